Source: an optimization exercise on an open RTL-to-GDS flow (aim: small area). Production flows keep margins and buffers that such runs may drop. The RTL was checked by simulation tests, not by an equivalence proof against the original design. Order is by start time. A run may have started before the one above it ended, and the first run may already hold edits. Some runs may be left out. An edit can pass the tests and still lose a function that they never use. The clock cells of runs 19 to 21 come from the design's own scripts or RTL, not from TritonCTS. The clock port is modelled as an ideal driver, which makes a skipped or thinned clock tree look cheaper than it is; a real chip needs a root buffer or a tree. Power is estimated from default activity; no workload was simulated.

===== flow/config.mk =====
export PLATFORM = sky130hd
export DESIGN_NAME = serprog_engine
export DESIGN_NICKNAME = serprog_engine
export VERILOG_FILES = /design/flow/design.v
export SDC_FILE = /design/flow/constraint.sdc
export NUM_CORES = 4
export LEC_CHECK = 0
export CAP_MARGIN = 20
export CORE_MARGIN = 2
export CORE_UTILIZATION = 40
export PLACE_DENSITY = 0.6
export SLEW_MARGIN = 20

===== flow/constraint.sdc =====
create_clock -name core_clock -period 10.0 [get_ports {clk}]
set_input_delay 2.0000 -clock core_clock [delete_from_list [all_inputs] [get_ports {clk}]]
set_output_delay 2.0000 -clock core_clock [all_outputs]
set_load 0.01 [all_outputs]

===== flow/design.v =====
module serprog_engine (
    input  wire        clk,
    input  wire        rst,         
    input  wire        in_valid,
    input  wire [7:0]  in_data,
    output wire        in_ready,
    output wire        out_valid,
    output wire [7:0]  out_data,
    input  wire        out_ready,
    output wire        reg_en,
    output wire        reg_we,
    output wire [1:0]  reg_addr,
    output wire [63:0] reg_wdata,
    input  wire [31:0] reg_rdata
);
    localparam [1:0] A_CTRL = 2'd0, A_STATUS = 2'd1, A_CMD = 2'd2, A_DATA = 2'd3;
    localparam [2:0] MODE_TX = 3'd3, MODE_RX = 3'd5;
    localparam [4:0] TX_HWM = 5'd8;
    localparam [7:0] ACK = 8'h06, NAK = 8'h15, BUS_SPI = 8'h08;
    localparam [3:0] P_AWAIT   = 4'd0,  P_ARG     = 4'd1,  P_REPLY   = 4'd2,
                     P_SPICTRL = 4'd3,  P_CMDGET  = 4'd4,  P_CMDPUT  = 4'd5,
                     P_TXPOLL  = 4'd6,  P_TXFILL  = 4'd7,  P_TXPUSH  = 4'd8,
                     P_RXPOLL  = 4'd9,  P_RXPOP   = 4'd10, P_RXEMIT  = 4'd11,
                     P_BUSY    = 4'd12;
    localparam [2:0] R_ACK = 3'd0, R_NAK = 3'd1, R_IFACE = 3'd2, R_CMDMAP = 3'd3,
                     R_PGMNAME = 3'd4, R_SERBUF = 3'd5, R_BUSTYPE = 3'd6,
                     R_SYNCNOP = 3'd7;
    reg [3:0]  phase;
    reg [7:0]  opcode;
    reg [47:0] args;
    reg [2:0]  argc;
    reg [2:0]  rkind;
    reg [5:0]  ridx;
    reg        after_spi;
    reg [23:0] cl, rl, len, cmd_rem, rem;
    reg        mode_rx;
    reg [7:0]  cbyte;
    reg [31:0] word;
    reg [2:0]  n, j;
    function [5:0] reply_len(input [2:0] k);
        case (k)
            R_ACK, R_NAK:          reply_len = 6'd1;
            R_IFACE, R_SERBUF:     reply_len = 6'd3;
            R_CMDMAP:              reply_len = 6'd33;
            R_PGMNAME:             reply_len = 6'd17;
            default:               reply_len = 6'd2;    
        endcase
    endfunction
    function [7:0] pgm_name(input [3:0] i);
        case (i)
            4'd0:  pgm_name = "m";
            4'd1:  pgm_name = "8";
            4'd2:  pgm_name = "8";
            4'd3:  pgm_name = "c";
            4'd4:  pgm_name = "s";
            4'd5:  pgm_name = "8";
            4'd6:  pgm_name = "0";
            4'd7:  pgm_name = "0";
            4'd8:  pgm_name = "1";
            4'd9:  pgm_name = " ";
            4'd10: pgm_name = "f";
            4'd11: pgm_name = "l";
            4'd12: pgm_name = "a";
            4'd13: pgm_name = "s";
            4'd14: pgm_name = "h";
            default: pgm_name = 8'h00;
        endcase
    endfunction
    function [7:0] reply_byte(input [2:0] k, input [5:0] i);
        begin
            reply_byte = 8'h00;
            case (k)
                R_ACK:     reply_byte = ACK;
                R_NAK:     reply_byte = NAK;
                R_IFACE:   reply_byte = (i == 0) ? ACK : (i == 1) ? 8'h01 : 8'h00;
                R_CMDMAP:  case (i)
                               6'd0: reply_byte = ACK;
                               6'd1: reply_byte = 8'h3F;
                               6'd3: reply_byte = 8'h2D;
                               default: reply_byte = 8'h00;
                           endcase
                R_PGMNAME: reply_byte = (i == 0) ? ACK : pgm_name(i[3:0] - 4'd1);
                R_SERBUF:  reply_byte = (i == 0) ? ACK : 8'hFF;
                R_BUSTYPE: reply_byte = (i == 0) ? ACK : BUS_SPI;
                R_SYNCNOP: reply_byte = (i == 0) ? NAK : ACK;
            endcase
        end
    endfunction
    wire        st_busy     = reg_rdata[0];
    wire [4:0]  st_tx_level = reg_rdata[12:8];
    wire [4:0]  st_rx_level = reg_rdata[20:16];
    wire get_fire = in_valid  & in_ready;
    wire put_fire = out_valid & out_ready;
    wire [47:0] args_next = {in_data, args[47:8]};
    wire [23:0] cl_next   = args_next[23:0];
    wire [23:0] rl_next   = args_next[47:24];
    wire [2:0]  n_first   = (rem >= 24'd4) ? 3'd4 : rem[2:0];
    assign in_ready  = (phase == P_AWAIT) | (phase == P_ARG) |
                       (phase == P_CMDGET) | (phase == P_TXFILL);
    assign out_valid = (phase == P_REPLY) | (phase == P_RXEMIT);
    assign out_data  = (phase == P_REPLY) ? reply_byte(rkind, ridx)
                                          : word[8*j +: 8];
    assign reg_en    = (phase == P_SPICTRL) | (phase == P_CMDPUT) |
                       (phase == P_TXPOLL)  | (phase == P_TXPUSH) |
                       (phase == P_RXPOLL)  | (phase == P_RXPOP)  |
                       (phase == P_BUSY);
    assign reg_we    = (phase == P_SPICTRL) | (phase == P_CMDPUT) |
                       (phase == P_TXPUSH);
    assign reg_addr  = (phase == P_SPICTRL) ? A_CTRL :
                       (phase == P_CMDPUT)  ? A_CMD  :
                       (phase == P_TXPUSH || phase == P_RXPOP) ? A_DATA : A_STATUS;
    assign reg_wdata = (phase == P_SPICTRL) ? {13'd0, (mode_rx ? MODE_RX : MODE_TX), cl, len} :
                       (phase == P_CMDPUT)  ? {56'd0, cbyte} :
                                              {32'd0, word};
    wire [3:0] burst_phase = mode_rx ? P_RXPOLL : (rem != 24'd0) ? P_TXPOLL : P_BUSY;
    always @(posedge clk) begin
        if (rst) begin
            phase <= P_AWAIT;
        end else begin
            case (phase)
                P_AWAIT: if (get_fire) begin
                    opcode    <= in_data;
                    after_spi <= 1'b0;
                    ridx      <= 6'd0;
                    args      <= 48'd0;
                    case (in_data)
                        8'h00: begin rkind <= R_ACK;     phase <= P_REPLY; end
                        8'h01: begin rkind <= R_IFACE;   phase <= P_REPLY; end
                        8'h02: begin rkind <= R_CMDMAP;  phase <= P_REPLY; end
                        8'h03: begin rkind <= R_PGMNAME; phase <= P_REPLY; end
                        8'h04: begin rkind <= R_SERBUF;  phase <= P_REPLY; end
                        8'h05: begin rkind <= R_BUSTYPE; phase <= P_REPLY; end
                        8'h10: begin rkind <= R_SYNCNOP; phase <= P_REPLY; end
                        8'h12: begin argc <= 3'd1;       phase <= P_ARG;   end
                        8'h13: begin argc <= 3'd6;       phase <= P_ARG;   end
                        8'h15: begin argc <= 3'd1;       phase <= P_ARG;   end
                        default: begin rkind <= R_NAK;   phase <= P_REPLY; end
                    endcase
                end
                P_ARG: if (get_fire) begin
                    args <= args_next;
                    argc <= argc - 3'd1;
                    if (argc == 3'd1) begin
                        phase <= P_REPLY;
                        case (opcode)
                            8'h12: rkind <= (in_data == BUS_SPI) ? R_ACK : R_NAK;
                            8'h15: rkind <= R_ACK;
                            default: begin    
                                rkind     <= R_ACK;
                                after_spi <= 1'b1;
                                cl        <= cl_next;
                                rl        <= rl_next;
                                if (rl_next != 24'd0) begin
                                    mode_rx <= 1'b1;
                                    len     <= rl_next;
                                end else begin
                                    mode_rx <= 1'b0;
                                    len     <= cl_next;
                                end
                            end
                        endcase
                    end
                end
                P_REPLY: if (put_fire) begin
                    ridx <= ridx + 6'd1;
                    if (ridx == reply_len(rkind) - 6'd1)
                        phase <= after_spi ? P_SPICTRL : P_AWAIT;
                end
                P_SPICTRL: begin
                    cmd_rem <= cl;
                    rem     <= len;
                    if (cl != 24'd0)
                        phase <= P_CMDGET;
                    else if (mode_rx)
                        phase <= P_RXPOLL;
                    else if (len != 24'd0)
                        phase <= P_TXPOLL;
                    else
                        phase <= P_BUSY;
                end
                P_CMDGET: if (get_fire) begin
                    cbyte <= in_data;
                    phase <= P_CMDPUT;
                end
                P_CMDPUT: begin
                    cmd_rem <= cmd_rem - 24'd1;
                    if (cmd_rem != 24'd1)
                        phase <= P_CMDGET;
                    else
                        phase <= burst_phase;
                end
                P_TXPOLL: if (st_tx_level < TX_HWM) begin
                    n     <= n_first;
                    j     <= 3'd0;
                    word  <= 32'd0;
                    phase <= P_TXFILL;
                end
                P_TXFILL: if (get_fire) begin
                    word[8*j +: 8] <= in_data;
                    j <= j + 3'd1;
                    if (j + 3'd1 == n)
                        phase <= P_TXPUSH;
                end
                P_TXPUSH: begin
                    rem <= rem - {21'd0, n};
                    if (rem != {21'd0, n})
                        phase <= P_TXPOLL;
                    else
                        phase <= P_BUSY;
                end
                P_RXPOLL: if (st_rx_level != 5'd0)
                    phase <= P_RXPOP;
                P_RXPOP: begin
                    word  <= reg_rdata;
                    n     <= n_first;
                    j     <= 3'd0;
                    phase <= P_RXEMIT;
                end
                P_RXEMIT: if (put_fire) begin
                    j <= j + 3'd1;
                    if (j + 3'd1 == n) begin
                        rem <= rem - {21'd0, n};
                        if (rem != {21'd0, n})
                            phase <= P_RXPOLL;
                        else
                            phase <= P_BUSY;
                    end
                end
                P_BUSY: if (!st_busy)
                    phase <= P_AWAIT;
                default: phase <= P_AWAIT;
            endcase
        end
    end
endmodule

===== flow/run.sh =====
#!/bin/bash
# synth_recipe.tcl (not shown) runs the flow's synth.tcl, then flattens the netlist and writes it again
# the make line also repeats each setting of config.mk as NAME=value (left out here)
make -C /OpenROAD-flow-scripts/flow DESIGN_CONFIG=/design/flow/config.mk WORK_HOME=/design/flow/orfs CLKGATE_MAP_FILE= SYNTH_SCRIPT=/design/flow/synth_recipe.tcl finish

==> results.json, run 1 <==
{
  "globalplace.congestion": 0.889,
  "synth_area_um2": 11800,
  "grt.total_usage_pct": 23.0,
  "clkTransAtPathRegs_ns": 0.06,
  "final_common_cell": "edfxtp_1",
  "drc": 0,
  "hp-start": "args[13]",
  "syn_to_final_growth_pct": 18.3,
  "dr_total_vias": 9347,
  "post-route-min-period_ns": 5.68,
  "ys_seq_elements": 208,
  "cp_cell_sequence": "nor2_4 > buf_4 > nand2_1 > clkinv_1 > nor2_2 > buf_4 > a22o_1 > clkdlybuf4s50_1",
  "cp-startpoint": "phase[2]",
  "endpoint_kind": "output port",
  "io_buffers": 108,
  "slew_violations": 0,
  "drive_above_1_share_pct": 7.58,
  "yosysSeqAreaShare_pct": 52.6,
  "synth.avg_cell_area_um2": 10.5,
  "synthArstFlopShare_pct": 0,
  "die-area_um2": 30900,
  "die_h_um": 176,
  "cts_tree": "done",
  "routedWlPerCell_um": 22.4,
  "skew_ns": 0.0140,
  "synth_edf_count": 204,
  "postLayoutCoreUtil_pct": 48.3,
  "cpPeakStageDelay_ns": 0.81,
  "cp_num_buf_inv": 4,
  "clock-sinks": 208,
  "crit_top_cell": "buf_4",
  "dr.pass1.iters": 5,
  "ant_nets": 0,
  "cts-root-buf": "clkbuf_16",
  "final_cell_mix": "edfxtp_1, nand2_1, clkdlybuf4s50_1, nor2_1, o21ai_0",
  "fmax_ghz": 0.176,
  "diodes": 0,
  "maxCapViolations": 0,
  "rsz0062_at_grt": "no",
  "cts.repair.resized": 0,
  "ir_drop_uv": 117,
  "wirelength_um": 35800,
  "finalHoldViolCount": 0,
  "fp.dieW_um": 176,
  "finalCritPeriodShare_pct": 56.8,
  "relSlewSlack_pct": 24.8,
  "fp-row-count": 62,
  "power_density_nw_per_um2": 211,
  "grt_max_degree": 61,
  "grt_pass1_wl_um": 54400,
  "setup_viol": 0,
  "initial_core_util_pct": 40.9,
  "clk_path_buf_depth": 3,
  "ys.flop_type": "edfxtp_1",
  "start_kind": "flop",
  "min_path_type": "flop to flop",
  "ys_warn_count": 1,
  "core-area_um2": 28900,
  "crit_type": "flop to output port",
  "yosysUniqueCellTypes": 73,
  "clock_latency_ns": 0.53,
  "crit_family": "buffers and inverters",
  "worst_pin_slew_ns": 1.12,
  "regToRegStartpoint": "j[0]",
  "layout.nets": 1260,
  "antenna_found_initial": 2,
  "cts_buffers": 23,
  "io_pins": 122,
  "tns_ns": 0,
  "worstPathMaxFanout": 60,
  "cts_setup_buffers": 0,
  "synth_cells": 1120,
  "status": "complete, no violations",
  "grt_pass1_vias": 8743,
  "fin_hold_ws_ns": 0.456,
  "ctsHoldBuffers": 0,
  "vias_per_cell": 5.85,
  "first_iter_violations": 1140,
  "htree_levels": 1,
  "dp_hpwl_um": 25900,
  "grt_overflow": 0,
  "crit_required_ns": 8.00,
  "arrival_ns": 3.68,
  "p_leak_nw": 5.00,
  "cp_slowest_cell": "dfxtp_1"
}
## flip-flops by register name, summed over array words and instances, names as in the netlist, 4 cells and up
register and cells:
cmd_rem 24, phase 4, ridx 6, opcode 8, cbyte 8, rem 24
word 32, cl 24, len 24, args 40
## path summary, 6_finish.rpt
kind | endpoint | slack (ns) | cells after the start
hold reg to reg | cl[5] | 0.46 | 0
hold / removal | cl[5] | 0.46 | 0
setup / recovery | reg_wdata[28] | 4.32 | 8
setup reg to reg | word[12] | 6.60 | 9
## through the flow
step / setup WS (ns) / instances / power [mW] / area (um2)
final: 4.32 / 1597 / 2.95 / 13900
after global routing: 4.10 / 1597 / 3.09 / 13900
after CTS: 4.34 / 1597 / 2.96 / 13900
after detailed placement: 4.92 / 1556 / 2.08 / 13200
after global placement: 5.00 / 1556 / 2.07 / 13200
after floorplan: 3.70 / 1132 / 1.72 / 11800
## power breakdown
part / leakage, nW / internal (mW) / total [mW] / switching, mW
Sequential: 1.90 / 1.08 / 1.19 / 0.113
Combinational: 2.73 / 0.359 / 0.874 / 0.515
Clock: 0.378 / 0.529 / 0.880 / 0.352
Total: 5.00 / 1.97 / 2.95 / 0.980
## routing by layer
layer  wire length, um  vias to the layer above  track usage, %
met2             16800                      444            37.3
met5                13                        -               0
li1                  -                     4322               -
met3              2950                       41            3.81
met4               653                        2            4.79
met1             15400                     4538            32.5
## cell type report
type	count	area, um2
Tap cell	384	480
Sequential cell	208	6210
Inverter	32	120
Clock buffer	28	594
Fill cell	2641	14900
Clock inverter	13	179
Timing Repair Buffer	126	1220
Multi-Input combinational cell	806	5150
## cell usage after synthesis, types with 6 or more instances
master	n	area [um2]
nand4_1	9	56.3
nand3_1	14	70.1
ha_1	18	225
xor2_1	21	184
a211oi_1	6	45.0
nand2b_1	11	68.8
nor2b_1	10	62.6
o21ai_0	84	420
buf_1	8	30.0
xnor2_1	36	315
a22o_1	24	210
mux4_2	9	203
o22ai_1	6	37.5
buf_2	11	55.1
nor3_1	26	130
a21o_1	27	203
and3_1	60	375
nor2_1	88	330
a21oi_1	53	265
nor4_1	29	181
inv_1	31	116
a22oi_1	35	263
o21ai_1	10	50.1
edfxtp_1	204	6130
or3_1	9	56.3
nand2_1	123	462
buf_4	13	97.6
mux2i_1	9	90.1
clkbuf_1	52	195
## logic make-up (layout without fill, tap and decap cells)
family,count (synthesis),in the layout,synth area share (%)
flip-flops,208,208,52.6
adder cells (fa/ha/maj),19,19,2.08
AO/OA/AOI/OAI,278,278,15.1
multiplexers,18,18,2.48
other,1,13,0.0318
XOR/XNOR,58,58,4.44
buffers and inverters,118,199,4.41
AND/OR/NAND/NOR,420,420,18.8
==> inputs of run 2 (changes only) <==
==> flow/design.v (replaced) <==
module serprog_engine (
    input  wire        clk,
    input  wire        rst,         
    input  wire        in_valid,
    input  wire [7:0]  in_data,
    output wire        in_ready,
    output wire        out_valid,
    output wire [7:0]  out_data,
    input  wire        out_ready,
    output wire        reg_en,
    output wire        reg_we,
    output wire [1:0]  reg_addr,
    output wire [63:0] reg_wdata,
    input  wire [31:0] reg_rdata
);
    localparam [7:0] ACK = 8'h06, NAK = 8'h15;
    localparam [4:0] S_AWAIT = 5'd0,  S_ARG1 = 5'd1,  S_ARG6 = 5'd2,  S_REPLY = 5'd3,
                     S_RSPI  = 5'd4,  S_SETA = 5'd5,  S_CTRL = 5'd6,  S_CMD   = 5'd7,
                     S_CWR   = 5'd8,  S_BDEC = 5'd9,  S_POLL = 5'd10, S_POP   = 5'd11,
                     S_PUT   = 5'd12, S_GETB = 5'd13, S_WR   = 5'd14, S_ZERO  = 5'd15,
                     S_WRL   = 5'd16, S_BUSY = 5'd17;
    localparam [5:0] A_NAK = 6'd0, A_SYNC = 6'd1, A_ACK = 6'd2, A_BUS = 6'd3,
                     A_IFACE = 6'd5, A_SERBUF = 6'd8, A_PGM = 6'd11, A_CMDMAP = 6'd31;
    reg [7:0] r0, r1, r2, r3, r4, r5, r6;
    reg [2:0] pos;
    reg [4:0] st;
    reg [5:0] ptr;           
    reg       rx;            
    reg       bor;           
    wire [1:0] j = ptr[1:0];
    reg [8:0] rom;
    always @* begin
        case (ptr)
            6'd0:  rom = {1'b1, NAK};
            6'd1:  rom = {1'b0, NAK};
            6'd2:  rom = {1'b1, ACK};
            6'd3:  rom = {1'b0, ACK};
            6'd4:  rom = {1'b1, 8'h08};
            6'd5:  rom = {1'b0, ACK};
            6'd6:  rom = {1'b0, 8'h01};
            6'd7:  rom = {1'b1, 8'h00};
            6'd8:  rom = {1'b0, ACK};
            6'd9:  rom = {1'b0, 8'hFF};
            6'd10: rom = {1'b1, 8'hFF};
            6'd11: rom = {1'b0, ACK};
            6'd12: rom = {1'b0, "m"};
            6'd13: rom = {1'b0, "8"};
            6'd14: rom = {1'b0, "8"};
            6'd15: rom = {1'b0, "c"};
            6'd16: rom = {1'b0, "s"};
            6'd17: rom = {1'b0, "8"};
            6'd18: rom = {1'b0, "0"};
            6'd19: rom = {1'b0, "0"};
            6'd20: rom = {1'b0, "1"};
            6'd21: rom = {1'b0, " "};
            6'd22: rom = {1'b0, "f"};
            6'd23: rom = {1'b0, "l"};
            6'd24: rom = {1'b0, "a"};
            6'd25: rom = {1'b0, "s"};
            6'd26: rom = {1'b0, "h"};
            6'd27: rom = {1'b1, 8'h00};
            6'd31: rom = {1'b0, ACK};
            6'd32: rom = {1'b0, 8'h3F};
            6'd34: rom = {1'b0, 8'h2D};
            6'd63: rom = {1'b1, 8'h00};
            default: rom = {1'b0, 8'h00};
        endcase
    end
    wire get_fire = in_valid  & in_ready;
    wire put_fire = out_valid & out_ready;
    wire at_j    = (pos == {1'b0, j} + 3'd3);
    wire in_lo   = (pos == 3'd0) | (pos == 3'd1) | (pos == 3'd2);
    wire in_mid  = (pos == 3'd3) | (pos == 3'd4) | (pos == 3'd5);
    wire tx_ok = ~reg_rdata[12] & ~reg_rdata[11];           
    wire rx_ok = |reg_rdata[20:16];                         
    wire st_busy = reg_rdata[0];
    reg        rot, wr_in, wr_zero, cp, chain;
    reg        ird, ova, ren, rwe;
    reg [1:0]  radr;
    always @* begin
        rot = 1'b0; wr_in = 1'b0; wr_zero = 1'b0; cp = 1'b0; chain = 1'b0;
        ird = 1'b0; ova = 1'b0; ren = 1'b0; rwe = 1'b0; radr = 2'd1;
        case (st)
            S_AWAIT: ird = 1'b1;
            S_ARG1:  ird = 1'b1;
            S_ARG6:  if (pos == 3'd6) rot = 1'b1;
                     else begin ird = 1'b1; rot = in_valid; wr_in = 1'b1; end
            S_REPLY: ova = 1'b1;
            S_RSPI:  ova = 1'b1;
            S_SETA:  begin rot = 1'b1; cp = ~rx & in_lo; end
            S_CTRL:  begin rot = 1'b1; if (pos == 3'd0) begin ren = 1'b1; rwe = 1'b1; radr = 2'd0; end end
            S_CMD:   if (pos != 3'd6) begin rot = 1'b1; chain = in_mid; end
                     else if (!bor) begin ird = 1'b1; rot = in_valid; wr_in = 1'b1; end
            S_CWR:   begin rot = 1'b1; if (pos == 3'd6) begin ren = 1'b1; rwe = 1'b1; radr = 2'd2; end end
            S_BDEC:  if (pos != 3'd3) begin rot = 1'b1; chain = in_lo; end
            S_POLL:  ren = 1'b1;
            S_POP:   begin ren = 1'b1; radr = 2'd3; end
            S_PUT:   if (!at_j) rot = 1'b1; else begin ova = 1'b1; rot = out_ready; end
            S_GETB:  if (!at_j) rot = 1'b1; else begin ird = 1'b1; rot = in_valid; wr_in = 1'b1; end
            S_WR:    begin rot = 1'b1; if (pos == 3'd3) begin ren = 1'b1; rwe = 1'b1; radr = 2'd3; end end
            S_ZERO:  begin rot = 1'b1; wr_zero = (pos[1:0] - 2'd3) >= j; end
            S_WRL:   if (pos != 3'd3) rot = 1'b1; else begin ren = 1'b1; rwe = 1'b1; radr = 2'd3; end
            S_BUSY:  ren = 1'b1;
            default: ;
        endcase
    end
    assign in_ready  = ird;
    assign out_valid = ova;
    assign out_data  = (st == S_REPLY) ? rom[7:0] : (st == S_RSPI) ? ACK : r0;
    assign reg_en    = ren;
    assign reg_we    = rwe;
    assign reg_addr  = radr;
    assign reg_wdata = {13'd0,
                        (st == S_CTRL) & rx, (st == S_CTRL) & ~rx, (st == S_CTRL),
                        (st == S_CTRL) ? {r5, r4} : 16'd0,
                        (st == S_CWR) ? 24'd0 : {r3, r2, r1},
                        r0};
    wire [7:0] src  = r0 | (cp ? r3 : 8'd0);
    wire       bin  = chain & bor;
    wire [7:0] dec  = src - {7'd0, bin};
    wire [7:0] r6_n = wr_in ? in_data : wr_zero ? 8'd0 : dec;
    always @(posedge clk) begin
        if (st == S_POP) begin
            {r3, r2, r1, r0} <= reg_rdata;
        end else if (rot) begin
            r0 <= r1; r1 <= r2; r2 <= r3; r3 <= r4; r4 <= r5; r5 <= r6; r6 <= r6_n;
        end
    end
    always @(posedge clk) begin
        if (rot)
            pos <= (pos == 3'd6) ? 3'd0 : pos + 3'd1;
        else if (st == S_AWAIT)
            pos <= 3'd3;
    end
    always @(posedge clk) begin
        if (rot) begin
            if (pos == 3'd6 || (st == S_CMD && pos == 3'd2))
                bor <= 1'b1;
            else if (chain)
                bor <= bor & (r0 == 8'd0);
        end
    end
    always @(posedge clk) begin
        if (rst) begin
            st <= S_AWAIT;
        end else begin
            case (st)
                S_AWAIT: if (get_fire) begin
                    rx <= 1'b0;
                    case (in_data)
                        8'h00: begin ptr <= A_ACK;    st <= S_REPLY; end
                        8'h01: begin ptr <= A_IFACE;  st <= S_REPLY; end
                        8'h02: begin ptr <= A_CMDMAP; st <= S_REPLY; end
                        8'h03: begin ptr <= A_PGM;    st <= S_REPLY; end
                        8'h04: begin ptr <= A_SERBUF; st <= S_REPLY; end
                        8'h05: begin ptr <= A_BUS;    st <= S_REPLY; end
                        8'h10: begin ptr <= A_SYNC;   st <= S_REPLY; end
                        8'h12: begin ptr <= A_NAK;    st <= S_ARG1;  end
                        8'h13: begin                  st <= S_ARG6;  end
                        8'h15: begin ptr <= A_ACK;    st <= S_ARG1;  end
                        default: begin ptr <= A_NAK;  st <= S_REPLY; end
                    endcase
                end
                S_ARG1: if (get_fire) begin
                    if (in_data == 8'h08) ptr <= A_ACK;
                    st <= S_REPLY;
                end
                S_ARG6: if (get_fire) begin
                    if (in_lo && in_data != 8'd0) rx <= 1'b1;
                    if (pos == 3'd2) st <= S_RSPI;
                end
                S_REPLY: if (put_fire) begin
                    ptr <= ptr + 6'd1;
                    if (rom[8]) st <= S_AWAIT;
                end
                S_RSPI: if (put_fire) st <= S_SETA;
                S_SETA: if (pos == 3'd2) st <= S_CTRL;
                S_CTRL: if (pos == 3'd0) begin ptr <= 6'd0; st <= S_CMD; end
                S_CMD: if (pos == 3'd6) begin
                    if (bor) st <= S_BDEC;
                    else if (get_fire) st <= S_CWR;
                end
                S_CWR: if (pos == 3'd6) st <= S_CMD;
                S_BDEC: if (pos == 3'd3) begin
                    if (bor) st <= (j != 2'd0 && !rx) ? S_ZERO : S_BUSY;
                    else if (j == 2'd0) st <= S_POLL;
                    else st <= rx ? S_PUT : S_GETB;
                end
                S_POLL: if (rx ? rx_ok : tx_ok) st <= rx ? S_POP : S_GETB;
                S_POP: st <= S_PUT;
                S_PUT: if (put_fire) begin ptr <= ptr + 6'd1; st <= S_BDEC; end
                S_GETB: if (get_fire) begin
                    ptr <= ptr + 6'd1;
                    st <= (j == 2'd3) ? S_WR : S_BDEC;
                end
                S_WR: if (pos == 3'd3) st <= S_BDEC;
                S_ZERO: if (pos == 3'd6) st <= S_WRL;
                S_WRL: if (pos == 3'd3) st <= S_BUSY;
                S_BUSY: if (!st_busy) st <= S_AWAIT;
                default: st <= S_AWAIT;
            endcase
        end
    end
endmodule
==> run 2 against run 1 <==
  * Via count is 48% lower
  * Combinational power is 2.5% higher
  * Clock skew is 0.0025 ns lower
  * Wire length is 52% lower
  * Flip-flop and latch count is 127 lower
  * Clock power is 65% lower
  * Sequential power is 49% lower
  * Critical path type is now input port to flop
  * Largest cell class is now multi-input gates
==> results.json, run 2 <==
{
  "status": "complete, no violations",
  "wirelength_um": 17100,
  "cp_cell_sequence": "clkdlybuf4s50_1 > nor4_4 > a311oi_1 > a211o_1 > a311oi_4 > nand2_2 > inv_2 > mux2i_1 > nor4_1 > and2_1 > a311o_1",
  "dr.pass1.iters": 5,
  "diodes": 0,
  "finalCritPeriodShare_pct": 56.3,
  "final_common_cell": "clkdlybuf4s50_1",
  "ys_seq_elements": 81,
  "power_density_nw_per_um2": 259,
  "initial_core_util_pct": 40.7,
  "grt_pass1_wl_um": 25300,
  "fillers": 1270,
  "synth_area_um2": 5630,
  "io_pins": 122,
  "clk_path_buf_depth": 2,
  "met2WireLength_um": 8340,
  "fmax_ghz": 0.178,
  "wl_met1_um": 7520,
  "p_leak_nw": 2.57,
  "dp_hpwl_um": 12700,
  "cts.repair.resized": 0,
  "maxCapViolations": 0,
  "synth_edf_count": 67,
  "synthTopCellsByCount": "edfxtp_1, nand2_1, a21oi_1",
  "dr_wl_met3_um": 858,
  "synthTopCellsByArea": "edfxtp_1, mux2_2, dfxtp_1, ha_1, a21oi_1",
  "clock_latency_ns": 0.34,
  "post-route-min-period_ns": 5.63,
  "finalHoldViolCount": 0,
  "antenna_found_initial": 0,
  "routedWlPerCell_um": 20.3,
  "layout_setup_ws_ns": 4.37,
  "ys_warn_count": 1,
  "min_path_type": "flop to flop",
  "postLayoutCoreUtil_pct": 50.6,
  "rsz0062_at_grt": "no",
  "placed_cell_area_um2": 6730,
  "grt_pass1_vias": 4527,
  "vias_per_cell": 5.72,
  "synth.avg_cell_area_um2": 9.83,
  "crit_family": "compound AO/OA/AOI/OAI gates",
  "worstPathMaxFanout": 16,
  "post-synth-top-area-cell": "edfxtp_1",
  "relSlewSlack_pct": 33.7,
  "drive_above_1_share_pct": 11.5,
  "core-area_um2": 13800,
  "layout.nets": 717,
  "arrival_ns": 5.85,
  "pre_cts_ws_ns": 4.08,
  "fin_hold_ws_ns": 0.419,
  "io_buffers": 108,
  "htree_levels": 3,
  "ir_drop_uv": 153,
  "die_h_um": 123,
  "ys.flop_type": "edfxtp_1",
  "endpoint_kind": "flop",
  "syn_to_final_growth_pct": 24.4,
  "top_layer": "met4",
  "first_iter_violations": 434,
  "cp_slowest_cell": "mux2i_1",
  "die-area_um2": 15000,
  "cts_tree": "done",
  "skew_ns": 0.0115,
  "largest_register_ffs": 9,
  "cts-root-buf": "clkbuf_16",
  "globalplace.congestion": 0.966,
  "dr_total_vias": 4819,
  "slew_violations": 0,
  "synth_cells": 572,
  "place_inst": 826,
  "ant_nets": 0,
  "cts_setup_buffers": 0,
  "synthMostInstantiatedCell": "edfxtp_1",
  "crit_required_ns": 10.22,
  "p_total_mw": 1.81,
  "synthArstFlopShare_pct": 0,
  "cp_num_buf_inv": 2,
  "grt_overflow": 0,
  "drc": 0,
  "yosysSeqAreaShare_pct": 40.7,
  "worst_pin_slew_ns": 0.988,
  "cpPeakStageDelay_ns": 0.84,
  "grt.total_usage_pct": 22.6,
  "clock-sinks": 81,
  "cts_buffers": 9,
  "netlist.area_leader.share_pct": 35.8,
  "tns_ns": 0,
  "finalNonFillerCells": 842,
  "setup_viol": 0,
  "ctsHoldBuffers": 0,
  "clkTransAtPathRegs_ns": 0.06,
  "grt_max_degree": 33,
  "fp-row-count": 43,
  "yosysUniqueCellTypes": 82,
  "crit_type": "input port to flop",
  "start_kind": "input port",
  "fin_area_um2": 7000,
  "final_cell_mix": "clkdlybuf4s50_1, edfxtp_1, nand2_1, a21oi_1, mux2_2",
  "fp.dieW_um": 123
}
[run 2: logic make-up after synthesis]
kind of cell / synth area share, %
XOR/XNOR: 2.02
multiplexers: 9.48
flip-flops: 40.7
other: 0.0667
buffers and inverters: 6.49
adder cells (fa/ha/maj): 3.56
AND/OR/NAND/NOR: 19.6
AO/OA/AOI/OAI: 18.0
[run 2: final cells by class]
class	instances	area [um2]	area share (%)
repair buffers	112	1110	15.9
inverters	21	78.8	1.13
well taps	180	225	3.22
clock inverters	3	17.5	0.250
flip-flops and latches	81	2290	32.8
multi-input cells	432	3020	43.2
clock buffers	13	250	3.58
[run 2: per-layer routing]
layer / track usage, % / up-vias
met5: 0 / -
met4: 7.90 / 0
met3: 3.39 / 22
met2: 38.5 / 188
met1: 29.1 / 2337
li1: - / 2272
[run 2: worst reg2reg max path, cell delays in order (launching register included)]
cell      delay (ns)
dfxtp_1         0.58
nor3_2          0.93
nand2_2         0.31
inv_2           0.18
a211o_1         0.21
a311oi_4        0.08
nand2_2         0.13
inv_2           0.16
o21ai_1         0.54
inv_1           0.15
ha_1            0.27
mux2i_1         0.20
mux2i_1         0.10
a311o_1         0.38
[run 2: path summary, 6_finish.rpt]
kind / startpoint / to / slack (ns) / depth (start not counted)
max: in_data[4] / rom[1] / 4.37 / 11
min: r6[4] / r5[4] / 0.42 / 0
max reg2reg: st[3] / rom[1] / 5.66 / 13
min reg2reg: r6[4] / r5[4] / 0.42 / 0
[run 2: report_power, final]
part	internal, mW	switching (mW)
Combinational	0.382	0.514
Sequential	0.516	0.0928
Clock	0.175	0.132
==> inputs of run 3 (changes only) <==
==> flow/design.v (replaced) <==
module serprog_engine (
    input  wire        clk,
    input  wire        rst,         
    input  wire        in_valid,
    input  wire [7:0]  in_data,
    output wire        in_ready,
    output wire        out_valid,
    output wire [7:0]  out_data,
    input  wire        out_ready,
    output wire        reg_en,
    output wire        reg_we,
    output wire [1:0]  reg_addr,
    output wire [63:0] reg_wdata,
    input  wire [31:0] reg_rdata
);
    localparam [3:0] S_AWAIT = 4'b0000, S_ARG1 = 4'b0001, S_ARG6 = 4'b0010, S_REPLY = 4'b0100,
                     S_RSPI  = 4'b0101, S_SETA = 4'b0011, S_CMD  = 4'b0110, S_BDEC  = 4'b0111,
                     S_CTRL  = 4'b1000, S_POLL = 4'b1001, S_CWR  = 4'b1010, S_POP   = 4'b1011,
                     S_PUT   = 4'b1100, S_BUSY = 4'b1101, S_GETB = 4'b1110, S_WRZ   = 4'b1111;
    localparam [5:0] A_IFACE = 6'd2, A_SYNC = 6'd5, A_ACK = 6'd6, A_CMDMAP = 6'd7,
                     A_SERBUF = 6'd40, A_BUS = 6'd43, A_NAK = 6'd45, A_PGM = 6'd46;
    reg [7:0] r0, r1, r2, r3, r4, r5, r6;
    reg [2:0] pos;
    reg [3:0] st;
    reg [5:0] ptr;           
    reg       rx;            
    reg       bor;           
    wire [1:0] j = ptr[1:0];
    wire [8:0] rom =
        (ptr == 6'd2)  ? {1'b0, 8'h06} :
        (ptr == 6'd3)  ? {1'b0, 8'h01} :
        (ptr == 6'd4)  ? {1'b1, 8'h00} :
        (ptr == 6'd5)  ? {1'b0, 8'h15} :
        (ptr == 6'd6)  ? {1'b1, 8'h06} :
        (ptr == 6'd7)  ? {1'b0, 8'h06} :
        (ptr == 6'd8)  ? {1'b0, 8'h3F} :
        (ptr == 6'd10) ? {1'b0, 8'h2D} :
        (ptr == 6'd39) ? {1'b1, 8'h00} :
        (ptr == 6'd40) ? {1'b0, 8'h06} :
        (ptr == 6'd41) ? {1'b0, 8'hFF} :
        (ptr == 6'd42) ? {1'b1, 8'hFF} :
        (ptr == 6'd43) ? {1'b0, 8'h06} :
        (ptr == 6'd44) ? {1'b1, 8'h08} :
        (ptr == 6'd45) ? {1'b1, 8'h15} :
        (ptr == 6'd46) ? {1'b0, 8'h06} :
        (ptr == 6'd47) ? {1'b0, "m"} :
        (ptr == 6'd48) ? {1'b0, "8"} :
        (ptr == 6'd49) ? {1'b0, "8"} :
        (ptr == 6'd50) ? {1'b0, "c"} :
        (ptr == 6'd51) ? {1'b0, "s"} :
        (ptr == 6'd52) ? {1'b0, "8"} :
        (ptr == 6'd53) ? {1'b0, "0"} :
        (ptr == 6'd54) ? {1'b0, "0"} :
        (ptr == 6'd55) ? {1'b0, "1"} :
        (ptr == 6'd56) ? {1'b0, " "} :
        (ptr == 6'd57) ? {1'b0, "f"} :
        (ptr == 6'd58) ? {1'b0, "l"} :
        (ptr == 6'd59) ? {1'b0, "a"} :
        (ptr == 6'd60) ? {1'b0, "s"} :
        (ptr == 6'd61) ? {1'b0, "h"} :
        (ptr == 6'd62) ? {1'b1, 8'h00} :
        9'd0;
    wire get_fire = in_valid  & in_ready;
    wire put_fire = out_valid & out_ready;
    wire at_j    = (pos == {1'b0, j} + 3'd3);
    wire in_lo   = (pos == 3'd0) | (pos == 3'd1) | (pos == 3'd2);
    wire in_mid  = (pos == 3'd3) | (pos == 3'd4) | (pos == 3'd5);
    wire tx_ok   = ~reg_rdata[12] & ~reg_rdata[11];         
    wire rx_ok   = |reg_rdata[20:16];                       
    wire st_busy = reg_rdata[0];
    reg        rot, wr_in, wr_zero, cp, chain;
    reg        ird, ova, ren, rwe;
    always @* begin
        rot = 1'b0; wr_in = 1'b0; wr_zero = 1'b0; cp = 1'b0; chain = 1'b0;
        ird = 1'b0; ova = 1'b0; ren = 1'b0; rwe = 1'b0;
        case (st)
            S_AWAIT: ird = 1'b1;
            S_ARG1:  ird = 1'b1;
            S_ARG6:  if (pos == 3'd6) rot = 1'b1;
                     else begin ird = 1'b1; rot = in_valid; wr_in = 1'b1; end
            S_REPLY: ova = 1'b1;
            S_RSPI:  ova = 1'b1;
            S_SETA:  begin rot = 1'b1; cp = ~rx & in_lo; end
            S_CTRL:  begin rot = 1'b1; if (pos == 3'd0) begin ren = 1'b1; rwe = 1'b1; end end
            S_CMD:   if (pos != 3'd6) begin rot = 1'b1; chain = in_mid; end
                     else if (!bor) begin ird = 1'b1; rot = in_valid; wr_in = 1'b1; end
            S_CWR:   begin rot = 1'b1; if (pos == 3'd6) begin ren = 1'b1; rwe = 1'b1; end end
            S_BDEC:  if (pos != 3'd3) begin rot = 1'b1; chain = in_lo; end
                     else rot = bor & (j != 2'd0) & ~rx;
            S_POLL:  ren = 1'b1;
            S_POP:   ren = 1'b1;
            S_PUT:   if (!at_j) rot = 1'b1; else begin ova = 1'b1; rot = out_ready; end
            S_GETB:  if (!at_j) rot = 1'b1; else begin ird = 1'b1; rot = in_valid; wr_in = 1'b1; end
            S_WRZ:   begin
                         rot = 1'b1;
                         wr_zero = (j != 2'd0) & ((pos[1:0] - 2'd3) >= j);
                         if (pos == 3'd3) begin ren = 1'b1; rwe = 1'b1; end
                     end
            S_BUSY:  ren = 1'b1;
            default: ;
        endcase
    end
    assign in_ready  = ird;
    assign out_valid = ova;
    assign out_data  = st[3] ? r0 : rom[7:0];
    assign reg_en    = ren;
    assign reg_we    = rwe;
    assign reg_addr  = st[1:0];
    wire g_hi  = ~st[1];
    wire g_mid = st[0] | ~st[1];
    assign reg_wdata = {13'd0, g_hi & rx, g_hi & ~rx, g_hi,
                        {r5, r4} & {16{g_hi}},
                        {r3, r2, r1} & {24{g_mid}},
                        r0};
    wire [7:0] src  = r0 | (cp ? r3 : 8'd0);
    wire       bin  = chain & bor;
    wire [7:0] dec  = src - {7'd0, bin};
    wire [7:0] r6_n = wr_in ? in_data : wr_zero ? 8'd0 : dec;
    always @(posedge clk) begin
        if (st == S_POP) begin
            {r3, r2, r1, r0} <= reg_rdata;
        end else if (rot) begin
            r0 <= r1; r1 <= r2; r2 <= r3; r3 <= r4; r4 <= r5; r5 <= r6; r6 <= r6_n;
        end
    end
    always @(posedge clk) begin
        if (rot)
            pos <= (pos == 3'd6) ? 3'd0 : pos + 3'd1;
        else if (st == S_AWAIT)
            pos <= 3'd3;
    end
    always @(posedge clk) begin
        if (rot) begin
            if (pos == 3'd6 || (st == S_CMD && pos == 3'd2))
                bor <= 1'b1;
            else if (chain)
                bor <= bor & (r0 == 8'd0);
        end
    end
    always @(posedge clk) begin
        if (rst) begin
            st <= S_AWAIT;
        end else begin
            case (st)
                S_AWAIT: if (get_fire) begin
                    rx <= 1'b0;
                    case (in_data)
                        8'h00: begin ptr <= A_ACK;    st <= S_REPLY; end
                        8'h01: begin ptr <= A_IFACE;  st <= S_REPLY; end
                        8'h02: begin ptr <= A_CMDMAP; st <= S_REPLY; end
                        8'h03: begin ptr <= A_PGM;    st <= S_REPLY; end
                        8'h04: begin ptr <= A_SERBUF; st <= S_REPLY; end
                        8'h05: begin ptr <= A_BUS;    st <= S_REPLY; end
                        8'h10: begin ptr <= A_SYNC;   st <= S_REPLY; end
                        8'h12: begin ptr <= A_NAK;    st <= S_ARG1;  end
                        8'h13: begin ptr <= A_ACK;    st <= S_ARG6;  end
                        8'h15: begin ptr <= A_ACK;    st <= S_ARG1;  end
                        default: begin ptr <= A_NAK;  st <= S_REPLY; end
                    endcase
                end
                S_ARG1: if (get_fire) begin
                    if (in_data == 8'h08) ptr <= A_ACK;
                    st <= S_REPLY;
                end
                S_ARG6: if (get_fire) begin
                    if (in_lo && in_data != 8'd0) rx <= 1'b1;
                    if (pos == 3'd2) st <= S_RSPI;
                end
                S_REPLY: if (put_fire) begin
                    ptr <= ptr + 6'd1;
                    if (rom[8]) st <= S_AWAIT;
                end
                S_RSPI: if (put_fire) st <= S_SETA;
                S_SETA: if (pos == 3'd2) st <= S_CTRL;
                S_CTRL: if (pos == 3'd0) begin ptr <= 6'd0; st <= S_CMD; end
                S_CMD: if (pos == 3'd6) begin
                    if (bor) st <= S_BDEC;
                    else if (get_fire) st <= S_CWR;
                end
                S_CWR: if (pos == 3'd6) st <= S_CMD;
                S_BDEC: if (pos == 3'd3) begin
                    if (bor) st <= (j != 2'd0 && !rx) ? S_WRZ : S_BUSY;
                    else if (j == 2'd0) st <= S_POLL;
                    else st <= rx ? S_PUT : S_GETB;
                end
                S_POLL: if (rx ? rx_ok : tx_ok) st <= rx ? S_POP : S_GETB;
                S_POP: st <= S_PUT;
                S_PUT: if (put_fire) begin ptr <= ptr + 6'd1; st <= S_BDEC; end
                S_GETB: if (get_fire) begin
                    ptr <= ptr + 6'd1;
                    if (j == 2'd3) st <= S_WRZ;
                    else st <= S_BDEC;
                end
                S_WRZ: if (pos == 3'd3) st <= (j == 2'd0) ? S_BDEC : S_BUSY;
                S_BUSY: if (!st_busy) st <= S_AWAIT;
                default: st <= S_AWAIT;
            endcase
        end
    end
endmodule
==> flow/flow/run.sh (new file) <==
#!/bin/bash
# The standard layout (standard.sh), with two changes:
#  - synthesis is the standard flow's own script (synth_recipe.tcl, registers untouched),
#    except that the combinational mapping uses flow/abc.script, an
#    area-oriented ABC script, in place of ORFS's abc_area.script;
#  - the port buffers are made from the smallest buffer cell (buf_1).
set -euo pipefail
W=$(pwd)
{
  head -n 1 synth_recipe.tcl
  cat <<'T'
proc abc {args} {
  set out {}
  set skip 0
  foreach a $args {
    if {$skip} { set skip 0; continue }
    if {$a eq "-script"} { set skip 1; continue }
    if {$a eq "-D"} { set skip 1; continue }
    lappend out $a
  }
  yosys abc -script $::env(FLOW_ABC_SCRIPT) {*}$out
}
T
  tail -n +2 synth_recipe.tcl
} > flow_synth.tcl
sed "s#SYNTH_SCRIPT=[^ ]*#SYNTH_SCRIPT=$W/flow_synth.tcl#" standard.sh > flow_standard.sh
grep -q "SYNTH_SCRIPT=$W/flow_synth.tcl" flow_standard.sh
export FLOW_ABC_SCRIPT=$W/flow/abc.script
export BUFFER_PORTS_ARGS="-buffer_cell sky130_fd_sc_hd__buf_1"
bash flow_standard.sh > flow_standard.log 2>&1
==> flow/flow/abc.script (new file) <==
strash
ifraig
scorr
dc2
strash
&get -n
&dch -f
&nf -R 1000 -p
&put
strash
&get -n
&dch -f
&nf -R 1000 -p
&put
==> flow/standard.sh (new file) <==
#!/bin/bash
# synth_recipe.tcl (not shown) runs the flow's synth.tcl, then flattens the netlist and writes it again
# the make line also repeats each setting of config.mk as NAME=value (left out here)
make -C /OpenROAD-flow-scripts/flow DESIGN_CONFIG=/design/flow/config.mk WORK_HOME=/design/flow/orfs CLKGATE_MAP_FILE= SYNTH_SCRIPT=/design/flow/synth_recipe.tcl "${@:-finish}"
--- a/flow/config.mk
+++ b/flow/config.mk
@@ -5,6 +5,7 @@
 export SDC_FILE = /design/flow/constraint.sdc
 export NUM_CORES = 4
 export LEC_CHECK = 0
+export ABC_AREA = 1
 export CAP_MARGIN = 20
 export CORE_MARGIN = 2
 export CORE_UTILIZATION = 40
removed: flow/run.sh
==> run 3 against run 2 <==
  * Still clean
  * Critical path depth is 3 higher
  * Total power is 2.1% lower
  * Core utilization is 2.8 points lower
  * Sequential power is 3.3% higher
  * Non-clock buffer count is 1 lower
  * Wire length is 16% lower
  * Die area is 13% lower
  * First-iteration DRC count is 11% higher
  * Clock-buffer cell count is 4 lower
  * Cell count is 6.4% lower
==> results.json, run 3 <==
{
  "regToRegStartpoint": "st[0]",
  "synth_edf_count": 67,
  "cp_slowest_cell": "ha_1",
  "syn_to_final_growth_pct": 17.3,
  "status": "complete, no violations",
  "clock-sinks": 71,
  "arrival_ns": 3.34,
  "synthTopCellsByCount": "edfxtp_1, nand2_1, nor2_1",
  "maxCapViolations": 0,
  "dp_hpwl_um": 10700,
  "fp.dieW_um": 114,
  "grt_pass1_vias": 4143,
  "tns_ns": 0,
  "clkTransAtPathRegs_ns": 0.06,
  "worstPathMaxFanout": 16,
  "endpoint_kind": "output port",
  "finalHoldViolCount": 0,
  "dr.pass1.iters": 5,
  "crit_family": "compound AO/OA/AOI/OAI gates",
  "netlist.area_leader.share_pct": 41.4,
  "die_h_um": 114,
  "core-area_um2": 11900,
  "drive_above_1_share_pct": 2.81,
  "power_density_nw_per_um2": 311,
  "start_kind": "flop",
  "skew_ns": 0.00684,
  "fmax_ghz": 0.187,
  "clk_path_buf_depth": 2,
  "relSlewSlack_pct": 38.1,
  "first_iter_violations": 482,
  "post-route-min-period_ns": 5.34,
  "globalplace.congestion": 0.913,
  "p_leak_nw": 2.02,
  "ys.flop_type": "edfxtp_1",
  "ys_seq_elements": 71,
  "slew_violations": 0,
  "crit_type": "flop to output port",
  "final_cell_mix": "buf_1, nand2_1, edfxtp_1, nor2_1, a21oi_1",
  "diodes": 0,
  "final_common_cell": "buf_1",
  "grt.total_usage_pct": 21.6,
  "setup_viol": 0,
  "rsz0062_at_grt": "no",
  "min_path_type": "flop to flop",
  "dr_total_vias": 4479,
  "cp_num_buf_inv": 2,
  "yosysSeqAreaShare_pct": 43.0,
  "layout.nets": 699,
  "hp-start": "r6[1]",
  "finalCritPeriodShare_pct": 53.4,
  "cts.repair.resized": 0,
  "synthTopCellsByArea": "edfxtp_1, mux2_1, nand2_1, ha_1, nor2b_1",
  "ys_warn_count": 1,
  "wirelength_um": 14300,
  "fillers": 1175,
  "htree_levels": 3,
  "ctsHoldBuffers": 0,
  "cpPeakStageDelay_ns": 0.55,
  "cp_cell_sequence": "clkinv_1 > ha_1 > o21ai_0 > nor3_1 > nand2b_1 > nand2_1 > a21oi_1 > nor2b_1 > o21ai_0 > a21oi_1 > o21ai_0 > nand2_1 > a22o_1 > buf_1",
  "cts_buffers": 9,
  "cts-root-buf": "clkbuf_16",
  "vias_per_cell": 5.68,
  "die-area_um2": 13000,
  "yosysUniqueCellTypes": 49,
  "io_buffers": 108,
  "io_pins": 122,
  "clock_latency_ns": 0.33,
  "routedWlPerCell_um": 18.2,
  "synth_cells": 518,
  "fp-row-count": 40,
  "crit_top_cell": "o21ai_0",
  "antenna_found_initial": 0,
  "ant_nets": 0,
  "cts_setup_buffers": 0,
  "initial_core_util_pct": 40.8,
  "post-synth-top-area-cell": "edfxtp_1",
  "grt_pass1_wl_um": 22200,
  "grt_overflow": 0,
  "postLayoutCoreUtil_pct": 47.8,
  "drc": 0,
  "grt_max_degree": 39,
  "cts_tree": "done",
  "synth_area_um2": 4860,
  "synthArstFlopShare_pct": 0,
  "crit_required_ns": 8.00,
  "ir_drop_uv": 128,
  "synth.avg_cell_area_um2": 9.38,
  "worst_pin_slew_ns": 0.927,
  "cp-startpoint": "ptr[0]"
}
run 3: stage by stage:
stage	instances	area, um2	setup slack, ns	hold WS (ns)	total power [mW]
final	788	5700	4.66	0.421	1.77
after global routing	788	5700	4.40	0.423	1.90
after CTS	788	5700	4.59	0.422	1.77
after detailed placement	772	5400	4.95	0.407	1.44
after global placement	772	5400	5.04	0.405	1.44
after floorplan	530	4900	5.54	0.400	1.15
run 3: per-layer routing:
metal  global-route usage (%)  part of all wire (%)  vias to the layer above
li1                         -                     -                     2151
met1                     31.3                    46                     2097
met2                     34.6                    45                      217
met3                     2.75                   6.9                       14
met4                     5.12                   1.3                        0
met5                        0                     0                        -
run 3: kinds of logic (layout without fill, tap and decap cells):
kind of cell / Yosys count / count (layout) / synth area share (%)
AO/OA/AOI/OAI: 117 / 117 / 15.0
XOR/XNOR: 8 / 8 / 1.44
adder cells (fa/ha/maj): 19 / 19 / 4.89
buffers and inverters: 29 / 140 / 3.48
flip-flops: 71 / 71 / 43.0
multiplexers: 35 / 35 / 8.03
other: 1 / 13 / 0.0772
AND/OR/NAND/NOR: 238 / 238 / 24.0
run 3: cell type report:
class / count / area, um2 / area share, %
Multi-Input combinational cell: 430 / 2640 / 46.4
Sequential cell: 71 / 2090 / 36.7
Timing Repair Buffer: 111 / 428 / 7.51
Clock buffer: 9 / 225 / 3.95
Tap cell: 147 / 184 / 3.23
Clock inverter: 7 / 76.3 / 1.34
Inverter: 13 / 48.8 / 0.856
run 3: path summary, 6_finish.rpt:
| kind | end | slack [ns] | depth (start not counted) |
|---|---|---|---|
| worst max-delay path | out_data[0] | 4.66 | 14 |
| worst min-delay path | r5[1] | 0.42 | 0 |
| worst max register to register | st[0] | 5.58 | 12 |
| worst min register to register | r5[1] | 0.42 | 0 |
run 3: power breakdown:
group          switching, mW  internal, mW  leakage [nW]  total [mW]
logic                  0.534         0.279          1.23       0.814
registers              0.114         0.516         0.652       0.629
clock network          0.135         0.196         0.145       0.331
total                  0.783         0.991          2.02        1.77
==> inputs of run 4 (changes only) <==
==> flow/design.v (replaced) <==
module serprog_engine (
    input  wire        clk,
    input  wire        rst,         
    input  wire        in_valid,
    input  wire [7:0]  in_data,
    output wire        in_ready,
    output wire        out_valid,
    output wire [7:0]  out_data,
    input  wire        out_ready,
    output wire        reg_en,
    output wire        reg_we,
    output wire [1:0]  reg_addr,
    output wire [63:0] reg_wdata,
    input  wire [31:0] reg_rdata
);
    localparam [4:0] S_AWAIT = 5'b00000, S_ARG1  = 5'b00100, S_ARG6  = 5'b00001, S_ARG6I = 5'b00101,
                     S_REPLY = 5'b00010, S_RSPI  = 5'b00110, S_SET   = 5'b00011, S_CGET  = 5'b00111,
                     S_CINS  = 5'b01000, S_BDECW = 5'b01001, S_BDEC  = 5'b01010, S_PUTL  = 5'b01011,
                     S_PUT   = 5'b01100, S_GETB  = 5'b01101, S_GINS  = 5'b01110, S_CMD   = 5'b01111,
                     S_CTRL  = 5'b10000, S_POLL  = 5'b10001, S_CWR   = 5'b10010, S_POP   = 5'b10011,
                     S_BUSY  = 5'b10101, S_WRZ   = 5'b10111;
    localparam [5:0] A_IFACE = 6'd3, A_SYNC = 6'd6, A_ACK = 6'd7, A_NAK = 6'd8, A_SERBUF = 6'd9, A_PGM = 6'd12, A_BUS = 6'd29, A_CMDMAP = 6'd31;
    reg [7:0] r0, r1, r2, r3, r4, r5, r6;
    reg [7:0] ib;
    reg [2:0] pos;
    reg [4:0] st;
    reg [5:0] ptr;           
    reg       rx;            
    reg       bor;           
    wire [1:0] j = ptr[1:0];
    wire [8:0] rom =
        (ptr == 6'd3) ? {1'b0, 8'h06} :
        (ptr == 6'd4) ? {1'b0, 8'h01} :
        (ptr == 6'd5) ? {1'b1, 8'h00} :
        (ptr == 6'd6) ? {1'b0, 8'h15} :
        (ptr == 6'd7) ? {1'b1, 8'h06} :
        (ptr == 6'd8) ? {1'b1, 8'h15} :
        (ptr == 6'd9) ? {1'b0, 8'h06} :
        (ptr == 6'd10) ? {1'b0, 8'hFF} :
        (ptr == 6'd11) ? {1'b1, 8'hFF} :
        (ptr == 6'd12) ? {1'b0, 8'h06} :
        (ptr == 6'd13) ? {1'b0, "m"} :
        (ptr == 6'd14) ? {1'b0, "8"} :
        (ptr == 6'd15) ? {1'b0, "8"} :
        (ptr == 6'd16) ? {1'b0, "c"} :
        (ptr == 6'd17) ? {1'b0, "s"} :
        (ptr == 6'd18) ? {1'b0, "8"} :
        (ptr == 6'd19) ? {1'b0, "0"} :
        (ptr == 6'd20) ? {1'b0, "0"} :
        (ptr == 6'd21) ? {1'b0, "1"} :
        (ptr == 6'd22) ? {1'b0, " "} :
        (ptr == 6'd23) ? {1'b0, "f"} :
        (ptr == 6'd24) ? {1'b0, "l"} :
        (ptr == 6'd25) ? {1'b0, "a"} :
        (ptr == 6'd26) ? {1'b0, "s"} :
        (ptr == 6'd27) ? {1'b0, "h"} :
        (ptr == 6'd28) ? {1'b1, 8'h00} :
        (ptr == 6'd29) ? {1'b0, 8'h06} :
        (ptr == 6'd30) ? {1'b1, 8'h08} :
        (ptr == 6'd31) ? {1'b0, 8'h06} :
        (ptr == 6'd32) ? {1'b0, 8'h3F} :
        (ptr == 6'd34) ? {1'b0, 8'h2D} :
        (ptr == 6'd63) ? {1'b1, 8'h00} :
        9'd0;
    wire get_fire = in_valid  & in_ready;
    wire put_fire = out_valid & out_ready;
    wire at_j  = (pos == {1'b0, j});               
    wire at_a  = (pos == ptr[2:0]);                
    wire hi3   = (pos == 3'd4) | (pos == 3'd5) | (pos == 3'd6);
    wire lo3   = (pos == 3'd0) | (pos == 3'd1) | (pos == 3'd2);
    wire tx_ok   = ~reg_rdata[12] & ~reg_rdata[11];         
    wire rx_ok   = |reg_rdata[20:16];                       
    wire st_busy = reg_rdata[0];
    reg        wr_ib, wr_zero, cp, chain, ld_ib;
    reg        ird, ova, ren, rwe;
    always @* begin
        wr_ib = 1'b0; wr_zero = 1'b0; cp = 1'b0; chain = 1'b0; ld_ib = 1'b0;
        ird = 1'b0; ova = 1'b0; ren = 1'b0; rwe = 1'b0;
        case (st)
            S_AWAIT: ird = 1'b1;
            S_ARG1:  ird = 1'b1;
            S_ARG6:  ird = (ptr[2:0] != 3'd3);
            S_ARG6I: wr_ib = at_a;
            S_REPLY: ova = 1'b1;
            S_RSPI:  begin ova = 1'b1; cp = ~rx & hi3; end
            S_SET:   cp = ~rx & hi3;
            S_CTRL:  if (pos == 3'd4) begin ren = 1'b1; rwe = 1'b1; end
            S_CMD:   chain = lo3;
            S_CGET:  ird = 1'b1;
            S_CINS:  wr_ib = (pos == 3'd3);
            S_CWR:   if (pos == 3'd3) begin ren = 1'b1; rwe = 1'b1; end
            S_BDEC:  chain = hi3;
            S_POLL:  ren = 1'b1;
            S_POP:   ren = (pos == 3'd6);
            S_PUTL:  ld_ib = at_j;
            S_PUT:   ova = 1'b1;
            S_GETB:  ird = 1'b1;
            S_GINS:  wr_ib = at_j;
            S_WRZ:   begin
                         wr_zero = (j != 2'd0) & ~pos[2] & (pos[1:0] >= j);
                         if (pos == 3'd0) begin ren = 1'b1; rwe = 1'b1; end
                     end
            S_BUSY:  ren = 1'b1;
            default: ;
        endcase
    end
    assign in_ready  = ird;
    assign out_valid = ova;
    assign out_data  = (st == S_PUT) ? ib : rom[7:0];
    assign reg_en    = ren;
    assign reg_we    = rwe;
    assign reg_addr  = st[1:0];
    wire g_hi  = ~st[1];
    wire g_mid = st[0] | ~st[1];
    assign reg_wdata = {13'd0, g_hi & rx, g_hi & ~rx, g_hi,
                        {r5, r4} & {16{g_hi}},
                        {r3, r2, r1} & {24{g_mid}},
                        r0};
    wire [7:0] src  = r0 | (cp ? r3 : 8'd0);
    wire       bin  = chain & bor;
    wire [7:0] dec  = src - {7'd0, bin};
    wire [7:0] r6_n = wr_ib ? ib : wr_zero ? 8'd0 : dec;
    wire pop = (st == S_POP) & (pos == 3'd6);
    always @(posedge clk) begin
        if (pop) begin
            {r3, r2, r1, r0} <= reg_rdata;
        end else begin
            r0 <= r1; r1 <= r2; r2 <= r3; r3 <= r4;
        end
        r4 <= r5; r5 <= r6; r6 <= r6_n;
        pos <= (rst || pos == 3'd6) ? 3'd0 : pos + 3'd1;
    end
    always @(posedge clk) begin
        if (get_fire)
            ib <= in_data;
        else if (ld_ib)
            ib <= r0;
    end
    always @(posedge clk) begin
        if ((st == S_CMD && pos == 3'd6) || (st == S_BDECW && pos == 3'd3))
            bor <= 1'b1;
        else if (chain)
            bor <= bor & (r0 == 8'd0);
    end
    always @(posedge clk) begin
        if (rst) begin
            st <= S_AWAIT;
        end else begin
            case (st)
                S_AWAIT: if (get_fire) begin
                    rx <= 1'b0;
                    case (in_data)
                        8'h00: begin ptr <= A_ACK;    st <= S_REPLY; end
                        8'h01: begin ptr <= A_IFACE;  st <= S_REPLY; end
                        8'h02: begin ptr <= A_CMDMAP; st <= S_REPLY; end
                        8'h03: begin ptr <= A_PGM;    st <= S_REPLY; end
                        8'h04: begin ptr <= A_SERBUF; st <= S_REPLY; end
                        8'h05: begin ptr <= A_BUS;    st <= S_REPLY; end
                        8'h10: begin ptr <= A_SYNC;   st <= S_REPLY; end
                        8'h12: begin ptr <= A_NAK;    st <= S_ARG1;  end
                        8'h13: begin ptr <= A_ACK - 6'd7; st <= S_ARG6; end
                        8'h15: begin ptr <= A_ACK;    st <= S_ARG1;  end
                        default: begin ptr <= A_NAK;  st <= S_REPLY; end
                    endcase
                end
                S_ARG1: if (get_fire) begin
                    if (in_data == 8'h08) ptr <= A_ACK;
                    st <= S_REPLY;
                end
                S_ARG6: if (ptr[2:0] == 3'd3) ptr <= ptr + 6'd1;
                        else if (get_fire) begin
                            if (ptr[2] && in_data != 8'd0) rx <= 1'b1;
                            st <= S_ARG6I;
                        end
                S_ARG6I: if (at_a) begin
                    ptr <= ptr + 6'd1;
                    st <= (ptr[2:0] == 3'd6) ? S_RSPI : S_ARG6;
                end
                S_REPLY: if (put_fire) begin
                    ptr <= ptr + 6'd1;
                    if (rom[8]) st <= S_AWAIT;
                end
                S_RSPI: if (put_fire) st <= S_SET;
                S_SET: if (pos == 3'd6) st <= S_CTRL;
                S_CTRL: if (pos == 3'd4) begin ptr <= 6'd0; st <= S_CMD; end
                S_CMD: if (pos == 3'd3) st <= bor ? S_BDEC : S_CGET;
                S_CGET: if (get_fire) st <= S_CINS;
                S_CINS: if (pos == 3'd3) st <= S_CWR;
                S_CWR: if (pos == 3'd3) st <= S_CMD;
                S_BDECW: if (pos == 3'd3) st <= S_BDEC;
                S_BDEC: if (pos == 3'd0) begin
                    if (bor) st <= (j != 2'd0 && !rx) ? S_WRZ : S_BUSY;
                    else if (j == 2'd0) st <= S_POLL;
                    else st <= rx ? S_PUTL : S_GETB;
                end
                S_POLL: if (rx ? rx_ok : tx_ok) st <= rx ? S_POP : S_GETB;
                S_POP: if (pos == 3'd6) st <= S_PUTL;
                S_PUTL: if (at_j) st <= S_PUT;
                S_PUT: if (put_fire) begin ptr <= ptr + 6'd1; st <= S_BDECW; end
                S_GETB: if (get_fire) st <= S_GINS;
                S_GINS: if (at_j) begin
                    ptr <= ptr + 6'd1;
                    st <= (j == 2'd3) ? S_WRZ : S_BDECW;
                end
                S_WRZ: if (pos == 3'd0) st <= (j == 2'd0) ? S_BDECW : S_BUSY;
                S_BUSY: if (!st_busy) st <= S_AWAIT;
                default: st <= S_AWAIT;
            endcase
        end
    end
endmodule
==> run 4 against run 3 <==
  * Non-clock buffer count stayed put
  * Register-to-register slack improved by 0.44 ns
  * Design area is 2.5% lower
  * Synthesized area down 3.1%
  * Cell count rose by 4.1%
  * Wire length rose by 0.87%
==> results.json, run 4 <==
{
  "syn_to_final_growth_pct": 18.0,
  "internal-power_uw": 718,
  "yosysSeqAreaShare_pct": 37.2,
  "skew_ns": 0.00472,
  "dr_total_vias": 4658,
  "tns_ns": 0,
  "synth_edf_count": 15,
  "slew_violations": 0,
  "core-area_um2": 11500,
  "finalHoldViolCount": 0,
  "combPwrFrac_pct": 36.5,
  "placed_cell_area_um2": 5250,
  "vias_per_cell": 5.68,
  "seq_power_share_pct": 35.2,
  "status": "complete, no violations",
  "cts_tree": "done",
  "cts.repair.resized": 0,
  "synthMostInstantiatedCell": "nand2_1",
  "p_switching_uw": 473,
  "fp-row-count": 39,
  "worst_pin_slew_ns": 1.03,
  "layout.nets": 735,
  "crit_type": "flop to output port",
  "ys_warn_count": 1,
  "dr.pass1.iters": 5,
  "maxCapViolations": 0,
  "endpoint_kind": "output port",
  "ir_drop_uv": 130,
  "final_common_cell": "buf_1",
  "first_iter_violations": 307,
  "clock_latency_ns": 0.34,
  "wirelength_um": 14400,
  "initial_core_util_pct": 41.1,
  "grt_max_degree": 36,
  "die-area_um2": 12700,
  "ys_seq_elements": 80,
  "power_density_nw_per_um2": 214,
  "ctsHoldBuffers": 0,
  "drive_above_1_share_pct": 2.95,
  "crit_required_ns": 8.00,
  "synth_area_um2": 4710,
  "netlist.area_leader.share_pct": 27.6,
  "synthArstFlopShare_pct": 0,
  "postLayoutCoreUtil_pct": 48.4,
  "worstPathMaxFanout": 11,
  "clk_path_buf_depth": 2,
  "start_kind": "flop",
  "fmax_ghz": 0.199,
  "globalplace.congestion": 0.949,
  "synthTopCellsByArea": "dfxtp_1, edfxtp_1, mux2_1, nand2_1, ha_1",
  "antenna_found_initial": 0,
  "power.share.switching_pct": 39.7,
  "synth_cells": 554,
  "fillers": 1129,
  "arrival_ns": 3.03,
  "min_path_type": "flop to flop",
  "relSlewSlack_pct": 30.5,
  "io_buffers": 108,
  "fin_area_um2": 5560,
  "yosysUniqueCellTypes": 49,
  "post-route-min-period_ns": 5.03,
  "drc": 0,
  "pwr-share-clk_pct": 28.4,
  "dp_hpwl_um": 11100,
  "grt_pass1_vias": 4431,
  "finalCritPeriodShare_pct": 50.3,
  "grt.total_usage_pct": 23.2,
  "die_h_um": 113,
  "clkTransAtPathRegs_ns": 0.06,
  "cts_setup_buffers": 0,
  "p_leak_nw": 2.19,
  "io_pins": 122,
  "ant_nets": 0,
  "cts_buffers": 9,
  "fin_hold_ws_ns": 0.325,
  "synthTopCellsByCount": "nand2_1, dfxtp_1, nor2_1",
  "rsz0062_at_grt": "no",
  "grt_pass1_wl_um": 23100,
  "clock-sinks": 80,
  "routedWlPerCell_um": 17.6,
  "p_total_mw": 1.19,
  "post-synth-top-area-cell": "dfxtp_1",
  "fp.dieW_um": 113,
  "setup_viol": 0,
  "ys.flop_type": "dfxtp_1",
  "final_cell_mix": "buf_1, nand2_1, dfxtp_1, nor2_1, a21oi_1",
  "grt_overflow": 0,
  "diodes": 0,
  "htree_levels": 3,
  "cts-root-buf": "clkbuf_16",
  "synth.avg_cell_area_um2": 8.50
}
[run 4: cells by family (layout without fill, tap and decap cells)]
logic type | after synthesis | in the layout | synth area share [%]
simple gates | 256 | 256 | 27.4
compound gates | 124 | 124 | 16.3
flops | 80 | 80 | 37.2
mux | 38 | 38 | 9.09
buf+inv | 29 | 140 | 3.59
fa+ha+maj | 19 | 19 | 5.05
xor+xnor | 7 | 7 | 1.30
other cells | 1 | 13 | 0.0796
[run 4: area by class of cell]
class	count	area [um2]	area share [%]
repair buffers	111	428	7.70
clock inverters	5	60.1	1.08
well taps	143	179	3.22
clock buffers	11	243	4.37
multi-input cells	457	2850	51.2
inverters	13	48.8	0.878
flip-flops and latches	80	1750	31.5
[run 4: per-stage QoR]
step / std cells / setup slack [ns]
finish: 820 / 4.97
CTS: 820 / 5.03
global route: 820 / 4.72
detailed placement: 804 / 5.40
floorplan: 566 / 4.17
global placement: 804 / 5.41
[run 4: layer usage]
layer,part of all wire (%),vias to the layer above,GRT usage [%]
li1,-,2242,-
met1,44,2146,29.5
met2,46,231,37.6
met3,7.0,39,6.53
met4,2.9,0,8.62
met5,0,-,0
[run 4: worst max-delay path, stage by stage (launching register included)]
cell and delay, ns:
edfxtp_1 0.47, nor2b_1 0.57, nand2_1 0.22, nor2_1 0.23, o22ai_1 0.14, a21boi_0 0.18, o21ai_0 0.14, nand4b_1 0.14
nand2_1 0.06, nand2_1 0.07, nand3_1 0.08, a21oi_1 0.22, buf_1 0.18
[run 4: final timing paths]
kind / start / to / slack (ns) / cells past startpoint
hold reg to reg: r6[4] / r5[4] / 0.33 / 0
setup / recovery: ptr[4] / out_data[1] / 4.97 / 12
hold / removal: r6[4] / r5[4] / 0.33 / 0
setup reg to reg: st[1] / r6[7] / 6.02 / 12
[run 4: power groups by stage]
stage               logic, mW  registers (mW)  clock network, mW
global placement        0.432           0.425                  0
global route            0.481           0.424              0.358
floorplan               0.290           0.418                  0
finish                  0.434           0.419              0.338
CTS                     0.430           0.418              0.346
detailed placement      0.427           0.425                  0
==> inputs of run 5 (changes only) <==
--- a/flow/flow/run.sh
+++ b/flow/flow/run.sh
@@ -3,7 +3,8 @@
 #  - synthesis is the standard flow's own script (synth_recipe.tcl, registers untouched),
 #    except that the combinational mapping uses flow/abc.script, an
 #    area-oriented ABC script, in place of ORFS's abc_area.script;
-#  - the port buffers are made from the smallest buffer cell (buf_1).
+#  - the port buffers are made from the smallest buffer cell (buf_1);
+#  - the clock tree uses clkbuf_4/8 and no dummy loads.
 set -euo pipefail
 W=$(pwd)
 {
@@ -27,4 +28,5 @@
 grep -q "SYNTH_SCRIPT=$W/flow_synth.tcl" flow_standard.sh
 export FLOW_ABC_SCRIPT=$W/flow/abc.script
 export BUFFER_PORTS_ARGS="-buffer_cell sky130_fd_sc_hd__buf_1"
+export CTS_ARGS="-sink_clustering_enable -repair_clock_nets -dont_use_dummy_load -buf_list {sky130_fd_sc_hd__clkbuf_4 sky130_fd_sc_hd__clkbuf_8} -root_buf sky130_fd_sc_hd__clkbuf_8 -sink_clustering_size 25"
 bash flow_standard.sh > flow_standard.log 2>&1
==> run 5 against run 4 <==
  * Clock skew rose by 0.014 ns
  * First-iteration DRC count fell by 0.33%
  * Worst setup slack got worse by 0.020 ns
  * Fmax fell by 0.39%
  * Design area fell by 3.2%
  * Flip-flop and latch count did not move
  * Critical path depth did not move
  * Non-clock buffer count did not move
  * Clock-buffer cell count fell by 2
  * Sequential share of layout area rose by 1.0 points
  * Total power fell by 13%
  * Sequential power barely moved
==> results.json, run 5 <==
{
  "status": "complete, no violations",
  "synth_area_um2": 4710,
  "dp_hpwl_um": 11100,
  "final_common_cell": "buf_1",
  "fmax_ghz": 0.198,
  "pre_cts_ws_ns": 5.40,
  "slew_violations": 0,
  "clock-sinks": 80,
  "grt_overflow": 0,
  "die-area_um2": 12700,
  "netlist.area_leader.share_pct": 27.6,
  "ant_nets": 0,
  "post-route-min-period_ns": 5.05,
  "endpoint_kind": "output port",
  "finalCritPeriodShare_pct": 50.5,
  "clkTransAtPathRegs_ns": 0.07,
  "fin_area_um2": 5380,
  "multiInputGateArea_um2": 2850,
  "ys_warn_count": 1,
  "synth_edf_count": 15,
  "clock_latency_ns": 0.36,
  "drc": 0,
  "combPwrFrac_pct": 41.8,
  "clk_path_buf_depth": 2,
  "vias_per_cell": 5.71,
  "seq_power_share_pct": 40.4,
  "synthMostInstantiatedCell": "nand2_1",
  "layout_setup_ws_ns": 4.95,
  "cts_tree": "done",
  "cts_buffers": 9,
  "ys.flop_type": "dfxtp_1",
  "synthTopCellsByCount": "nand2_1, dfxtp_1, nor2_1",
  "worstPathMaxFanout": 12,
  "yosysUniqueCellTypes": 49,
  "cp_num_buf_inv": 2,
  "synth.avg_cell_area_um2": 8.50,
  "ir_drop_uv": 85.9,
  "core-area_um2": 11500,
  "start_kind": "flop",
  "initial_core_util_pct": 41.1,
  "synthTopCellsByArea": "dfxtp_1, edfxtp_1, mux2_1, nand2_1, ha_1",
  "fp-row-count": 39,
  "fin_hold_ws_ns": 0.325,
  "p_leak_nw": 2.11,
  "cts_setup_buffers": 0,
  "p_switching_uw": 441,
  "crit_top_cell": "nand2_1",
  "routedWlPerCell_um": 17.6,
  "register_area_um2": 1750,
  "pwr-share-clk_pct": 17.7,
  "htree_levels": 3,
  "internal-power_uw": 596,
  "grt_pass1_vias": 4400,
  "power_density_nw_per_um2": 193,
  "ys_seq_elements": 80,
  "cp_slowest_cell": "edfxtp_1",
  "cts.repair.resized": 0,
  "synthArstFlopShare_pct": 0,
  "maxCapViolations": 0,
  "arrival_ns": 3.05,
  "crit_family": "compound AO/OA/AOI/OAI gates",
  "grt_max_degree": 36,
  "dr_total_vias": 4642,
  "fp.dieW_um": 113,
  "yosysSeqAreaShare_pct": 37.2,
  "dr.pass1.iters": 5,
  "layout.nets": 735,
  "crit_type": "flop to output port",
  "synth_cells": 554,
  "fillers": 1145,
  "cts-root-buf": "clkbuf_8",
  "wirelength_um": 14300,
  "worst_pin_slew_ns": 1.05,
  "drive_above_1_share_pct": 2.09,
  "syn_to_final_growth_pct": 14.2,
  "grt_pass1_wl_um": 22800,
  "skew_ns": 0.0186,
  "grt.total_usage_pct": 22.8,
  "diodes": 0,
  "setup_viol": 0,
  "power.share.switching_pct": 42.5,
  "placed_cell_area_um2": 5250,
  "io_buffers": 108,
  "first_iter_violations": 306,
  "rsz0062_at_grt": "no",
  "min_path_type": "flop to flop",
  "cp_cell_sequence": "clkinv_1 > ha_1 > nand2_1 > a21oi_1 > a31oi_1 > o21ai_0 > nand4b_1 > nand2_1 > nand2_1 > nand3_1 > a21oi_1 > buf_1",
  "globalplace.congestion": 0.949,
  "post-synth-top-area-cell": "dfxtp_1",
  "postLayoutCoreUtil_pct": 46.9,
  "finalHoldViolCount": 0,
  "antenna_found_initial": 0,
  "ctsHoldBuffers": 0,
  "cpPeakStageDelay_ns": 0.48,
  "crit_required_ns": 8.00,
  "die_h_um": 113,
  "final_cell_mix": "buf_1, nand2_1, dfxtp_1, nor2_1, a21oi_1",
  "io_pins": 122,
  "relSlewSlack_pct": 29.3,
  "tns_ns": 0
}
-- run 5: cell counts after synthesis --
No cell type changed its count.
-- run 5: power by group through the flow --
stage	clock network (mW)	logic, mW	registers [mW]
after floorplan	0	0.290	0.418
after global placement	0	0.432	0.425
after detailed placement	0	0.427	0.425
after CTS	0.192	0.430	0.418
after global routing	0.202	0.481	0.424
final	0.184	0.434	0.419
-- run 5: worst register-to-register path, stage by stage (launching register included) --
cell      delay [ns]
dfxtp_1         0.33
buf_4           0.36
nand2b_1        0.56
nor2_1          0.35
nand2_1         0.23
a211oi_1        0.82
a21oi_1         0.17
ha_1            0.25
and3_1          0.17
nand3_1         0.12
nor2_1          0.08
o21a_1          0.19
a22o_1          0.19
-- run 5: per-stage QoR --
stage	power [mW]	instances
finish	1.04	813
global route	1.11	813
CTS	1.04	813
detailed placement	0.852	804
global placement	0.857	804
floorplan	0.707	566
-- run 5: cell type report --
type / count / share of cell area (%)
clock buffers: 9 / 2.30
inverters: 13 / 0.908
multi-input cells: 457 / 52.9
flip-flops and latches: 80 / 32.6
well taps: 143 / 3.33
repair buffers: 111 / 7.96
-- run 5: kinds of logic (layout without fill, tap and decap cells) --
family	count (synthesis)	in the layout	synth area share, %
adder cells (fa/ha/maj)	19	19	5.05
AO/OA/AOI/OAI	124	124	16.3
flip-flops	80	80	37.2
multiplexers	38	38	9.09
AND/OR/NAND/NOR	256	256	27.4
XOR/XNOR	7	7	1.30
other	1	13	0.0796
buffers and inverters	29	133	3.59
-- run 5: final timing paths --
kind,start,end,slack [ns],cells after the start
worst min-delay path,r6[5],r5[5],0.33,0
worst min register to register,r6[5],r5[5],0.33,0
worst max register to register,st[1],r6[7],6.09,12
worst max-delay path,ptr[0],out_data[1],4.95,12
-- run 5: routing by layer --
layer  share of wire [%]  global-route usage [%]
met5                   0                       0
met1                  45                    29.4
met2                  46                    36.9
met4                 2.7                    7.64
met3                 6.8                    6.32
==> inputs of run 6 (changes only) <==
--- a/flow/design.v
+++ b/flow/design.v
@@ -13,17 +13,15 @@
     output wire [63:0] reg_wdata,
     input  wire [31:0] reg_rdata
 );
-    localparam [4:0] S_AWAIT = 5'b00000, S_ARG1  = 5'b00100, S_ARG6  = 5'b00001, S_ARG6I = 5'b00101,
-                     S_REPLY = 5'b00010, S_RSPI  = 5'b00110, S_SET   = 5'b00011, S_CGET  = 5'b00111,
-                     S_CINS  = 5'b01000, S_BDECW = 5'b01001, S_BDEC  = 5'b01010, S_PUTL  = 5'b01011,
-                     S_PUT   = 5'b01100, S_GETB  = 5'b01101, S_GINS  = 5'b01110, S_CMD   = 5'b01111,
-                     S_CTRL  = 5'b10000, S_POLL  = 5'b10001, S_CWR   = 5'b10010, S_POP   = 5'b10011,
-                     S_BUSY  = 5'b10101, S_WRZ   = 5'b10111;
+    localparam [3:0] S_AWAIT = 4'b0000, S_ARG1 = 4'b0001, S_ARG6  = 4'b0010, S_REPLY = 4'b0011,
+                     S_CMD   = 4'b0100, S_CGET = 4'b0101, S_BDECW = 4'b0110, S_BDEC  = 4'b0111,
+                     S_CTRL  = 4'b1000, S_POLL = 4'b1001, S_CIW   = 4'b1010, S_POP   = 4'b1011,
+                     S_PX    = 4'b1100, S_BUSY = 4'b1101, S_GX    = 4'b1110, S_WRZ   = 4'b1111;
     localparam [5:0] A_IFACE = 6'd3, A_SYNC = 6'd6, A_ACK = 6'd7, A_NAK = 6'd8, A_SERBUF = 6'd9, A_PGM = 6'd12, A_BUS = 6'd29, A_CMDMAP = 6'd31;
     reg [7:0] r0, r1, r2, r3, r4, r5, r6;
     reg [7:0] ib;
     reg [2:0] pos;
-    reg [4:0] st;
+    reg [3:0] st;
     reg [5:0] ptr;           
     reg       rx;            
     reg       bor;           
@@ -79,23 +77,24 @@
         case (st)
             S_AWAIT: ird = 1'b1;
             S_ARG1:  ird = 1'b1;
-            S_ARG6:  ird = (ptr[2:0] != 3'd3);
-            S_ARG6I: wr_ib = at_a;
-            S_REPLY: ova = 1'b1;
-            S_RSPI:  begin ova = 1'b1; cp = ~rx & hi3; end
-            S_SET:   cp = ~rx & hi3;
-            S_CTRL:  if (pos == 3'd4) begin ren = 1'b1; rwe = 1'b1; end
+            S_ARG6:  if (!bor) ird = (ptr[2:0] != 3'd3);
+                     else wr_ib = at_a;
+            S_REPLY: begin ova = 1'b1; cp = ~rx & hi3; end
+            S_CTRL:  begin
+                         cp = ~rx & hi3;
+                         if (pos == 3'd4 && !bor) begin ren = 1'b1; rwe = 1'b1; end
+                     end
             S_CMD:   chain = lo3;
             S_CGET:  ird = 1'b1;
-            S_CINS:  wr_ib = (pos == 3'd3);
-            S_CWR:   if (pos == 3'd3) begin ren = 1'b1; rwe = 1'b1; end
-            S_BDEC:  chain = hi3;
-            S_POLL:  ren = 1'b1;
-            S_POP:   ren = (pos == 3'd6);
-            S_PUTL:  ld_ib = at_j;
-            S_PUT:   ova = 1'b1;
-            S_GETB:  ird = 1'b1;
-            S_GINS:  wr_ib = at_j;
+            S_CIW:   if (pos == 3'd3) begin
+                         if (!bor) wr_ib = 1'b1;
+                         else begin ren = 1'b1; rwe = 1'b1; end
+                     end
+            S_BDEC:  begin chain = hi3; wr_zero = rx & (pos == 3'd0); end
+            S_POLL:  begin ren = 1'b1; wr_zero = ~pos[2]; end
+            S_POP:   begin ren = (pos == 3'd6); wr_zero = ~pos[2]; end
+            S_PX:    if (!bor) ld_ib = at_j; else ova = 1'b1;
+            S_GX:    if (!bor) ird = 1'b1; else wr_ib = at_j;
             S_WRZ:   begin
                          wr_zero = (j != 2'd0) & ~pos[2] & (pos[1:0] >= j);
                          if (pos == 3'd0) begin ren = 1'b1; rwe = 1'b1; end
@@ -106,7 +105,7 @@
     end
     assign in_ready  = ird;
     assign out_valid = ova;
-    assign out_data  = (st == S_PUT) ? ib : rom[7:0];
+    assign out_data  = st[3] ? ib : rom[7:0];
     assign reg_en    = ren;
     assign reg_we    = rwe;
     assign reg_addr  = st[1:0];
@@ -122,11 +121,7 @@
     wire [7:0] r6_n = wr_ib ? ib : wr_zero ? 8'd0 : dec;
     wire pop = (st == S_POP) & (pos == 3'd6);
     always @(posedge clk) begin
-        if (pop) begin
-            {r3, r2, r1, r0} <= reg_rdata;
-        end else begin
-            r0 <= r1; r1 <= r2; r2 <= r3; r3 <= r4;
-        end
+        {r3, r2, r1, r0} <= {r4, r3, r2, r1} | (reg_rdata & {32{pop}});
         r4 <= r5; r5 <= r6; r6 <= r6_n;
         pos <= (rst || pos == 3'd6) ? 3'd0 : pos + 3'd1;
     end
@@ -137,10 +132,20 @@
             ib <= r0;
     end
     always @(posedge clk) begin
-        if ((st == S_CMD && pos == 3'd6) || (st == S_BDECW && pos == 3'd3))
-            bor <= 1'b1;
-        else if (chain)
-            bor <= bor & (r0 == 8'd0);
+        case (st)
+            S_AWAIT: if (get_fire) bor <= 1'b0;
+            S_ARG6:  if (!bor) begin if (get_fire) bor <= 1'b1; end
+                     else if (at_a && ptr[2:0] != 3'd6) bor <= 1'b0;
+            S_CTRL:  if (pos == 3'd6) bor <= 1'b0;
+            S_CMD:   if (pos == 3'd6) bor <= 1'b1;
+                     else if (chain) bor <= bor & (r0 == 8'd0);
+            S_CIW:   if (pos == 3'd3) bor <= 1'b1;
+            S_BDECW: if (pos == 3'd3) bor <= 1'b1;
+            S_BDEC:  if (chain) bor <= bor & (r0 == 8'd0);
+            S_PX:    if (ld_ib) bor <= 1'b1;
+            S_GX:    if (get_fire) bor <= 1'b1;
+            default: ;
+        endcase
     end
     always @(posedge clk) begin
         if (rst) begin
@@ -167,38 +172,31 @@
                     if (in_data == 8'h08) ptr <= A_ACK;
                     st <= S_REPLY;
                 end
-                S_ARG6: if (ptr[2:0] == 3'd3) ptr <= ptr + 6'd1;
-                        else if (get_fire) begin
-                            if (ptr[2] && in_data != 8'd0) rx <= 1'b1;
-                            st <= S_ARG6I;
+                S_ARG6: if (!bor) begin
+                            if (ptr[2:0] == 3'd3) ptr <= ptr + 6'd1;
+                            else if (get_fire && ptr[2] && in_data != 8'd0) rx <= 1'b1;
+                        end else if (at_a) begin
+                            ptr <= ptr + 6'd1;
+                            if (ptr[2:0] == 3'd6) st <= S_REPLY;
                         end
-                S_ARG6I: if (at_a) begin
-                    ptr <= ptr + 6'd1;
-                    st <= (ptr[2:0] == 3'd6) ? S_RSPI : S_ARG6;
-                end
                 S_REPLY: if (put_fire) begin
                     ptr <= ptr + 6'd1;
-                    if (rom[8]) st <= S_AWAIT;
-                end
-                S_RSPI: if (put_fire) st <= S_SET;
-                S_SET: if (pos == 3'd6) st <= S_CTRL;
-                S_CTRL: if (pos == 3'd4) begin ptr <= 6'd0; st <= S_CMD; end
+                    if (rom[8]) st <= bor ? S_CTRL : S_AWAIT;
+                end
+                S_CTRL: if (pos == 3'd4 && !bor) begin ptr <= 6'd0; st <= S_CMD; end
                 S_CMD: if (pos == 3'd3) st <= bor ? S_BDEC : S_CGET;
-                S_CGET: if (get_fire) st <= S_CINS;
-                S_CINS: if (pos == 3'd3) st <= S_CWR;
-                S_CWR: if (pos == 3'd3) st <= S_CMD;
+                S_CGET: if (get_fire) st <= S_CIW;
+                S_CIW: if (pos == 3'd3 && bor) st <= S_CMD;
                 S_BDECW: if (pos == 3'd3) st <= S_BDEC;
                 S_BDEC: if (pos == 3'd0) begin
                     if (bor) st <= (j != 2'd0 && !rx) ? S_WRZ : S_BUSY;
                     else if (j == 2'd0) st <= S_POLL;
-                    else st <= rx ? S_PUTL : S_GETB;
-                end
-                S_POLL: if (rx ? rx_ok : tx_ok) st <= rx ? S_POP : S_GETB;
-                S_POP: if (pos == 3'd6) st <= S_PUTL;
-                S_PUTL: if (at_j) st <= S_PUT;
-                S_PUT: if (put_fire) begin ptr <= ptr + 6'd1; st <= S_BDECW; end
-                S_GETB: if (get_fire) st <= S_GINS;
-                S_GINS: if (at_j) begin
+                    else st <= rx ? S_PX : S_GX;
+                end
+                S_POLL: if (rx ? rx_ok : tx_ok) st <= rx ? S_POP : S_GX;
+                S_POP: if (pos == 3'd6) st <= S_PX;
+                S_PX: if (put_fire) begin ptr <= ptr + 6'd1; st <= S_BDECW; end
+                S_GX: if (bor && at_j) begin
                     ptr <= ptr + 6'd1;
                     st <= (j == 2'd3) ? S_WRZ : S_BDECW;
                 end
==> run 6 against run 5 <==
  * Clock power hardly changed
  * Sequential power is 39% higher
  * Clock skew is 0.0062 ns higher
  * Critical path depth stayed put
  * Synthesized area is 4.4% lower
  * Worst setup slack better by 0.050 ns
  * Largest cell class unchanged
  * Largest power group unchanged
==> results.json, run 6 <==
{
  "fp.dieW_um": 110,
  "synth-xor-area-share_pct": 1.17,
  "yosysUniqueCellTypes": 49,
  "crit_required_ns": 8.00,
  "synth_comb_area_leader": "simple AND/OR/NAND/NOR gates",
  "cp_cell_sequence": "nor2b_1 > nand2_1 > o22ai_1 > nor3_1 > a31oi_1 > nor2_1 > nor3_1 > nor2_1 > o21ai_0 > nand2_1 > o21ai_0 > buf_1",
  "min_to": "r5[0]",
  "clk_path_buf_depth": 2,
  "post-synth-top-area-cell": "dfxtp_1",
  "drc": 0,
  "worst_pin_slew_ns": 0.803,
  "ant_nets": 0,
  "start_kind": "flop",
  "fmax_ghz": 0.200,
  "seq_power_share_pct": 42.0,
  "core-area_um2": 10900,
  "dr.pass1.iters": 5,
  "p_leak_nw": 2.16,
  "synth.avg_cell_area_um2": 8.23,
  "combPwrFrac_pct": 44.7,
  "syn_to_final_growth_pct": 14.8,
  "clock-sinks": 79,
  "pre_cts_ws_ns": 5.40,
  "cts_tree": "done",
  "synthArstFlopShare_pct": 0,
  "initial_core_util_pct": 41.2,
  "ys.flop_type": "dfxtp_1",
  "internal-power_uw": 779,
  "tns_ns": 0,
  "htree_levels": 3,
  "layout.nets": 731,
  "synthSimpleGateAreaFrac_pct": 26.4,
  "slew_violations": 0,
  "rsz0062_at_grt": "no",
  "fp-row-count": 38,
  "pwr-share-clk_pct": 13.3,
  "grt_max_degree": 34,
  "clock_latency_ns": 0.35,
  "first_iter_violations": 329,
  "synth_area_um2": 4500,
  "post-route-min-period_ns": 5.00,
  "cts.repair.resized": 0,
  "drive_above_1_share_pct": 2.26,
  "power_density_nw_per_um2": 268,
  "maxCapViolations": 0,
  "arrival_ns": 3.00,
  "synthTopCellsByArea": "dfxtp_1, edfxtp_1, a21o_1, ha_1, nand2_1",
  "synth_edf_count": 16,
  "cp_slowest_cell": "nor2b_1",
  "ys_seq_elements": 79,
  "synthMostInstantiatedCell": "dfxtp_1",
  "hp-start": "r6[0]",
  "min_path_type": "flop to flop",
  "die-area_um2": 12100,
  "dp_hpwl_um": 11200,
  "grt_overflow": 0,
  "ys_warn_count": 1,
  "endpoint_kind": "output port",
  "synthTopCellsByCount": "dfxtp_1, nand2_1, nor2_1",
  "p_switching_uw": 605,
  "wirelength_um": 14600,
  "crit_family": "simple AND/OR/NAND/NOR gates",
  "grt.total_usage_pct": 25.1,
  "io_buffers": 108,
  "die_h_um": 110,
  "status": "complete, no violations",
  "relSlewSlack_pct": 46.3,
  "cpPeakStageDelay_ns": 0.63,
  "cp_num_buf_inv": 1,
  "finalHoldViolCount": 0,
  "final_cell_mix": "buf_1, dfxtp_1, nand2_1, nor2_1, o21ai_0",
  "cts_setup_buffers": 0,
  "worstPathMaxFanout": 12,
  "skew_ns": 0.0249,
  "min_path_cells": 0,
  "synth_compound_area_share_pct": 22.9,
  "synth_mux_area_share_pct": 1.25,
  "setup_viol": 0,
  "crit_type": "flop to output port",
  "cts-root-buf": "clkbuf_8",
  "cts_buffers": 9,
  "synth-adder-area-share_pct": 5.56,
  "io_pins": 122,
  "r2r_end": "ptr[1]",
  "antenna_found_initial": 0,
  "reg2reg_depth": 8,
  "finalCritPeriodShare_pct": 50.0,
  "final_common_cell": "buf_1",
  "grt_pass1_vias": 4347,
  "layout_setup_ws_ns": 5.00,
  "ctsHoldBuffers": 0,
  "netlist.area_leader.share_pct": 28.0,
  "globalplace.congestion": 0.964,
  "dr_total_vias": 4541,
  "yosysSeqAreaShare_pct": 38.7,
  "clkTransAtPathRegs_ns": 0.09,
  "power.share.switching_pct": 43.7,
  "vias_per_cell": 5.64,
  "regToRegSetupSlack_ns": 6.73,
  "regToRegStartpoint": "st[0]",
  "ir_drop_uv": 146,
  "grt_pass1_wl_um": 23000,
  "synth_cells": 547,
  "diodes": 0,
  "routedWlPerCell_um": 18.1
}
run 6: how the worst max path moves through the flow:
stage	startpoint	endpoint	slack (ns)	cells after the start
2_1_floorplan	st[1]	reg_en	5.74	4
3_3_place_gp	ptr[4]	out_data[4]	5.49	12
3_5_place_dp	ptr[4]	out_data[4]	5.40	12
4_1_cts	ptr[4]	out_data[4]	5.04	12
5_1_grt	ptr[4]	out_data[4]	4.69	12
6_report	ptr[4]	out_data[4]	5.00	12
run 6: area by class of cell:
class                           count  area (um2)
Clock buffer                        9         124
Fill cell                        1152        5760
Inverter                           16        60.1
Multi-Input combinational cell    448        2630
Sequential cell                    79        1740
Tap cell                          140         175
Timing Repair Buffer              113         443
run 6: cells by family after synthesis:
family | count (synthesis)
AND/OR/NAND/NOR | 242
AO/OA/AOI/OAI | 162
flip-flops | 79
buffers and inverters | 32
adder cells (fa/ha/maj) | 20
XOR/XNOR | 6
multiplexers | 5
other | 1
run 6: metrics by stage:
stage / instance area, um2 / utilization (%) / hold slack [ns] / power [mW] / cells
global route: 5170 / 47.3 / 0.323 / 1.49 / 805
finish: 5170 / 47.3 / 0.318 / 1.38 / 805
global placement: 5050 / 46.1 / 0.313 / 1.20 / 796
floorplan: 4550 / - / 0.310 / 0.970 / 559
CTS: 5170 / 47.3 / 0.323 / 1.39 / 805
detailed placement: 5050 / 46.2 / 0.312 / 1.20 / 796
run 6: power groups by stage:
stage	sequential, mW	combinational [mW]	clock (mW)
floorplan	0.560	0.410	0
global placement	0.583	0.614	0
detailed placement	0.587	0.612	0
CTS	0.582	0.617	0.192
global route	0.599	0.687	0.205
finish	0.582	0.618	0.184
run 6: metal layers:
layer	GRT usage, %	vias to the layer above	part of all wire (%)
met5	0	-	0
met4	12.6	0	3.7
met3	4.53	45	6.8
met2	39.6	208	45
met1	32.9	2087	44
li1	-	2201	-
==> inputs of run 7 (changes only) <==
==> flow/flow/abc.script (replaced) <==
strash
ifraig
scorr
dc2
strash
&get -n
&deepsyn -T 60
&put
strash
&get -n
&dch -f
&nf -R 1000 -p
&put
strash
&get -n
&dch -f
&nf -R 1000 -p
&put
==> run 7 against run 6 <==
  * Still clean
  * Register-to-register slack got worse by 0.51 ns
  * Largest power group unchanged
  * Fmax rose by 1.6%
  * Cell count shrank 8.2%
  * Wire length decreased by 12%
  * Critical path depth shrank 2
  * Synthesized area down 4.4%
  * Synthesized cell count decreased by 11%
  * Non-clock buffer count unchanged
  * Core utilization increased by 0.68 points
  * Largest cell class unchanged
  * Worst setup slack better by 0.081 ns
==> results.json, run 7 <==
{
  "synthArstFlopShare_pct": 0,
  "crit_type": "flop to output port",
  "htree_levels": 3,
  "clock_latency_ns": 0.35,
  "dp_hpwl_um": 9830,
  "ys_warn_count": 1,
  "ant_nets": 0,
  "synthTopCellsByArea": "dfxtp_1, edfxtp_1, a21o_1, ha_1, nor2b_1",
  "p_leak_nw": 2.10,
  "synth.avg_cell_area_um2": 8.88,
  "netlist.area_leader.share_pct": 29.3,
  "status": "complete, no violations",
  "tns_ns": 0,
  "endpoint_kind": "output port",
  "core-area_um2": 10400,
  "setup_viol": 0,
  "syn_to_final_growth_pct": 15.5,
  "globalplace.congestion": 0.955,
  "fin_area_um2": 4970,
  "dr.pass1.iters": 5,
  "synth_area_um2": 4310,
  "antenna_found_initial": 0,
  "die_h_um": 108,
  "yosysUniqueCellTypes": 52,
  "dr_total_vias": 4122,
  "synthMostInstantiatedCell": "dfxtp_1",
  "grt_max_degree": 34,
  "wirelength_um": 12900,
  "arrival_ns": 2.92,
  "drive_above_1_share_pct": 2.65,
  "final_common_cell": "buf_1",
  "final_cell_mix": "buf_1, dfxtp_1, nand2_1, a21o_1, nor2_1",
  "die-area_um2": 11600,
  "synthTopCellsByCount": "dfxtp_1, nand2_1, a21o_1",
  "fp-row-count": 37,
  "start_kind": "flop",
  "relSlewSlack_pct": 37.5,
  "fin_hold_ws_ns": 0.311,
  "synth_edf_count": 16,
  "crit_required_ns": 8.00,
  "vias_per_cell": 5.58,
  "routedWlPerCell_um": 17.4,
  "cts.repair.resized": 0,
  "post-route-min-period_ns": 4.92,
  "cts_setup_buffers": 0,
  "drc": 0,
  "power_density_nw_per_um2": 248,
  "post-synth-top-area-cell": "dfxtp_1",
  "ctsHoldBuffers": 0,
  "maxCapViolations": 0,
  "p_total_mw": 1.23,
  "synth_cells": 485,
  "ys_seq_elements": 79,
  "first_iter_violations": 329,
  "finalHoldViolCount": 0,
  "regToRegSetupSlack_ns": 6.22,
  "cts_tree": "done",
  "clkTransAtPathRegs_ns": 0.09,
  "ir_drop_uv": 92.3,
  "min_path_type": "flop to flop",
  "cts_buffers": 9,
  "grt.total_usage_pct": 22.2,
  "clock-sinks": 79,
  "fmax_ghz": 0.203,
  "grt_overflow": 0,
  "grt_pass1_vias": 3961,
  "finalCritPeriodShare_pct": 49.2,
  "initial_core_util_pct": 41.5,
  "slew_violations": 0,
  "grt_pass1_wl_um": 20200,
  "rsz0062_at_grt": "no",
  "placed_cell_area_um2": 4850,
  "worstPathMaxFanout": 16,
  "skew_ns": 0.0282,
  "cts-root-buf": "clkbuf_8",
  "worst_pin_slew_ns": 0.930,
  "layout.nets": 669,
  "diodes": 0,
  "clk_path_buf_depth": 2,
  "io_buffers": 108,
  "yosysSeqAreaShare_pct": 40.5,
  "fp.dieW_um": 108,
  "io_pins": 122,
  "ys.flop_type": "dfxtp_1"
}
## run 7: changes by cell type after synthesis, moves of 5 or more
cell      before  now
nor3_1        23   14
nand2_1       60   41
nand2b_1       1    6
a21oi_1       38   31
and3_1         9    2
o211ai_1       6    1
nor2_1        50   34
nand3_1       24   14
o21ai_0       40   29
a31oi_1       10    5
## run 7: through the flow
step | util (%) | worst slack [ns] | std cells
4_1_cts | 47.9 | 5.15 | 739
5_1_grt | 48.0 | 4.88 | 739
6_report | 48.0 | 5.08 | 739
3_3_place_gp | 46.7 | 5.63 | 730
2_1_floorplan | - | 5.59 | 497
3_5_place_dp | 46.7 | 5.51 | 730
## run 7: kinds of logic after synthesis
| family | count (synthesis) | share of synthesized area (%) |
|---|---|---|
| XOR/XNOR | 6 | 1.22 |
| other | 1 | 0.0871 |
| adder cells (fa/ha/maj) | 20 | 5.81 |
| AO/OA/AOI/OAI | 151 | 23.5 |
| AND/OR/NAND/NOR | 190 | 22.9 |
| flip-flops | 79 | 40.5 |
| buffers and inverters | 30 | 4.01 |
| multiplexers | 8 | 2.03 |
## run 7: cell type report
class | instances | area (um2)
clock buffers | 9 | 124
fillers | 1052 | 5400
inverters | 14 | 52.6
multi-input cells | 388 | 2440
flip-flops and latches | 79 | 1740
well taps | 136 | 170
repair buffers | 113 | 443
## run 7: where the power goes
part / internal, mW / leakage (nW) / switching, mW
registers: 0.420 / 0.667 / 0.0961
logic: 0.205 / 1.37 / 0.328
clock network: 0.0806 / 0.0647 / 0.103
## run 7: layer usage
metal | GRT usage, % | routed length (um) | part of all wire, %
met3 | 4.36 | 954 | 7.4
met5 | 0 | 0 | 0
met4 | 7.69 | 276 | 2.1
met1 | 31.6 | 5870 | 46
met2 | 33.5 | 5760 | 45
## run 7: worst max-delay path, stage by stage, from the launching register on
cell	delay (ns)
edfxtp_1	0.45
clkinv_1	0.18
ha_1	0.44
nor3_1	0.33
nor3_1	0.11
a32oi_1	0.29
nand3_1	0.18
a31oi_1	0.25
a21oi_1	0.10
nor2_1	0.10
buf_1	0.16
## run 7: worst paths after layout
check         start           to  depth (start not counted)
max reg2reg   st[1]          bor                          7
min reg2reg   r6[0]        r5[0]                          0
max          ptr[0]  out_data[4]                         10
min           r6[0]        r5[0]                          0
==> inputs of run 8 (changes only) <==
--- a/flow/design.v
+++ b/flow/design.v
@@ -183,7 +183,7 @@
                     ptr <= ptr + 6'd1;
                     if (rom[8]) st <= bor ? S_CTRL : S_AWAIT;
                 end
-                S_CTRL: if (pos == 3'd4 && !bor) begin ptr <= 6'd0; st <= S_CMD; end
+                S_CTRL: if (pos == 3'd4 && !bor) st <= S_CMD;    
                 S_CMD: if (pos == 3'd3) st <= bor ? S_BDEC : S_CGET;
                 S_CGET: if (get_fire) st <= S_CIW;
                 S_CIW: if (pos == 3'd3 && bor) st <= S_CMD;
--- a/flow/flow/run.sh
+++ b/flow/flow/run.sh
@@ -2,9 +2,9 @@
 # The standard layout (standard.sh), with two changes:
 #  - synthesis is the standard flow's own script (synth_recipe.tcl, registers untouched),
 #    except that the combinational mapping uses flow/abc.script, an
-#    area-oriented ABC script, in place of ORFS's abc_area.script;
+#    area-oriented ABC script (with &deepsyn), in place of ORFS's abc_area.script;
 #  - the port buffers are made from the smallest buffer cell (buf_1);
-#  - the clock tree uses clkbuf_4/8 and no dummy loads.
+#  - the clock tree uses clkbuf_4 leaves, a clkbuf_8 root and no dummy loads.
 set -euo pipefail
 W=$(pwd)
 {
@@ -28,5 +28,5 @@
 grep -q "SYNTH_SCRIPT=$W/flow_synth.tcl" flow_standard.sh
 export FLOW_ABC_SCRIPT=$W/flow/abc.script
 export BUFFER_PORTS_ARGS="-buffer_cell sky130_fd_sc_hd__buf_1"
-export CTS_ARGS="-sink_clustering_enable -repair_clock_nets -dont_use_dummy_load -buf_list {sky130_fd_sc_hd__clkbuf_4 sky130_fd_sc_hd__clkbuf_8} -root_buf sky130_fd_sc_hd__clkbuf_8 -sink_clustering_size 25"
+export CTS_ARGS="-sink_clustering_enable -repair_clock_nets -dont_use_dummy_load -buf_list {sky130_fd_sc_hd__clkbuf_4} -root_buf sky130_fd_sc_hd__clkbuf_8 -sink_clustering_size 16"
 bash flow_standard.sh > flow_standard.log 2>&1
==> run 8 against run 7 <==
  * Critical endpoint unchanged
  * Hold slack better by 0.0029 ns
  * Wire length down 0.44%
  * Design area about the same
  * Global-route usage about the same
  * Sequential power down 4.7%
  * First-iteration DRC count up 21%
  * Total power up 2.8%
  * Still clean
  * Largest power group unchanged
  * Fmax down 16%
==> results.json, run 8 <==
{
  "status": "complete, no violations",
  "power_density_nw_per_um2": 255,
  "cts_tree": "done",
  "cp_cell_sequence": "clkinv_1 > ha_1 > o21bai_1 > nor2_1 > a31oi_1 > nor2_1 > a21oi_1 > a32oi_1 > and3_1 > nor2_1 > nand2_1 > a31oi_1 > nand3_1 > a32o_1 > buf_1",
  "cts.repair.resized": 0,
  "start_kind": "flop",
  "synthTopCellsByCount": "dfxtp_1, nand2_1, nor2_1",
  "min_path_cells": 0,
  "grt.busiest_layer": "met1",
  "syn_to_final_growth_pct": 15.6,
  "slew_violations": 0,
  "synthTopCellsByArea": "dfxtp_1, edfxtp_1, a21o_1, ha_1, a21oi_1",
  "final_cell_mix": "buf_1, dfxtp_1, nand2_1, nor2_1, a21oi_1",
  "finalHoldViolCount": 0,
  "dr.pass1.iters": 5,
  "cts_buffers": 9,
  "wirelength_um": 12800,
  "grt_pass1_vias": 3738,
  "io_buffers": 108,
  "met3_usage_pct": 4.18,
  "hp-start": "r6[4]",
  "initial_core_util_pct": 41.5,
  "synth_area_um2": 4300,
  "cpPeakStageDelay_ns": 0.47,
  "finalCritPeriodShare_pct": 58.4,
  "maxCapViolations": 0,
  "skew_ns": 0.0265,
  "arrival_ns": 3.84,
  "clock-sinks": 79,
  "regToRegSetupSlack_ns": 6.62,
  "grt.total_usage_pct": 22.2,
  "relSlewSlack_pct": 36.8,
  "post-route-min-period_ns": 5.84,
  "yosysUniqueCellTypes": 45,
  "worstPathMaxFanout": 16,
  "post-synth-top-area-cell": "dfxtp_1",
  "vias_per_cell": 5.50,
  "ant_nets": 0,
  "ctsHoldBuffers": 0,
  "htree_levels": 3,
  "ir_drop_uv": 106,
  "grt_overflow": 0,
  "synth_cells": 499,
  "placed_cell_area_um2": 4850,
  "r2r_end": "rx",
  "globalplace.congestion": 0.957,
  "die-area_um2": 11600,
  "grt_max_degree": 41,
  "ys_seq_elements": 79,
  "final_common_cell": "buf_1",
  "crit_required_ns": 8.00,
  "fmax_ghz": 0.171,
  "drive_above_1_share_pct": 2.59,
  "first_iter_violations": 399,
  "tns_ns": 0,
  "clock_latency_ns": 0.35,
  "core-area_um2": 10400,
  "p_leak_nw": 2.09,
  "antenna_found_initial": 0,
  "synth.avg_cell_area_um2": 8.62,
  "routedWlPerCell_um": 17.0,
  "clkTransAtPathRegs_ns": 0.09,
  "setup_viol": 0,
  "min_to": "r5[4]",
  "clk_path_buf_depth": 2,
  "drc": 0,
  "synth_edf_count": 16,
  "worst_pin_slew_ns": 0.948,
  "yosysSeqAreaShare_pct": 40.5,
  "cp_slowest_cell": "edfxtp_1",
  "synthArstFlopShare_pct": 0,
  "dr_total_vias": 4147,
  "fp.dieW_um": 108,
  "regToRegStartpoint": "ptr[2]",
  "netlist.area_leader.share_pct": 29.3,
  "cts-root-buf": "clkbuf_8",
  "met2_usage_pct": 31.6,
  "met1_usage_pct": 33.0,
  "rsz0062_at_grt": "no",
  "ys.flop_type": "dfxtp_1",
  "endpoint_kind": "output port",
  "fin_area_um2": 4970,
  "synthMostInstantiatedCell": "dfxtp_1",
  "grt_pass1_wl_um": 19900,
  "io_pins": 122,
  "crit_top_cell": "nor2_1",
  "crit_type": "flop to output port",
  "reg2reg_depth": 7,
  "min_path_type": "flop to flop",
  "ys_warn_count": 1,
  "cts_setup_buffers": 0,
  "die_h_um": 108,
  "layout.nets": 684,
  "fp-row-count": 37,
  "dp_hpwl_um": 9630,
  "diodes": 0
}
## run 8: cell types whose count changed after synthesis, sizes merged, moves of 4 or more
cell and change:
nand2b +4, nor2 +9, a21oi +7, a31oi +6, a211oi -6, nor3 +5
## run 8: routing by layer
metal / vias to the layer above / part of all wire [%] / wire, um
met5: - / 0 / 0
met4: 0 / 2.4 / 306
met3: 20 / 6.7 / 856
met2: 182 / 42 / 5440
met1: 1948 / 48 / 6200
li1: 1997 / - / -
## run 8: how the worst max path moves through the flow
stage | startpoint | to | slack, ns | cells past startpoint
global placement | ptr[0] | out_data[4] | 4.79 | 15
detailed placement | ptr[0] | out_data[4] | 4.68 | 15
finish | ptr[0] | out_data[4] | 4.16 | 15
global route | ptr[0] | out_data[4] | 3.84 | 15
floorplan | ptr[0] | out_data[4] | 5.28 | 14
CTS | ptr[0] | out_data[4] | 4.29 | 15
## run 8: kinds of logic (layout without fill, tap and decap cells)
logic type | Yosys count | in the layout | share of synthesized area (%)
other | 1 | 13 | 0.0872
buffers and inverters | 31 | 138 | 4.10
XOR/XNOR | 8 | 8 | 1.63
adder cells (fa/ha/maj) | 20 | 20 | 5.82
AND/OR/NAND/NOR | 206 | 206 | 24.3
flip-flops | 79 | 79 | 40.5
AO/OA/AOI/OAI | 148 | 148 | 22.0
multiplexers | 6 | 6 | 1.57
## run 8: report_power, final
group	leakage (nW)	internal (mW)	switching [mW]
combinational	1.36	0.212	0.379
clock	0.0647	0.0806	0.104
sequential	0.669	0.419	0.0737
total	2.09	0.711	0.556
## run 8: critical path: cells and delay by family, from the launching register on
kind,cells,cell delay [ns]
adders and majority gates,1,0.40
AOI/OAI and AO/OA,6,1.59
and+or+nand+nor,6,0.78
DFF,1,0.47
buffers and inverters,2,0.28
## run 8: area by class of cell
type                            instances  area (um2)
Clock buffer                            9         124
Fill cell                            1080        5400
Inverter                               15        56.3
Multi-Input combinational cell        401        2430
Sequential cell                        79        1740
Tap cell                              136         170
Timing Repair Buffer                  114         450
## run 8: stage by stage
stage	cells	power (mW)	hold WS, ns	worst slack, ns	utilization (%)
after floorplan	511	0.880	0.310	5.28	-
after global placement	745	1.09	0.312	4.79	46.8
after detailed placement	745	1.08	0.315	4.68	46.8
after CTS	754	1.27	0.305	4.29	48.0
after global routing	754	1.36	0.308	3.84	48.0
final	754	1.27	0.314	4.16	48.0
==> inputs of run 9 (changes only) <==
==> flow/flow/run.sh (replaced) <==
#!/bin/bash
# The standard layout (standard.sh), with these changes:
#  - synthesis is the standard flow's own script (synth_recipe.tcl, registers untouched),
#    except that the combinational mapping uses flow/abc.script, an
#    area-oriented ABC script (with &deepsyn), in place of ORFS's abc_area.script,
#    and adders are not mapped to ha/fa cells beforehand (ADDER_MAP_FILE empty);
#  - the port buffers are made from the smallest buffer cell (buf_1);
#  - the clock tree uses clkbuf_4/8 and no dummy loads.
set -euo pipefail
W=$(pwd)
{
  head -n 1 synth_recipe.tcl
  cat <<'T'
proc abc {args} {
  set out {}
  set skip 0
  foreach a $args {
    if {$skip} { set skip 0; continue }
    if {$a eq "-script"} { set skip 1; continue }
    if {$a eq "-D"} { set skip 1; continue }
    lappend out $a
  }
  yosys abc -script $::env(FLOW_ABC_SCRIPT) {*}$out
}
T
  tail -n +2 synth_recipe.tcl
} > flow_synth.tcl
sed "s#SYNTH_SCRIPT=[^ ]*#SYNTH_SCRIPT=$W/flow_synth.tcl#" standard.sh > flow_standard.sh
grep -q "SYNTH_SCRIPT=$W/flow_synth.tcl" flow_standard.sh
export FLOW_ABC_SCRIPT=$W/flow/abc.script
export BUFFER_PORTS_ARGS="-buffer_cell sky130_fd_sc_hd__buf_1"
export CTS_ARGS="-sink_clustering_enable -repair_clock_nets -dont_use_dummy_load -buf_list {sky130_fd_sc_hd__clkbuf_4 sky130_fd_sc_hd__clkbuf_8} -root_buf sky130_fd_sc_hd__clkbuf_8 -sink_clustering_size 25"
# ADDER_MAP_FILE= : no separate adder mapping (no ha/fa cells); ABC maps the adders too
bash flow_standard.sh ADDER_MAP_FILE= finish > flow_standard.log 2>&1
==> run 9 against run 8 <==
  * Still clean
  * Design area shrank 6.8%
  * Combinational power grew 1%
  * Core utilization shrank 0.080 points
  * Register-to-register slack gained 0.11 ns
  * Die area shrank 7.8%
  * Global-route usage grew 0.39 points
  * Critical endpoint is now out_data[6]
==> results.json, run 9 <==
{
  "io_pins": 122,
  "crit_required_ns": 8.00,
  "fillers": 992,
  "vias_per_cell": 5.34,
  "rsz0062_at_grt": "no",
  "io_buffers": 108,
  "post-route-min-period_ns": 4.55,
  "dp_hpwl_um": 8800,
  "drc": 0,
  "fmax_ghz": 0.220,
  "synthSimpleGateAreaFrac_pct": 24.9,
  "grt.total_usage_pct": 22.6,
  "htree_levels": 3,
  "status": "complete, no violations",
  "ir_drop_uv": 134,
  "synthTopCellsByCount": "dfxtp_1, nor2_1, nand2_1",
  "clock_latency_ns": 0.35,
  "fin_hold_ws_ns": 0.314,
  "worstPathMaxFanout": 13,
  "core-area_um2": 9680,
  "fp.dieW_um": 103,
  "synth_comb_area_leader": "simple AND/OR/NAND/NOR gates",
  "cts.repair.resized": 0,
  "cts-root-buf": "clkbuf_8",
  "diodes": 0,
  "clock-sinks": 79,
  "min_path_type": "flop to flop",
  "cts_buffers": 9,
  "ys_warn_count": 1,
  "place_inst": 707,
  "dr_total_vias": 3827,
  "worst_pin_slew_ns": 1.07,
  "endpoint_kind": "output port",
  "multiInputGateArea_um2": 2090,
  "register_area_um2": 1740,
  "placed_cell_area_um2": 4510,
  "die-area_um2": 10700,
  "finalNonFillerCells": 716,
  "drive_above_1_share_pct": 3.09,
  "postLayoutCoreUtil_pct": 47.9,
  "dr.pass1.iters": 6,
  "setup_viol": 0,
  "synthMostInstantiatedCell": "dfxtp_1",
  "routedWlPerCell_um": 16.5,
  "crit_type": "flop to output port",
  "grt_pass1_vias": 3522,
  "synth_cells": 462,
  "skew_ns": 0.0242,
  "netlist.area_leader.share_pct": 31.9,
  "pre_cts_ws_ns": 5.83,
  "yosysSeqAreaShare_pct": 44.1,
  "maxCapViolations": 0,
  "final_common_cell": "buf_1",
  "wirelength_um": 11800,
  "layout.nets": 629,
  "cts_tree": "done",
  "first_iter_violations": 359,
  "finalHoldViolCount": 0,
  "synthArstFlopShare_pct": 0,
  "synth_compound_area_share_pct": 23.0,
  "grt_pass1_wl_um": 18300,
  "synth-xor-area-share_pct": 1.33,
  "antenna_found_initial": 0,
  "fin_area_um2": 4640,
  "clkTransAtPathRegs_ns": 0.08,
  "p_leak_nw": 1.93,
  "grt_overflow": 0,
  "tns_ns": 0,
  "synth-adder-area-share_pct": 0,
  "ctsHoldBuffers": 0,
  "layout_setup_ws_ns": 5.45,
  "synth.avg_cell_area_um2": 8.56,
  "arrival_ns": 2.55,
  "relSlewSlack_pct": 28.6,
  "synth_edf_count": 16,
  "synth_mux_area_share_pct": 2.28,
  "yosysUniqueCellTypes": 43,
  "cts_setup_buffers": 0,
  "p_total_mw": 1.35,
  "slew_violations": 0,
  "die_h_um": 103,
  "globalplace.congestion": 0.993,
  "post-synth-top-area-cell": "dfxtp_1",
  "syn_to_final_growth_pct": 17.3,
  "power_density_nw_per_um2": 292,
  "ant_nets": 0,
  "ys_seq_elements": 79,
  "start_kind": "flop",
  "fp-row-count": 36,
  "synthTopCellsByArea": "dfxtp_1, edfxtp_1, a21o_1, nor2_1, a21oi_1",
  "final_cell_mix": "buf_1, dfxtp_1, nor2_1, nand2_1, a21o_1",
  "grt_max_degree": 40,
  "initial_core_util_pct": 40.8,
  "synth_area_um2": 3950,
  "clk_path_buf_depth": 2,
  "ys.flop_type": "dfxtp_1",
  "finalCritPeriodShare_pct": 45.5
}
==> run 9: logic make-up after synthesis <==
group,count (synthesis)
AO/OA/AOI/OAI,142
multiplexers,8
flip-flops,79
AND/OR/NAND/NOR,196
XOR/XNOR,6
buffers and inverters,30
other,1
==> run 9: path summary, 6_finish.rpt <==
| kind | slack, ns | end | from | depth (start not counted) |
|---|---|---|---|---|
| max | 5.45 | out_data[6] | ptr[0] | 7 |
| min | 0.31 | r5[3] | r6[3] | 0 |
| max reg2reg | 6.73 | bor | st[1] | 12 |
| min reg2reg | 0.31 | r5[3] | r6[3] | 0 |
==> run 9: area by class of cell <==
cell class	instances	share of cell area [%]
inverter	14	1.13
tap	133	3.59
timing repair buffer	116	10.0
multi-input combinational	365	45.0
sequential	79	37.6
clock buffer	9	2.67
==> run 9: report_power, final <==
group | leakage (nW) | total [mW] | switching, mW | internal (mW)
clock | 0.0647 | 0.180 | 0.0999 | 0.0804
combinational | 1.19 | 0.598 | 0.369 | 0.229
sequential | 0.675 | 0.575 | 0.106 | 0.469
total | 1.93 | 1.35 | 0.574 | 0.779
==> run 9: per-layer routing <==
metal | up-vias | routed length [um] | GRT usage, % | part of all wire [%]
li1 | 1864 | - | - | -
met4 | 0 | 162 | 7.19 | 1.4
met1 | 1796 | 5490 | 32.3 | 47
met2 | 151 | 5240 | 33.0 | 44
met5 | - | 0 | 0 | 0
met3 | 16 | 903 | 6.12 | 7.7
==> run 9: critical path, cell delays in order, from the launching register on <==
cell	delay, ns
edfxtp_1	0.56
nor2_1	0.42
nor3_1	0.12
nor4_1	0.44
a21oi_1	0.18
o21a_1	0.16
nor3_1	0.16
buf_1	0.17
==> inputs of run 10 (changes only) <==
--- a/flow/config.mk
+++ b/flow/config.mk
@@ -6,8 +6,8 @@
 export NUM_CORES = 4
 export LEC_CHECK = 0
 export ABC_AREA = 1
-export CAP_MARGIN = 20
+export CAP_MARGIN = 0
 export CORE_MARGIN = 2
 export CORE_UTILIZATION = 40
 export PLACE_DENSITY = 0.6
-export SLEW_MARGIN = 20
+export SLEW_MARGIN = 0
==> run 10 against run 9 <==
  * Design area stayed put
  * Critical endpoint unchanged
  * Synthesized area stayed put
  * Die area stayed put
  * Clock-buffer cell count stayed put
  * Global-route usage stayed put
  * Clock skew stayed put
  * Synthesized cell count stayed put
  * Critical path depth stayed put
==> results.json, run 10 <==
{
  "status": "complete, no violations",
  "p_leak_nw": 1.93,
  "syn_to_final_growth_pct": 17.3,
  "synth_area_um2": 3950,
  "regToRegSetupSlack_ns": 6.73,
  "endpoint_kind": "output port",
  "clkTransAtPathRegs_ns": 0.08,
  "slew_violations": 0,
  "grt_overflow": 0,
  "ir_drop_uv": 134,
  "setup_viol": 0,
  "io_buffers": 108,
  "maxCapViolations": 0,
  "fillers": 992,
  "first_iter_violations": 359,
  "post-synth-top-area-cell": "dfxtp_1",
  "drc": 0,
  "vias_per_cell": 5.34,
  "layout.nets": 629,
  "core-area_um2": 9680,
  "routedWlPerCell_um": 16.5,
  "crit_required_ns": 8.00,
  "wirelength_um": 11800,
  "dr.pass1.iters": 6,
  "cp_slowest_cell": "edfxtp_1",
  "relSlewSlack_pct": 28.6,
  "ys_seq_elements": 79,
  "htree_levels": 3,
  "cts_tree": "done",
  "reg2reg_depth": 12,
  "fp-row-count": 36,
  "die_h_um": 103,
  "cp_cell_sequence": "nor2_1 > nor3_1 > nor4_1 > a21oi_1 > o21a_1 > nor3_1 > buf_1",
  "diodes": 0,
  "crit_type": "flop to output port",
  "synth_cells": 462,
  "tns_ns": 0,
  "dr_total_vias": 3827,
  "arrival_ns": 2.55,
  "drive_above_1_share_pct": 3.09,
  "final_common_cell": "buf_1",
  "crit_top_cell": "nor3_1",
  "clk_path_buf_depth": 2,
  "yosysSeqAreaShare_pct": 44.1,
  "initial_core_util_pct": 40.8,
  "worstPathMaxFanout": 13,
  "postLayoutCoreUtil_pct": 47.9,
  "clock_latency_ns": 0.35,
  "cts.repair.resized": 0,
  "finalCritPeriodShare_pct": 45.5,
  "cts_buffers": 9,
  "fmax_ghz": 0.220,
  "synth_edf_count": 16,
  "synthMostInstantiatedCell": "dfxtp_1",
  "worst_pin_slew_ns": 1.07,
  "netlist.area_leader.share_pct": 31.9,
  "ctsHoldBuffers": 0,
  "crit_family": "simple AND/OR/NAND/NOR gates",
  "regToRegStartpoint": "st[1]",
  "skew_ns": 0.0242,
  "io_pins": 122,
  "ys.flop_type": "dfxtp_1",
  "power_density_nw_per_um2": 292,
  "grt_pass1_wl_um": 18300,
  "synthArstFlopShare_pct": 0,
  "dp_hpwl_um": 8800,
  "hp-start": "r6[3]",
  "start_kind": "flop",
  "antenna_found_initial": 0,
  "cp_num_buf_inv": 1,
  "grt_pass1_vias": 3522,
  "clock-sinks": 79,
  "cts_setup_buffers": 0,
  "die-area_um2": 10700,
  "post-route-min-period_ns": 4.55,
  "min_path_type": "flop to flop",
  "rsz0062_at_grt": "no",
  "fp.dieW_um": 103,
  "final_cell_mix": "buf_1, dfxtp_1, nor2_1, nand2_1, a21o_1",
  "ant_nets": 0,
  "synthTopCellsByCount": "dfxtp_1, nor2_1, nand2_1",
  "synthTopCellsByArea": "dfxtp_1, edfxtp_1, a21o_1, nor2_1, a21oi_1",
  "finalHoldViolCount": 0,
  "cts-root-buf": "clkbuf_8",
  "min_path_cells": 0,
  "grt.total_usage_pct": 22.6,
  "globalplace.congestion": 0.993,
  "yosysUniqueCellTypes": 43,
  "r2r_end": "bor",
  "ys_warn_count": 1,
  "min_to": "r5[3]",
  "cpPeakStageDelay_ns": 0.56,
  "grt_max_degree": 40,
  "path_depth": 7,
  "synth.avg_cell_area_um2": 8.56
}
[run 10: cell type report]
class	count	area, um2	share of cell area, %
Multi-Input combinational cell	365	2090	45.0
Sequential cell	79	1740	37.6
Timing Repair Buffer	116	465	10.0
Tap cell	133	166	3.59
Clock buffer	9	124	2.67
Inverter	14	52.6	1.13
[run 10: cells by family (layout without fill, tap and decap cells)]
family / Yosys count / after routing / share of synthesized area, %
buffers and inverters: 30 / 139 / 4.37
muxes: 8 / 8 / 2.28
and+or+nand+nor: 196 / 196 / 24.9
other: 1 / 13 / 0.0948
xor gates and xnor gates: 6 / 6 / 1.33
DFF: 79 / 79 / 44.1
AOI/OAI and AO/OA: 142 / 142 / 23.0
[run 10: metal layers]
metal | routed length [um] | up-vias | GRT usage, %
met5 | 0 | - | 0
met4 | 162 | 0 | 7.19
met3 | 903 | 16 | 6.12
met2 | 5240 | 151 | 33.0
met1 | 5490 | 1796 | 32.3
li1 | - | 1864 | -
[run 10: worst max-delay path by stage]
stage | from | endpoint | slack, ns
floorplan | st[1] | reg_en | 5.49
global placement | st[2] | reg_en | 5.92
detailed placement | ptr[0] | out_data[6] | 5.83
CTS | ptr[0] | out_data[6] | 5.46
global route | ptr[0] | out_data[6] | 5.12
finish | ptr[0] | out_data[6] | 5.45
[run 10: through the flow]
stage | area, um2 | power (mW) | std cells | hold WS (ns) | worst slack [ns]
finish | 4640 | 1.35 | 716 | 0.314 | 5.45
global route | 4640 | 1.46 | 716 | 0.323 | 5.12
CTS | 4640 | 1.36 | 716 | 0.313 | 5.46
detailed placement | 4510 | 1.17 | 707 | 0.312 | 5.83
global placement | 4510 | 1.17 | 707 | 0.315 | 5.92
floorplan | 4000 | 0.955 | 474 | 0.310 | 5.49
[run 10: where the power goes]
part | switching (mW) | internal (mW)
sequential | 0.106 | 0.469
clock | 0.0999 | 0.0804
combinational | 0.369 | 0.229
[run 10: worst reg2reg max path, stage by stage (launching register included)]
cell and delay [ns]:
dfxtp_1 0.29, buf_4 0.25, nor2_1 0.32, a2bb2oi_1 0.18
or3_1 0.42, or3_1 0.44, nor3_1 0.34, nand2_1 0.21
nor3_1 0.28, nor2_1 0.09, nor2_1 0.10, nand3_1 0.07
o21ai_0 0.11
==> inputs of run 11 (changes only) <==
--- a/flow/flow/run.sh
+++ b/flow/flow/run.sh
@@ -29,6 +29,6 @@
 grep -q "SYNTH_SCRIPT=$W/flow_synth.tcl" flow_standard.sh
 export FLOW_ABC_SCRIPT=$W/flow/abc.script
 export BUFFER_PORTS_ARGS="-buffer_cell sky130_fd_sc_hd__buf_1"
-export CTS_ARGS="-sink_clustering_enable -repair_clock_nets -dont_use_dummy_load -buf_list {sky130_fd_sc_hd__clkbuf_4 sky130_fd_sc_hd__clkbuf_8} -root_buf sky130_fd_sc_hd__clkbuf_8 -sink_clustering_size 25"
+export CTS_ARGS="-sink_clustering_enable -repair_clock_nets -dont_use_dummy_load -buf_list {sky130_fd_sc_hd__clkbuf_16} -root_buf sky130_fd_sc_hd__clkbuf_16 -sink_clustering_size 40"
 # ADDER_MAP_FILE= : no separate adder mapping (no ha/fa cells); ABC maps the adders too
 bash flow_standard.sh ADDER_MAP_FILE= finish > flow_standard.log 2>&1
--- a/flow/config.mk
+++ b/flow/config.mk
@@ -6,8 +6,8 @@
 export NUM_CORES = 4
 export LEC_CHECK = 0
 export ABC_AREA = 1
-export CAP_MARGIN = 0
+export CAP_MARGIN = 20
 export CORE_MARGIN = 2
 export CORE_UTILIZATION = 40
 export PLACE_DENSITY = 0.6
-export SLEW_MARGIN = 0
+export SLEW_MARGIN = 20
==> run 11 against run 10 <==
  * Critical path depth stayed put
  * Clock skew fell by 0.0074 ns
  * Synthesized cell count unchanged
  * Flip-flop and latch count stayed put
  * Still clean
  * Die area unchanged
  * Critical endpoint unchanged
  * Via count is 2.0% higher
  * First-iteration DRC count rose by 4.5%
  * Highest routed layer unchanged
  * Worst setup slack better by 0.015 ns
==> results.json, run 11 <==
{
  "crit_type": "flop to output port",
  "fmax_ghz": 0.220,
  "grt.busiest_layer": "met2",
  "p_total_mw": 1.45,
  "routedWlPerCell_um": 16.5,
  "drc": 0,
  "slew_violations": 0,
  "cp_slowest_cell": "edfxtp_1",
  "vias_per_cell": 5.44,
  "die-area_um2": 10700,
  "clock_latency_ns": 0.34,
  "cts-root-buf": "clkbuf_16",
  "worstPathMaxFanout": 13,
  "dr.pass1.iters": 6,
  "min_path_cells": 0,
  "status": "complete, no violations",
  "final_cell_mix": "buf_1, dfxtp_1, nor2_1, nand2_1, a21o_1",
  "p_leak_nw": 1.99,
  "synth_edf_count": 16,
  "min_to": "r5[3]",
  "io_pins": 122,
  "cpPeakStageDelay_ns": 0.55,
  "regToRegSetupSlack_ns": 6.73,
  "ys.flop_type": "dfxtp_1",
  "io_buffers": 108,
  "synth-xor-area-share_pct": 1.33,
  "netlist.area_leader.share_pct": 31.9,
  "endpoint_kind": "output port",
  "start_kind": "flop",
  "met3_usage_pct": 5.44,
  "post-route-min-period_ns": 4.54,
  "crit_required_ns": 8.00,
  "synthMostInstantiatedCell": "dfxtp_1",
  "antenna_found_initial": 0,
  "drive_above_1_share_pct": 3.25,
  "ys_warn_count": 1,
  "clk_path_buf_depth": 2,
  "crit_top_cell": "nor3_1",
  "min_path_type": "flop to flop",
  "cp_cell_sequence": "nor2_1 > nor3_1 > nor4_1 > a21oi_1 > o21a_1 > nor3_1 > buf_1",
  "synthTopCellsByArea": "dfxtp_1, edfxtp_1, a21o_1, nor2_1, a21oi_1",
  "layout_setup_ws_ns": 5.46,
  "fin_area_um2": 4750,
  "synth_comb_area_leader": "simple AND/OR/NAND/NOR gates",
  "synth.avg_cell_area_um2": 8.56,
  "synthArstFlopShare_pct": 0,
  "layout.nets": 630,
  "ir_drop_uv": 148,
  "grt_pass1_wl_um": 18400,
  "met1_usage_pct": 32.1,
  "clkTransAtPathRegs_ns": 0.06,
  "synth_compound_area_share_pct": 23.0,
  "worst_pin_slew_ns": 0.589,
  "place_inst": 707,
  "synth_area_um2": 3950,
  "htree_levels": 3,
  "globalplace.congestion": 0.993,
  "postLayoutCoreUtil_pct": 49.0,
  "ant_nets": 0,
  "fp.dieW_um": 103,
  "synthTopCellsByCount": "dfxtp_1, nor2_1, nand2_1",
  "ys_seq_elements": 79,
  "regToRegStartpoint": "st[1]",
  "final_common_cell": "buf_1",
  "hp-start": "r6[3]",
  "finalHoldViolCount": 0,
  "grt.total_usage_pct": 22.5,
  "synth-adder-area-share_pct": 0,
  "synth_mux_area_share_pct": 2.28,
  "finalCritPeriodShare_pct": 45.4,
  "cts_tree": "done",
  "grt_overflow": 0,
  "power_density_nw_per_um2": 305,
  "rsz0062_at_grt": "no",
  "maxCapViolations": 0,
  "syn_to_final_growth_pct": 20.1,
  "tns_ns": 0,
  "setup_viol": 0,
  "grt_max_degree": 40,
  "cts_setup_buffers": 0,
  "r2r_end": "bor",
  "synth_cells": 462,
  "dr_total_vias": 3904,
  "core-area_um2": 9680,
  "synthSimpleGateAreaFrac_pct": 24.9,
  "fp-row-count": 36,
  "wirelength_um": 11800,
  "arrival_ns": 2.54,
  "relSlewSlack_pct": 60.7,
  "yosysUniqueCellTypes": 43,
  "reg2reg_depth": 12,
  "fin_hold_ws_ns": 0.316,
  "pre_cts_ws_ns": 5.83,
  "finalNonFillerCells": 717,
  "diodes": 0,
  "first_iter_violations": 375,
  "initial_core_util_pct": 40.8,
  "met2_usage_pct": 33.3,
  "placed_cell_area_um2": 4510,
  "post-synth-top-area-cell": "dfxtp_1",
  "grt_pass1_vias": 3560,
  "die_h_um": 103,
  "yosysSeqAreaShare_pct": 44.1,
  "cts.repair.resized": 0,
  "dp_hpwl_um": 8800,
  "skew_ns": 0.0168,
  "ctsHoldBuffers": 0,
  "cts_buffers": 9,
  "clock-sinks": 79
}
-- run 11: cell families after synthesis --
group,after synthesis
xor gates and xnor gates,6
AOI/OAI and AO/OA,142
and+or+nand+nor,196
other,1
DFF,79
muxes,8
buffers and inverters,30
-- run 11: per-layer routing --
layer,vias up,routed length (um)
met5,-,0
met4,0,178
met3,15,1080
met2,196,5220
met1,1816,5340
li1,1877,-
-- run 11: worst max-delay path: cells and delay by family (launching register included) --
family | cells | cell delay (ns)
buf+inv | 1 | 0.17
flops | 1 | 0.55
compound gates | 2 | 0.34
simple gates | 4 | 1.13
-- run 11: worst max path at each step --
stage                      start     endpoint  slack (ns)  cells past startpoint
after global placement     st[2]       reg_en        5.92                      7
after global routing      ptr[0]  out_data[6]        5.16                      7
after CTS                 ptr[0]  out_data[6]        5.48                      7
after detailed placement  ptr[0]  out_data[6]        5.83                      7
after floorplan            st[1]       reg_en        5.49                      5
final                     ptr[0]  out_data[6]        5.46                      7
-- run 11: where the power goes --
group	internal [mW]	switching [mW]	total, mW
Combinational	0.233	0.370	0.603
Clock	0.158	0.110	0.268
Sequential	0.470	0.106	0.576
-- run 11: cell type report --
type	instances	area (um2)
flip-flops and latches	79	1740
fillers	981	4930
clock buffers	9	225
well taps	133	166
inverters	14	52.6
repair buffers	117	477
multi-input cells	365	2090
==> inputs of run 12 (changes only) <==
--- a/flow/flow/run.sh
+++ b/flow/flow/run.sh
@@ -29,6 +29,6 @@
 grep -q "SYNTH_SCRIPT=$W/flow_synth.tcl" flow_standard.sh
 export FLOW_ABC_SCRIPT=$W/flow/abc.script
 export BUFFER_PORTS_ARGS="-buffer_cell sky130_fd_sc_hd__buf_1"
-export CTS_ARGS="-sink_clustering_enable -repair_clock_nets -dont_use_dummy_load -buf_list {sky130_fd_sc_hd__clkbuf_16} -root_buf sky130_fd_sc_hd__clkbuf_16 -sink_clustering_size 40"
+export CTS_ARGS="-sink_clustering_enable -repair_clock_nets -dont_use_dummy_load -buf_list {sky130_fd_sc_hd__clkbuf_4 sky130_fd_sc_hd__clkbuf_8} -root_buf sky130_fd_sc_hd__clkbuf_8 -sink_clustering_size 25"
 # ADDER_MAP_FILE= : no separate adder mapping (no ha/fa cells); ABC maps the adders too
-bash flow_standard.sh ADDER_MAP_FILE= finish > flow_standard.log 2>&1
+bash flow_standard.sh ADDER_MAP_FILE= SKIP_REPAIR_TIE_FANOUT=1 finish > flow_standard.log 2>&1
==> run 12 against run 11 <==
  * Critical path depth unchanged
  * Sequential share of layout area grew 1.4 points
  * Hold slack better by 0.0068 ns
  * Clock-buffer cell count unchanged
  * Wire length up 0.86%
  * Clock skew is 0.016 ns higher
  * Design area fell by 3.6%
  * Core utilization decreased by 1.8 points
  * Largest power group is now registers
==> results.json, run 12 <==
{
  "ir_drop_uv": 125,
  "synth.avg_cell_area_um2": 8.56,
  "first_iter_violations": 274,
  "slew_violations": 0,
  "worst_pin_slew_ns": 1.03,
  "rsz0062_at_grt": "no",
  "yosysUniqueCellTypes": 43,
  "final_common_cell": "buf_1",
  "cp-startpoint": "st[0]",
  "dp_hpwl_um": 8830,
  "p_leak_nw": 1.88,
  "layout.nets": 615,
  "cts_buffers": 9,
  "cts_tree": "done",
  "synthTopCellsByArea": "dfxtp_1, edfxtp_1, a21o_1, nor2_1, a21oi_1",
  "finalHoldViolCount": 0,
  "clkTransAtPathRegs_ns": 0.08,
  "wirelength_um": 11900,
  "endpoint_kind": "output port",
  "fp.dieW_um": 103,
  "ys_warn_count": 1,
  "regToRegStartpoint": "st[2]",
  "setup_viol": 0,
  "yosysSeqAreaShare_pct": 44.1,
  "dr_total_vias": 3861,
  "ys_seq_elements": 79,
  "drive_above_1_share_pct": 2.81,
  "fmax_ghz": 0.217,
  "tns_ns": 0,
  "grt_max_degree": 40,
  "diodes": 0,
  "grt_overflow": 0,
  "status": "complete, no violations",
  "initial_core_util_pct": 40.8,
  "wl_met1_um": 5570,
  "p_total_mw": 1.35,
  "synth_edf_count": 16,
  "cts.repair.resized": 0,
  "arrival_ns": 2.60,
  "postLayoutCoreUtil_pct": 47.3,
  "clk_path_buf_depth": 2,
  "synthTopCellsByCount": "dfxtp_1, nor2_1, nand2_1",
  "io_pins": 122,
  "core-area_um2": 9680,
  "io_buffers": 108,
  "power_density_nw_per_um2": 295,
  "finalCritPeriodShare_pct": 46.0,
  "clock_latency_ns": 0.35,
  "dr_wl_met3_um": 969,
  "synth_area_um2": 3950,
  "hp-start": "r6[5]",
  "htree_levels": 3,
  "die-area_um2": 10700,
  "synthArstFlopShare_pct": 0,
  "dr.pass1.iters": 5,
  "grt_pass1_vias": 3513,
  "syn_to_final_growth_pct": 15.8,
  "met2WireLength_um": 5210,
  "crit_required_ns": 8.00,
  "ys.flop_type": "dfxtp_1",
  "maxCapViolations": 0,
  "synthMostInstantiatedCell": "dfxtp_1",
  "ctsHoldBuffers": 0,
  "die_h_um": 103,
  "vias_per_cell": 5.50,
  "antenna_found_initial": 0,
  "final_cell_mix": "buf_1, dfxtp_1, nor2_1, nand2_1, a21o_1",
  "cts-root-buf": "clkbuf_8",
  "fp-row-count": 36,
  "ant_nets": 0,
  "crit_type": "flop to output port",
  "grt.total_usage_pct": 22.5,
  "skew_ns": 0.0330,
  "post-route-min-period_ns": 4.60,
  "routedWlPerCell_um": 17.0,
  "synth_cells": 462,
  "cts_setup_buffers": 0,
  "globalplace.congestion": 0.961,
  "clock-sinks": 79,
  "relSlewSlack_pct": 31.0,
  "post-synth-top-area-cell": "dfxtp_1",
  "min_path_type": "flop to flop",
  "grt_pass1_wl_um": 18400,
  "netlist.area_leader.share_pct": 31.9,
  "top_layer": "met4",
  "worstPathMaxFanout": 33,
  "start_kind": "flop",
  "drc": 0
}
==> run 12: cell counts after synthesis <==
Identical to the previous run, type by type.
==> run 12: critical path, stage by stage (launching register included) <==
cell and delay (ns):
dfxtp_1 0.81, nor2_1 0.23, a2bb2oi_1 0.34, nor2_2 0.05
buf_4 0.25, a211oi_1 0.32, clkinv_1 0.11, buf_1 0.14
==> run 12: kinds of logic (layout without fill, tap and decap cells) <==
logic type      Yosys count  count (layout)  synth area share (%)
buf+inv                  30             137                  4.37
xor+xnor                  6               6                  1.33
compound gates          142             142                  23.0
flops                    79              79                  44.1
mux                       8               8                  2.28
other cells               1               1                0.0948
simple gates            196             196                  24.9
==> run 12: path summary, 6_finish.rpt <==
| path | endpoint | slack [ns] | depth (start not counted) |
|---|---|---|---|
| setup / recovery | reg_en | 5.40 | 7 |
| hold / removal | r5[5] | 0.32 | 0 |
| setup reg to reg | r6[5] | 6.50 | 9 |
| hold reg to reg | r5[5] | 0.32 | 0 |
==> run 12: per-layer routing <==
layer	up-vias	track usage (%)
met5	-	0
met4	0	7.29
met3	15	4.37
met2	177	32.7
met1	1818	33.3
li1	1851	-
==> run 12: area by class of cell <==
class	count	area (um2)
fillers	979	5110
inverters	14	52.6
repair buffers	114	450
clock buffers	9	124
multi-input cells	353	2040
well taps	133	166
flip-flops and latches	79	1740
==> run 12: per-stage QoR <==
stage	instance area [um2]	setup WS, ns	cells	hold WS [ns]
after CTS	4580	5.40	702	0.323
after global routing	4580	5.20	702	0.326
after floorplan	3950	5.49	462	0.310
after global placement	4450	5.89	693	0.313
final	4580	5.40	702	0.323
after detailed placement	4450	5.79	693	0.314
==> run 12: power breakdown <==
group / total [mW] / switching, mW / leakage (nW) / internal (mW)
logic: 0.580 / 0.355 / 1.15 / 0.225
registers: 0.588 / 0.119 / 0.675 / 0.469
clock network: 0.185 / 0.104 / 0.0647 / 0.0806
total: 1.35 / 0.578 / 1.88 / 0.775
==> inputs of run 13 (changes only) <==
--- a/flow/flow/run.sh
+++ b/flow/flow/run.sh
@@ -5,7 +5,9 @@
 #    area-oriented ABC script (with &deepsyn), in place of ORFS's abc_area.script,
 #    and adders are not mapped to ha/fa cells beforehand (ADDER_MAP_FILE empty);
 #  - the port buffers are made from the smallest buffer cell (buf_1);
-#  - the clock tree uses clkbuf_4/8 and no dummy loads.
+#  - the clock tree uses clkbuf_4/8 and no dummy loads;
+#  - the constant outputs share the one tie cell that synthesis gives them
+#    (SKIP_REPAIR_TIE_FANOUT=1) instead of one tie cell each.
 set -euo pipefail
 W=$(pwd)
 {
==> run 13 against run 12 <==
  * Still clean on timing, DRC and antenna
  * Die area stayed put
  * First-iteration DRC count stayed put
  * Synthesized area stayed put
  * Via count stayed put
==> results.json, run 13 <==
{
  "status": "complete, no violations",
  "grt_overflow": 0,
  "ys_seq_elements": 79,
  "cpPeakStageDelay_ns": 0.81,
  "layout.nets": 615,
  "grt.total_usage_pct": 22.5,
  "synthMostInstantiatedCell": "dfxtp_1",
  "die_h_um": 103,
  "fin_area_um2": 4580,
  "ys_warn_count": 1,
  "post-route-min-period_ns": 4.60,
  "diodes": 0,
  "wirelength_um": 11900,
  "worstPathMaxFanout": 33,
  "dr.pass1.iters": 5,
  "relSlewSlack_pct": 31.0,
  "min_path_type": "flop to flop",
  "endpoint_kind": "output port",
  "synth_cells": 462,
  "worst_pin_slew_ns": 1.03,
  "met2_usage_pct": 32.7,
  "io_buffers": 108,
  "netlist.area_leader.share_pct": 31.9,
  "p_leak_nw": 1.88,
  "grt_max_degree": 40,
  "synthArstFlopShare_pct": 0,
  "htree_levels": 3,
  "finalHoldViolCount": 0,
  "skew_ns": 0.0330,
  "syn_to_final_growth_pct": 15.8,
  "met3_usage_pct": 4.37,
  "place_inst": 693,
  "antenna_found_initial": 0,
  "cp_slowest_cell": "dfxtp_1",
  "clock-sinks": 79,
  "final_cell_mix": "buf_1, dfxtp_1, nor2_1, nand2_1, a21o_1",
  "maxCapViolations": 0,
  "slew_violations": 0,
  "ys.flop_type": "dfxtp_1",
  "initial_core_util_pct": 40.8,
  "internal-power_uw": 775,
  "synthTopCellsByCount": "dfxtp_1, nor2_1, nand2_1",
  "p_total_mw": 1.35,
  "met1_usage_pct": 33.3,
  "yosysUniqueCellTypes": 43,
  "crit_required_ns": 8.00,
  "drive_above_1_share_pct": 2.81,
  "placed_cell_area_um2": 4450,
  "clkTransAtPathRegs_ns": 0.08,
  "power.share.switching_pct": 42.7,
  "first_iter_violations": 274,
  "grt_pass1_vias": 3513,
  "rsz0062_at_grt": "no",
  "dp_hpwl_um": 8830,
  "ir_drop_uv": 125,
  "cts_buffers": 9,
  "cts-root-buf": "clkbuf_8",
  "fillers": 979,
  "clock_latency_ns": 0.35,
  "synth_edf_count": 16,
  "combPwrFrac_pct": 42.9,
  "synth.avg_cell_area_um2": 8.56,
  "cp_cell_sequence": "nor2_1 > a2bb2oi_1 > nor2_2 > buf_4 > a211oi_1 > clkinv_1 > buf_1",
  "cts_tree": "done",
  "power_density_nw_per_um2": 295,
  "cts.repair.resized": 0,
  "yosysSeqAreaShare_pct": 44.1,
  "io_pins": 122,
  "synth_area_um2": 3950,
  "synthTopCellsByArea": "dfxtp_1, edfxtp_1, a21o_1, nor2_1, a21oi_1",
  "arrival_ns": 2.60,
  "finalCritPeriodShare_pct": 46.0,
  "pwr-share-clk_pct": 13.6,
  "core-area_um2": 9680,
  "p_switching_uw": 578,
  "start_kind": "flop",
  "grt.busiest_layer": "met1",
  "post-synth-top-area-cell": "dfxtp_1",
  "ant_nets": 0,
  "setup_viol": 0,
  "grt_pass1_wl_um": 18400,
  "globalplace.congestion": 0.961,
  "finalNonFillerCells": 702,
  "tns_ns": 0,
  "ctsHoldBuffers": 0,
  "routedWlPerCell_um": 17.0,
  "crit_type": "flop to output port",
  "fmax_ghz": 0.217,
  "vias_per_cell": 5.50,
  "drc": 0,
  "seq_power_share_pct": 43.5,
  "fp.dieW_um": 103,
  "final_common_cell": "buf_1",
  "cts_setup_buffers": 0,
  "clk_path_buf_depth": 2,
  "die-area_um2": 10700,
  "dr_total_vias": 3861,
  "fp-row-count": 36
}
-- run 13: cell counts after synthesis --
Identical to the previous run, type by type.
-- run 13: kinds of logic after synthesis --
group / after synthesis / share of synthesized area, %
flip-flops: 79 / 44.1
other: 1 / 0.0948
multiplexers: 8 / 2.28
XOR/XNOR: 6 / 1.33
buffers and inverters: 30 / 4.37
AND/OR/NAND/NOR: 196 / 24.9
AO/OA/AOI/OAI: 142 / 23.0
-- run 13: metal layers --
metal / routed length (um) / part of all wire (%)
met1: 5570 / 47
met2: 5210 / 44
met3: 969 / 8.1
met4: 163 / 1.4
met5: 0 / 0
-- run 13: worst max-delay path: cells and delay by family (launching register included) --
family                 cells  cell delay [ns]
flip-flops                 1             0.81
AO/OA/AOI/OAI              2             0.66
buffers and inverters      3             0.50
AND/OR/NAND/NOR            2             0.28
-- run 13: layout make-up --
class / count / area, um2 / share of cell area, %
Multi-Input combinational cell: 353 / 2040 / 44.6
Clock buffer: 9 / 124 / 2.71
Timing Repair Buffer: 114 / 450 / 9.84
Tap cell: 133 / 166 / 3.64
Sequential cell: 79 / 1740 / 38.1
Inverter: 14 / 52.6 / 1.15
-- run 13: path summary, 6_finish.rpt --
check,from,to,slack (ns),cells after the start
min,r6[5],r5[5],0.32,0
max reg2reg,st[2],r6[5],6.50,9
min reg2reg,r6[5],r5[5],0.32,0
max,st[0],reg_en,5.40,7
-- run 13: stage by stage --
step | util (%) | hold WS (ns) | worst slack, ns
after CTS | 47.3 | 0.323 | 5.40
final | 47.3 | 0.323 | 5.40
after floorplan | - | 0.310 | 5.49
after detailed placement | 46.0 | 0.314 | 5.79
after global placement | 46.0 | 0.313 | 5.89
after global routing | 47.3 | 0.326 | 5.20
-- run 13: power groups by stage --
stage / Combinational [mW] / Sequential [mW] / Clock, mW
after floorplan: 0.389 / 0.566 / 0
after global placement: 0.575 / 0.588 / 0
after detailed placement: 0.573 / 0.591 / 0
after CTS: 0.579 / 0.586 / 0.190
after global routing: 0.648 / 0.606 / 0.203
final: 0.580 / 0.588 / 0.185
==> inputs of run 14 (changes only) <==
--- a/flow/flow/run.sh
+++ b/flow/flow/run.sh
@@ -31,6 +31,6 @@
 grep -q "SYNTH_SCRIPT=$W/flow_synth.tcl" flow_standard.sh
 export FLOW_ABC_SCRIPT=$W/flow/abc.script
 export BUFFER_PORTS_ARGS="-buffer_cell sky130_fd_sc_hd__buf_1"
-export CTS_ARGS="-sink_clustering_enable -repair_clock_nets -dont_use_dummy_load -buf_list {sky130_fd_sc_hd__clkbuf_4 sky130_fd_sc_hd__clkbuf_8} -root_buf sky130_fd_sc_hd__clkbuf_8 -sink_clustering_size 25"
+export CTS_ARGS="-repair_clock_nets -dont_use_dummy_load -buf_list {sky130_fd_sc_hd__clkbuf_8} -root_buf sky130_fd_sc_hd__clkbuf_8"
 # ADDER_MAP_FILE= : no separate adder mapping (no ha/fa cells); ABC maps the adders too
 bash flow_standard.sh ADDER_MAP_FILE= SKIP_REPAIR_TIE_FANOUT=1 finish > flow_standard.log 2>&1
==> run 14 against run 13 <==
  * Via count unchanged
  * Cell count did not move
  * Synthesized area stayed put
  * Sequential power about the same
  * Register-to-register slack barely moved
  * Hold slack did not move
  * Still clean on timing, DRC and antenna
  * Fmax is the same
  * Flip-flop and latch count did not move
  * Clock skew is the same
  * Total power unchanged
  * Design area stayed put
  * Global-route usage unchanged
==> results.json, run 14 <==
{
  "status": "complete, no violations",
  "dr_wl_met3_um": 969,
  "synthTopCellsByCount": "dfxtp_1, nor2_1, nand2_1",
  "met2WireLength_um": 5210,
  "postLayoutCoreUtil_pct": 47.3,
  "diodes": 0,
  "routedWlPerCell_um": 17.0,
  "internal-power_uw": 775,
  "drive_above_1_share_pct": 2.81,
  "finalCritPeriodShare_pct": 46.0,
  "power_density_nw_per_um2": 295,
  "ys_seq_elements": 79,
  "dr.pass1.iters": 5,
  "grt_max_degree": 40,
  "start_kind": "flop",
  "top_layer": "met4",
  "cts-root-buf": "clkbuf_8",
  "relSlewSlack_pct": 31.0,
  "ant_nets": 0,
  "ys.flop_type": "dfxtp_1",
  "grt.total_usage_pct": 22.5,
  "fp-row-count": 36,
  "cts_tree": "done",
  "slew_violations": 0,
  "p_switching_uw": 578,
  "maxCapViolations": 0,
  "endpoint_kind": "output port",
  "wl_met1_um": 5570,
  "worstPathMaxFanout": 33,
  "p_leak_nw": 1.88,
  "synth.avg_cell_area_um2": 8.56,
  "clock_latency_ns": 0.35,
  "final_cell_mix": "buf_1, dfxtp_1, nor2_1, nand2_1, a21o_1",
  "power.share.switching_pct": 42.7,
  "synthMostInstantiatedCell": "dfxtp_1",
  "wirelength_um": 11900,
  "ctsHoldBuffers": 0,
  "arrival_ns": 2.60,
  "antenna_found_initial": 0,
  "setup_viol": 0,
  "grt_pass1_wl_um": 18400,
  "dp_hpwl_um": 8830,
  "die-area_um2": 10700,
  "combPwrFrac_pct": 42.9,
  "cts_buffers": 9,
  "io_buffers": 108,
  "final_common_cell": "buf_1",
  "initial_core_util_pct": 40.8,
  "finalNonFillerCells": 702,
  "dr_total_vias": 3861,
  "cp_cell_sequence": "nor2_1 > a2bb2oi_1 > nor2_2 > buf_4 > a211oi_1 > clkinv_1 > buf_1",
  "grt_pass1_vias": 3513,
  "synth_cells": 462,
  "globalplace.congestion": 0.961,
  "cpPeakStageDelay_ns": 0.81,
  "tns_ns": 0,
  "synth_edf_count": 16,
  "fmax_ghz": 0.217,
  "htree_levels": 3,
  "grt_overflow": 0,
  "clkTransAtPathRegs_ns": 0.08,
  "vias_per_cell": 5.50,
  "cts.repair.resized": 0,
  "post-route-min-period_ns": 4.60,
  "drc": 0,
  "skew_ns": 0.0330,
  "cts_setup_buffers": 0,
  "seq_power_share_pct": 43.5,
  "yosysUniqueCellTypes": 43,
  "ir_drop_uv": 125,
  "first_iter_violations": 274,
  "crit_required_ns": 8.00,
  "place_inst": 693,
  "ys_warn_count": 1,
  "netlist.area_leader.share_pct": 31.9,
  "syn_to_final_growth_pct": 15.8,
  "yosysSeqAreaShare_pct": 44.1,
  "worst_pin_slew_ns": 1.03,
  "crit_type": "flop to output port",
  "synthTopCellsByArea": "dfxtp_1, edfxtp_1, a21o_1, nor2_1, a21oi_1",
  "io_pins": 122,
  "cp_slowest_cell": "dfxtp_1",
  "synth_area_um2": 3950,
  "clk_path_buf_depth": 2,
  "post-synth-top-area-cell": "dfxtp_1",
  "die_h_um": 103,
  "fp.dieW_um": 103,
  "finalHoldViolCount": 0,
  "layout.nets": 615,
  "clock-sinks": 79,
  "min_path_type": "flop to flop",
  "rsz0062_at_grt": "no",
  "synthArstFlopShare_pct": 0,
  "pwr-share-clk_pct": 13.6,
  "core-area_um2": 9680
}
-- run 14: worst paths after layout --
path | from | cells past startpoint | slack, ns | to
setup / recovery | st[0] | 7 | 5.40 | reg_en
hold / removal | r6[5] | 0 | 0.32 | r5[5]
setup reg to reg | st[2] | 9 | 6.50 | r6[5]
hold reg to reg | r6[5] | 0 | 0.32 | r5[5]
-- run 14: kinds of logic (layout without fill, tap and decap cells) --
family          after synthesis  count (layout)  share of synthesized area [%]
compound gates              142             142                           23.0
xor+xnor                      6               6                           1.33
other cells                   1               1                         0.0948
mux                           8               8                           2.28
buf+inv                      30             137                           4.37
flops                        79              79                           44.1
simple gates                196             196                           24.9
-- run 14: cell type report --
class | instances | area, um2
fillers | 979 | 5110
well taps | 133 | 166
flip-flops and latches | 79 | 1740
inverters | 14 | 52.6
clock buffers | 9 | 124
repair buffers | 114 | 450
multi-input cells | 353 | 2040
-- run 14: routing by layer --
metal,track usage (%),vias up
li1,-,1851
met5,0,-
met1,33.3,1818
met3,4.37,15
met4,7.29,0
met2,32.7,177
-- run 14: worst max-delay path: cells and delay by family, from the launching register on --
kind	cells	cell delay (ns)
AO/OA/AOI/OAI	2	0.66
AND/OR/NAND/NOR	2	0.28
flip-flops	1	0.81
buffers and inverters	3	0.50
-- run 14: power groups by stage --
stage	registers [mW]	clock network [mW]	logic, mW
6_report	0.588	0.185	0.580
2_1_floorplan	0.566	0	0.389
5_1_grt	0.606	0.203	0.648
3_3_place_gp	0.588	0	0.575
4_1_cts	0.586	0.190	0.579
3_5_place_dp	0.591	0	0.573
-- run 14: through the flow --
stage | setup WS [ns] | total power [mW] | cell area, um2 | hold WS, ns
after floorplan | 5.49 | 0.955 | 3950 | 0.310
after global placement | 5.89 | 1.16 | 4450 | 0.313
after detailed placement | 5.79 | 1.16 | 4450 | 0.314
after CTS | 5.40 | 1.35 | 4580 | 0.323
after global routing | 5.20 | 1.46 | 4580 | 0.326
final | 5.40 | 1.35 | 4580 | 0.323
==> inputs of run 15 (changes only) <==
--- a/flow/flow/run.sh
+++ b/flow/flow/run.sh
@@ -31,6 +31,6 @@
 grep -q "SYNTH_SCRIPT=$W/flow_synth.tcl" flow_standard.sh
 export FLOW_ABC_SCRIPT=$W/flow/abc.script
 export BUFFER_PORTS_ARGS="-buffer_cell sky130_fd_sc_hd__buf_1"
-export CTS_ARGS="-repair_clock_nets -dont_use_dummy_load -buf_list {sky130_fd_sc_hd__clkbuf_8} -root_buf sky130_fd_sc_hd__clkbuf_8"
+export CTS_ARGS="-sink_clustering_enable -repair_clock_nets -dont_use_dummy_load -buf_list {sky130_fd_sc_hd__clkbuf_4 sky130_fd_sc_hd__clkbuf_8} -root_buf sky130_fd_sc_hd__clkbuf_8 -sink_clustering_size 25"
 # ADDER_MAP_FILE= : no separate adder mapping (no ha/fa cells); ABC maps the adders too
 bash flow_standard.sh ADDER_MAP_FILE= SKIP_REPAIR_TIE_FANOUT=1 finish > flow_standard.log 2>&1
--- a/flow/config.mk
+++ b/flow/config.mk
@@ -8,6 +8,6 @@
 export ABC_AREA = 1
 export CAP_MARGIN = 20
 export CORE_MARGIN = 2
-export CORE_UTILIZATION = 40
-export PLACE_DENSITY = 0.6
+export CORE_UTILIZATION = 65
+export PLACE_DENSITY = 0.75
 export SLEW_MARGIN = 20
==> run 15 against run 14 <==
  * Still clean on timing, DRC and antenna
  * Sequential power hardly changed
  * Sequential share of layout area up 0.61 points
  * Worst setup slack better by 0.029 ns
  * Clock power is essentially flat
  * Critical path type unchanged
==> results.json, run 15 <==
{
  "cp-endpoint": "out_valid",
  "fillers": 468,
  "synthArstFlopShare_pct": 0,
  "synth_cells": 462,
  "dr_total_vias": 3972,
  "relSlewSlack_pct": 33.0,
  "cts-root-buf": "clkbuf_8",
  "die_h_um": 82.0,
  "fp-row-count": 28,
  "io_pins": 122,
  "finalHoldViolCount": 0,
  "yosysSeqAreaShare_pct": 44.1,
  "synth.avg_cell_area_um2": 8.56,
  "pre_cts_ws_ns": 5.85,
  "finalCritPeriodShare_pct": 45.7,
  "wirelength_um": 11100,
  "synth_edf_count": 16,
  "reg2reg_depth": 12,
  "dp_hpwl_um": 8160,
  "register_area_um2": 1740,
  "wl_met1_um": 4550,
  "layout.nets": 615,
  "skew_ns": 0.0224,
  "vias_per_cell": 6.17,
  "ant_nets": 0,
  "crit_type": "flop to output port",
  "ctsHoldBuffers": 0,
  "synthMostInstantiatedCell": "dfxtp_1",
  "synthTopCellsByCount": "dfxtp_1, nor2_1, nand2_1",
  "r2r_end": "bor",
  "cts.repair.resized": 0,
  "regToRegSetupSlack_ns": 6.45,
  "power_density_nw_per_um2": 300,
  "htree_levels": 3,
  "crit_required_ns": 8.00,
  "start_kind": "flop",
  "globalplace.congestion": 0.923,
  "endpoint_kind": "output port",
  "ys_seq_elements": 79,
  "initial_core_util_pct": 67.2,
  "min_path_type": "flop to flop",
  "slew_violations": 0,
  "drive_above_1_share_pct": 2.81,
  "top_layer": "met4",
  "hp-start": "r6[0]",
  "ir_drop_uv": 213,
  "grt_pass1_vias": 3532,
  "core-area_um2": 5890,
  "io_buffers": 108,
  "power.share.switching_pct": 42.6,
  "ys_warn_count": 1,
  "post-route-min-period_ns": 4.57,
  "clk_path_buf_depth": 2,
  "diodes": 0,
  "dr.pass1.iters": 5,
  "clkTransAtPathRegs_ns": 0.07,
  "drc": 0,
  "routedWlPerCell_um": 17.3,
  "final_common_cell": "buf_1",
  "combPwrFrac_pct": 42.7,
  "pwr-share-clk_pct": 13.5,
  "synth_area_um2": 3950,
  "antenna_found_initial": 0,
  "setup_viol": 0,
  "multiInputGateArea_um2": 2040,
  "rsz0062_at_grt": "no",
  "clock_latency_ns": 0.34,
  "die-area_um2": 6720,
  "p_leak_nw": 1.88,
  "grt_pass1_wl_um": 17000,
  "yosysUniqueCellTypes": 43,
  "grt_max_degree": 33,
  "worst_pin_slew_ns": 1.01,
  "p_switching_uw": 574,
  "netlist.area_leader.share_pct": 31.9,
  "regToRegStartpoint": "st[1]",
  "grt.total_usage_pct": 33.4,
  "maxCapViolations": 0,
  "clock-sinks": 79,
  "post-synth-top-area-cell": "dfxtp_1",
  "first_iter_violations": 433,
  "dr_wl_met3_um": 1190,
  "synthTopCellsByArea": "dfxtp_1, edfxtp_1, a21o_1, nor2_1, a21oi_1",
  "final_cell_mix": "buf_1, dfxtp_1, nor2_1, nand2_1, a21o_1",
  "cts_buffers": 9,
  "worstPathMaxFanout": 29,
  "tns_ns": 0,
  "met2WireLength_um": 5130,
  "grt_overflow": 0,
  "ys.flop_type": "dfxtp_1",
  "fmax_ghz": 0.219,
  "status": "complete, no violations",
  "internal-power_uw": 775,
  "fp.dieW_um": 82.0,
  "syn_to_final_growth_pct": 13.9,
  "cp-startpoint": "st[0]",
  "cts_tree": "done",
  "cts_setup_buffers": 0,
  "arrival_ns": 2.57,
  "seq_power_share_pct": 43.8,
  "layout_setup_ws_ns": 5.43
}
[run 15: cell counts in the layout (fill, tap and decap cells not counted)]
No cell type changed its count.
[run 15: power groups by stage]
stage                     clock network [mW]  logic [mW]  registers [mW]
after CTS                              0.183       0.567           0.586
after detailed placement                   0       0.564           0.592
after global routing                   0.194       0.632           0.606
after floorplan                            0       0.389           0.566
after global placement                     0       0.554           0.587
final                                  0.182       0.576           0.591
[run 15: cells by family after synthesis]
| family | count (synthesis) | share of synthesized area, % |
|---|---|---|
| buf+inv | 30 | 4.37 |
| simple gates | 196 | 24.9 |
| other cells | 1 | 0.0948 |
| xor+xnor | 6 | 1.33 |
| flops | 79 | 44.1 |
| mux | 8 | 2.28 |
| compound gates | 142 | 23.0 |
[run 15: worst max-delay path: stages (launching register included)]
cell and delay, ns:
dfxtp_1 0.77, nand2b_1 0.86, o21ai_0 0.28, nor2_1 0.15, buf_1 0.16
[run 15: worst min path at each step]
| stage | end | slack (ns) | cells after the start |
|---|---|---|---|
| final | r5[0] | 0.32 | 0 |
| after global routing | r5[0] | 0.32 | 0 |
| after CTS | r5[0] | 0.32 | 0 |
| after detailed placement | r5[5] | 0.31 | 0 |
| after global placement | r5[4] | 0.31 | 0 |
| after floorplan | r5[0] | 0.31 | 0 |
[run 15: metrics by stage]
step	hold slack, ns	area [um2]	instances	power, mW	util (%)
floorplan	0.310	3950	462	0.955	-
global placement	0.314	4380	635	1.14	74.4
detailed placement	0.314	4380	635	1.16	74.4
CTS	0.320	4500	644	1.34	76.5
global route	0.321	4500	644	1.43	76.5
finish	0.315	4500	644	1.35	76.5
[run 15: final cells by class]
type | instances | area share [%]
inverters | 14 | 1.17
flip-flops and latches | 79 | 38.7
repair buffers | 114 | 10.0
clock buffers | 9 | 2.75
multi-input cells | 353 | 45.3
well taps | 75 | 2.08
[run 15: metal layers]
layer | up-vias | GRT usage [%]
li1 | 1855 | -
met5 | - | 0
met2 | 278 | 51.9
met1 | 1812 | 43.8
met4 | 0 | 13.5
met3 | 27 | 9.67
==> inputs of run 16 (changes only) <==
==> flow/design.v (replaced) <==
module serprog_engine (
    input  wire        clk,
    input  wire        rst,         
    input  wire        in_valid,
    input  wire [7:0]  in_data,
    output wire        in_ready,
    output wire        out_valid,
    output wire [7:0]  out_data,
    input  wire        out_ready,
    output wire        reg_en,
    output wire        reg_we,
    output wire [1:0]  reg_addr,
    output wire [63:0] reg_wdata,
    input  wire [31:0] reg_rdata
);
    localparam [3:0] S_AWAIT = 4'b0000, S_ARG1 = 4'b0001, S_ARG6  = 4'b0010, S_REPLY = 4'b0011,
                     S_CMD   = 4'b0100, S_CGET = 4'b0101, S_BDECW = 4'b0110, S_BDEC  = 4'b0111,
                     S_CTRL  = 4'b1000, S_POLL = 4'b1001, S_CIW   = 4'b1010, S_POP   = 4'b1011,
                     S_PX    = 4'b1100, S_BUSY = 4'b1101, S_GX    = 4'b1110, S_WRZ   = 4'b1111;
    localparam [5:0] A_IFACE = 6'd2, A_SYNC = 6'd5, A_ACK = 6'd6, A_NAK = 6'd7, A_SERBUF = 6'd8, A_PGM = 6'd11, A_BUS = 6'd28, A_CMDMAP = 6'd30;
    reg [7:0] r0, r1, r2, r3, r4, r5;
    reg [7:0] ib;
    reg [2:0] pos;
    reg [3:0] st;
    reg [5:0] ptr;           
    reg       rx;            
    reg       bor;           
    wire [1:0] j = ptr[1:0];
    wire [8:0] rom =
        (ptr == 6'd2) ? {1'b0, 8'h06} :
        (ptr == 6'd3) ? {1'b0, 8'h01} :
        (ptr == 6'd4) ? {1'b1, 8'h00} :
        (ptr == 6'd5) ? {1'b0, 8'h15} :
        (ptr == 6'd6) ? {1'b1, 8'h06} :
        (ptr == 6'd7) ? {1'b1, 8'h15} :
        (ptr == 6'd8) ? {1'b0, 8'h06} :
        (ptr == 6'd9) ? {1'b0, 8'hFF} :
        (ptr == 6'd10) ? {1'b1, 8'hFF} :
        (ptr == 6'd11) ? {1'b0, 8'h06} :
        (ptr == 6'd12) ? {1'b0, "m"} :
        (ptr == 6'd13) ? {1'b0, "8"} :
        (ptr == 6'd14) ? {1'b0, "8"} :
        (ptr == 6'd15) ? {1'b0, "c"} :
        (ptr == 6'd16) ? {1'b0, "s"} :
        (ptr == 6'd17) ? {1'b0, "8"} :
        (ptr == 6'd18) ? {1'b0, "0"} :
        (ptr == 6'd19) ? {1'b0, "0"} :
        (ptr == 6'd20) ? {1'b0, "1"} :
        (ptr == 6'd21) ? {1'b0, " "} :
        (ptr == 6'd22) ? {1'b0, "f"} :
        (ptr == 6'd23) ? {1'b0, "l"} :
        (ptr == 6'd24) ? {1'b0, "a"} :
        (ptr == 6'd25) ? {1'b0, "s"} :
        (ptr == 6'd26) ? {1'b0, "h"} :
        (ptr == 6'd27) ? {1'b1, 8'h00} :
        (ptr == 6'd28) ? {1'b0, 8'h06} :
        (ptr == 6'd29) ? {1'b1, 8'h08} :
        (ptr == 6'd30) ? {1'b0, 8'h06} :
        (ptr == 6'd31) ? {1'b0, 8'h3F} :
        (ptr == 6'd33) ? {1'b0, 8'h2D} :
        (ptr == 6'd62) ? {1'b1, 8'h00} :
        9'd0;
    wire get_fire = in_valid  & in_ready;
    wire put_fire = out_valid & out_ready;
    wire at_j  = (pos == {1'b0, j});               
    wire at_r  = (pos == {1'b0, j - 2'd1});        
    wire at_a  = (pos == ptr[2:0]);                
    wire hi3   = (pos == 3'd3) | (pos == 3'd4) | (pos == 3'd5);
    wire lo3   = (pos == 3'd0) | (pos == 3'd1) | (pos == 3'd2);
    wire tx_ok   = ~reg_rdata[12] & ~reg_rdata[11];         
    wire rx_ok   = |reg_rdata[20:16];                       
    wire st_busy = reg_rdata[0];
    reg        wr_ib, wr_zero, cp, chain, ld_ib;
    reg        ird, ova, ren, rwe;
    always @* begin
        wr_ib = 1'b0; wr_zero = 1'b0; cp = 1'b0; chain = 1'b0; ld_ib = 1'b0;
        ird = 1'b0; ova = 1'b0; ren = 1'b0; rwe = 1'b0;
        case (st)
            S_AWAIT: ird = 1'b1;
            S_ARG1:  ird = 1'b1;
            S_ARG6:  if (!bor) ird = 1'b1; else wr_ib = at_a;
            S_REPLY: begin ova = 1'b1; cp = ~rx & hi3; end
            S_CTRL:  begin
                         cp = ~rx & hi3;
                         if (pos == 3'd3 && !bor) begin ren = 1'b1; rwe = 1'b1; end
                     end
            S_CMD:   chain = ~pos[2];            
            S_CGET:  ird = 1'b1;
            S_CIW:   if (pos == 3'd4) begin ren = 1'b1; rwe = 1'b1; end
            S_BDEC:  begin chain = hi3; wr_zero = rx & (pos == 3'd0) & (j == 2'd0); end
            S_POLL:  begin ren = 1'b1; wr_zero = lo3; end
            S_POP:   begin ren = (pos == 3'd5); wr_zero = lo3; end
            S_PX:    if (!bor) ld_ib = at_r; else ova = 1'b1;
            S_GX:    if (!bor) ird = 1'b1; else wr_ib = at_j & (j != 2'd3);
            S_WRZ:   begin
                         wr_zero = (j != 2'd0) & ~pos[2] & (pos[1:0] >= j);
                         if (pos == 3'd0) begin ren = 1'b1; rwe = 1'b1; end
                     end
            S_BUSY:  ren = 1'b1;
            default: ;
        endcase
    end
    assign in_ready  = ird;
    assign out_valid = ova;
    assign out_data  = st[3] ? ib : rom[7:0];
    assign reg_en    = ren;
    assign reg_we    = rwe;
    assign reg_addr  = st[1:0];
    wire g_ctrl = ~st[1];
    wire g_cmd  = st[1] & ~st[0];
    wire g_full = st[0] & (j == 2'd0);       
    assign reg_wdata = {13'd0, g_ctrl & rx, g_ctrl & ~rx, g_ctrl,
                        {r5, r4} & {16{g_ctrl}},
                        (r3 & {8{g_ctrl}}) | (ib & {8{g_full}}),
                        {r2, r1} & {16{~g_cmd}},
                        g_cmd ? ib : r0};
    wire [7:0] src  = r0 | (cp ? r3 : 8'd0);
    wire       bin  = chain & bor;
    wire [7:0] dec  = src - {7'd0, bin};
    wire [7:0] r5_n = wr_ib ? ib : wr_zero ? 8'd0 : dec;
    wire pop = (st == S_POP) & (pos == 3'd5);
    always @(posedge clk) begin
        {r2, r1, r0} <= {r3, r2, r1} | (reg_rdata[31:8] & {24{pop}});
        r3 <= r4; r4 <= r5; r5 <= r5_n;
        pos <= (rst || pos == 3'd5) ? 3'd0 : pos + 3'd1;
    end
    always @(posedge clk) begin
        if (get_fire)
            ib <= in_data;
        else if (pop)
            ib <= reg_rdata[7:0];
        else if (ld_ib)
            ib <= r0;
    end
    always @(posedge clk) begin
        case (st)
            S_AWAIT: if (get_fire) bor <= 1'b0;
            S_ARG6:  if (!bor) begin if (get_fire) bor <= 1'b1; end
                     else if (at_a && ptr[2:0] != 3'd5) bor <= 1'b0;
            S_CTRL:  if (pos == 3'd5) bor <= 1'b0;
            S_CMD:   if (pos == 3'd5) bor <= 1'b1;
                     else if (chain) bor <= bor & (r0 == 8'd0);
            S_BDECW: if (pos == 3'd2) bor <= 1'b1;
            S_BDEC:  if (chain) bor <= bor & (r0 == 8'd0);
            S_POP:   if (pop) bor <= 1'b1;
            S_PX:    if (ld_ib) bor <= 1'b1;
            S_GX:    if (get_fire) bor <= 1'b1;
            default: ;
        endcase
    end
    always @(posedge clk) begin
        if (rst) begin
            st <= S_AWAIT;
        end else begin
            case (st)
                S_AWAIT: if (get_fire) begin
                    rx <= 1'b0;
                    case (in_data)
                        8'h00: begin ptr <= A_ACK;    st <= S_REPLY; end
                        8'h01: begin ptr <= A_IFACE;  st <= S_REPLY; end
                        8'h02: begin ptr <= A_CMDMAP; st <= S_REPLY; end
                        8'h03: begin ptr <= A_PGM;    st <= S_REPLY; end
                        8'h04: begin ptr <= A_SERBUF; st <= S_REPLY; end
                        8'h05: begin ptr <= A_BUS;    st <= S_REPLY; end
                        8'h10: begin ptr <= A_SYNC;   st <= S_REPLY; end
                        8'h12: begin ptr <= A_NAK;    st <= S_ARG1;  end
                        8'h13: begin ptr <= A_ACK - 6'd6; st <= S_ARG6; end
                        8'h15: begin ptr <= A_ACK;    st <= S_ARG1;  end
                        default: begin ptr <= A_NAK;  st <= S_REPLY; end
                    endcase
                end
                S_ARG1: if (get_fire) begin
                    if (in_data == 8'h08) ptr <= A_ACK;
                    st <= S_REPLY;
                end
                S_ARG6: if (!bor) begin
                            if (get_fire && (ptr[2] | (ptr[1] & ptr[0])) && in_data != 8'd0) rx <= 1'b1;
                        end else if (at_a) begin
                            ptr <= ptr + 6'd1;
                            if (ptr[2:0] == 3'd5) st <= S_REPLY;
                        end
                S_REPLY: if (put_fire) begin
                    ptr <= ptr + 6'd1;
                    if (rom[8]) st <= bor ? S_CTRL : S_AWAIT;
                end
                S_CTRL: if (pos == 3'd3 && !bor) begin ptr <= 6'd0; st <= S_CMD; end
                S_CMD: if (pos == 3'd3) st <= bor ? S_BDEC : S_CGET;
                S_CGET: if (get_fire) st <= S_CIW;
                S_CIW: if (pos == 3'd4) st <= S_CMD;
                S_BDECW: if (pos == 3'd2) st <= S_BDEC;
                S_BDEC: if (pos == 3'd0) begin
                    if (bor) st <= (j != 2'd0 && !rx) ? S_WRZ : S_BUSY;
                    else if (j == 2'd0) st <= S_POLL;
                    else st <= rx ? S_PX : S_GX;
                end
                S_POLL: if (rx ? rx_ok : tx_ok) st <= rx ? S_POP : S_GX;
                S_POP: if (pos == 3'd5) st <= S_PX;
                S_PX: if (put_fire) begin ptr <= ptr + 6'd1; st <= S_BDECW; end
                S_GX: if (bor && (at_j || j == 2'd3)) begin
                    ptr <= ptr + 6'd1;
                    st <= (j == 2'd3) ? S_WRZ : S_BDECW;
                end
                S_WRZ: if (pos == 3'd0) st <= (j == 2'd0) ? S_BDECW : S_BUSY;
                S_BUSY: if (!st_busy) st <= S_AWAIT;
                default: st <= S_AWAIT;
            endcase
        end
    end
endmodule
--- a/flow/config.mk
+++ b/flow/config.mk
@@ -8,6 +8,6 @@
 export ABC_AREA = 1
 export CAP_MARGIN = 20
 export CORE_MARGIN = 2
-export CORE_UTILIZATION = 65
-export PLACE_DENSITY = 0.75
+export CORE_UTILIZATION = 40
+export PLACE_DENSITY = 0.6
 export SLEW_MARGIN = 20
==> run 16 against run 15 <==
  * Still clean on timing, DRC and antenna
  * Critical path type unchanged
  * Sequential share of layout area decreased by 3.6 points
  * Combinational power decreased by 7.3%
  * Core utilization shrank 28 points
  * Clock-buffer cell count is the same
  * Via count grew 3.6%
  * Design area about the same
  * Clock power is 3% lower
  * Wire length rose by 19%
==> results.json, run 16 <==
{
  "grt_pass1_wl_um": 20400,
  "grt_max_degree": 34,
  "r2r_end": "r5[0]",
  "reg2reg_depth": 10,
  "ys.flop_type": "dfxtp_1",
  "first_iter_violations": 327,
  "worstPathMaxFanout": 20,
  "io_buffers": 108,
  "relSlewSlack_pct": 33.1,
  "wirelength_um": 13200,
  "fin_hold_ws_ns": 0.335,
  "die_h_um": 103,
  "met3_usage_pct": 4.81,
  "ant_nets": 0,
  "ir_drop_uv": 115,
  "grt_pass1_vias": 3869,
  "synthArstFlopShare_pct": 0,
  "cts_buffers": 9,
  "tns_ns": 0,
  "synth_cells": 471,
  "synthTopCellsByCount": "nand2_1, dfxtp_1, nor2_1",
  "cts_tree": "done",
  "synth_edf_count": 16,
  "regToRegSetupSlack_ns": 5.48,
  "endpoint_kind": "output port",
  "p_total_mw": 1.20,
  "synth.avg_cell_area_um2": 8.26,
  "clock_latency_ns": 0.35,
  "io_pins": 122,
  "rsz0062_at_grt": "no",
  "dp_hpwl_um": 9920,
  "clock-sinks": 71,
  "grt.total_usage_pct": 25.4,
  "slew_violations": 0,
  "post-synth-top-area-cell": "dfxtp_1",
  "yosysSeqAreaShare_pct": 40.6,
  "status": "complete, no violations",
  "cts.repair.resized": 0,
  "syn_to_final_growth_pct": 15.8,
  "final_cell_mix": "buf_1, nand2_1, dfxtp_1, nor2_1",
  "initial_core_util_pct": 41.7,
  "min_path_type": "flop to flop",
  "globalplace.congestion": 0.956,
  "fp.dieW_um": 103,
  "p_leak_nw": 1.82,
  "htree_levels": 3,
  "synthTopCellsByArea": "dfxtp_1, edfxtp_1, nand2_1, a21o_1, nor2b_1",
  "antenna_found_initial": 0,
  "fp-row-count": 35,
  "grt_overflow": 0,
  "clk_path_buf_depth": 2,
  "min_to": "r3[2]",
  "cts-root-buf": "clkbuf_8",
  "maxCapViolations": 0,
  "met2_usage_pct": 39.9,
  "ctsHoldBuffers": 0,
  "met1_usage_pct": 34.6,
  "grt.busiest_layer": "met2",
  "synthMostInstantiatedCell": "nand2_1",
  "clkTransAtPathRegs_ns": 0.08,
  "postLayoutCoreUtil_pct": 48.3,
  "worst_pin_slew_ns": 0.999,
  "ys_seq_elements": 71,
  "hp-start": "r4[2]",
  "core-area_um2": 9330,
  "cts_setup_buffers": 0,
  "drive_above_1_share_pct": 2.77,
  "diodes": 0,
  "vias_per_cell": 5.83,
  "power_density_nw_per_um2": 267,
  "synth_area_um2": 3890,
  "netlist.area_leader.share_pct": 28.3,
  "finalCritPeriodShare_pct": 50.5,
  "dr.pass1.iters": 6,
  "regToRegStartpoint": "st[1]",
  "ys_warn_count": 1,
  "final_common_cell": "buf_1",
  "routedWlPerCell_um": 18.8,
  "crit_type": "flop to output port",
  "setup_viol": 0,
  "cp-startpoint": "st[1]",
  "die-area_um2": 10500,
  "yosysUniqueCellTypes": 47,
  "min_path_cells": 0,
  "start_kind": "flop",
  "skew_ns": 0.0223,
  "dr_total_vias": 4115,
  "layout.nets": 623,
  "post-route-min-period_ns": 5.05,
  "drc": 0,
  "crit_required_ns": 8.00,
  "finalHoldViolCount": 0,
  "fmax_ghz": 0.198,
  "arrival_ns": 3.05
}
run 16: cell count changes after synthesis, moves of 7 or more:
cell	previous run	this run
nand2_1	38	60
a21o_1	36	25
a221o_1	1	12
dfxtp_1	63	55
and2_0	26	19
mux2_1	8	0
and3_1	0	13
nor2_1	53	41
run 16: worst max path at each step:
stage	endpoint	slack, ns	cells after the start
finish	reg_wdata[7]	4.95	6
floorplan	reg_en	4.90	3
global placement	reg_en	5.47	7
detailed placement	reg_en	5.35	7
global route	reg_wdata[4]	4.75	6
CTS	reg_en	4.97	7
run 16: kinds of logic (layout without fill, tap and decap cells):
kind of cell	Yosys count	count (layout)	share of synthesized area, %
AO/OA/AOI/OAI	142	142	24.9
buffers and inverters	27	133	4.15
XOR/XNOR	6	6	1.35
other	1	1	0.0964
flip-flops	71	71	40.6
AND/OR/NAND/NOR	224	224	28.9
run 16: cell type report:
| cell class | instances | area, um2 |
|---|---|---|
| inverters | 11 | 41.3 |
| clock buffers | 9 | 124 |
| well taps | 129 | 161 |
| flip-flops and latches | 71 | 1580 |
| multi-input cells | 373 | 2160 |
| fillers | 976 | 4820 |
| repair buffers | 113 | 443 |
run 16: where the power goes:
group / leakage [nW] / internal [mW] / switching, mW / total, mW
clock network: 0.0647 / 0.0804 / 0.0968 / 0.177
logic: 1.15 / 0.195 / 0.338 / 0.534
registers: 0.604 / 0.382 / 0.109 / 0.490
run 16: routing by layer:
layer | share of wire [%] | wire (um)
met5 | 0 | 0
met4 | 2.4 | 317
met3 | 8.8 | 1160
met2 | 45 | 5950
met1 | 44 | 5810
run 16: worst max-delay path, stage by stage, from the launching register on:
cell      delay, ns
dfxtp_1        0.64
buf_4          0.35
clkinv_1       0.42
nor2_1         0.90
nand2_1        0.14
nand2_1        0.09
buf_1          0.15
run 16: per-stage QoR:
step / worst slack [ns] / instance area, um2 / cells
4_1_cts: 4.97 / 4500 / 706
2_1_floorplan: 4.90 / 3890 / 471
5_1_grt: 4.75 / 4510 / 706
6_report: 4.95 / 4510 / 706
3_5_place_dp: 5.35 / 4380 / 697
3_3_place_gp: 5.47 / 4380 / 697
==> inputs of run 17 (changes only) <==
==> flow/design.v: back to that of run 8 <==
--- a/flow/config.mk
+++ b/flow/config.mk
@@ -9,5 +9,6 @@
 export CAP_MARGIN = 20
 export CORE_MARGIN = 2
 export CORE_UTILIZATION = 40
+export GPL_TIMING_DRIVEN = 0
 export PLACE_DENSITY = 0.6
 export SLEW_MARGIN = 20
==> run 17 against run 16 <==
  * Critical path depth is the same
  * Worst setup slack better by 0.055 ns
  * Still clean on timing, DRC and antenna
  * Non-clock buffer count is 12 higher
  * Synthesized cell count is 1.9% lower
  * Fmax increased by 1.1%
  * Global-route usage down 3.5 points
  * Die area rose by 1.5%
  * Largest cell class unchanged
  * Cell count increased by 0.99%
  * Via count decreased by 3.9%
==> results.json, run 17 <==
{
  "status": "complete, no violations",
  "fin_hold_ws_ns": 0.335,
  "synthTopCellsByArea": "dfxtp_1, edfxtp_1, a21o_1, nor2_1, a21oi_1",
  "power_density_nw_per_um2": 290,
  "yosysSeqAreaShare_pct": 44.1,
  "grt_pass1_vias": 3544,
  "ys_seq_elements": 79,
  "vias_per_cell": 5.54,
  "final_common_cell": "buf_1",
  "tns_ns": 0,
  "fp.dieW_um": 103,
  "initial_core_util_pct": 40.8,
  "min_path_type": "flop to flop",
  "ant_nets": 0,
  "layout.nets": 626,
  "cts_buffers": 9,
  "worst_pin_slew_ns": 1.08,
  "synthMostInstantiatedCell": "dfxtp_1",
  "ys.flop_type": "dfxtp_1",
  "final_cell_mix": "buf_1, dfxtp_1, nor2_1, nand2_1, a21o_1",
  "synth_cells": 462,
  "ctsHoldBuffers": 0,
  "ys_warn_count": 1,
  "synthTopCellsByCount": "dfxtp_1, nor2_1, nand2_1",
  "p_leak_nw": 1.94,
  "antenna_found_initial": 0,
  "finalHoldViolCount": 0,
  "dp_hpwl_um": 8590,
  "yosysUniqueCellTypes": 43,
  "endpoint_kind": "output port",
  "slew_violations": 0,
  "die_h_um": 103,
  "cts-root-buf": "clkbuf_8",
  "fmax_ghz": 0.200,
  "post-route-min-period_ns": 4.99,
  "cts_setup_buffers": 0,
  "die-area_um2": 10700,
  "dr.pass1.iters": 5,
  "placed_cell_area_um2": 4550,
  "drive_above_1_share_pct": 5.34,
  "synth_edf_count": 16,
  "arrival_ns": 2.99,
  "maxCapViolations": 0,
  "worstPathMaxFanout": 33,
  "globalplace.congestion": 0.948,
  "clk_path_buf_depth": 2,
  "grt.total_usage_pct": 21.8,
  "crit_type": "flop to output port",
  "relSlewSlack_pct": 28.1,
  "diodes": 0,
  "clkTransAtPathRegs_ns": 0.08,
  "fillers": 988,
  "layout_setup_ws_ns": 5.01,
  "rsz0062_at_grt": "no",
  "ir_drop_uv": 125,
  "wirelength_um": 11700,
  "io_buffers": 108,
  "crit_required_ns": 8.00,
  "htree_levels": 3,
  "routedWlPerCell_um": 16.3,
  "synth_area_um2": 3950,
  "setup_viol": 0,
  "cts.repair.resized": 0,
  "cts_tree": "done",
  "synth.avg_cell_area_um2": 8.56,
  "syn_to_final_growth_pct": 18.4,
  "fin_area_um2": 4680,
  "fp-row-count": 36,
  "post-synth-top-area-cell": "dfxtp_1",
  "grt_overflow": 0,
  "pre_cts_ws_ns": 5.39,
  "grt_max_degree": 40,
  "core-area_um2": 9680,
  "skew_ns": 0.0263,
  "dr_total_vias": 3953,
  "io_pins": 122,
  "clock_latency_ns": 0.35,
  "grt_pass1_wl_um": 18100,
  "clock-sinks": 79,
  "first_iter_violations": 305,
  "finalCritPeriodShare_pct": 49.9,
  "start_kind": "flop",
  "netlist.area_leader.share_pct": 31.9,
  "drc": 0,
  "synthArstFlopShare_pct": 0
}
## run 17: cell count changes after synthesis, moves of 8 or more
cell     before  now
a21o_1       25   36
a221o_1      12    1
and3_1       13    0
dfxtp_1      55   63
mux2_1        0    8
nand2_1      60   38
nor2_1       41   53
## run 17: critical path, cell delays in order (launching register included)
cell and delay [ns]:
dfxtp_1 1.03, nor2b_1 0.40, nand2_1 0.18, nor2_4 0.64, a211oi_1 0.16, clkinv_1 0.09, buf_1 0.15
## run 17: path summary, 6_finish.rpt
path | start | to | slack [ns] | cells after the start
worst max register to register | st[3] | st[1] | 6.33 | 10
worst min register to register | r6[4] | r5[4] | 0.34 | 0
worst max-delay path | st[3] | reg_en | 5.01 | 6
worst min-delay path | r6[4] | r5[4] | 0.34 | 0
## run 17: through the flow
step / utilization [%] / power (mW) / std cells
floorplan: - / 0.955 / 462
global placement: 46.7 / 1.16 / 703
detailed placement: 47.0 / 1.17 / 704
CTS: 48.3 / 1.36 / 713
global route: 48.3 / 1.46 / 713
finish: 48.3 / 1.36 / 713
## run 17: power breakdown
part	leakage (nW)	switching [mW]	internal (mW)
combinational	1.20	0.333	0.230
clock	0.0647	0.0993	0.0805
sequential	0.675	0.144	0.470
total	1.94	0.577	0.780
## run 17: kinds of logic (layout without fill, tap and decap cells)
| logic type | Yosys count | count (layout) | synth area share, % |
|---|---|---|---|
| AOI/OAI and AO/OA | 142 | 142 | 23.0 |
| xor gates and xnor gates | 6 | 6 | 1.33 |
| buffers and inverters | 30 | 148 | 4.37 |
| DFF | 79 | 79 | 44.1 |
| muxes | 8 | 8 | 2.28 |
| other | 1 | 1 | 0.0948 |
| and+or+nand+nor | 196 | 196 | 24.9 |
## run 17: per-layer routing
layer  track usage [%]  share of wire (%)
met5                 0                  0
met4              7.89                1.9
met3              4.23                9.2
met2              33.1                 44
met1              30.9                 45
## run 17: layout make-up
type	count	area [um2]	share of cell area [%]
Buffer	16	120	2.57
Clock buffer	9	124	2.65
Inverter	14	52.6	1.12
Multi-Input combinational cell	353	2060	44.1
Sequential cell	79	1740	37.2
Tap cell	133	166	3.56
Timing Repair Buffer	109	410	8.77
==> inputs of run 18 (changes only) <==
==> flow/design.v (replaced) <==
module serprog_engine (
    input  wire        clk,
    input  wire        rst,         
    input  wire        in_valid,
    input  wire [7:0]  in_data,
    output wire        in_ready,
    output wire        out_valid,
    output wire [7:0]  out_data,
    input  wire        out_ready,
    output wire        reg_en,
    output wire        reg_we,
    output wire [1:0]  reg_addr,
    output wire [63:0] reg_wdata,
    input  wire [31:0] reg_rdata
);
    localparam [3:0] S_AWAIT = 4'b0010, S_ARG1 = 4'b1010, S_ARG6 = 4'b0110, S_REPLY = 4'b0000, S_CMD = 4'b0100, S_CGET = 4'b0111, S_BDECW = 4'b1100, S_BDEC = 4'b1101, S_CTRL = 4'b1000, S_POLL = 4'b0101, S_CIW = 4'b1110, S_POP = 4'b0011, S_PX = 4'b1011, S_BUSY = 4'b0001, S_GX = 4'b1001, S_WRZ = 4'b1111;
    localparam [5:0] A_IFACE = 6'd2, A_SYNC = 6'd5, A_ACK = 6'd6, A_NAK = 6'd7, A_SERBUF = 6'd8, A_PGM = 6'd11, A_BUS = 6'd28, A_CMDMAP = 6'd30;
    reg [7:0] r0, r1, r2, r3, r4, r5;
    reg [7:0] ib;
    reg [2:0] pos;
    reg [3:0] st;
    reg [5:0] ptr;           
    reg       rx;            
    reg       bor;           
    wire [1:0] j = ptr[1:0];
    wire [8:0] rom =
        (ptr == 6'd2) ? {1'b0, 8'h06} :
        (ptr == 6'd3) ? {1'b0, 8'h01} :
        (ptr == 6'd4) ? {1'b1, 8'h00} :
        (ptr == 6'd5) ? {1'b0, 8'h15} :
        (ptr == 6'd6) ? {1'b1, 8'h06} :
        (ptr == 6'd7) ? {1'b1, 8'h15} :
        (ptr == 6'd8) ? {1'b0, 8'h06} :
        (ptr == 6'd9) ? {1'b0, 8'hFF} :
        (ptr == 6'd10) ? {1'b1, 8'hFF} :
        (ptr == 6'd11) ? {1'b0, 8'h06} :
        (ptr == 6'd12) ? {1'b0, "m"} :
        (ptr == 6'd13) ? {1'b0, "8"} :
        (ptr == 6'd14) ? {1'b0, "8"} :
        (ptr == 6'd15) ? {1'b0, "c"} :
        (ptr == 6'd16) ? {1'b0, "s"} :
        (ptr == 6'd17) ? {1'b0, "8"} :
        (ptr == 6'd18) ? {1'b0, "0"} :
        (ptr == 6'd19) ? {1'b0, "0"} :
        (ptr == 6'd20) ? {1'b0, "1"} :
        (ptr == 6'd21) ? {1'b0, " "} :
        (ptr == 6'd22) ? {1'b0, "f"} :
        (ptr == 6'd23) ? {1'b0, "l"} :
        (ptr == 6'd24) ? {1'b0, "a"} :
        (ptr == 6'd25) ? {1'b0, "s"} :
        (ptr == 6'd26) ? {1'b0, "h"} :
        (ptr == 6'd27) ? {1'b1, 8'h00} :
        (ptr == 6'd28) ? {1'b0, 8'h06} :
        (ptr == 6'd29) ? {1'b1, 8'h08} :
        (ptr == 6'd30) ? {1'b0, 8'h06} :
        (ptr == 6'd31) ? {1'b0, 8'h3F} :
        (ptr == 6'd33) ? {1'b0, 8'h2D} :
        (ptr == 6'd62) ? {1'b1, 8'h00} :
        9'd0;
    wire get_fire = in_valid  & in_ready;
    wire put_fire = out_valid & out_ready;
    wire at_j  = (pos == {1'b0, j});               
    wire at_r  = (pos == {1'b0, j - 2'd1});        
    wire at_a  = (pos == ptr[2:0]);                
    wire hi3   = (pos == 3'd3) | (pos == 3'd4) | (pos == 3'd5);
    wire lo3   = (pos == 3'd0) | (pos == 3'd1) | (pos == 3'd2);
    wire tx_ok   = ~reg_rdata[12] & ~reg_rdata[11];         
    wire rx_ok   = |reg_rdata[20:16];                       
    wire st_busy = reg_rdata[0];
    reg        wr_ib, wr_zero, cp, chain, ld_ib;
    reg        ird, ova, ren, rwe;
    always @* begin
        wr_ib = 1'b0; wr_zero = 1'b0; cp = 1'b0; chain = 1'b0; ld_ib = 1'b0;
        ird = 1'b0; ova = 1'b0; ren = 1'b0; rwe = 1'b0;
        case (st)
            S_AWAIT: ird = 1'b1;
            S_ARG1:  ird = 1'b1;
            S_ARG6:  if (!bor) ird = 1'b1; else wr_ib = at_a;
            S_REPLY: begin ova = 1'b1; cp = ~rx & hi3; end
            S_CTRL:  begin
                         cp = ~rx & hi3;
                         if (pos == 3'd3 && !bor) begin ren = 1'b1; rwe = 1'b1; end
                     end
            S_CMD:   chain = ~pos[2];            
            S_CGET:  ird = 1'b1;
            S_CIW:   if (pos == 3'd4) begin ren = 1'b1; rwe = 1'b1; end
            S_BDEC:  begin chain = hi3; wr_zero = rx & (pos == 3'd0) & (j == 2'd0); end
            S_POLL:  begin ren = 1'b1; wr_zero = lo3; end
            S_POP:   begin ren = (pos == 3'd5); wr_zero = lo3; end
            S_PX:    if (!bor) ld_ib = at_r; else ova = 1'b1;
            S_GX:    if (!bor) ird = 1'b1; else wr_ib = at_j & (j != 2'd3);
            S_WRZ:   begin
                         wr_zero = (j != 2'd0) & ~pos[2] & (pos[1:0] >= j);
                         if (pos == 3'd0) begin ren = 1'b1; rwe = 1'b1; end
                     end
            S_BUSY:  ren = 1'b1;
            default: ;
        endcase
    end
    assign in_ready  = ird;
    assign out_valid = ova;
    assign out_data  = st[3] ? ib : rom[7:0];
    assign reg_en    = ren;
    assign reg_we    = rwe;
    assign reg_addr  = st[1:0];
    wire g_ctrl = ~st[1];
    wire g_cmd  = st[1] & ~st[0];
    wire g_full = st[0] & (j == 2'd0);       
    assign reg_wdata = {13'd0, g_ctrl & rx, g_ctrl & ~rx, g_ctrl,
                        {r5, r4} & {16{g_ctrl}},
                        (r3 & {8{g_ctrl}}) | (ib & {8{g_full}}),
                        {r2, r1} & {16{~g_cmd}},
                        g_cmd ? ib : r0};
    wire [7:0] src  = r0 | (cp ? r3 : 8'd0);
    wire       bin  = chain & bor;
    wire [7:0] dec  = src - {7'd0, bin};
    wire [7:0] r5_n = wr_ib ? ib : wr_zero ? 8'd0 : dec;
    wire pop = (st == S_POP) & (pos == 3'd5);
    always @(posedge clk) begin
        {r2, r1, r0} <= {r3, r2, r1} | (reg_rdata[31:8] & {24{pop}});
        r3 <= r4; r4 <= r5; r5 <= r5_n;
        pos <= (rst || pos == 3'd5) ? 3'd0 : pos + 3'd1;
    end
    always @(posedge clk) begin
        if (get_fire)
            ib <= in_data;
        else if (pop)
            ib <= reg_rdata[7:0];
        else if (ld_ib)
            ib <= r0;
    end
    always @(posedge clk) begin
        case (st)
            S_AWAIT: if (get_fire) bor <= 1'b0;
            S_ARG6:  if (!bor) begin if (get_fire) bor <= 1'b1; end
                     else if (at_a && ptr[2:0] != 3'd5) bor <= 1'b0;
            S_CTRL:  if (pos == 3'd5) bor <= 1'b0;
            S_CMD:   if (pos == 3'd5) bor <= 1'b1;
                     else if (chain) bor <= bor & (r0 == 8'd0);
            S_BDECW: if (pos == 3'd2) bor <= 1'b1;
            S_BDEC:  if (chain) bor <= bor & (r0 == 8'd0);
            S_POP:   if (pop) bor <= 1'b1;
            S_PX:    if (ld_ib) bor <= 1'b1;
            S_GX:    if (get_fire) bor <= 1'b1;
            default: ;
        endcase
    end
    always @(posedge clk) begin
        if (rst) begin
            st <= S_AWAIT;
        end else begin
            case (st)
                S_AWAIT: if (get_fire) begin
                    rx <= 1'b0;
                    case (in_data)
                        8'h00: begin ptr <= A_ACK;    st <= S_REPLY; end
                        8'h01: begin ptr <= A_IFACE;  st <= S_REPLY; end
                        8'h02: begin ptr <= A_CMDMAP; st <= S_REPLY; end
                        8'h03: begin ptr <= A_PGM;    st <= S_REPLY; end
                        8'h04: begin ptr <= A_SERBUF; st <= S_REPLY; end
                        8'h05: begin ptr <= A_BUS;    st <= S_REPLY; end
                        8'h10: begin ptr <= A_SYNC;   st <= S_REPLY; end
                        8'h12: begin ptr <= A_NAK;    st <= S_ARG1;  end
                        8'h13: begin ptr <= A_ACK - 6'd6; st <= S_ARG6; end
                        8'h15: begin ptr <= A_ACK;    st <= S_ARG1;  end
                        default: begin ptr <= A_NAK;  st <= S_REPLY; end
                    endcase
                end
                S_ARG1: if (get_fire) begin
                    if (in_data == 8'h08) ptr <= A_ACK;
                    st <= S_REPLY;
                end
                S_ARG6: if (!bor) begin
                            if (get_fire && (ptr[2] | (ptr[1] & ptr[0])) && in_data != 8'd0) rx <= 1'b1;
                        end else if (at_a) begin
                            ptr <= ptr + 6'd1;
                            if (ptr[2:0] == 3'd5) st <= S_REPLY;
                        end
                S_REPLY: if (put_fire) begin
                    ptr <= ptr + 6'd1;
                    if (rom[8]) st <= bor ? S_CTRL : S_AWAIT;
                end
                S_CTRL: if (pos == 3'd3 && !bor) begin ptr <= 6'd0; st <= S_CMD; end
                S_CMD: if (pos == 3'd3) st <= bor ? S_BDEC : S_CGET;
                S_CGET: if (get_fire) st <= S_CIW;
                S_CIW: if (pos == 3'd4) st <= S_CMD;
                S_BDECW: if (pos == 3'd2) st <= S_BDEC;
                S_BDEC: if (pos == 3'd0) begin
                    if (bor) st <= (j != 2'd0 && !rx) ? S_WRZ : S_BUSY;
                    else if (j == 2'd0) st <= S_POLL;
                    else st <= rx ? S_PX : S_GX;
                end
                S_POLL: if (rx ? rx_ok : tx_ok) st <= rx ? S_POP : S_GX;
                S_POP: if (pos == 3'd5) st <= S_PX;
                S_PX: if (put_fire) begin ptr <= ptr + 6'd1; st <= S_BDECW; end
                S_GX: if (bor && (at_j || j == 2'd3)) begin
                    ptr <= ptr + 6'd1;
                    st <= (j == 2'd3) ? S_WRZ : S_BDECW;
                end
                S_WRZ: if (pos == 3'd0) st <= (j == 2'd0) ? S_BDECW : S_BUSY;
                S_BUSY: if (!st_busy) st <= S_AWAIT;
                default: st <= S_AWAIT;
            endcase
        end
    end
endmodule
--- a/flow/config.mk
+++ b/flow/config.mk
@@ -9,6 +9,5 @@
 export CAP_MARGIN = 20
 export CORE_MARGIN = 2
 export CORE_UTILIZATION = 40
-export GPL_TIMING_DRIVEN = 0
 export PLACE_DENSITY = 0.6
 export SLEW_MARGIN = 20
==> run 18 against run 17 <==
  * Die area fell by 0.45%
  * Clock power barely moved
  * Clock skew fell by 0.0046 ns
  * Total power is 20% lower
  * Flip-flop and latch count fell by 8
  * Sequential share of layout area is 2.5 points lower
  * Synthesized cell count is 3.7% higher
  * Sequential power down 24%
  * Fmax is 1.7% lower
  * Synthesized area fell by 0.47%
  * Hold slack gained 0.0033 ns
  * Wire length is 13% higher
  * Largest power group unchanged
  * Highest routed layer unchanged
==> results.json, run 18 <==
{
  "maxCapViolations": 0,
  "layout_setup_ws_ns": 4.92,
  "ir_drop_uv": 108,
  "synthArstFlopShare_pct": 0,
  "met3_usage_pct": 5.11,
  "post-synth-top-area-cell": "dfxtp_1",
  "synthMostInstantiatedCell": "nand2_1",
  "tns_ns": 0,
  "grt_pass1_vias": 3867,
  "layout.nets": 631,
  "cts-root-buf": "clkbuf_8",
  "cp-startpoint": "st[0]",
  "status": "complete, no violations",
  "syn_to_final_growth_pct": 15.8,
  "register_area_um2": 1580,
  "routedWlPerCell_um": 18.3,
  "core-area_um2": 9640,
  "synthTopCellsByArea": "dfxtp_1, edfxtp_1, nand2_1, a21o_1, a21oi_1",
  "ys_warn_count": 1,
  "cts_setup_buffers": 0,
  "synth_area_um2": 3940,
  "p_leak_nw": 1.77,
  "ctsHoldBuffers": 0,
  "regToRegSetupSlack_ns": 5.62,
  "dr.pass1.iters": 5,
  "yosysSeqAreaShare_pct": 40.2,
  "first_iter_violations": 264,
  "htree_levels": 3,
  "p_switching_uw": 472,
  "hp-start": "r5[4]",
  "grt_overflow": 0,
  "arrival_ns": 3.08,
  "fillers": 1021,
  "drive_above_1_share_pct": 2.74,
  "post-route-min-period_ns": 5.08,
  "die-area_um2": 10600,
  "clk_path_buf_depth": 2,
  "crit_type": "flop to output port",
  "worstPathMaxFanout": 28,
  "dp_hpwl_um": 9890,
  "die_h_um": 103,
  "netlist.area_leader.share_pct": 28.0,
  "synth_cells": 479,
  "crit_required_ns": 8.00,
  "cts_buffers": 9,
  "wirelength_um": 13100,
  "drc": 0,
  "regToRegStartpoint": "st[3]",
  "cts_tree": "done",
  "clkTransAtPathRegs_ns": 0.08,
  "met2_usage_pct": 37.8,
  "io_pins": 122,
  "min_path_cells": 0,
  "grt.busiest_layer": "met2",
  "fp-row-count": 36,
  "cts.repair.resized": 0,
  "final_cell_mix": "buf_1, nand2_1, dfxtp_1, nor2_1, a21oi_1",
  "ys.flop_type": "dfxtp_1",
  "initial_core_util_pct": 40.8,
  "combPwrFrac_pct": 41.1,
  "postLayoutCoreUtil_pct": 47.3,
  "relSlewSlack_pct": 47.5,
  "met1_usage_pct": 34.5,
  "power.share.switching_pct": 43.4,
  "vias_per_cell": 5.74,
  "min_path_type": "flop to flop",
  "synth_edf_count": 16,
  "endpoint_kind": "output port",
  "reg2reg_depth": 12,
  "finalNonFillerCells": 718,
  "setup_viol": 0,
  "skew_ns": 0.0216,
  "place_inst": 709,
  "finalHoldViolCount": 0,
  "pwr-share-clk_pct": 16.2,
  "grt.total_usage_pct": 24.7,
  "ys_seq_elements": 71,
  "p_total_mw": 1.09,
  "antenna_found_initial": 0,
  "slew_violations": 0,
  "grt_pass1_wl_um": 20100,
  "pre_cts_ws_ns": 5.44,
  "clock_latency_ns": 0.35,
  "internal-power_uw": 616,
  "finalCritPeriodShare_pct": 50.8,
  "seq_power_share_pct": 42.7,
  "multiInputGateArea_um2": 2220,
  "worst_pin_slew_ns": 0.784,
  "globalplace.congestion": 1.09,
  "synth.avg_cell_area_um2": 8.22,
  "diodes": 0,
  "yosysUniqueCellTypes": 44,
  "ant_nets": 0,
  "grt_max_degree": 35,
  "final_common_cell": "buf_1",
  "io_buffers": 108,
  "fmax_ghz": 0.197,
  "power_density_nw_per_um2": 239,
  "clock-sinks": 71,
  "dr_total_vias": 4124,
  "rsz0062_at_grt": "no",
  "fp.dieW_um": 103,
  "start_kind": "flop",
  "synthTopCellsByCount": "nand2_1, dfxtp_1, nor2_1"
}
[run 18: cell families (layout without fill, tap and decap cells)]
kind of cell	after synthesis	after routing	synth area share (%)
and+or+nand+nor	222	222	27.5
AOI/OAI and AO/OA	145	145	24.0
DFF	71	71	40.2
buffers and inverters	22	128	3.62
xor gates and xnor gates	10	10	2.23
muxes	8	8	2.29
other	1	1	0.0953
[run 18: power groups by stage]
| stage | registers, mW | logic [mW] | clock network, mW |
|---|---|---|---|
| final | 0.464 | 0.447 | 0.177 |
| after global routing | 0.473 | 0.492 | 0.192 |
| after floorplan | 0.440 | 0.301 | 0 |
| after detailed placement | 0.467 | 0.438 | 0 |
| after global placement | 0.466 | 0.445 | 0 |
| after CTS | 0.461 | 0.441 | 0.181 |
[run 18: path summary, 6_finish.rpt]
kind	to
setup / recovery	reg_en
hold / removal	r4[4]
setup reg to reg	bor
hold reg to reg	r4[4]
[run 18: worst max-delay path, cell delays in order (launching register included)]
cell and delay (ns):
dfxtp_1 0.81, nand2b_1 0.21, buf_4 0.32, nor2b_1 0.08, o311ai_0 0.45, o21ai_0 0.30, or3_1 0.42, buf_1 0.13
[run 18: routing by layer]
metal	part of all wire, %	vias up	wire length [um]
met5	0	-	0
met2	45	232	5940
met3	8.2	40	1080
li1	-	1947	-
met4	3.0	0	393
met1	43	1905	5700
[run 18: area by class of cell]
class,instances,area share (%)
sequential,71,34.7
tap,133,3.65
multi-input combinational,386,48.7
clock buffer,9,2.72
inverter,6,0.494
timing repair buffer,113,9.72
[run 18: stage by stage]
stage / area, um2 / hold WS [ns]
finish: 4560 / 0.339
global route: 4560 / 0.347
CTS: 4550 / 0.338
detailed placement: 4430 / 0.328
global placement: 4430 / 0.328
floorplan: 3940 / 0.324
==> inputs of run 19 (changes only) <==
--- a/flow/design.v
+++ b/flow/design.v
@@ -13,7 +13,10 @@
     output wire [63:0] reg_wdata,
     input  wire [31:0] reg_rdata
 );
-    localparam [3:0] S_AWAIT = 4'b0010, S_ARG1 = 4'b1010, S_ARG6 = 4'b0110, S_REPLY = 4'b0000, S_CMD = 4'b0100, S_CGET = 4'b0111, S_BDECW = 4'b1100, S_BDEC = 4'b1101, S_CTRL = 4'b1000, S_POLL = 4'b0101, S_CIW = 4'b1110, S_POP = 4'b0011, S_PX = 4'b1011, S_BUSY = 4'b0001, S_GX = 4'b1001, S_WRZ = 4'b1111;
+    localparam [3:0] S_AWAIT = 4'b0000, S_ARG1 = 4'b0001, S_ARG6  = 4'b0010, S_REPLY = 4'b0011,
+                     S_CMD   = 4'b0100, S_CGET = 4'b0101, S_BDECW = 4'b0110, S_BDEC  = 4'b0111,
+                     S_CTRL  = 4'b1000, S_POLL = 4'b1001, S_CIW   = 4'b1010, S_POP   = 4'b1011,
+                     S_PX    = 4'b1100, S_BUSY = 4'b1101, S_GX    = 4'b1110, S_WRZ   = 4'b1111;
     localparam [5:0] A_IFACE = 6'd2, A_SYNC = 6'd5, A_ACK = 6'd6, A_NAK = 6'd7, A_SERBUF = 6'd8, A_PGM = 6'd11, A_BUS = 6'd28, A_CMDMAP = 6'd30;
     reg [7:0] r0, r1, r2, r3, r4, r5;
     reg [7:0] ib;
--- a/flow/flow/run.sh
+++ b/flow/flow/run.sh
@@ -5,7 +5,8 @@
 #    area-oriented ABC script (with &deepsyn), in place of ORFS's abc_area.script,
 #    and adders are not mapped to ha/fa cells beforehand (ADDER_MAP_FILE empty);
 #  - the port buffers are made from the smallest buffer cell (buf_1);
-#  - the clock tree uses clkbuf_4/8 and no dummy loads;
+#  - the clock tree is one level of four clkbuf_8 buffers fed by the clock
+#    port (flow/cts_post.tcl rebuilds it after clock_tree_synthesis);
 #  - the constant outputs share the one tie cell that synthesis gives them
 #    (SKIP_REPAIR_TIE_FANOUT=1) instead of one tie cell each.
 set -euo pipefail
@@ -31,6 +32,7 @@
 grep -q "SYNTH_SCRIPT=$W/flow_synth.tcl" flow_standard.sh
 export FLOW_ABC_SCRIPT=$W/flow/abc.script
 export BUFFER_PORTS_ARGS="-buffer_cell sky130_fd_sc_hd__buf_1"
+export POST_CTS_TCL=$W/flow/cts_post.tcl
 export CTS_ARGS="-sink_clustering_enable -repair_clock_nets -dont_use_dummy_load -buf_list {sky130_fd_sc_hd__clkbuf_4 sky130_fd_sc_hd__clkbuf_8} -root_buf sky130_fd_sc_hd__clkbuf_8 -sink_clustering_size 25"
 # ADDER_MAP_FILE= : no separate adder mapping (no ha/fa cells); ABC maps the adders too
 bash flow_standard.sh ADDER_MAP_FILE= SKIP_REPAIR_TIE_FANOUT=1 finish > flow_standard.log 2>&1
==> flow/flow/cts_post.tcl (new file) <==
set nbuf 4
set block [ord::get_db_block]
set db [ord::get_db]
set master [$db findMaster sky130_fd_sc_hd__clkbuf_8]
set clk [$block findNet clk]

set old_insts {}
set old_nets {}
set sinks {}
foreach inst [$block getInsts] {
  if {![string match "clkbuf_*" [$inst getName]]} { continue }
  if {![string match "sky130_fd_sc_hd__clkbuf_*" [[$inst getMaster] getName]]} { continue }
  lappend old_insts $inst
  set onet [[$inst findITerm X] getNet]
  if {[lsearch -exact $old_nets $onet] < 0} { lappend old_nets $onet }
}
foreach onet $old_nets {
  foreach it [$onet getITerms] {
    if {[$it isOutputSignal]} { continue }
    set i2 [$it getInst]
    if {[lsearch -exact $old_insts $i2] >= 0} { continue }
    lappend sinks $it
  }
}
puts "cts_post: [llength $old_insts] CTS buffers, [llength $sinks] sinks"

# group the sinks: halves by x, then halves by y
proc sink_xy {it} {
  set inst [$it getInst]
  set bb [$inst getBBox]
  return [list [expr {([$bb xMin] + [$bb xMax]) / 2}] [expr {([$bb yMin] + [$bb yMax]) / 2}]]
}
set items {}
foreach it $sinks { lappend items [concat [list $it] [sink_xy $it]] }
set items [lsort -integer -index 1 $items]
set h [expr {[llength $items] / 2}]
set groups {}
foreach half [list [lrange $items 0 [expr {$h - 1}]] [lrange $items $h end]] {
  set half [lsort -integer -index 2 $half]
  set q [expr {[llength $half] / 2}]
  lappend groups [lrange $half 0 [expr {$q - 1}]] [lrange $half $q end]
}

foreach it $sinks { $it disconnect }
foreach inst $old_insts { odb::dbInst_destroy $inst }
foreach onet $old_nets { odb::dbNet_destroy $onet }

set g 0
foreach grp $groups {
  set sx 0; set sy 0
  foreach e $grp { incr sx [lindex $e 1]; incr sy [lindex $e 2] }
  set n [llength $grp]
  set cx [expr {$sx / $n}]; set cy [expr {$sy / $n}]
  set buf [odb::dbInst_create $block $master "clkbuf_l1_${g}_clk"]
  set net [odb::dbNet_create $block "clknet_l1_${g}_clk"]
  $net setSigType CLOCK
  [$buf findITerm A] connect $clk
  [$buf findITerm X] connect $net
  foreach e $grp { [lindex $e 0] connect $net }
  $buf setLocation $cx $cy
  $buf setPlacementStatus PLACED
  puts "cts_post: buffer $g at $cx $cy drives $n sinks"
  incr g
}
global_connect
detailed_placement
check_placement -verbose
estimate_parasitics -placement
report_clock_skew
==> run 19 against run 18 <==
  * Flip-flop and latch count unchanged
  * Design area decreased by 2.6%
  * Register-to-register slack got worse by 0.12 ns
  * Sequential power increased by 5.4%
  * Die area decreased by 1.1%
  * Highest routed layer unchanged
==> results.json, run 19 <==
{
  "status": "complete, no violations",
  "worst_pin_slew_ns": 0.980,
  "finalCritPeriodShare_pct": 48.7,
  "core-area_um2": 9330,
  "clkTransAtPathRegs_ns": 0.12,
  "final_common_cell": "buf_1",
  "grt.total_usage_pct": 24.8,
  "endpoint_kind": "output port",
  "ant_nets": 0,
  "synthMostInstantiatedCell": "nand2_1",
  "fin_hold_ws_ns": 0.351,
  "grt_max_degree": 34,
  "rsz0062_at_grt": "no",
  "synth.avg_cell_area_um2": 8.26,
  "regToRegSetupSlack_ns": 5.50,
  "syn_to_final_growth_pct": 14.1,
  "initial_core_util_pct": 41.7,
  "synth_cells": 471,
  "crit_required_ns": 8.00,
  "relSlewSlack_pct": 34.5,
  "clock-sinks": 71,
  "yosysSeqAreaShare_pct": 40.6,
  "dp_hpwl_um": 9920,
  "crit_type": "flop to output port",
  "drc": 0,
  "drive_above_1_share_pct": 1.92,
  "synthArstFlopShare_pct": 0,
  "post-route-min-period_ns": 4.87,
  "io_buffers": 108,
  "tns_ns": 0,
  "die_h_um": 103,
  "worstPathMaxFanout": 20,
  "grt_overflow": 0,
  "die-area_um2": 10500,
  "diodes": 0,
  "layout_setup_ws_ns": 5.13,
  "layout.nets": 618,
  "ys_seq_elements": 71,
  "ys_warn_count": 1,
  "grt_pass1_wl_um": 20100,
  "synthTopCellsByCount": "nand2_1, dfxtp_1, nor2_1",
  "wirelength_um": 13100,
  "place_inst": 697,
  "finalHoldViolCount": 0,
  "clock_latency_ns": 0.17,
  "setup_viol": 0,
  "synthTopCellsByArea": "dfxtp_1, edfxtp_1, nand2_1, a21o_1, nor2b_1",
  "dr_total_vias": 4103,
  "synth_edf_count": 16,
  "synth_area_um2": 3890,
  "power_density_nw_per_um2": 256,
  "globalplace.congestion": 0.956,
  "min_path_type": "flop to flop",
  "io_pins": 122,
  "grt_pass1_vias": 3815,
  "routedWlPerCell_um": 18.7,
  "p_total_mw": 1.13,
  "skew_ns": 0.0181,
  "first_iter_violations": 374,
  "pre_cts_ws_ns": 5.35,
  "antenna_found_initial": 0,
  "postLayoutCoreUtil_pct": 47.6,
  "arrival_ns": 2.87,
  "finalNonFillerCells": 701,
  "p_leak_nw": 1.78,
  "placed_cell_area_um2": 4380,
  "netlist.area_leader.share_pct": 28.3,
  "final_cell_mix": "buf_1, nand2_1, dfxtp_1, nor2_1",
  "fmax_ghz": 0.205,
  "ys.flop_type": "dfxtp_1",
  "vias_per_cell": 5.85,
  "start_kind": "flop",
  "yosysUniqueCellTypes": 47,
  "fin_area_um2": 4440,
  "slew_violations": 0,
  "maxCapViolations": 0,
  "fp.dieW_um": 103,
  "ir_drop_uv": 113,
  "fp-row-count": 35,
  "dr.pass1.iters": 5,
  "post-synth-top-area-cell": "dfxtp_1"
}
## run 19: metal layers
| layer | global-route usage [%] | wire (um) | up-vias |
|---|---|---|---|
| met5 | 0 | 0 | - |
| met4 | 8.10 | 314 | 0 |
| met3 | 3.93 | 1130 | 19 |
| met2 | 39.2 | 5860 | 230 |
| met1 | 34.6 | 5820 | 1933 |
| li1 | - | - | 1921 |
## run 19: final cells by class
cell class | count | area (um2)
fillers | 975 | 4890
multi-input cells | 373 | 2160
flip-flops and latches | 71 | 1580
repair buffers | 113 | 443
well taps | 129 | 161
plain buffers | 4 | 55.1
inverters | 11 | 41.3
## run 19: final timing paths
path,end,from,depth (start not counted)
hold reg to reg,r3[4],r4[4],0
setup reg to reg,r5[4],st[1],10
setup / recovery,reg_wdata[7],st[1],6
hold / removal,r3[4],r4[4],0
## run 19: kinds of logic after synthesis
family	Yosys count	synth area share [%]
buffers and inverters	27	4.15
flip-flops	71	40.6
XOR/XNOR	6	1.35
other	1	0.0964
AND/OR/NAND/NOR	224	28.9
AO/OA/AOI/OAI	142	24.9
## run 19: power by group
| part | total (mW) | switching (mW) | internal (mW) |
|---|---|---|---|
| clock network | 0.110 | 0.0730 | 0.0374 |
| logic | 0.534 | 0.339 | 0.195 |
| registers | 0.489 | 0.109 | 0.381 |
| total | 1.13 | 0.521 | 0.614 |
## run 19: critical path, cell delays in order, from the launching register on
cell      delay, ns
dfxtp_1        0.64
buf_4          0.35
clkinv_1       0.42
nor2_1         0.89
nand2_1        0.15
nand2_1        0.09
buf_1          0.15
==> inputs of run 20 (changes only) <==
--- a/flow/config.mk
+++ b/flow/config.mk
@@ -8,6 +8,6 @@
 export ABC_AREA = 1
 export CAP_MARGIN = 20
 export CORE_MARGIN = 2
-export CORE_UTILIZATION = 40
-export PLACE_DENSITY = 0.6
+export CORE_UTILIZATION = 65
+export PLACE_DENSITY = 0.75
 export SLEW_MARGIN = 20
==> run 20 against run 19 <==
  * Still clean
  * Total power fell by 0.99%
  * Combinational power decreased by 1%
  * Register-to-register slack got worse by 0.10 ns
==> results.json, run 20 <==
{
  "crit_type": "flop to output port",
  "status": "complete, no violations",
  "p_total_mw": 1.12,
  "fp-row-count": 28,
  "synth_edf_count": 16,
  "synthArstFlopShare_pct": 0,
  "drive_above_1_share_pct": 1.40,
  "grt_overflow": 0,
  "worst_pin_slew_ns": 1.09,
  "crit_required_ns": 8.00,
  "finalHoldViolCount": 0,
  "synthTopCellsByArea": "dfxtp_1, edfxtp_1, nand2_1, a21o_1, nor2b_1",
  "worstPathMaxFanout": 28,
  "synthMostInstantiatedCell": "nand2_1",
  "initial_core_util_pct": 66.5,
  "layout.nets": 616,
  "fp.dieW_um": 81.4,
  "diodes": 0,
  "post-route-min-period_ns": 4.83,
  "min_path_type": "flop to flop",
  "dp_hpwl_um": 8850,
  "tns_ns": 0,
  "hp-start": "r5[6]",
  "endpoint_kind": "output port",
  "p_switching_uw": 516,
  "maxCapViolations": 0,
  "ys.flop_type": "dfxtp_1",
  "antenna_found_initial": 0,
  "synthTopCellsByCount": "nand2_1, dfxtp_1, nor2_1",
  "io_buffers": 108,
  "synth.avg_cell_area_um2": 8.26,
  "dr_total_vias": 4204,
  "final_common_cell": "buf_1",
  "power_density_nw_per_um2": 258,
  "grt_pass1_wl_um": 18600,
  "clock-sinks": 71,
  "internal-power_uw": 607,
  "clkTransAtPathRegs_ns": 0.12,
  "core-area_um2": 5850,
  "ys_seq_elements": 71,
  "reg2reg_depth": 11,
  "final_cell_mix": "buf_1, nand2_1, dfxtp_1, nor2_1, a21oi_1",
  "synth_cells": 471,
  "syn_to_final_growth_pct": 11.9,
  "post-synth-top-area-cell": "dfxtp_1",
  "setup_viol": 0,
  "cp-startpoint": "st[0]",
  "seq_power_share_pct": 43.1,
  "die-area_um2": 6620,
  "start_kind": "flop",
  "ir_drop_uv": 161,
  "regToRegSetupSlack_ns": 5.40,
  "fin_area_um2": 4350,
  "slew_violations": 0,
  "fmax_ghz": 0.207,
  "rsz0062_at_grt": "no",
  "arrival_ns": 2.83,
  "ant_nets": 0,
  "finalCritPeriodShare_pct": 48.3,
  "die_h_um": 81.4,
  "p_leak_nw": 1.77,
  "relSlewSlack_pct": 27.3,
  "power.share.switching_pct": 45.9,
  "skew_ns": 0.0156,
  "ys_warn_count": 1,
  "wirelength_um": 12200,
  "clock_latency_ns": 0.17,
  "yosysSeqAreaShare_pct": 40.6,
  "grt_max_degree": 35,
  "placed_cell_area_um2": 4300,
  "regToRegStartpoint": "st[1]",
  "grt_pass1_vias": 3775,
  "dr.pass1.iters": 6,
  "vias_per_cell": 6.52,
  "pwr-share-clk_pct": 10.0,
  "first_iter_violations": 435,
  "io_pins": 122,
  "combPwrFrac_pct": 46.9,
  "r2r_end": "st[0]",
  "globalplace.congestion": 1.01,
  "drc": 0,
  "min_path_cells": 0,
  "synth_area_um2": 3890,
  "yosysUniqueCellTypes": 47,
  "netlist.area_leader.share_pct": 28.3,
  "min_to": "r4[6]",
  "routedWlPerCell_um": 18.9,
  "grt.total_usage_pct": 36.8
}
[run 20: cells by family (layout without fill, tap and decap cells)]
logic type / after synthesis / in the layout / synth area share, %
AND/OR/NAND/NOR: 224 / 224 / 28.9
AO/OA/AOI/OAI: 142 / 142 / 24.9
flip-flops: 71 / 71 / 40.6
buffers and inverters: 27 / 126 / 4.15
XOR/XNOR: 6 / 6 / 1.35
other: 1 / 1 / 0.0964
[run 20: worst max-delay path by stage]
stage	endpoint	slack [ns]
5_1_grt	out_data[0]	5.03
6_report	reg_en	5.17
3_3_place_gp	reg_en	5.62
3_5_place_dp	reg_en	5.47
2_1_floorplan	reg_en	4.90
[run 20: through the flow]
step	util [%]	worst slack (ns)	hold slack, ns	instances
2_1_floorplan	-	4.90	0.324	471
3_3_place_gp	73.5	5.62	0.327	641
3_5_place_dp	73.5	5.47	0.329	641
5_1_grt	74.4	5.03	0.359	645
6_report	74.4	5.17	0.353	645
[run 20: per-layer routing]
metal  up-vias  part of all wire, %  track usage [%]
met1      1907                   39             49.3
met3        55                   12             6.00
li1       1919                    -                -
met5         -                    0                0
met4         0                  4.0             17.8
met2       323                   45             58.0
[run 20: area by class of cell]
type	instances	area [um2]
Inverter	11	41.3
Fill cell	453	1500
Multi-Input combinational cell	373	2150
Timing Repair Buffer	111	428
Tap cell	75	93.8
Buffer	4	55.1
Sequential cell	71	1580
[run 20: power groups by stage]
stage	sequential, mW	combinational (mW)	clock [mW]
after floorplan	0.456	0.357	0
after global placement	0.480	0.500	0
final	0.484	0.527	0.113
after detailed placement	0.483	0.513	0
after global routing	0.492	0.583	0.123
[run 20: critical path, stage by stage, from the launching register on]
cell and delay (ns):
dfxtp_1 0.74, nand2b_1 0.92, o21ai_0 0.15, and3_1 0.24
a21oi_1 0.14, nor2b_1 0.08, a211o_1 0.27, buf_1 0.12
==> inputs of run 21 (changes only) <==
==> flow/flow/abc.script (replaced) <==
strash
ifraig
scorr
dc2
strash
&get -n
&deepsyn -J 50
&put
strash
&get -n
&dch -f
&nf -R 1000 -p
&put
strash
&get -n
&deepsyn -J 50 -S 1
&put
strash
&get -n
&dch -f
&nf -R 1000 -p
&put
==> run 21 against run 20 <==
  * Combinational power is 6.1% higher
  * Highest routed layer unchanged
  * Cell count up 1.2%
  * Largest cell class unchanged
  * Sequential share of layout area shrank 0.21 points
  * Critical endpoint is now out_data[0]
  * Clock power shrank 4%
==> results.json, run 21 <==
{
  "synth_mux_area_share_pct": 0,
  "slew_violations": 0,
  "ys_seq_elements": 71,
  "io_buffers": 108,
  "setup_viol": 0,
  "synth_area_um2": 3910,
  "tns_ns": 0,
  "crit_family": "compound AO/OA/AOI/OAI gates",
  "clkTransAtPathRegs_ns": 0.11,
  "worst_pin_slew_ns": 0.967,
  "ys.flop_type": "dfxtp_1",
  "final_common_cell": "buf_1",
  "wirelength_um": 12100,
  "drive_above_1_share_pct": 1.56,
  "crit_top_cell": "nand2_1",
  "initial_core_util_pct": 66.9,
  "synthTopCellsByCount": "nor2_1, dfxtp_1, nand2_1",
  "fillers": 429,
  "grt.total_usage_pct": 36.0,
  "cpPeakStageDelay_ns": 0.67,
  "crit_type": "flop to output port",
  "dr.pass1.iters": 6,
  "crit_required_ns": 8.00,
  "post-synth-top-area-cell": "dfxtp_1",
  "fp-row-count": 28,
  "endpoint_kind": "output port",
  "fin_hold_ws_ns": 0.353,
  "diodes": 0,
  "power_density_nw_per_um2": 263,
  "syn_to_final_growth_pct": 11.9,
  "clock_latency_ns": 0.17,
  "fp.dieW_um": 81.6,
  "globalplace.congestion": 0.981,
  "cp_num_buf_inv": 1,
  "layout.nets": 624,
  "synthTopCellsByArea": "dfxtp_1, edfxtp_1, nor2_1, nor2b_1, a21o_1",
  "worstPathMaxFanout": 16,
  "synth_edf_count": 16,
  "synth-adder-area-share_pct": 0,
  "post-route-min-period_ns": 4.77,
  "yosysSeqAreaShare_pct": 40.4,
  "relSlewSlack_pct": 35.5,
  "grt_pass1_wl_um": 18100,
  "final_cell_mix": "buf_1, nor2_1, dfxtp_1, nand2_1, nor2b_1",
  "arrival_ns": 2.77,
  "antenna_found_initial": 0,
  "ys_warn_count": 1,
  "grt_overflow": 0,
  "clock-sinks": 71,
  "rsz0062_at_grt": "no",
  "core-area_um2": 5850,
  "die-area_um2": 6650,
  "synthMostInstantiatedCell": "nor2_1",
  "cp_slowest_cell": "edfxtp_1",
  "ant_nets": 0,
  "skew_ns": 0.0138,
  "synth_comb_area_leader": "simple AND/OR/NAND/NOR gates",
  "synthArstFlopShare_pct": 0,
  "grt_max_degree": 35,
  "fmax_ghz": 0.210,
  "status": "complete, no violations",
  "synth_compound_area_share_pct": 23.7,
  "io_pins": 122,
  "drc": 0,
  "netlist.area_leader.share_pct": 28.2,
  "start_kind": "flop",
  "cp_cell_sequence": "or2_0 > nand2_1 > nand2_1 > nor3_1 > a2111oi_0 > o21ai_0 > a31oi_1 > a21oi_1 > buf_1",
  "ir_drop_uv": 161,
  "synth-xor-area-share_pct": 1.79,
  "p_leak_nw": 1.75,
  "routedWlPerCell_um": 18.6,
  "synthSimpleGateAreaFrac_pct": 30.3,
  "vias_per_cell": 6.45,
  "synth.avg_cell_area_um2": 8.18,
  "yosysUniqueCellTypes": 45,
  "dr_total_vias": 4212,
  "die_h_um": 81.6,
  "dp_hpwl_um": 8740,
  "maxCapViolations": 0,
  "first_iter_violations": 471,
  "min_path_type": "flop to flop",
  "synth_cells": 478,
  "grt_pass1_vias": 3680,
  "finalHoldViolCount": 0,
  "finalCritPeriodShare_pct": 47.7
}
-- run 21: worst paths after layout --
kind / slack [ns] / to / cells after the start / start
setup / recovery: 5.23 / out_data[0] / 9 / ptr[0]
hold / removal: 0.35 / r3[0] / 0 / r4[0]
setup reg to reg: 6.28 / st[0] / 13 / st[2]
hold reg to reg: 0.35 / r3[0] / 0 / r4[0]
-- run 21: cells by family (layout without fill, tap and decap cells) --
| kind of cell | Yosys count | after routing |
|---|---|---|
| simple gates | 237 | 237 |
| compound gates | 139 | 139 |
| flops | 71 | 71 |
| buf+inv | 22 | 122 |
| xor+xnor | 8 | 8 |
| other cells | 1 | 1 |
-- run 21: worst reg2reg max path, delay by kind of cell (launching register included) --
family          cells  cell delay [ns]
compound gates      4             0.62
simple gates        9             2.14
flops               1             0.82
-- run 21: per-layer routing --
layer  track usage [%]  wire length [um]  vias up
met1              46.8              4590     1911
met5                 0                 0        -
met4              13.5               390        0
met3              6.59              1470       51
met2              60.1              5680      328
li1                  -                 -     1922
-- run 21: stage by stage --
| step | setup WS, ns | power, mW | instance area [um2] | cells | utilization [%] |
|---|---|---|---|---|---|
| detailed placement | 5.60 | 1.03 | 4320 | 649 | 73.9 |
| global placement | 5.65 | 1.01 | 4320 | 648 | 73.8 |
| floorplan | 4.78 | 0.833 | 3910 | 478 | - |
| finish | 5.23 | 1.15 | 4380 | 653 | 74.8 |
| global route | 5.03 | 1.22 | 4380 | 653 | 74.8 |
-- run 21: cell type report --
class / count / area [um2] / share of cell area [%]
Tap cell: 75 / 93.8 / 2.14
Sequential cell: 71 / 1580 / 36.1
Timing Repair Buffer: 112 / 433 / 9.89
Inverter: 6 / 22.5 / 0.514
Buffer: 4 / 55.1 / 1.26
Multi-Input combinational cell: 385 / 2190 / 50.1
-- run 21: where the power goes --
part	internal (mW)	switching, mW	total, mW
registers	0.383	0.103	0.485
clock network	0.0373	0.0717	0.109
logic	0.199	0.359	0.559

[static timing again, ports no longer ideal]
How much do the figures lean on ideal ports? The routed layouts below were timed once more, with nothing changed but the port constraints.
Step 1 (the two cells are an assumption about what drives the block):
set clk [get_ports {clk}]
set_driving_cell -lib_cell sky130_fd_sc_hd__clkbuf_16 $clk
set_driving_cell -lib_cell sky130_fd_sc_hd__buf_2 [delete_from_list [all_inputs] $clk]
Step 2 times the ports against the registers' clock, not the clock port: input delays grow and output delays shrink by t, the midpoint of the rising clock arrivals with the driver on.
Three values: ideal ports, drivers, drivers and shift; two values: the first two.
run	shift t [ns]	slack for setup (ns)	hold slack, ns	worst setup path after step 2	cell pins on the clock port's net
run 1	0.567	4.321 / 4.275 / 4.842	0.456 / 0.456 / 0.456	register to output	1
run 2	0.379	4.373 / 4.395 / 4.016	0.419 / 0.419 / 0.419	input to register	1
run 3	0.365	4.657 / 4.621 / 4.986	0.421 / 0.421 / 0.421	register to output	1
run 4	0.381	4.971 / 4.931 / 5.311	0.325 / 0.325 / 0.325	register to output	1
run 5	0.384	4.951 / 4.917 / 5.300	0.325 / 0.325 / 0.325	register to output	1
run 6	0.378	5.001 / 4.966 / 5.344	0.318 / 0.318 / 0.318	register to output	1
run 7	0.365	5.082 / 5.049 / 5.414	0.311 / 0.311 / 0.311	register to output	1
run 8	0.369	4.162 / 4.128 / 4.497	0.314 / 0.314 / 0.314	register to output	1
run 9	0.376	5.448 / 5.414 / 5.790	0.314 / 0.314 / 0.314	register to output	1
run 10	0.376	5.448 / 5.414 / 5.790	0.314 / 0.314 / 0.314	register to output	1
run 11	0.367	5.464 / 5.424 / 5.792	0.316 / 0.316 / 0.316	register to output	1
run 12	0.364	5.399 / 5.368 / 5.732	0.323 / 0.323 / 0.323	register to output	1
run 13	0.364	5.399 / 5.368 / 5.732	0.323 / 0.323 / 0.323	register to output	1
run 14	0.364	5.399 / 5.368 / 5.732	0.323 / 0.323 / 0.323	register to output	1
run 15	0.362	5.428 / 5.398 / 5.760	0.315 / 0.315 / 0.315	register to output	1
run 16	0.373	4.953 / 4.919 / 5.293	0.335 / 0.335 / 0.335	register to output	1
run 17	0.363	5.008 / 4.979 / 5.342	0.335 / 0.335 / 0.335	register to output	1
run 18	0.371	4.923 / 4.891 / 5.262	0.339 / 0.339 / 0.339	register to output	1
run 19	0.230	5.126 / 5.061 / 5.291	0.351 / 0.351 / 0.351	register to output	4
run 20	0.225	5.171 / 5.110 / 5.335	0.353 / 0.353 / 0.353	register to output	4
run 21	0.225	5.227 / 5.164 / 5.389	0.353 / 0.353 / 0.353	register to output	4
After both steps every run listed still meets setup and hold. The setup slack of run 2, which loses most, moves by +0.022 ns with the drivers and by -0.357 ns with both steps.
